This design comes from an exercise in tuning for small area, a short achievable clock period and few clock cycles on the open sky130 flow, not from production work. RTL that was checked went through simulation tests only; none was proved equivalent to the original. Order is by start time. A run may have started before the one above it ended, and the first run may already hold edits. Not every run is shown, and edits may drop behaviour that the tests do not exercise. Function not checked in runs 2, 4, 6 to 15 and 24 to 29: the RTL went through the layout flow alone. Power and IR drop assume default switching activity.

==> flow/design.v <==
module usbpd_msg_engine (
    input  wire         clk,
    input  wire         rst,           
    input  wire         cmd_valid,
    output wire         cmd_ready,
    input  wire [2:0]   cmd_op,
    input  wire [31:0]  cmd_arg,
    input  wire [223:0] cmd_obj,       
    output reg          rsp_valid,
    output reg          rsp_ok,
    output reg  [47:0]  rsp_data,
    output wire [223:0] rsp_obj,       
    output wire         tx_valid,
    input  wire         tx_ready,
    output reg  [7:0]   tx_data,
    input  wire         rx_valid,
    output wire         rx_ready,
    input  wire [7:0]   rx_data
);
    localparam [2:0] OP_PACKHDR   = 3'd0;
    localparam [2:0] OP_UNPACKHDR = 3'd1;
    localparam [2:0] OP_UNPACKCAP = 3'd2;
    localparam [2:0] OP_PACKREQ   = 3'd3;
    localparam [2:0] OP_WRMSG     = 3'd4;
    localparam [2:0] OP_RDFRAME   = 3'd5;
    localparam [7:0] TOK_SYNC1   = 8'h12;
    localparam [7:0] TOK_SYNC2   = 8'h13;
    localparam [7:0] TOK_PACKSYM = 8'h80;
    localparam [7:0] TOK_JAMCRC  = 8'hFF;
    localparam [7:0] TOK_EOP     = 8'h14;
    localparam [7:0] TOK_TXOFF   = 8'hFE;
    localparam [7:0] TOK_TXON    = 8'hA1;
    localparam [7:0] RX_SOP_MASK = 8'hE0;
    localparam [7:0] RX_SOP_TAG  = 8'hE0;
    localparam [1:0] S_IDLE = 2'd0;
    localparam [1:0] S_TX   = 2'd1;
    localparam [1:0] S_RX   = 2'd2;
    reg [1:0]   state;
    reg [5:0]   cnt;           
    reg [2:0]   nobj;          
    reg [15:0]  hdr;           
    reg [223:0] obj;           
    reg         sop_ok;
    assign cmd_ready = (state == S_IDLE);
    assign tx_valid  = (state == S_TX);
    assign rx_ready  = (state == S_RX);
    assign rsp_obj   = obj;
    wire accept = cmd_valid && cmd_ready;
    wire [15:0] packhdr = {1'b0, cmd_arg[7:5], cmd_arg[10:8], cmd_arg[11],
                           cmd_arg[13:12], cmd_arg[14], cmd_arg[4:0]};
    wire [15:0] unpackhdr = {5'd0, cmd_arg[11:9], cmd_arg[14:12], cmd_arg[4:0]};
    wire [15:0] cap_mv = cmd_arg[19:10] * 16'd50;
    wire [15:0] cap_ma = cmd_arg[9:0] * 16'd10;
    wire [47:0] unpackcap = {6'd0, cmd_arg[21:20], cmd_arg[24], cmd_arg[25],
                             cmd_arg[26], cmd_arg[27], cmd_arg[28], cmd_arg[29],
                             cmd_arg[31:30], cap_ma, cap_mv};
    wire [13:0] req_ma  = cmd_arg[29:16];
    wire [13:0] req_raw = req_ma / 14'd10;
    wire [31:0] packreq = {1'b0, cmd_arg[2:0], 3'b000, 1'b1, 4'b0000,
                           req_raw[9:0], req_raw[9:0]};
    wire [5:0] tx_last    = 6'd10 + {1'b0, nobj, 2'b00};
    wire [5:0] tx_payload = cnt - 6'd7;    
    always @(*) begin
        if (cnt < 6'd3)
            tx_data = TOK_SYNC1;
        else if (cnt == 6'd3)
            tx_data = TOK_SYNC2;
        else if (cnt == 6'd4)
            tx_data = TOK_PACKSYM | (8'd2 + {3'd0, nobj, 2'b00});
        else if (cnt == 6'd5)
            tx_data = hdr[7:0];
        else if (cnt == 6'd6)
            tx_data = hdr[15:8];
        else if (cnt < tx_last - 6'd3)
            tx_data = obj[tx_payload*8 +: 8];
        else if (cnt == tx_last - 6'd3)
            tx_data = TOK_JAMCRC;
        else if (cnt == tx_last - 6'd2)
            tx_data = TOK_EOP;
        else if (cnt == tx_last - 6'd1)
            tx_data = TOK_TXOFF;
        else
            tx_data = TOK_TXON;
    end
    wire [5:0] rx_ndo     = (cnt < 6'd3) ? 6'd0 : {3'd0, hdr[14:12]};
    wire [5:0] rx_last    = 6'd6 + {rx_ndo[3:0], 2'b00};
    wire [5:0] rx_payload = cnt - 6'd3;
    always @(posedge clk) begin
        rsp_valid <= 1'b0;
        if (rst) begin
            state     <= S_IDLE;
            cnt       <= 6'd0;
            rsp_ok    <= 1'b0;
            rsp_data  <= 48'd0;
        end else begin
            case (state)
            S_IDLE: if (accept) begin
                rsp_ok   <= 1'b1;
                rsp_data <= 48'd0;
                cnt      <= 6'd0;
                case (cmd_op)
                OP_PACKHDR:   begin rsp_valid <= 1'b1; rsp_data <= {32'd0, packhdr}; end
                OP_UNPACKHDR: begin rsp_valid <= 1'b1; rsp_data <= {32'd0, unpackhdr}; end
                OP_UNPACKCAP: begin rsp_valid <= 1'b1; rsp_data <= unpackcap; end
                OP_PACKREQ:   begin rsp_valid <= 1'b1; rsp_data <= {16'd0, packreq}; end
                OP_WRMSG: begin
                    state <= S_TX;
                    hdr   <= cmd_arg[15:0];
                    nobj  <= cmd_arg[18:16];
                    obj   <= cmd_obj;
                end
                OP_RDFRAME: begin
                    state <= S_RX;
                end
                default: begin rsp_valid <= 1'b1; rsp_ok <= 1'b0; end
                endcase
            end
            S_TX: if (tx_ready) begin
                cnt <= cnt + 6'd1;
                if (cnt == tx_last) begin
                    state     <= S_IDLE;
                    rsp_valid <= 1'b1;
                end
            end
            S_RX: if (rx_valid) begin
                cnt <= cnt + 6'd1;
                if (cnt == 6'd0)
                    sop_ok <= ((rx_data & RX_SOP_MASK) == RX_SOP_TAG);
                else if (cnt == 6'd1)
                    hdr[7:0] <= rx_data;
                else if (cnt == 6'd2)
                    hdr[15:8] <= rx_data;
                else if (rx_payload < {rx_ndo[3:0], 2'b00})
                    obj[rx_payload*8 +: 8] <= rx_data;
                if (cnt == 6'd2 && !sop_ok) begin
                    state     <= S_IDLE;
                    rsp_valid <= 1'b1;
                    rsp_ok    <= 1'b0;
                end else if (cnt == rx_last) begin
                    state     <= S_IDLE;
                    rsp_valid <= 1'b1;
                    rsp_data  <= {32'd0, hdr};
                end
            end
            default: state <= S_IDLE;
            endcase
        end
    end
endmodule
==> flow/run.sh <==
#!/bin/bash
# synth_recipe.tcl (not shown) runs the flow's synth.tcl, then flattens the netlist and writes it again
# the make line also repeats each setting of config.mk as NAME=value (left out here)
make -C /OpenROAD-flow-scripts/flow DESIGN_CONFIG=/design/flow/config.mk WORK_HOME=/design/flow/orfs CLKGATE_MAP_FILE= SYNTH_SCRIPT=/design/flow/synth_recipe.tcl finish
==> flow/config.mk <==
export PLATFORM = sky130hd
export DESIGN_NAME = usbpd_msg_engine
export DESIGN_NICKNAME = usbpd_msg_engine
export VERILOG_FILES = /design/flow/design.v
export SDC_FILE = /design/flow/constraint.sdc
export NUM_CORES = 4
export LEC_CHECK = 0
export CAP_MARGIN = 20
export CORE_AREA = 10 10 370 370
export DIE_AREA = 0 0 380 380
export SLEW_MARGIN = 20
==> flow/constraint.sdc <==
create_clock -name core_clock -period 12.0 [get_ports {clk}]
set_input_delay 2.4000 -clock core_clock [delete_from_list [all_inputs] [get_ports {clk}]]
set_output_delay 2.4000 -clock core_clock [all_outputs]
set_load 0.01 [all_outputs]
==> results.cfg, run 1 <==
[power]
vdd_ir_drop_max_uv = 82.15
p_total_mw = 4.025
p_per_area_mw_per_mm2 = 127.0
cellLeakagePower_nw = 11.28

[yosys]
synth-async-reset-ratio_pct = 0
post-synth-top-area-cell = edfxtp_1
yosysTopAreaCellShare_pct = 33.00
synth_flop_cell = edfxtp_1
seq_area_frac_synth_pct = 37.60
syn_area_sq_mm = 0.02220
ys_ff_latch = 295
syn_inst = 2342
synth_edf_count = 244
yosysWarningCount = 1
synth_cell_types = 104
ys_top_cells_by_area = edfxtp_1 (33%), mux2i_1 (11%), a21oi_1 (7.1%)
synth_area_per_cell_sq_um = 9.481

[global_routing]
grt_pass1_vias = 21542
grt_remaining_overflow = 0
grt_pass1_wl_um = 161700
grt_max_degree = 134
antenna_found_initial = 12
grt_usage_pct = 15.19

[cells_and_area]
layout-drive-gt1-share_pct = 11.94
multi_input_area_sq_mm = 0.01304
final_common_cell = clkdlybuf4s50_1
layout_common_cells = clkdlybuf4s50_1 (540), nor2_1 (338), a21oi_1 (316)
nNetsFinal = 3272
area_growth_pct = 42.73
fin_cells = 4695
fillers = 13992
final_core_util_pct = 24.54
seqCellArea_sq_mm = 0.008352

[clock_network]
cts.clk_slew.worst_paths_ns = 0.07
ctsLongestPathBuffers = 3
cts-htree-levels = 2
root_buffer = clkbuf_16
cts_buffers = 41
clock_latency_ns = 0.62
post_cts_buffers = 0
cts_resized = 0
cts_tree = done
hold_buffers = 0
clkSinkCount = 295

[detailed_routing]
wire_per_inst_um = 24.58
drc = 0
drt_iter0_markers = 2101
dr.pass1.iters = 5
num_vias = 21498
wirelength_um = 115400
via_per_inst = 4.579
ant_nets = 0

[floorplanning]
start_util_pct = 17.19
die_h_um = 380
fp.dieW_um = 380
num_io_pins = 557
rows = 132
die_area_sq_mm = 0.1444
coreArea_sq_mm = 0.1292

[critical_path]
critical_path_peak_fanout = 9
r2r_setup_slack_ns = 6.34
cp_slowest_cell = clkdlybuf4s50_1
path_class = primary input to register
cp_data_required_time_ns = 12.54
slowest_delay_ns = 0.60
start_kind = primary input
worst_setup_path_end_kind = register
cp.arrival_ns = 11.57

[placement]
portBuffers = 549
hpwlAfterDp_um = 88610
place_congestion = 0.9121
placedCellCount = 4616

[timing]
worst_pin_slew_ns = 1.092
period_minus_slack_ns = 11.03
timing.final.crit_share_pct = 91.94
hold_viol = 0
finalSetupViolCount = 0
skew_ns = 0.03713
max_clock_freq_mhz = 90.64
holdWs_ns = 0.4481
slew_headroom_pct = 27.22
rsz0062_at_grt = false
tns_ns = 0
slew_viol_final = 0

[run]
max-cap-violations = 0

[hold_path]
min_path_type = register to register

[run_status]
status = no timing/DRC/antenna violations
[sequential cells by signal (all words and copies together) (netlist names)]
signal	flops
obj	224
rsp_data	41
hdr	16
cnt	6
nobj	3
state	2
rsp_ok	1
rsp_valid	1
sop_ok	1
[cell usage after synthesis (48+ instances only)]
master	instances
a21oi_1	317
clkbuf_1	142
dfxtp_1	51
edfxtp_1	244
ha_1	77
inv_1	60
mux2i_1	239
mux4_2	65
nand2_1	168
nand3_1	54
nor2_1	341
o21ai_0	88
xnor2_1	48
[final cells by class]
class | count | area share, %
Clock inverter | 20 | 0.5685
Timing Repair Buffer | 695 | 20.74
Clock buffer | 55 | 3.565
Inverter | 60 | 0.7107
Multi-Input combinational cell | 1824 | 41.16
Tap cell | 1742 | 6.878
Sequential cell | 295 | 26.35
Antenna cell | 4 | 0.03159
[final timing paths]
path	startpoint	endpoint	depth (start not counted)
worst max register to register	cnt[0]$_SDFFE_PP0P_	obj[161]$_DFFE_PP_	13
worst min-delay path	rsp_data[32]$_SDFFE_PP0P_	rsp_data[32]$_SDFFE_PP0P_	2
worst min register to register	rsp_data[32]$_SDFFE_PP0P_	rsp_data[32]$_SDFFE_PP0P_	2
worst max-delay path	cmd_arg[17]	rsp_data[10]$_SDFFE_PP0P_	32
[critical path: cells and delay by family]
| family | cells | cell delay, ns |
|---|---|---|
| compound gates | 17 | 4.69 |
| simple gates | 9 | 2.77 |
| buf+inv | 4 | 1.09 |
| mux | 1 | 0.36 |
| fa+ha+maj | 1 | 0.26 |
[metal layers]
layer	vias up	global-route usage, %	routed length (um)
met4	6	4.661	3706
li1	9898	-	-
met3	137	4.436	9783
met1	10560	18.67	47190
met5	-	0	39
met2	897	25.45	54690
[cells by family after synthesis]
| group | count (synthesis) | synth area share [%] |
|---|---|---|
| flops | 295 | 37.60 |
| compound gates | 628 | 18.00 |
| mux | 307 | 17.54 |
| buf+inv | 229 | 4.108 |
| xor+xnor | 69 | 2.857 |
| fa+ha+maj | 83 | 4.880 |
| simple gates | 730 | 15.01 |
| other cells | 1 | 0.01689 |
[where the power goes]
group	total (mW)	internal, mW	switching, mW
clock	1.24	0.706	0.538
sequential	1.24	1.19	0.0537
combinational	1.54	0.696	0.843
[through the flow]
step | setup WS [ns] | cell area (sq um)
finish | 0.9675 | 31690
global route | 0.2493 | 31680
CTS | 1.113 | 31670
detailed placement | 0.5190 | 30360
global placement | 0.5861 | 30360
floorplan | 1.578 | 22230
Testbench counts, summed over its fixed seeds: cycles 71,104.
==> run 2, diff against run 1 <==
==> flow/design.v (replaced) <==
module usbpd_msg_engine (
    input  wire         clk,
    input  wire         rst,           
    input  wire         cmd_valid,
    output wire         cmd_ready,
    input  wire [2:0]   cmd_op,
    input  wire [31:0]  cmd_arg,
    input  wire [223:0] cmd_obj,       
    output reg          rsp_valid,
    output reg          rsp_ok,
    output reg  [47:0]  rsp_data,
    output wire [223:0] rsp_obj,       
    output wire         tx_valid,
    input  wire         tx_ready,
    output reg  [7:0]   tx_data,
    input  wire         rx_valid,
    output wire         rx_ready,
    input  wire [7:0]   rx_data
);
    localparam [7:0] TOK_SYNC1   = 8'h12;
    localparam [7:0] TOK_SYNC2   = 8'h13;
    localparam [7:0] TOK_JAMCRC  = 8'hFF;
    localparam [7:0] TOK_EOP     = 8'h14;
    localparam [7:0] TOK_TXOFF   = 8'hFE;
    localparam [7:0] TOK_TXON    = 8'hA1;
    reg         idle;          
    reg         bc;            
    reg         is_cap;        
    reg         btx;           
    reg         brx;           
    reg [5:0]   cnt;           
    reg [2:0]   nobj;          
    reg         f_data;        
    reg         f_end;         
    reg [223:0] obj;
    assign cmd_ready = idle;
    assign tx_valid  = btx;
    assign rx_ready  = brx;
    assign rsp_obj   = obj;
    wire op_tx  = (cmd_op == 3'd4);
    wire op_rx  = (cmd_op == 3'd5);
    wire op_2c  = (cmd_op[2:1] == 2'b01);
    wire tx_go  = btx & tx_ready;
    wire rx_go  = brx & rx_valid;
    wire done   = (tx_go | rx_go) & f_end;
    wire sh     = (tx_go | rx_go) & f_data;
    wire [15:0] packhdr = {1'b0, cmd_arg[7:5], cmd_arg[10:8], cmd_arg[11],
                           cmd_arg[13:12], cmd_arg[14], cmd_arg[4:0]};
    wire [15:0] unpackhdr = {5'd0, cmd_arg[11:9], cmd_arg[14:12], cmd_arg[4:0]};
    wire [47:0] unpackcap_raw = {6'd0, cmd_arg[21:20], cmd_arg[24], cmd_arg[25],
                                 cmd_arg[26], cmd_arg[27], cmd_arg[28], cmd_arg[29],
                                 cmd_arg[31:30], 6'd0, cmd_arg[9:0], 6'd0, cmd_arg[19:10]};
    wire [31:0] packreq_raw = {1'b0, cmd_arg[2:0], 3'b000, 1'b1, 4'b0000,
                               6'd0, cmd_arg[29:16]};
    reg [47:0] codec;
    always @(*) begin
        case (cmd_op)
        3'd0:    codec = {32'd0, packhdr};
        3'd1:    codec = {32'd0, unpackhdr};
        3'd2:    codec = unpackcap_raw;
        3'd3:    codec = {16'd0, packreq_raw};
        3'd4:    codec = {32'd0, cmd_arg[15:0]};    
        default: codec = 48'd0;
        endcase
    end
    wire [15:0] cap_mv  = rsp_data[9:0] * 16'd50;
    wire [15:0] cap_ma  = rsp_data[25:16] * 16'd10;
    wire [13:0] req_raw = rsp_data[13:0] / 14'd10;
    wire [5:0] cn  = cnt + 6'd1;
    wire [5:0] n4  = {1'b0, nobj, 2'b00};
    always @(posedge clk) begin
        if (rst) begin
            idle      <= 1'b1;
            bc        <= 1'b0;
            btx       <= 1'b0;
            brx       <= 1'b0;
            rsp_valid <= 1'b0;
        end else begin
            rsp_valid <= (idle & cmd_valid & ~op_tx & ~op_rx & ~op_2c) | bc | done;
            if (idle) begin
                if (cmd_valid & (op_tx | op_rx | op_2c)) idle <= 1'b0;
                bc  <= cmd_valid & op_2c;
                btx <= cmd_valid & op_tx;
                brx <= cmd_valid & op_rx;
            end else if (bc | done) begin
                idle <= 1'b1;
                bc   <= 1'b0;
                btx  <= 1'b0;
                brx  <= 1'b0;
            end
        end
    end
    always @(posedge clk) begin
        if (idle) begin
            cnt    <= 6'd0;
            nobj   <= cmd_arg[18:16];
            f_data <= 1'b0;
            f_end  <= 1'b0;
        end else if (btx) begin
            if (tx_ready) begin
                cnt    <= cn;
                f_data <= (cn >= 6'd6) && (cn <= 6'd5 + n4);
                f_end  <= (cn == 6'd10 + n4);
            end
        end else if (brx) begin
            if (rx_valid) begin
                cnt <= cn;
                if (cnt == 6'd2) begin
                    nobj   <= rx_data[6:4];
                    f_data <= (rx_data[6:4] != 3'd0);
                end else begin
                    f_data <= (cn >= 6'd3) && (cn < 6'd3 + n4);
                end
                f_end <= (cnt == 6'd1) ? ~rsp_ok : ((cnt >= 6'd3) && (cn == 6'd6 + n4));
            end
        end
    end
    always @(posedge clk) begin
        if (idle)
            tx_data <= TOK_SYNC1;
        else if (tx_go) begin
            if (cn <= 6'd2)
                tx_data <= TOK_SYNC1;
            else if (cn == 6'd3)
                tx_data <= TOK_SYNC2;
            else if (cn == 6'd4)
                tx_data <= {3'b100, nobj, 2'b10};
            else if (cn == 6'd5)
                tx_data <= rsp_data[7:0];
            else if (cn == 6'd6)
                tx_data <= rsp_data[15:8];
            else if (f_data)
                tx_data <= obj[7:0];
            else if (cn == 6'd7 + n4)
                tx_data <= TOK_JAMCRC;
            else if (cn == 6'd8 + n4)
                tx_data <= TOK_EOP;
            else if (cn == 6'd9 + n4)
                tx_data <= TOK_TXOFF;
            else
                tx_data <= TOK_TXON;
        end
    end
    always @(posedge clk) begin
        if (idle) begin
            rsp_ok   <= (cmd_op[2:1] != 2'b11);
            rsp_data <= codec;
            is_cap   <= ~cmd_op[0];
        end else if (bc) begin
            if (is_cap) begin
                rsp_data[15:0]  <= cap_mv;
                rsp_data[31:16] <= cap_ma;
            end else begin
                rsp_data[19:0]  <= {req_raw[9:0], req_raw[9:0]};
            end
        end else if (tx_go) begin
            if (cn == 6'd6) rsp_data[15:0] <= 16'd0;    
        end else if (rx_go) begin
            if (cnt == 6'd0) rsp_ok <= (rx_data[7:5] == 3'b111);
            if (cnt == 6'd1 && rsp_ok) rsp_data[7:0]  <= rx_data;
            if (cnt == 6'd2 && rsp_ok) rsp_data[15:8] <= rx_data;
        end
    end
    integer j;
    always @(posedge clk) begin
        if (idle)
            obj <= cmd_obj;
        else if (sh) begin
            for (j = 0; j < 27; j = j + 1)
                if (brx && (j % 4 == 3) && (nobj == j / 4 + 1))
                    obj[8*j +: 8] <= rx_data;
                else
                    obj[8*j +: 8] <= obj[8*j+8 +: 8];
            obj[223:216] <= rx_data;
        end
    end
endmodule
==> run 2 against run 1 <==
Clock skew is 0.013 ns lower. Die area stayed put. Cell count is 12% lower. First-iteration DRC count is 13% lower. Global-route usage is 1.5 points lower. Clock power is about 10% lower. Register-to-register slack worse by 5.4 ns. Power is 95% higher. Critical path type is now register to register. Largest power group unchanged.
==> results.cfg, run 2 <==
[run_status]
status = no timing/DRC/antenna violations

[floorplanning]
die_area_sq_mm = 0.1444
fp.dieW_um = 380
die_h_um = 380
rows = 132
coreArea_sq_mm = 0.1292
num_io_pins = 557
start_util_pct = 14.98

[global_routing]
antenna_found_initial = 51
grt_util_met1_pct = 15.20
grt_pass1_vias = 17693
grt_usage_pct = 13.64
grt_max_degree = 165
grt_pass1_wl_um = 142600
gr-usage-met2_pct = 24.26
busiest_layer = met2
grt_use_met3_pct = 4.958
grt_remaining_overflow = 0

[timing]
slew_viol_final = 0
rsz0062_at_grt = false
timing.final.crit_share_pct = 91.89
tns_ns = 0
finalSetupViolCount = 0
worst_pin_slew_ns = 1.237
period_minus_slack_ns = 11.03
max_clock_freq_mhz = 90.69
slew_headroom_pct = 17.29
hold_viol = 0
skew_ns = 0.02398
holdWs_ns = 0.4950

[clock_network]
clock_latency_ns = 0.57
hold_buffers = 0
cts_resized = 0
post_cts_buffers = 0
root_buffer = clkbuf_16
cts.clk_slew.worst_paths_ns = 0.06
clkSinkCount = 291
cts_tree = done
cts-htree-levels = 2
cts_buffers = 36
ctsLongestPathBuffers = 3

[detailed_routing]
via_per_inst = 4.270
ant_nets = 0
dr.pass1.iters = 5
wire_per_inst_um = 25.12
wirelength_um = 104300
drt_iter0_markers = 1819
num_vias = 17726
drc = 0

[cells_and_area]
layout_common_cells = clkdlybuf4s50_1 (549), edfxtp_1 (270), mux2_2 (181)
top_regs = obj: 224 flops, rsp_data: 41 flops, tx_data: 8 flops
nNetsFinal = 2729
area_growth_pct = 45.35
layout-drive-gt1-share_pct = 13.48
largest-register = obj
fin_cells = 4151
largest_reg_flops = 224
final_common_cell = clkdlybuf4s50_1
final_core_util_pct = 21.78

[power]
vdd_ir_drop_max_uv = 361.4
p_per_area_mw_per_mm2 = 279.5
cellLeakagePower_nw = 10.56

[yosys]
yosysTopAreaCellShare_pct = 41.90
synth_flop_cell = edfxtp_1
synth-async-reset-ratio_pct = 0
syn_area_sq_mm = 0.01935
syn_inst = 1841
synth_cell_types = 107
synth_area_per_cell_sq_um = 10.51
synth_edf_count = 270
post-synth-top-area-cell = edfxtp_1
ys_ff_latch = 291
yosysWarningCount = 1
yosysMostFrequentCell = edfxtp_1
synth_top_cells_by_count = edfxtp_1 (270), mux2_2 (181), nand2_1 (171), o21ai_0 (146), nor2_1 (99)
seq_area_frac_synth_pct = 44.07
ys_top_cells_by_area = edfxtp_1 (42%), mux2_2 (11%), ha_1 (5.4%)

[run]
max-cap-violations = 0

[placement]
portBuffers = 549
place_congestion = 0.9000
placedCellCount = 4072
hpwlAfterDp_um = 85970

[hold_path]
min_path_type = register to register

[critical_path]
cp_slowest_cell = or4_4
start_kind = register
crit_top_cell = o31ai_1
cp.arrival_ns = 11.31
worst_setup_path_end_kind = register
slowest_delay_ns = 0.61
cp_data_required_time_ns = 12.28
path_class = register to register
critical_path_peak_fanout = 15
run 2: path summary, 6_finish.rpt:
| path | from | end | slack (ns) | cells after the start |
|---|---|---|---|---|
| max | rsp_data[8]$_DFFE_PP_ | rsp_data[0]$_DFFE_PP_ | 0.97 | 34 |
| min | tx_data[2]$_SDFFE_PP0P_ | tx_data[2]$_SDFFE_PP0P_ | 0.49 | 2 |
| max reg2reg | rsp_data[8]$_DFFE_PP_ | rsp_data[0]$_DFFE_PP_ | 0.97 | 34 |
| min reg2reg | tx_data[2]$_SDFFE_PP0P_ | tx_data[2]$_SDFFE_PP0P_ | 0.49 | 2 |
run 2: per-stage QoR:
step / area [sq um] / worst slack (ns) / power, mW
final: 28120 / 0.9731 / 7.860
after global routing: 28100 / 0.1396 / 8.382
after CTS: 28090 / 1.105 / 7.832
after detailed placement: 26920 / 1.188 / 6.665
after global placement: 26920 / 1.280 / 6.722
after floorplan: 19370 / 1.978 / 4.971
run 2: metal layers:
metal / part of all wire (%) / vias up
met5: 0.34 / -
met4: 3.0 / 54
met3: 10 / 154
met2: 50 / 779
met1: 36 / 8682
li1: - / 8057
run 2: power by group:
group	internal [mW]	switching (mW)	leakage (nW)
registers	1.28	0.136	3.00
clock network	0.631	0.482	0.569
logic	2.17	3.16	6.99
run 2: cell families after synthesis:
logic type | Yosys count | synth area share, %
AOI/OAI and AO/OA | 496 | 17.18
muxes | 250 | 14.13
other | 1 | 0.01938
buffers and inverters | 164 | 3.466
DFF | 291 | 44.07
and+or+nand+nor | 486 | 12.25
xor gates and xnor gates | 64 | 2.897
adders and majority gates | 89 | 5.988
run 2: final cells by class:
type                       instances  area (sq um)
inverter                          57         214.0
tap                             1742          2180
multi-input combinational       1392         10180
antenna                           13         32.53
clock inverter                    22         225.2
sequential                       291          8532
clock buffer                      44         940.9
timing repair buffer             590          5816
fill                           14103        101000
run 2: worst max-delay path, delay by kind of cell (launching register included):
kind | cells | cell delay (ns)
compound gates | 20 | 5.90
xor+xnor | 2 | 0.40
fa+ha+maj | 1 | 0.30
simple gates | 8 | 2.78
flops | 1 | 0.58
mux | 1 | 0.18
buf+inv | 2 | 0.60
==> run 3, diff against run 2 <==
--- a/flow/design.v
+++ b/flow/design.v
@@ -49,23 +49,24 @@
     wire [15:0] unpackhdr = {5'd0, cmd_arg[11:9], cmd_arg[14:12], cmd_arg[4:0]};
     wire [47:0] unpackcap_raw = {6'd0, cmd_arg[21:20], cmd_arg[24], cmd_arg[25],
                                  cmd_arg[26], cmd_arg[27], cmd_arg[28], cmd_arg[29],
-                                 cmd_arg[31:30], 6'd0, cmd_arg[9:0], 6'd0, cmd_arg[19:10]};
-    wire [31:0] packreq_raw = {1'b0, cmd_arg[2:0], 3'b000, 1'b1, 4'b0000,
-                               6'd0, cmd_arg[29:16]};
+                                 cmd_arg[31:30], 12'd0, cmd_arg[9:0], cmd_arg[19:10]};
+    wire [47:0] packreq_raw = {6'd0, cmd_arg[29:20], 1'b0, cmd_arg[2:0], 3'b000, 1'b1,
+                               cmd_arg[19:16], 20'd0};
     reg [47:0] codec;
     always @(*) begin
         case (cmd_op)
         3'd0:    codec = {32'd0, packhdr};
         3'd1:    codec = {32'd0, unpackhdr};
         3'd2:    codec = unpackcap_raw;
-        3'd3:    codec = {16'd0, packreq_raw};
+        3'd3:    codec = packreq_raw;
         3'd4:    codec = {32'd0, cmd_arg[15:0]};    
         default: codec = 48'd0;
         endcase
     end
     wire [15:0] cap_mv  = rsp_data[9:0] * 16'd50;
-    wire [15:0] cap_ma  = rsp_data[25:16] * 16'd10;
-    wire [13:0] req_raw = rsp_data[13:0] / 14'd10;
+    wire [15:0] cap_ma  = rsp_data[19:10] * 16'd10;
+    wire [13:0] req_ma  = {rsp_data[41:32], rsp_data[23:20]};
+    wire [13:0] req_raw = req_ma / 14'd10;
     wire [5:0] cn  = cnt + 6'd1;
     wire [5:0] n4  = {1'b0, nobj, 2'b00};
     always @(posedge clk) begin
@@ -151,7 +152,8 @@
                 rsp_data[15:0]  <= cap_mv;
                 rsp_data[31:16] <= cap_ma;
             end else begin
-                rsp_data[19:0]  <= {req_raw[9:0], req_raw[9:0]};
+                rsp_data[41:32] <= 10'd0;
+                rsp_data[23:0]  <= {4'd0, req_raw[9:0], req_raw[9:0]};
             end
         end else if (tx_go) begin
             if (cn == 6'd6) rsp_data[15:0] <= 16'd0;    
==> flow/flow/run.sh (new file) <==
#!/bin/bash
cp standard.sh standard_sh_copy.txt
export BUFFER_PORTS_ARGS="-buffer_cell sky130_fd_sc_hd__buf_2"
export SETUP_SLACK_MARGIN=7.5
bash standard.sh > standard.log 2>&1
==> flow/standard.sh (new file) <==
#!/bin/bash
# synth_recipe.tcl (not shown) runs the flow's synth.tcl, then flattens the netlist and writes it again
# the make line also repeats each setting of config.mk as NAME=value (left out here)
make -C /OpenROAD-flow-scripts/flow DESIGN_CONFIG=/design/flow/config.mk WORK_HOME=/design/flow/orfs CLKGATE_MAP_FILE= SYNTH_SCRIPT=/design/flow/synth_recipe.tcl "${@:-finish}"
removed: flow/run.sh
==> run 3 against run 2 <==
Setup slack gained 6.6 ns. Fmax grew to 2.5 times the previous value. Register-to-register slack gained 6.6 ns. Final area shrank 17%. Via count shrank 17%. Clock-buffer cell count grew 2. Largest cell class is now flip-flops and latches.
==> results.cfg, run 3 <==
[run_status]
status = no timing/DRC/antenna violations

[yosys]
synthMuxAreaShare_pct = 14.90
synth_flop_cell = edfxtp_1
synthSimpleGateAreaFrac_pct = 9.502
synth_compound_area_share_pct = 14.03
synth-async-reset-ratio_pct = 0
ys_ff_latch = 291
synth_edf_count = 270
syn_area_sq_mm = 0.01697
synth_comb_area_leader = multiplexers
synth_cell_types = 97
synth_fa_ha_area_share_pct = 5.779
yosysWarningCount = 1
seq_area_frac_synth_pct = 50.24
syn_inst = 1474
yosysMostFrequentCell = edfxtp_1
synth_top_cells_by_count = edfxtp_1 (270), mux2_2 (173), nand2_1 (134), o21ai_0 (90), a21oi_1 (76)
yosysTopAreaCellShare_pct = 47.77
synth_area_per_cell_sq_um = 11.52
ys_top_cells_by_area = edfxtp_1 (48%), mux2_2 (11%), ha_1 (5.0%)
post-synth-top-area-cell = edfxtp_1
synth_xor_area_share_pct = 1.541

[clock_network]
clock_latency_ns = 0.62
cts_buffers = 40
cts_tree = done
root_buffer = clkbuf_16
ctsLongestPathBuffers = 3
clkSinkCount = 291
cts.clk_slew.worst_paths_ns = 0.06
cts-htree-levels = 2

[power]
p_sw_mw = 1.230
vdd_ir_drop_max_uv = 94.94
clockPowerShare_pct = 34.8
p_seq_share_pct = 38.4
pwr-share-comb_pct = 26.8
p_per_area_mw_per_mm2 = 155.1
p_int_mw = 2.388
p_total_mw = 3.618
cellLeakagePower_nw = 9.834
p_sw_share_pct = 34.00

[timing]
timing.final.crit_share_pct = 36.54
worst_pin_slew_ns = 1.026
rsz0062_at_grt = true
holdWs_ns = 0.4610
slew_viol_final = 0
hold_viol = 0
finalSetupViolCount = 0
skew_ns = 0.04846
setup_ws_ns = 7.615
slew_headroom_pct = 31.43
period_minus_slack_ns = 4.385
tns_ns = 0
max_clock_freq_mhz = 228.1

[detailed_routing]
num_vias = 14754
wirelength_um = 88090
ant_nets = 0
dr.pass1.iters = 6
wire_per_inst_um = 23.24
drt_iter0_markers = 1242
via_per_inst = 3.892
drc = 0

[placement]
dp_slack_ns = 6.152
place_congestion = 0.8611
portBuffers = 549
placedCellCount = 3678
hpwlAfterDp_um = 69210

[cells_and_area]
layout_common_cells = buf_2 (549), edfxtp_1 (270), mux2_2 (173)
top_regs = obj: 224 flops, rsp_data: 41 flops, tx_data: 8 flops
fillers = 14411
fin_cells = 3791
largest-register = obj
layout-drive-gt1-share_pct = 43.20
final_common_cell = buf_2
area_growth_pct = 37.45
nNetsFinal = 2359
largest_reg_flops = 224

[global_routing]
grt_max_degree = 149
grt_usage_pct = 11.61
grt_pass1_vias = 14670
grt_remaining_overflow = 0
antenna_found_initial = 58
grt_pass1_wl_um = 119200

[floorplanning]
fp.dieW_um = 380
die_area_sq_mm = 0.1444
coreArea_sq_mm = 0.1292
start_util_pct = 13.14
num_io_pins = 557
die_h_um = 380
rows = 132

[critical_path]
cp_slowest_cell = edfxtp_1
critical_path_peak_fanout = 8
worstPathCellList = buf_12 -> xor2_2 -> o32ai_2 -> a2111o_1 -> o211a_1 -> a211o_4 -> a41o_1 -> or3_1 -> and3_1 -> o21a_1 -> o31a_1 -> o31ai_2 -> a22oi_1
cp_data_required_time_ns = 12.30
slowest_delay_ns = 0.52
start_kind = register
worst_setup_path_end_kind = register
cp.arrival_ns = 4.69
path_class = register to register

[hold_path]
min_path_type = register to register

[run]
max-cap-violations = 0
-- run 3: changes by cell type after synthesis, moves of 15 or more --
cell,delta
ha_1,-15
nand2_1,-37
nand3_1,-26
nor2_1,-27
nor3_1,-21
o211ai_1,-22
o21ai_0,-56
o22ai_1,-15
xnor2_1,-28
-- run 3: path summary, 6_finish.rpt --
kind	slack, ns	startpoint	endpoint	cells past startpoint
hold reg to reg	0.46	f_end$_SDFFE_PP0P_	f_end$_SDFFE_PP0P_	2
setup / recovery	7.62	rsp_data[38]$_SDFFCE_PN0P_	rsp_data[1]$_DFFE_PP_	13
setup reg to reg	7.62	rsp_data[38]$_SDFFCE_PN0P_	rsp_data[1]$_DFFE_PP_	13
hold / removal	0.46	f_end$_SDFFE_PP0P_	f_end$_SDFFE_PP0P_	2
-- run 3: kinds of logic (layout without fill, tap and decap cells) --
family | count (synthesis) | count (layout)
AND/OR/NAND/NOR | 336 | 336
flip-flops | 291 | 291
other | 1 | 12
buffers and inverters | 157 | 720
XOR/XNOR | 29 | 29
adder cells (fa/ha/maj) | 75 | 75
multiplexers | 231 | 231
AO/OA/AOI/OAI | 354 | 355
-- run 3: cell type report --
type / instances / area [sq um] / area share, %
repair buffers: 593 / 3123 / 13.39
well taps: 1742 / 2180 / 9.342
clock inverters: 27 / 317.8 / 1.362
multi-input cells: 1033 / 7940 / 34.03
flip-flops and latches: 291 / 8532 / 36.57
inverters: 54 / 202.7 / 0.8688
diodes: 5 / 12.51 / 0.05363
clock buffers: 46 / 1023 / 4.387
-- run 3: per-layer routing --
metal | share of wire [%] | global-route usage (%) | vias to the layer above
li1 | - | - | 6650
met1 | 37 | 13.11 | 7143
met2 | 47 | 19.18 | 694
met3 | 11 | 5.467 | 183
met4 | 3.7 | 3.828 | 84
met5 | 0.65 | 0 | -
-- run 3: worst max-delay path, delay by kind of cell, from the launching register on --
family / cells / cell delay (ns)
buf+inv: 1 / 0.20
xor+xnor: 1 / 0.19
compound gates: 9 / 2.51
simple gates: 2 / 0.66
flops: 1 / 0.52
-- run 3: what timing repair did --
item	4_1_cts	5_1_grt
setup endpoints to repair	71	71
setup buffers	21	13
hold buffers	0	0
gates resized for setup	8	25
pin swaps	0	4
gates cloned	1	0
-- run 3: power by group through the flow --
stage | combinational (mW) | sequential [mW] | clock (mW)
after detailed placement | 0.917 | 1.42 | 0
after floorplan | 0.534 | 1.40 | 0
after global placement | 0.907 | 1.42 | 0
after CTS | 0.945 | 1.40 | 1.30
final | 0.970 | 1.39 | 1.26
after global routing | 1.07 | 1.41 | 1.33
-- run 3: per-stage QoR --
| step | util (%) | area [sq um] |
|---|---|---|
| 6_report | 18.06 | 23330 |
| 5_1_grt | 18.06 | 23330 |
| 4_1_cts | 17.88 | 23100 |
| 3_5_place_dp | 16.69 | 21550 |
| 3_3_place_gp | 16.69 | 21550 |
| 2_1_floorplan | - | 17010 |
Testbench counts for the RTL of run 3, summed over its fixed seeds: cycles 72,052.
==> run 4, diff against run 3 <==
--- a/flow/design.v
+++ b/flow/design.v
@@ -30,8 +30,10 @@
     reg         brx;           
     reg [5:0]   cnt;           
     reg [2:0]   nobj;          
-    reg         f_data;        
-    reg         f_end;         
+    reg         ft;            
+    reg         fr;            
+    reg         et;            
+    reg         er;            
     reg [223:0] obj;
     assign cmd_ready = idle;
     assign tx_valid  = btx;
@@ -42,8 +44,8 @@
     wire op_2c  = (cmd_op[2:1] == 2'b01);
     wire tx_go  = btx & tx_ready;
     wire rx_go  = brx & rx_valid;
-    wire done   = (tx_go | rx_go) & f_end;
-    wire sh     = (tx_go | rx_go) & f_data;
+    wire done   = (et & tx_ready) | (er & rx_valid);
+    wire sh     = (ft & tx_ready) | (fr & rx_valid);
     wire [15:0] packhdr = {1'b0, cmd_arg[7:5], cmd_arg[10:8], cmd_arg[11],
                            cmd_arg[13:12], cmd_arg[14], cmd_arg[4:0]};
     wire [15:0] unpackhdr = {5'd0, cmd_arg[11:9], cmd_arg[14:12], cmd_arg[4:0]};
@@ -92,28 +94,26 @@
         end
     end
     always @(posedge clk) begin
-        if (idle) begin
-            cnt    <= 6'd0;
-            nobj   <= cmd_arg[18:16];
-            f_data <= 1'b0;
-            f_end  <= 1'b0;
-        end else if (btx) begin
-            if (tx_ready) begin
-                cnt    <= cn;
-                f_data <= (cn >= 6'd6) && (cn <= 6'd5 + n4);
-                f_end  <= (cn == 6'd10 + n4);
+        if (idle | rst) begin
+            cnt  <= 6'd0;
+            nobj <= cmd_arg[18:16];
+            ft   <= 1'b0;
+            fr   <= 1'b0;
+            et   <= 1'b0;
+            er   <= 1'b0;
+        end else if (tx_go) begin
+            cnt <= cn;
+            ft  <= (cn >= 6'd6) && (cn <= 6'd5 + n4);
+            et  <= (cn == 6'd10 + n4);
+        end else if (rx_go) begin
+            cnt <= cn;
+            if (cnt == 6'd2) begin
+                nobj <= rx_data[6:4];
+                fr   <= (rx_data[6:4] != 3'd0);
+            end else begin
+                fr   <= (cn >= 6'd3) && (cn < 6'd3 + n4);
             end
-        end else if (brx) begin
-            if (rx_valid) begin
-                cnt <= cn;
-                if (cnt == 6'd2) begin
-                    nobj   <= rx_data[6:4];
-                    f_data <= (rx_data[6:4] != 3'd0);
-                end else begin
-                    f_data <= (cn >= 6'd3) && (cn < 6'd3 + n4);
-                end
-                f_end <= (cnt == 6'd1) ? ~rsp_ok : ((cnt >= 6'd3) && (cn == 6'd6 + n4));
-            end
+            er <= (cnt == 6'd1) ? ~rsp_ok : ((cnt >= 6'd3) && (cn == 6'd6 + n4));
         end
     end
     always @(posedge clk) begin
@@ -130,7 +130,7 @@
                 tx_data <= rsp_data[7:0];
             else if (cn == 6'd6)
                 tx_data <= rsp_data[15:8];
-            else if (f_data)
+            else if (ft)
                 tx_data <= obj[7:0];
             else if (cn == 6'd7 + n4)
                 tx_data <= TOK_JAMCRC;
==> flow/flow/run.sh (replaced) <==
#!/bin/bash
cp standard.sh standard_sh_copy.txt
export BUFFER_PORTS_ARGS="-buffer_cell sky130_fd_sc_hd__buf_2"
export SETUP_SLACK_MARGIN=8.5
bash standard.sh > standard.log 2>&1
==> run 4 against run 3 <==
Setup slack better by 0.35 ns. Clock-buffer cell count up 4. Final area up 12%. Die area unchanged. Utilization up 2.2 points. Sequential cell count up 2. Synthesized cell count down 1.5%. Global-route usage about the same. Fmax up 8.6%. Clock power down 6%. Highest routed layer unchanged. Cell count up 5.1%. Worst hold slack worse by 0.0051 ns. Still clean.
==> results.cfg, run 4 <==
[placement]
placedCellCount = 3663
place_area_sq_mm = 0.02169
hpwlAfterDp_um = 67730
place_congestion = 0.8448
portBuffers = 549

[yosys]
yosysMostFrequentCell = edfxtp_1
synth_flop_cell = edfxtp_1
synth_top_cells_by_count = edfxtp_1 (270), mux2_2 (177), nand2_1 (131), o21ai_0 (99), clkbuf_1 (72)
syn_area_sq_mm = 0.01697
ys_ff_latch = 293
yosysWarningCount = 1
yosysTopAreaCellShare_pct = 47.78
synth_edf_count = 270
syn_inst = 1452
post-synth-top-area-cell = edfxtp_1
seq_area_frac_synth_pct = 50.49
synth_area_per_cell_sq_um = 11.69
ys_top_cells_by_area = edfxtp_1 (48%), mux2_2 (12%), ha_1 (5.0%)
synth-async-reset-ratio_pct = 0
synth_cell_types = 106

[critical_path]
cp_slowest_cell = or4_1
timing.rr.end = rsp_data[10]$_DFFE_PP_
start_kind = register
worst-r2r-cell-count = 17
crit_start = rsp_data[37]$_SDFFCE_PN0P_
critical_path_peak_fanout = 10
cp.arrival_ns = 4.40
r2r-start = rsp_data[37]$_SDFFCE_PN0P_
path_class = register to register
slowest_delay_ns = 0.42
worst_setup_path_end_kind = register
cp_num_buf_inv = 4
crit_top_cell = buf_4
worstPathCellList = buf_6 -> or3b_1 -> a22oi_2 -> buf_4 -> o21a_4 -> buf_4 -> nand4_1 -> nand4_1 -> buf_4 -> nand2_1 -> a41oi_1 -> and3_4 -> a311oi_4 -> or2_4 -> or4_1 -> o311ai_2 -> o21ai_1
cp_data_required_time_ns = 12.37
crit_family = simple AND/OR/NAND/NOR gates
r2r_setup_slack_ns = 7.96

[global_routing]
grt_remaining_overflow = 0
grt_pass1_vias = 15158
grt_max_degree = 85
grt_usage_pct = 11.56
antenna_found_initial = 49
grt_pass1_wl_um = 119600

[hold_path]
whs_path_depth = 2
min_path_type = register to register
min_from = et$_SDFFE_PN0P_
whs_endpoint = et$_SDFFE_PN0P_

[power]
cellLeakagePower_nw = 11.07
p_per_area_mw_per_mm2 = 146.9
p_total_mw = 3.842
pwr-share-comb_pct = 33.5
p_seq_share_pct = 35.4
p_sw_share_pct = 33.93
vdd_ir_drop_max_uv = 120.1
p_sw_mw = 1.303
clockPowerShare_pct = 31.1
p_int_mw = 2.538

[clock_network]
cts_tree = done
root_buffer = clkbuf_16
cts.clk_slew.worst_paths_ns = 0.07
clkSinkCount = 293
cts_buffers = 40
cts-htree-levels = 2
ctsLongestPathBuffers = 3
clock_latency_ns = 0.63

[timing]
tns_ns = 0
finalSetupViolCount = 0
period_minus_slack_ns = 4.036
slew_headroom_pct = 26.87
timing.final.crit_share_pct = 33.63
rsz0062_at_grt = true
slew_viol_final = 0
skew_ns = 0.06210
worst_pin_slew_ns = 1.094
max_clock_freq_mhz = 247.8
hold_viol = 0

[floorplanning]
die_area_sq_mm = 0.1444
fp.dieW_um = 380
rows = 132
coreArea_sq_mm = 0.1292
num_io_pins = 557
die_h_um = 380
start_util_pct = 13.14

[detailed_routing]
wire_per_inst_um = 22.42
ant_nets = 0
routedLengthMet1_um = 33670
wirelength_um = 89320
dr.pass1.iters = 6
drt_iter0_markers = 1497
via_per_inst = 3.854
top_layer = met5
num_vias = 15360
wl_met3_um = 9373
drc = 0
met2_length_um = 42370

[cells_and_area]
final_common_cell = buf_2
largest-register = obj
final_core_util_pct = 20.24
area_growth_pct = 54.07
layout_common_cells = buf_2 (409), edfxtp_1 (270), buf_4 (231)
layout-drive-gt1-share_pct = 51.55
top_regs = obj: 224 flops, rsp_data: 41 flops, tx_data: 8 flops
fin_cells = 3985
fin_area_sq_mm = 0.02615
nNetsFinal = 2548
largest_reg_flops = 224

[run_status]
status = no timing/DRC/antenna violations

[run]
max-cap-violations = 0
[run 4: how the worst max path moves through the flow]
stage                                  end  cells after the start
finish              rsp_data[10]$_DFFE_PP_                     17
global route        rsp_data[10]$_DFFE_PP_                     16
CTS                 rsp_data[10]$_DFFE_PP_                     13
detailed placement       obj[16]$_DFFE_PP_                      4
global placement         obj[16]$_DFFE_PP_                      4
floorplan                 obj[0]$_DFFE_PP_                      1
[run 4: power groups by stage]
stage	registers (mW)	logic (mW)	clock network [mW]
finish	1.36	1.29	1.19
global route	1.37	1.38	1.27
CTS	1.36	1.19	1.24
detailed placement	1.42	0.921	0
global placement	1.41	0.909	0
floorplan	1.40	0.524	0
[run 4: layout make-up]
type                       instances  area [sq um]
fill                           14103        103000
tap                             1742          2180
timing repair buffer             801          5659
multi-input combinational       1012          8223
sequential                       293          8586
clock inverter                    23         217.7
clock buffer                      50          1049
inverter                          54         206.4
antenna                           10         25.02
[run 4: through the flow]
step           setup WS [ns]  hold WS [ns]
6_report               7.964        0.4560
3_5_place_dp           7.201        0.4475
4_1_cts                8.110        0.4553
2_1_floorplan          7.545        0.4321
3_3_place_gp           7.214        0.4406
5_1_grt                7.793        0.4810
[run 4: timing repair]
item	in CTS	in global routing
gates resized for setup	254	78
setup buffers	160	76
pin swaps	38	35
hold buffers	0	0
gates cloned	2	1
endpoints found under the setup margin	356	341
[run 4: logic make-up (layout without fill, tap and decap cells)]
logic type | count (synthesis) | count (layout) | share of synthesized area, %
and+or+nand+nor | 341 | 341 | 9.961
AOI/OAI and AO/OA | 328 | 329 | 13.24
DFF | 293 | 293 | 50.49
muxes | 230 | 230 | 14.87
buffers and inverters | 154 | 928 | 4.048
adders and majority gates | 74 | 74 | 5.721
xor gates and xnor gates | 31 | 31 | 1.644
other | 1 | 17 | 0.02210
[run 4: worst register-to-register path, delay by kind of cell, from the launching register on]
family	cells	cell delay (ns)
AO/OA/AOI/OAI	6	1.02
buffers and inverters	4	0.63
flip-flops	1	0.40
AND/OR/NAND/NOR	7	1.76
[run 4: metal layers]
| layer | up-vias | global-route usage, % |
|---|---|---|
| li1 | 6983 | - |
| met4 | 62 | 4.058 |
| met2 | 774 | 19.23 |
| met1 | 7355 | 13.08 |
| met5 | - | 0 |
| met3 | 186 | 5.064 |
==> run 5, diff against run 4 <==
==> flow/design.v: back to that of run 3 <==
==> flow/flow/run.sh (replaced) <==
#!/bin/bash
cp standard.sh standard_sh_copy.txt
export BUFFER_PORTS_ARGS="-buffer_cell sky130_fd_sc_hd__buf_2"
export SETUP_SLACK_MARGIN=7.5
bash standard.sh > standard.log 2>&1
--- a/flow/config.mk
+++ b/flow/config.mk
@@ -6,6 +6,6 @@
 export NUM_CORES = 4
 export LEC_CHECK = 0
 export CAP_MARGIN = 20
-export CORE_AREA = 10 10 370 370
-export DIE_AREA = 0 0 380 380
+export CORE_MARGIN = 2
+export CORE_UTILIZATION = 50
 export SLEW_MARGIN = 20
==> run 5 against run 4 <==
Non-clock buffer count decreased by 218. Synthesized cell count increased by 1.5%. Clock power decreased by about 10%. Worst hold slack got worse by 0.00052 ns. Critical path depth decreased by 3. First-iteration DRC count decreased by 6.9%. Final area decreased by 18%. Still clean. Clock skew decreased by 0.035 ns. Power decreased by 12%. Die area decreased by 75%. Sequential cell count decreased by 2.
==> results.cfg, run 5 <==
[yosys]
synth-async-reset-ratio_pct = 0
post-synth-top-area-cell = edfxtp_1
synth_top_cells_by_count = edfxtp_1 (270), mux2_2 (173), nand2_1 (134), o21ai_0 (90), a21oi_1 (76)
yosysTopAreaCellShare_pct = 47.77
syn_inst = 1474
synth_flop_cell = edfxtp_1
syn_area_sq_mm = 0.01697
yosysMostFrequentCell = edfxtp_1
seq_area_frac_synth_pct = 50.24
ys_top_cells_by_area = edfxtp_1 (48%), mux2_2 (11%), ha_1 (5.0%)
yosysWarningCount = 1
synth_cell_types = 97
synth_area_per_cell_sq_um = 11.52
synth_edf_count = 270
ys_ff_latch = 291

[critical_path]
cp-endpoint = rsp_data[0]$_DFFE_PP_
r2r-start = rsp_data[37]$_SDFFCE_PN0P_
critical_path_peak_fanout = 12
path_class = register to register
cp_data_required_time_ns = 12.24
crit_start = rsp_data[37]$_SDFFCE_PN0P_
cp.arrival_ns = 4.60
start_kind = register
worstPathCellList = buf_4 -> or3_1 -> o221ai_1 -> o41a_1 -> or2_1 -> nor3_1 -> or3_1 -> a311oi_2 -> a2111oi_4 -> or3_4 -> nor4bb_1 -> o311a_1 -> o41ai_2 -> a22oi_2
cp_slowest_cell = edfxtp_1
crit_top_cell = or3_1
slowest_delay_ns = 0.54
worst_setup_path_end_kind = register
worst-r2r-cell-count = 14
timing.rr.end = rsp_data[0]$_DFFE_PP_
r2r_setup_slack_ns = 7.64

[power]
p_sw_mw = 1.085
p_sw_share_pct = 32.13
clockPowerShare_pct = 31.8
p_seq_share_pct = 40.6
pwr-share-comb_pct = 27.6
p_per_area_mw_per_mm2 = 158.0
cellLeakagePower_nw = 9.693
vdd_ir_drop_max_uv = 123.7
p_int_mw = 2.293

[floorplanning]
die_h_um = 188.3
rows = 67
coreArea_sq_mm = 0.03345
num_io_pins = 557
start_util_pct = 50.75
fp.dieW_um = 188.3
die_area_sq_mm = 0.03544

[timing]
timing.final.crit_share_pct = 36.36
slew_viol_final = 0
slew_headroom_pct = 22.81
max_clock_freq_mhz = 229.2
finalSetupViolCount = 0
tns_ns = 0
period_minus_slack_ns = 4.363
rsz0062_at_grt = true
setup_ws_ns = 7.637
skew_ns = 0.02734
worst_pin_slew_ns = 1.158
hold_viol = 0

[cells_and_area]
final_common_cell = buf_2
layout-drive-gt1-share_pct = 42.45
fillers = 2752
area_growth_pct = 25.98
largest_reg_flops = 224
nNetsFinal = 2342
layout_common_cells = buf_2 (550), edfxtp_1 (270), mux2_2 (173)
top_regs = obj: 224 flops, rsp_data: 41 flops, tx_data: 8 flops
multi_input_area_sq_mm = 0.007886
seqCellArea_sq_mm = 0.008532
largest-register = obj
fin_cells = 2478

[run]
max-cap-violations = 0

[global_routing]
grt_pass1_wl_um = 84900
antenna_found_initial = 17
grt_remaining_overflow = 0
grt_usage_pct = 31.68
grt_pass1_vias = 13728
grt_max_degree = 219

[detailed_routing]
drt_iter0_markers = 1393
num_vias = 14365
ant_nets = 0
dr.pass1.iters = 6
wire_per_inst_um = 23.64
wirelength_um = 58590
drc = 0
via_per_inst = 5.797

[clock_network]
hold_buffers = 0
cts_buffers = 34
ctsLongestPathBuffers = 3
cts_tree = done
cts.clk_slew.worst_paths_ns = 0.06
clkSinkCount = 291
cts-htree-levels = 2
clock_latency_ns = 0.52
root_buffer = clkbuf_16

[placement]
place_congestion = 0.9800
placedCellCount = 2379
dp_slack_ns = 7.176
portBuffers = 549
hpwlAfterDp_um = 43790

[run_status]
status = no timing/DRC/antenna violations

[hold_path]
min_path_type = register to register
## run 5: metal layers
metal / track usage (%) / share of wire, % / up-vias
met5: 0 / 0.18 / -
li1: - / - / 6600
met3: 7.581 / 8.8 / 90
met4: 8.419 / 2.2 / 16
met2: 52.46 / 49 / 639
met1: 41.81 / 40 / 7020
## run 5: per-stage QoR
stage / area, sq um / util, % / power [mW] / hold WS, ns
after floorplan: 17010 / - / 1.933 / 0.4322
after global routing: 21370 / 63.89 / 3.512 / 0.4783
after detailed placement: 19910 / 59.51 / 2.263 / 0.4468
after CTS: 21130 / 63.18 / 3.338 / 0.4557
after global placement: 19910 / 59.51 / 2.253 / 0.4403
final: 21380 / 63.93 / 3.378 / 0.4555
## run 5: cells by family (layout without fill, tap and decap cells)
family	Yosys count	count (layout)	share of synthesized area (%)
AO/OA/AOI/OAI	354	354	14.03
AND/OR/NAND/NOR	336	336	9.502
flip-flops	291	291	50.24
multiplexers	231	231	14.90
buffers and inverters	157	698	3.988
adder cells (fa/ha/maj)	75	75	5.779
XOR/XNOR	29	29	1.541
other	1	16	0.02209
## run 5: power by group through the flow
stage                     clock, mW  combinational (mW)  sequential, mW
after global placement            0               0.857            1.40
after detailed placement          0               0.866            1.40
after CTS                      1.08               0.883            1.37
after global routing           1.12                1.01            1.38
after floorplan                   0               0.534            1.40
final                          1.07               0.932            1.37
## run 5: final cells by class
type	count	area share [%]
timing repair buffer	583	14.15
antenna	9	0.1053
clock buffer	44	4.540
tap	448	2.621
clock inverter	17	0.8601
sequential	291	39.90
multi-input combinational	1032	36.88
inverter	54	0.9479
## run 5: critical path: cells and delay by family (launching register included)
kind	cells	cell delay (ns)
compound gates	7	1.59
simple gates	6	1.70
buf+inv	1	0.25
flops	1	0.54
## run 5: how the worst min path moves through the flow
stage | from | endpoint | slack, ns | cells after the start
after floorplan | f_end$_SDFFE_PP0P_ | f_end$_SDFFE_PP0P_ | 0.43 | 2
after global placement | tx_data[0]$_SDFFE_PP0P_ | tx_data[0]$_SDFFE_PP0P_ | 0.44 | 2
after detailed placement | f_end$_SDFFE_PP0P_ | f_end$_SDFFE_PP0P_ | 0.45 | 2
after CTS | f_end$_SDFFE_PP0P_ | f_end$_SDFFE_PP0P_ | 0.46 | 2
after global routing | tx_data[0]$_SDFFE_PP0P_ | tx_data[0]$_SDFFE_PP0P_ | 0.48 | 2
final | f_end$_SDFFE_PP0P_ | f_end$_SDFFE_PP0P_ | 0.46 | 2
## run 5: repair_timing
item | 4_1_cts | 5_1_grt
setup buffers | 9 | 20
hold endpoints to repair | 0 | 0
setup endpoints to repair | 7 | 9
gates cloned | 0 | 0
pin swaps | 0 | 1
gates resized for setup | 1 | 20
Testbench counts for the RTL of run 5, summed over its fixed seeds: cycles 72,052.
==> run 6, diff against run 5 <==
--- a/flow/design.v
+++ b/flow/design.v
@@ -24,14 +24,17 @@
     localparam [7:0] TOK_TXOFF   = 8'hFE;
     localparam [7:0] TOK_TXON    = 8'hA1;
     reg         idle;          
+    reg         bm;            
     reg         bc;            
     reg         is_cap;        
     reg         btx;           
     reg         brx;           
     reg [5:0]   cnt;           
     reg [2:0]   nobj;          
-    reg         f_data;        
-    reg         f_end;         
+    reg         ft;            
+    reg         fr;            
+    reg         et;            
+    reg         er;            
     reg [223:0] obj;
     assign cmd_ready = idle;
     assign tx_valid  = btx;
@@ -42,16 +45,16 @@
     wire op_2c  = (cmd_op[2:1] == 2'b01);
     wire tx_go  = btx & tx_ready;
     wire rx_go  = brx & rx_valid;
-    wire done   = (tx_go | rx_go) & f_end;
-    wire sh     = (tx_go | rx_go) & f_data;
+    wire done   = (et & tx_ready) | (er & rx_valid);
+    wire sh     = (ft & tx_ready) | (fr & rx_valid);
     wire [15:0] packhdr = {1'b0, cmd_arg[7:5], cmd_arg[10:8], cmd_arg[11],
                            cmd_arg[13:12], cmd_arg[14], cmd_arg[4:0]};
     wire [15:0] unpackhdr = {5'd0, cmd_arg[11:9], cmd_arg[14:12], cmd_arg[4:0]};
     wire [47:0] unpackcap_raw = {6'd0, cmd_arg[21:20], cmd_arg[24], cmd_arg[25],
                                  cmd_arg[26], cmd_arg[27], cmd_arg[28], cmd_arg[29],
                                  cmd_arg[31:30], 12'd0, cmd_arg[9:0], cmd_arg[19:10]};
-    wire [47:0] packreq_raw = {6'd0, cmd_arg[29:20], 1'b0, cmd_arg[2:0], 3'b000, 1'b1,
-                               cmd_arg[19:16], 20'd0};
+    wire [47:0] packreq_raw = {6'd0, cmd_arg[29:21], 1'b0, 1'b0, cmd_arg[2:0], 3'b000, 1'b1,
+                               19'd0, cmd_arg[20:16]};
     reg [47:0] codec;
     always @(*) begin
         case (cmd_op)
@@ -65,13 +68,18 @@
     end
     wire [15:0] cap_mv  = rsp_data[9:0] * 16'd50;
     wire [15:0] cap_ma  = rsp_data[19:10] * 16'd10;
-    wire [13:0] req_ma  = {rsp_data[41:32], rsp_data[23:20]};
-    wire [13:0] req_raw = req_ma / 14'd10;
+    wire [8:0]  req_xh  = rsp_data[41:33];
+    wire [5:0]  req_qh  = req_xh / 9'd10;
+    wire [3:0]  req_rh  = req_xh % 9'd10;
+    wire [8:0]  req_xl  = {rsp_data[41:38], rsp_data[4:0]};
+    wire [4:0]  req_ql  = req_xl / 9'd10;
+    wire [9:0]  req_raw = {rsp_data[14:10], req_ql};
     wire [5:0] cn  = cnt + 6'd1;
     wire [5:0] n4  = {1'b0, nobj, 2'b00};
     always @(posedge clk) begin
         if (rst) begin
             idle      <= 1'b1;
+            bm        <= 1'b0;
             bc        <= 1'b0;
             btx       <= 1'b0;
             brx       <= 1'b0;
@@ -80,9 +88,13 @@
             rsp_valid <= (idle & cmd_valid & ~op_tx & ~op_rx & ~op_2c) | bc | done;
             if (idle) begin
                 if (cmd_valid & (op_tx | op_rx | op_2c)) idle <= 1'b0;
-                bc  <= cmd_valid & op_2c;
+                bm  <= cmd_valid & (cmd_op == 3'd3);
+                bc  <= cmd_valid & (cmd_op == 3'd2);
                 btx <= cmd_valid & op_tx;
                 brx <= cmd_valid & op_rx;
+            end else if (bm) begin
+                bm   <= 1'b0;
+                bc   <= 1'b1;
             end else if (bc | done) begin
                 idle <= 1'b1;
                 bc   <= 1'b0;
@@ -92,28 +104,26 @@
         end
     end
     always @(posedge clk) begin
-        if (idle) begin
-            cnt    <= 6'd0;
-            nobj   <= cmd_arg[18:16];
-            f_data <= 1'b0;
-            f_end  <= 1'b0;
-        end else if (btx) begin
-            if (tx_ready) begin
-                cnt    <= cn;
-                f_data <= (cn >= 6'd6) && (cn <= 6'd5 + n4);
-                f_end  <= (cn == 6'd10 + n4);
+        if (idle | rst) begin
+            cnt  <= 6'd0;
+            nobj <= cmd_arg[18:16];
+            ft   <= 1'b0;
+            fr   <= 1'b0;
+            et   <= 1'b0;
+            er   <= 1'b0;
+        end else if (tx_go) begin
+            cnt <= cn;
+            ft  <= (cn >= 6'd6) && (cn <= 6'd5 + n4);
+            et  <= (cn == 6'd10 + n4);
+        end else if (rx_go) begin
+            cnt <= cn;
+            if (cnt == 6'd2) begin
+                nobj <= rx_data[6:4];
+                fr   <= (rx_data[6:4] != 3'd0);
+            end else begin
+                fr   <= (cn >= 6'd3) && (cn < 6'd3 + n4);
             end
-        end else if (brx) begin
-            if (rx_valid) begin
-                cnt <= cn;
-                if (cnt == 6'd2) begin
-                    nobj   <= rx_data[6:4];
-                    f_data <= (rx_data[6:4] != 3'd0);
-                end else begin
-                    f_data <= (cn >= 6'd3) && (cn < 6'd3 + n4);
-                end
-                f_end <= (cnt == 6'd1) ? ~rsp_ok : ((cnt >= 6'd3) && (cn == 6'd6 + n4));
-            end
+            er <= (cnt == 6'd1) ? ~rsp_ok : ((cnt >= 6'd3) && (cn == 6'd6 + n4));
         end
     end
     always @(posedge clk) begin
@@ -130,7 +140,7 @@
                 tx_data <= rsp_data[7:0];
             else if (cn == 6'd6)
                 tx_data <= rsp_data[15:8];
-            else if (f_data)
+            else if (ft)
                 tx_data <= obj[7:0];
             else if (cn == 6'd7 + n4)
                 tx_data <= TOK_JAMCRC;
@@ -147,6 +157,9 @@
             rsp_ok   <= (cmd_op[2:1] != 2'b11);
             rsp_data <= codec;
             is_cap   <= ~cmd_op[0];
+        end else if (bm) begin
+            rsp_data[41:38] <= req_rh;
+            rsp_data[15:10] <= req_qh;
         end else if (bc) begin
             if (is_cap) begin
                 rsp_data[15:0]  <= cap_mv;
==> flow/flow/run.sh (replaced) <==
#!/bin/bash
export BUFFER_PORTS_ARGS="-buffer_cell sky130_fd_sc_hd__buf_1"
export SETUP_SLACK_MARGIN=8.2
bash standard.sh > standard.log 2>&1
--- a/flow/config.mk
+++ b/flow/config.mk
@@ -8,4 +8,5 @@
 export CAP_MARGIN = 20
 export CORE_MARGIN = 2
 export CORE_UTILIZATION = 50
+export CTS_BUF_LIST = sky130_fd_sc_hd__clkbuf_4 sky130_fd_sc_hd__clkbuf_8
 export SLEW_MARGIN = 20
==> run 6 against run 5 <==
Clock power shrank 15%. Utilization is 0.80 points higher. Sequential share of layout area down 1.4 points. Global-route usage is 2.2 points higher. Cell count up 7.1%. Combinational power increased by about 50%. Non-clock buffer count is 80 higher.
==> results.cfg, run 6 <==
[placement]
hpwlAfterDp_um = 46310
portBuffers = 549
place_congestion = 0.9182

[detailed_routing]
wirelength_um = 65820
drc = 0
via_per_inst = 5.847
num_vias = 15517
ant_nets = 0
wire_per_inst_um = 24.80
dr.pass1.iters = 5
drt_iter0_markers = 1470

[timing]
timing.final.crit_share_pct = 32.49
skew_ns = 0.01787
worst_pin_slew_ns = 1.100
hold_viol = 0
finalSetupViolCount = 0
slew_viol_final = 0
holdWs_ns = 0.4618
tns_ns = 0
slew_headroom_pct = 26.68
max_clock_freq_mhz = 256.5
period_minus_slack_ns = 3.899
rsz0062_at_grt = true

[global_routing]
grt_max_degree = 215
grt_pass1_wl_um = 90800
grt_remaining_overflow = 0
grt_pass1_vias = 14690
grt_usage_pct = 33.85
antenna_found_initial = 11

[power]
p_total_mw = 3.739
vdd_ir_drop_max_uv = 102.2
p_per_area_mw_per_mm2 = 167.6
cellLeakagePower_nw = 8.785

[cells_and_area]
largest_reg_flops = 224
layout-drive-gt1-share_pct = 22.78
largest-register = obj
final_common_cell = buf_1
nNetsFinal = 2515
layout_common_cells = buf_1 (541), edfxtp_1 (270), mux2_2 (183)
fillers = 2897
area_growth_pct = 27.68
top_regs = obj: 224 flops, rsp_data: 41 flops, tx_data: 8 flops

[critical_path]
worst_setup_path_end_kind = register
cp_slowest_cell = or4_1
path_class = register to register
cp_data_required_time_ns = 12.44
crit_start = rsp_data[3]$_DFFE_PP_
start_kind = register
worstPathCellList = buf_6 -> inv_8 -> buf_4 -> ha_4 -> and2b_2 -> o21ai_4 -> a21o_1 -> a211oi_4 -> o21ai_2 -> buf_4 -> or4_1 -> nand3_2 -> nand2_1 -> a21oi_2 -> nor4_4 -> buf_4 -> o221a_1 -> o32ai_2
r2r_setup_slack_ns = 8.10
crit_top_cell = buf_4
cp.arrival_ns = 4.34
cp-endpoint = rsp_data[11]$_DFFE_PP_
worst-r2r-cell-count = 18
r2r-start = rsp_data[3]$_DFFE_PP_
slowest_delay_ns = 0.53
timing.rr.end = rsp_data[11]$_DFFE_PP_
critical_path_peak_fanout = 7

[hold_path]
min_path_type = register to register
min_from = et$_SDFFE_PN0P_

[clock_network]
cts_tree = done
clkSinkCount = 294
hold_buffers = 0
clock_latency_ns = 0.63
cts_buffers = 52
cts.clk_slew.worst_paths_ns = 0.06
cts-htree-levels = 2
root_buffer = clkbuf_8
ctsLongestPathBuffers = 3

[floorplanning]
fp.dieW_um = 190.9
start_util_pct = 50.70
num_io_pins = 557
die_area_sq_mm = 0.03645
rows = 68
die_h_um = 190.9
coreArea_sq_mm = 0.03446

[yosys]
synth_top_cells_by_count = edfxtp_1 (270), mux2_2 (184), nand2_1 (125), nor2_1 (92), o21ai_0 (87)
synth-async-reset-ratio_pct = 0
synthMuxAreaShare_pct = 15.70
syn_inst = 1534
ys_top_cells_by_area = edfxtp_1 (46%), mux2_2 (12%), ha_1 (5.6%)
post-synth-top-area-cell = edfxtp_1
synthSimpleGateAreaFrac_pct = 9.311
ys_ff_latch = 294
syn_area_sq_mm = 0.01747
synth_flop_cell = edfxtp_1
yosysMostFrequentCell = edfxtp_1
yosysWarningCount = 1
synth_xor_area_share_pct = 2.335
synth_edf_count = 270
synth_comb_area_leader = multiplexers
synth_compound_area_share_pct = 13.21
synth_area_per_cell_sq_um = 11.39
synth_cell_types = 87
yosysTopAreaCellShare_pct = 46.41
seq_area_frac_synth_pct = 49.16
synth_fa_ha_area_share_pct = 6.331

[run_status]
status = no timing/DRC/antenna violations

[run]
max-cap-violations = 0
## run 6: cell types whose count changed in the layout (fill, tap and decap cells not counted), moves of 23 or more
cell	previous run	this run
buf_2	550	2
buf_1	0	541
buf_4	31	92
clkbuf_8	4	54
clkbuf_16	36	2
clkbuf_4	0	23
## run 6: worst min path at each step
stage,to,slack (ns),cells past startpoint
final,et$_SDFFE_PN0P_,0.46,2
after global routing,et$_SDFFE_PN0P_,0.47,2
after CTS,et$_SDFFE_PN0P_,0.46,2
after detailed placement,et$_SDFFE_PN0P_,0.45,2
after global placement,et$_SDFFE_PN0P_,0.45,2
after floorplan,et$_SDFFE_PN0P_,0.43,2
## run 6: kinds of logic after synthesis
kind of cell             Yosys count
flip-flops                       294
other                              1
AND/OR/NAND/NOR                  345
XOR/XNOR                          45
adder cells (fa/ha/maj)           85
buffers and inverters            163
AO/OA/AOI/OAI                    350
multiplexers                     251
## run 6: timing repair
action	4_1_cts	5_1_grt
gates resized for setup	37	98
setup buffers	59	41
pin swaps	9	62
cloned	2	3
setup endpoints to repair	185	189
## run 6: per-layer routing
layer | up-vias | track usage, % | share of wire, %
met4 | 12 | 13.12 | 4.1
met2 | 859 | 56.45 | 49
met1 | 7468 | 41.73 | 37
li1 | 7009 | - | -
met3 | 169 | 9.308 | 9.3
met5 | - | 0 | 0.12
## run 6: report_power, final
group          internal (mW)  switching, mW  total, mW
combinational          0.598          0.798       1.40
sequential              1.32          0.117       1.43
clock                  0.484          0.425      0.909
## run 6: area by class of cell
type                       count  area (sq um)  share of cell area (%)
clock inverter                13         60.06                  0.2693
antenna                        4         10.01                 0.04488
tap                          455         569.3                   2.552
inverter                      63         256.5                   1.150
sequential                   294          8593                   38.53
clock buffer                  77         915.9                   4.106
multi-input combinational   1085          8762                   39.28
timing repair buffer         663          3138                   14.07
## run 6: worst max-delay path: cells and delay by family, from the launching register on
| family | cells | cell delay (ns) |
|---|---|---|
| AO/OA/AOI/OAI | 7 | 1.34 |
| buffers and inverters | 5 | 0.67 |
| flip-flops | 1 | 0.41 |
| AND/OR/NAND/NOR | 5 | 1.07 |
| adder cells (fa/ha/maj) | 1 | 0.21 |
## run 6: stage by stage
step | utilization (%) | instances | setup slack [ns] | instance area, sq um
finish | 64.73 | 2654 | 8.101 | 22310
global route | 64.72 | 2652 | 7.923 | 22300
CTS | 62.26 | 2606 | 8.119 | 21450
detailed placement | 57.58 | 2455 | 7.192 | 19840
global placement | 57.58 | 2455 | 7.285 | 19840
floorplan | - | 1540 | 7.545 | 17580
==> run 7, diff against run 6 <==
--- a/flow/design.v
+++ b/flow/design.v
@@ -24,6 +24,8 @@
     localparam [7:0] TOK_TXOFF   = 8'hFE;
     localparam [7:0] TOK_TXON    = 8'hA1;
     reg         idle;          
+    reg         busy;          
+    wire        ld = ~busy;    
     reg         bm;            
     reg         bc;            
     reg         is_cap;        
@@ -66,8 +68,9 @@
         default: codec = 48'd0;
         endcase
     end
-    wire [15:0] cap_mv  = rsp_data[9:0] * 16'd50;
-    wire [15:0] cap_ma  = rsp_data[19:10] * 16'd10;
+    wire [15:0] cap_ma  = {rsp_data[19:10], 3'b000} + {rsp_data[19:10], 1'b0};
+    wire [12:0] cap_t   = {rsp_data[9:0], 2'b00} + rsp_data[9:0];
+    wire [15:0] cap_mv  = {rsp_data[12:0], 3'b000} + {rsp_data[12:0], 1'b0};
     wire [8:0]  req_xh  = rsp_data[41:33];
     wire [5:0]  req_qh  = req_xh / 9'd10;
     wire [3:0]  req_rh  = req_xh % 9'd10;
@@ -79,6 +82,7 @@
     always @(posedge clk) begin
         if (rst) begin
             idle      <= 1'b1;
+            busy      <= 1'b0;
             bm        <= 1'b0;
             bc        <= 1'b0;
             btx       <= 1'b0;
@@ -87,9 +91,12 @@
         end else begin
             rsp_valid <= (idle & cmd_valid & ~op_tx & ~op_rx & ~op_2c) | bc | done;
             if (idle) begin
-                if (cmd_valid & (op_tx | op_rx | op_2c)) idle <= 1'b0;
-                bm  <= cmd_valid & (cmd_op == 3'd3);
-                bc  <= cmd_valid & (cmd_op == 3'd2);
+                if (cmd_valid & (op_tx | op_rx | op_2c)) begin
+                    idle <= 1'b0;
+                    busy <= 1'b1;
+                end
+                bm  <= cmd_valid & op_2c;
+                bc  <= 1'b0;
                 btx <= cmd_valid & op_tx;
                 brx <= cmd_valid & op_rx;
             end else if (bm) begin
@@ -97,6 +104,7 @@
                 bc   <= 1'b1;
             end else if (bc | done) begin
                 idle <= 1'b1;
+                busy <= 1'b0;
                 bc   <= 1'b0;
                 btx  <= 1'b0;
                 brx  <= 1'b0;
@@ -104,7 +112,7 @@
         end
     end
     always @(posedge clk) begin
-        if (idle | rst) begin
+        if (ld | rst) begin
             cnt  <= 6'd0;
             nobj <= cmd_arg[18:16];
             ft   <= 1'b0;
@@ -127,7 +135,7 @@
         end
     end
     always @(posedge clk) begin
-        if (idle)
+        if (ld)
             tx_data <= TOK_SYNC1;
         else if (tx_go) begin
             if (cn <= 6'd2)
@@ -153,17 +161,21 @@
         end
     end
     always @(posedge clk) begin
-        if (idle) begin
+        if (ld) begin
             rsp_ok   <= (cmd_op[2:1] != 2'b11);
             rsp_data <= codec;
             is_cap   <= ~cmd_op[0];
         end else if (bm) begin
-            rsp_data[41:38] <= req_rh;
-            rsp_data[15:10] <= req_qh;
+            if (is_cap) begin
+                rsp_data[31:16] <= cap_ma;
+                rsp_data[12:0]  <= cap_t;
+            end else begin
+                rsp_data[41:38] <= req_rh;
+                rsp_data[15:10] <= req_qh;
+            end
         end else if (bc) begin
             if (is_cap) begin
                 rsp_data[15:0]  <= cap_mv;
-                rsp_data[31:16] <= cap_ma;
             end else begin
                 rsp_data[41:32] <= 10'd0;
                 rsp_data[23:0]  <= {4'd0, req_raw[9:0], req_raw[9:0]};
@@ -178,7 +190,7 @@
     end
     integer j;
     always @(posedge clk) begin
-        if (idle)
+        if (ld)
             obj <= cmd_obj;
         else if (sh) begin
             for (j = 0; j < 27; j = j + 1)
==> run 7 against run 6 <==
Fmax rose by 3.4%. Worst hold slack improved by 0.036 ns. Clock skew rose by 0.028 ns. Synthesized cell count fell by 8.0%. Largest power group unchanged. Utilization fell by 2.3 points. Setup slack improved by 0.13 ns. Via count fell by 9.0%. Cell count fell by 7.2%. Sequential power fell by 5%. Final area fell by 9.2%.
==> results.cfg, run 7 <==
[clock_network]
hold_buffers = 0
clkSinkCount = 295
root_buffer = clkbuf_8
cts_buffers = 51
clock_latency_ns = 0.63
cts_tree = done
cts.clk_slew.worst_paths_ns = 0.06
cts-htree-levels = 2
ctsLongestPathBuffers = 3

[yosys]
synth_top_cells_by_count = edfxtp_1 (270), mux2_2 (182), nor2_1 (126), a21oi_1 (118), mux2i_1 (73)
synth-async-reset-ratio_pct = 0
yosysMostFrequentCell = edfxtp_1
post-synth-top-area-cell = edfxtp_1
syn_area_sq_mm = 0.01643
synth_flop_cell = edfxtp_1
yosysTopAreaCellShare_pct = 49.35
yosysWarningCount = 1
synth_cell_types = 83
seq_area_frac_synth_pct = 52.40
synth_edf_count = 270
synth_area_per_cell_sq_um = 11.64
ys_ff_latch = 295
syn_inst = 1412
ys_top_cells_by_area = edfxtp_1 (49%), mux2_2 (12%), mux2i_1 (4.4%)

[cells_and_area]
fin_cells = 2464
final_common_cell = buf_1
layout_common_cells = buf_1 (547), edfxtp_1 (270), mux2_2 (182)
area_growth_pct = 23.23
fillers = 2881
largest_reg_flops = 224
largest-register = obj
nNetsFinal = 2279
top_regs = obj: 224 flops, rsp_data: 41 flops, tx_data: 8 flops
layout-drive-gt1-share_pct = 17.83
fin_area_sq_mm = 0.02025

[detailed_routing]
ant_nets = 0
drc = 0
via_per_inst = 5.733
wire_per_inst_um = 24.04
wirelength_um = 59240
dr.pass1.iters = 9
drt_iter0_markers = 1189
num_vias = 14127

[critical_path]
critical_path_peak_fanout = 18
path_class = primary input to register
start_kind = primary input
cp_data_required_time_ns = 12.31
r2r_setup_slack_ns = 8.37
cp.arrival_ns = 4.08
worst_setup_path_end_kind = register

[power]
p_total_mw = 3.021
p_per_area_mw_per_mm2 = 149.2
vdd_ir_drop_max_uv = 115.0
cellLeakagePower_nw = 7.562

[run]
max-cap-violations = 0

[timing]
period_minus_slack_ns = 3.770
setup_ws_ns = 8.230
tns_ns = 0
rsz0062_at_grt = true
slew_viol_final = 0
worst_pin_slew_ns = 1.147
slew_headroom_pct = 23.56
skew_ns = 0.04543
hold_viol = 0
finalSetupViolCount = 0
timing.final.crit_share_pct = 31.41
max_clock_freq_mhz = 265.3

[global_routing]
antenna_found_initial = 15
grt_pass1_vias = 13240
grt_pass1_wl_um = 83040
grt_max_degree = 193
grt_usage_pct = 33.24
grt_remaining_overflow = 0

[placement]
dp_slack_ns = 7.239
place_area_sq_mm = 0.01874
hpwlAfterDp_um = 43510
portBuffers = 549
placedCellCount = 2318
place_congestion = 0.8885

[floorplanning]
num_io_pins = 557
die_area_sq_mm = 0.03433
coreArea_sq_mm = 0.03245
rows = 66
fp.dieW_um = 185.3
die_h_um = 185.3
start_util_pct = 50.62

[hold_path]
min_path_type = register to register

[run_status]
status = no timing/DRC/antenna violations
-- run 7: cell count changes in the layout (fill, tap and decap cells not counted), sizes merged, moves of 7 or more --
cell,change
buf,-63
nand2,-55
ha,-40
a21oi,+35
nor2,+34
o21ai,-29
inv,-28
a211oi,-12
o211ai,-12
xnor2,-11
diode,+10
and2,-8
clkbuf,+7
o22ai,-7
-- run 7: report_power, final --
group	switching [mW]	internal [mW]
clock	0.429	0.550
sequential	0.0921	1.27
combinational	0.414	0.266
-- run 7: layout make-up --
type                    count  area, sq um  area share (%)
flip-flops and latches    295         8615           42.55
repair buffers            598         2486           12.28
multi-input cells         987         7343           36.27
well taps                 442        553.0           2.731
inverters                  34        127.6          0.6303
clock inverters             9        86.33          0.4264
diodes                     14        35.03          0.1730
clock buffers              85         1001           4.944
-- run 7: final timing paths --
check | endpoint | start | cells past startpoint
hold / removal | et$_SDFFE_PN0P_ | et$_SDFFE_PN0P_ | 2
hold reg to reg | et$_SDFFE_PN0P_ | et$_SDFFE_PN0P_ | 2
setup / recovery | rsp_data[11]$_DFFE_PP_ | tx_ready | 6
setup reg to reg | rsp_data[10]$_DFFE_PP_ | rsp_data[38]$_DFFE_PP_ | 12
-- run 7: per-stage QoR --
step           utilization [%]  hold WS, ns
4_1_cts                  61.80       0.4989
3_5_place_dp             57.73       0.4851
2_1_floorplan                -       0.4544
6_report                 62.39       0.4981
5_1_grt                  62.32       0.5130
3_3_place_gp             57.73       0.4877
-- run 7: cell families (layout without fill, tap and decap cells) --
kind of cell | Yosys count | in the layout | synth area share, %
other cells | 1 | 21 | 0.02282
mux | 256 | 256 | 17.01
buf+inv | 137 | 726 | 3.587
fa+ha+maj | 42 | 42 | 3.260
xor+xnor | 33 | 33 | 1.843
flops | 295 | 295 | 52.40
compound gates | 323 | 324 | 12.54
simple gates | 325 | 325 | 9.344
-- run 7: worst max-delay path, cell delays in order --
cell,delay [ns]
buf_1,0.34
nand2_4,0.22
nand3_1,0.22
nor2_1,0.12
a2111oi_2,0.59
inv_1,0.18
-- run 7: timing repair --
action	in CTS	in global routing
resized for setup	14	15
setup buffers	24	12
setup endpoints to repair	182	184
pin swaps	1	2
gates cloned	1	1
-- run 7: metal layers --
layer  track usage [%]  share of wire [%]  vias up
met5                 0              0.096        -
met4             16.10                4.5        8
met3             9.162                9.3      134
met2             53.09                 48      724
met1             41.70                 38     6790
li1                  -                  -     6471
==> run 8, diff against run 7 <==
==> flow/flow/run.sh (replaced) <==
#!/bin/bash
export BUFFER_PORTS_ARGS="-buffer_cell sky130_fd_sc_hd__buf_1"
export SETUP_SLACK_MARGIN=8.5
bash standard.sh > standard.log 2>&1
--- a/flow/config.mk
+++ b/flow/config.mk
@@ -8,5 +8,7 @@
 export CAP_MARGIN = 20
 export CORE_MARGIN = 2
 export CORE_UTILIZATION = 50
-export CTS_BUF_LIST = sky130_fd_sc_hd__clkbuf_4 sky130_fd_sc_hd__clkbuf_8
+export CTS_BUF_LIST = sky130_fd_sc_hd__clkbuf_16
+export CTS_CLUSTER_DIAMETER = 80
+export CTS_CLUSTER_SIZE = 30
 export SLEW_MARGIN = 20
==> run 8 against run 7 <==
Routed wire length up 4.2%. Still clean. Sequential share of layout area down 3.5 points. Setup slack worse by 0.019 ns. First-iteration DRC count up 23%. Sequential power about the same. Cell count up 3.4%. Largest power group unchanged.
==> results.cfg, run 8 <==
[yosys]
yosysTopAreaCellShare_pct = 49.35
synth_area_per_cell_sq_um = 11.64
synth_cell_types = 83
post-synth-top-area-cell = edfxtp_1
yosysWarningCount = 1
synth-async-reset-ratio_pct = 0
synth_flop_cell = edfxtp_1
syn_area_sq_mm = 0.01643
syn_inst = 1412
seq_area_frac_synth_pct = 52.40
synth_top_cells_by_count = edfxtp_1 (270), mux2_2 (182), nor2_1 (126), a21oi_1 (118), mux2i_1 (73)
synth_edf_count = 270
ys_top_cells_by_area = edfxtp_1 (49%), mux2_2 (12%), mux2i_1 (4.4%)
yosysMostFrequentCell = edfxtp_1
ys_ff_latch = 295

[floorplanning]
num_io_pins = 557
fp.dieW_um = 185.3
rows = 66
coreArea_sq_mm = 0.03245
die_area_sq_mm = 0.03433
start_util_pct = 50.62
die_h_um = 185.3

[power]
cellLeakagePower_nw = 8.960
p_per_area_mw_per_mm2 = 135.6
vdd_ir_drop_max_uv = 161.2

[timing]
finalSetupViolCount = 0
period_minus_slack_ns = 3.788
max_clock_freq_mhz = 264.0
slew_viol_final = 0
hold_viol = 0
rsz0062_at_grt = true
tns_ns = 0
setup_ws_ns = 8.212
worst_pin_slew_ns = 1.057
skew_ns = 0.04680
timing.final.crit_share_pct = 31.57
slew_headroom_pct = 29.53

[critical_path]
crit_family = compound AO/OA/AOI/OAI gates
critical_path_peak_fanout = 7
cp.arrival_ns = 4.06
worst_setup_path_end_kind = register
slowest_delay_ns = 0.46
path_class = register to register
start_kind = register
crit_top_cell = a22oi_2
worstPathCellList = buf_6 -> buf_4 -> nor2b_4 -> a31oi_1 -> a22oi_2 -> nand3_4 -> o311ai_4 -> a22oi_2 -> ha_2 -> a21o_1 -> nor4_2 -> a311oi_2 -> a41oi_2 -> nor3_2 -> or3_1
cp_data_required_time_ns = 12.27
cp_slowest_cell = a22oi_2
cp_num_buf_inv = 2

[clock_network]
cts-htree-levels = 1
hold_buffers = 0
cts.clk_slew.worst_paths_ns = 0.10
root_buffer = clkbuf_16
clock_latency_ns = 0.55
cts_buffers = 18
ctsLongestPathBuffers = 3
cts_tree = done
clkSinkCount = 295

[global_routing]
antenna_found_initial = 17
grt_max_degree = 167
grt_usage_pct = 33.67
grt_pass1_vias = 13282
grt_pass1_wl_um = 85060
grt_remaining_overflow = 0

[placement]
hpwlAfterDp_um = 43930
place_congestion = 0.9050
place_area_sq_mm = 0.01877
dp_slack_ns = 6.823
portBuffers = 549

[cells_and_area]
fillers = 2657
nNetsFinal = 2396
layout-drive-gt1-share_pct = 34.56
layout_common_cells = buf_1 (313), edfxtp_1 (270), mux2_2 (181)
fin_area_sq_mm = 0.02209
final_common_cell = buf_1
top_regs = obj: 224 flops, rsp_data: 41 flops, tx_data: 8 flops
area_growth_pct = 34.44
seqCellArea_sq_mm = 0.008625
largest_reg_flops = 224
largest-register = obj
multi_input_area_sq_mm = 0.007644

[detailed_routing]
num_vias = 14710
drt_iter0_markers = 1460
drc = 0
ant_nets = 0
wire_per_inst_um = 24.21
via_per_inst = 5.771
wirelength_um = 61710
dr.pass1.iters = 5

[hold_path]
min_path_type = register to register

[run_status]
status = no timing/DRC/antenna violations

[run]
max-cap-violations = 0
==> run 8: changes by cell type in the layout (fill, tap and decap cells not counted), moves of 28 or more <==
cell      delta
clkbuf_8    -58
buf_1      -234
buf_2       +41
clkbuf_4    -28
clkbuf_2   +119
buf_6       +85
buf_4      +136
==> run 8: per-layer routing <==
metal  global-route usage [%]  vias to the layer above  wire length (um)
li1                         -                     6679                 -
met1                    42.75                     7160             23650
met2                    56.76                      731             30200
met3                    7.766                      132              5264
met4                    11.14                        8              2545
met5                        0                        -                53
==> run 8: worst register-to-register path, delay by kind of cell, from the launching register on <==
kind	cells	cell delay, ns
fa+ha+maj	1	0.21
simple gates	5	1.05
compound gates	7	1.54
buf+inv	2	0.32
flops	1	0.43
==> run 8: area by class of cell <==
class / instances / share of cell area (%)
inverter: 34 / 0.6118
antenna: 12 / 0.1360
tap: 442 / 2.504
sequential: 295 / 39.05
clock inverter: 13 / 0.9234
multi-input combinational: 988 / 34.61
timing repair buffer: 747 / 20.13
clock buffer: 18 / 2.039
==> run 8: cells by family after synthesis <==
group	share of synthesized area [%]
other cells	0.02282
compound gates	12.54
flops	52.40
mux	17.01
xor+xnor	1.843
fa+ha+maj	3.260
simple gates	9.344
buf+inv	3.587
==> run 8: stage by stage <==
step / hold slack (ns) / std cells / util, % / total power, mW
6_report: 0.4962 / 2549 / 68.06 / 2.995
5_1_grt: 0.5209 / 2542 / 68.00 / 3.097
2_1_floorplan: 0.4544 / 1418 / - / 1.763
3_3_place_gp: 0.4730 / 2320 / 57.84 / 2.014
4_1_cts: 0.4975 / 2462 / 64.31 / 2.873
3_5_place_dp: 0.4795 / 2320 / 57.84 / 2.022
==> run 8: worst paths after layout <==
check / to / from / slack, ns / cells past startpoint
hold reg to reg: tx_data[3]$_SDFFE_PN0P_ / tx_data[3]$_SDFFE_PN0P_ / 0.50 / 2
setup / recovery: rsp_data[10]$_DFFE_PP_ / rsp_data[39]$_DFFE_PP_ / 8.21 / 15
hold / removal: tx_data[3]$_SDFFE_PN0P_ / tx_data[3]$_SDFFE_PN0P_ / 0.50 / 2
setup reg to reg: rsp_data[10]$_DFFE_PP_ / rsp_data[39]$_DFFE_PP_ / 8.21 / 15
==> run 8: repair_timing <==
action                                  in CTS  in global routing
cloned                                       3                  1
endpoints found under the setup margin     437                318
gates resized for setup                    246                228
pin swaps                                    5                 23
setup buffers                              108                 74
==> run 8: report_power, final <==
group | internal (mW) | leakage [nW] | switching (mW) | total [mW]
Sequential | 1.27 | 3.03 | 0.0849 | 1.35
Clock | 0.330 | 0.319 | 0.418 | 0.748
Combinational | 0.420 | 5.61 | 0.476 | 0.896
Total | 2.02 | 8.96 | 0.979 | 3.00
==> run 9, diff against run 8 <==
--- a/flow/design.v
+++ b/flow/design.v
@@ -34,9 +34,13 @@
     reg [5:0]   cnt;           
     reg [2:0]   nobj;          
     reg         ft;            
+    reg         tgen;          
+    reg         tfull;         
+    reg [7:0]   tx_next;       
     reg         fr;            
-    reg         et;            
     reg         er;            
+    reg [7:0]   rb;            
+    reg         rbv;           
     reg [223:0] obj;
     assign cmd_ready = idle;
     assign tx_valid  = btx;
@@ -45,10 +49,12 @@
     wire op_tx  = (cmd_op == 3'd4);
     wire op_rx  = (cmd_op == 3'd5);
     wire op_2c  = (cmd_op[2:1] == 2'b01);
-    wire tx_go  = btx & tx_ready;
+    wire push   = btx & tgen & ~tfull;         
+    wire pop    = btx & tx_ready;              
+    wire et     = btx & ~tgen & ~tfull;        
     wire rx_go  = brx & rx_valid;
     wire done   = (et & tx_ready) | (er & rx_valid);
-    wire sh     = (ft & tx_ready) | (fr & rx_valid);
+    wire sh     = (push & ft) | rbv;
     wire [15:0] packhdr = {1'b0, cmd_arg[7:5], cmd_arg[10:8], cmd_arg[11],
                            cmd_arg[13:12], cmd_arg[14], cmd_arg[4:0]};
     wire [15:0] unpackhdr = {5'd0, cmd_arg[11:9], cmd_arg[14:12], cmd_arg[4:0]};
@@ -113,16 +119,16 @@
     end
     always @(posedge clk) begin
         if (ld | rst) begin
-            cnt  <= 6'd0;
-            nobj <= cmd_arg[18:16];
-            ft   <= 1'b0;
-            fr   <= 1'b0;
-            et   <= 1'b0;
-            er   <= 1'b0;
-        end else if (tx_go) begin
-            cnt <= cn;
-            ft  <= (cn >= 6'd6) && (cn <= 6'd5 + n4);
-            et  <= (cn == 6'd10 + n4);
+            cnt   <= 6'd0;
+            nobj  <= cmd_arg[18:16];
+            ft    <= 1'b0;
+            tgen  <= 1'b1;
+            fr    <= 1'b0;
+            er    <= 1'b0;
+        end else if (push) begin
+            cnt  <= cn;
+            ft   <= (cn >= 6'd6) && (cn <= 6'd5 + n4);
+            tgen <= (cn != 6'd10 + n4);
         end else if (rx_go) begin
             cnt <= cn;
             if (cnt == 6'd2) begin
@@ -134,38 +140,50 @@
             er <= (cnt == 6'd1) ? ~rsp_ok : ((cnt >= 6'd3) && (cn == 6'd6 + n4));
         end
     end
-    always @(posedge clk) begin
-        if (ld)
+    reg [7:0] tx_new;
+    always @(*) begin
+        if (cn <= 6'd2)
+            tx_new = TOK_SYNC1;
+        else if (cn == 6'd3)
+            tx_new = TOK_SYNC2;
+        else if (cn == 6'd4)
+            tx_new = {3'b100, nobj, 2'b10};
+        else if (cn == 6'd5)
+            tx_new = rsp_data[7:0];
+        else if (cn == 6'd6)
+            tx_new = rsp_data[15:8];
+        else if (ft)
+            tx_new = obj[7:0];
+        else if (cn == 6'd7 + n4)
+            tx_new = TOK_JAMCRC;
+        else if (cn == 6'd8 + n4)
+            tx_new = TOK_EOP;
+        else if (cn == 6'd9 + n4)
+            tx_new = TOK_TXOFF;
+        else
+            tx_new = TOK_TXON;
+    end
+    always @(posedge clk) begin
+        if (ld | rst) begin
             tx_data <= TOK_SYNC1;
-        else if (tx_go) begin
-            if (cn <= 6'd2)
-                tx_data <= TOK_SYNC1;
-            else if (cn == 6'd3)
-                tx_data <= TOK_SYNC2;
-            else if (cn == 6'd4)
-                tx_data <= {3'b100, nobj, 2'b10};
-            else if (cn == 6'd5)
-                tx_data <= rsp_data[7:0];
-            else if (cn == 6'd6)
-                tx_data <= rsp_data[15:8];
-            else if (ft)
-                tx_data <= obj[7:0];
-            else if (cn == 6'd7 + n4)
-                tx_data <= TOK_JAMCRC;
-            else if (cn == 6'd8 + n4)
-                tx_data <= TOK_EOP;
-            else if (cn == 6'd9 + n4)
-                tx_data <= TOK_TXOFF;
-            else
-                tx_data <= TOK_TXON;
-        end
-    end
-    always @(posedge clk) begin
-        if (ld) begin
-            rsp_ok   <= (cmd_op[2:1] != 2'b11);
-            rsp_data <= codec;
-            is_cap   <= ~cmd_op[0];
-        end else if (bm) begin
+            tfull   <= 1'b0;
+        end else begin
+            if (pop)
+                tx_data <= tfull ? tx_next : tx_new;
+            if (push & ~pop)
+                tx_next <= tx_new;
+            if (pop)
+                tfull <= 1'b0;
+            else if (push)
+                tfull <= 1'b1;
+        end
+    end
+    always @(posedge clk) begin
+        rb  <= rx_data;
+        rbv <= rx_go & fr & ~rst;
+    end
+    always @(posedge clk) begin
+        if (bm) begin
             if (is_cap) begin
                 rsp_data[31:16] <= cap_ma;
                 rsp_data[12:0]  <= cap_t;
@@ -180,7 +198,11 @@
                 rsp_data[41:32] <= 10'd0;
                 rsp_data[23:0]  <= {4'd0, req_raw[9:0], req_raw[9:0]};
             end
-        end else if (tx_go) begin
+        end else if (ld) begin
+            rsp_ok   <= (cmd_op[2:1] != 2'b11);
+            rsp_data <= codec;
+            is_cap   <= ~cmd_op[0];
+        end else if (push) begin
             if (cn == 6'd6) rsp_data[15:0] <= 16'd0;    
         end else if (rx_go) begin
             if (cnt == 6'd0) rsp_ok <= (rx_data[7:5] == 3'b111);
@@ -195,10 +217,10 @@
         else if (sh) begin
             for (j = 0; j < 27; j = j + 1)
                 if (brx && (j % 4 == 3) && (nobj == j / 4 + 1))
-                    obj[8*j +: 8] <= rx_data;
+                    obj[8*j +: 8] <= rb;
                 else
                     obj[8*j +: 8] <= obj[8*j+8 +: 8];
-            obj[223:216] <= rx_data;
+            obj[223:216] <= rb;
         end
     end
 endmodule
==> flow/flow/run.sh (replaced) <==
#!/bin/bash
export BUFFER_PORTS_ARGS="-buffer_cell sky130_fd_sc_hd__buf_1"
export SETUP_SLACK_MARGIN=8.2
bash standard.sh > standard.log 2>&1
--- a/flow/config.mk
+++ b/flow/config.mk
@@ -8,7 +8,5 @@
 export CAP_MARGIN = 20
 export CORE_MARGIN = 2
 export CORE_UTILIZATION = 50
-export CTS_BUF_LIST = sky130_fd_sc_hd__clkbuf_16
-export CTS_CLUSTER_DIAMETER = 80
-export CTS_CLUSTER_SIZE = 30
+export CTS_BUF_LIST = sky130_fd_sc_hd__clkbuf_4 sky130_fd_sc_hd__clkbuf_8
 export SLEW_MARGIN = 20
==> run 9 against run 8 <==
Still clean on timing, DRC and antenna. Sequential power increased by 7%. Die area increased by 5.9%. Clock power increased by 28%. Setup slack improved by 0.013 ns. Routed wire length increased by 5.3%. Critical path depth decreased by 13. Combinational power decreased by 11%. Power increased by 6.7%. Sequential share of layout area increased by 3.9 points. Global-route usage increased by 1.0 points. Via count increased by 2.5%. Sequential cell count increased by 18. Critical endpoint is now rsp_data[40].
==> results.cfg, run 9 <==
[detailed_routing]
drt_iter0_markers = 1403
ant_nets = 0
num_vias = 15083
via_per_inst = 5.853
wirelength_um = 65000
wire_per_inst_um = 25.22
drc = 0
dr.pass1.iters = 6

[clock_network]
clock_latency_ns = 0.65
cts_buffers = 51
hold_buffers = 0
cts_tree = done
cts-htree-levels = 2
root_buffer = clkbuf_8
ctsLongestPathBuffers = 3
cts.clk_slew.worst_paths_ns = 0.06
clkSinkCount = 313

[power]
vdd_ir_drop_max_uv = 123.9
p_per_area_mw_per_mm2 = 151.5
cellLeakagePower_nw = 7.913
p_total_mw = 3.197

[global_routing]
grt_max_degree = 226
grt_remaining_overflow = 0
antenna_found_initial = 19
grt_pass1_wl_um = 91540
grt_pass1_vias = 14031
grt_usage_pct = 34.72

[timing]
max_clock_freq_mhz = 264.9
setup_ws_ns = 8.225
slew_headroom_pct = 28.67
timing.final.crit_share_pct = 31.46
slew_viol_final = 0
tns_ns = 0
rsz0062_at_grt = false
worst_pin_slew_ns = 1.070
period_minus_slack_ns = 3.775
finalSetupViolCount = 0
hold_viol = 0
skew_ns = 0.02432

[yosys]
synth_cell_types = 87
synth_area_per_cell_sq_um = 11.38
synth_compound_area_share_pct = 13.10
synth-async-reset-ratio_pct = 0
yosysMostFrequentCell = edfxtp_1
yosysWarningCount = 1
synthSimpleGateAreaFrac_pct = 10.42
syn_inst = 1530
synth_flop_cell = edfxtp_1
ys_ff_latch = 313
synth_edf_count = 278
ys_top_cells_by_area = edfxtp_1 (48%), mux2_2 (12%), mux2i_1 (4.3%)
seq_area_frac_synth_pct = 51.95
synthMuxAreaShare_pct = 16.03
post-synth-top-area-cell = edfxtp_1
syn_area_sq_mm = 0.01742
yosysTopAreaCellShare_pct = 47.93
synth_comb_area_leader = multiplexers
synth_top_cells_by_count = edfxtp_1 (278), mux2_2 (180), nor2_1 (142), a21oi_1 (134), nand2_1 (89)
synth_xor_area_share_pct = 1.674
synth_fa_ha_area_share_pct = 3.139

[critical_path]
cp.arrival_ns = 1.38
cp_data_required_time_ns = 9.60
critical_path_peak_fanout = 24
path_class = register to output pin
worst_setup_path_end_kind = output pin
start_kind = register

[placement]
portBuffers = 549
hpwlAfterDp_um = 49010
dp_slack_ns = 6.791
place_congestion = 0.9619
place_area_sq_mm = 0.01972

[cells_and_area]
fin_area_sq_mm = 0.02111
nNetsFinal = 2385
final_core_util_pct = 61.26
area_growth_pct = 21.18
final_common_cell = buf_1
largest-register = obj
top_regs = obj: 224 flops, rsp_data: 41 flops
layout-drive-gt1-share_pct = 16.39
largest_reg_flops = 224
layout_common_cells = buf_1 (541), edfxtp_1 (278), mux2_2 (180)
fillers = 3065

[hold_path]
min_path_type = register to register

[run]
max-cap-violations = 0

[floorplanning]
start_util_pct = 50.55
die_h_um = 190.6
fp.dieW_um = 190.6
num_io_pins = 557
coreArea_sq_mm = 0.03446
rows = 68
die_area_sq_mm = 0.03635

[run_status]
status = no timing/DRC/antenna violations
## run 9: repair_timing
action,CTS,global route
setup endpoints to repair,51,26
pin swaps,0,1
gates cloned,1,0
setup buffers,20,5
gates resized for setup,19,10
## run 9: power by group
| part | leakage (nW) | switching (mW) | internal (mW) |
|---|---|---|---|
| sequential | 3.19 | 0.104 | 1.34 |
| combinational | 4.18 | 0.493 | 0.304 |
| clock | 0.546 | 0.448 | 0.508 |
| total | 7.91 | 1.05 | 2.15 |
## run 9: through the flow
step,hold slack [ns],std cells
finish,0.4567,2577
floorplan,0.4322,1536
global placement,0.4425,2448
detailed placement,0.4531,2448
global route,0.4791,2568
CTS,0.4594,2560
## run 9: worst paths after layout
| kind | slack, ns | endpoint | startpoint | cells after the start |
|---|---|---|---|---|
| worst max-delay path | 8.22 | rsp_data[40] | rsp_data[40]$_DFFE_PP_ | 2 |
| worst min-delay path | 0.46 | tx_data[0]$_SDFFE_PN0P_ | tx_data[0]$_SDFFE_PN0P_ | 2 |
| worst max register to register | 8.38 | rsp_data[41]$_DFFE_PP_ | rsp_data[39]$_DFFE_PP_ | 13 |
| worst min register to register | 0.46 | tx_data[0]$_SDFFE_PN0P_ | tx_data[0]$_SDFFE_PN0P_ | 2 |
## run 9: critical path: stages (launching register included)
cell	delay, ns
edfxtp_1	0.42
buf_12	0.18
buf_1	0.13
## run 9: cell families (layout without fill, tap and decap cells)
logic type,Yosys count,count (layout)
AOI/OAI and AO/OA,358,358
xor gates and xnor gates,30,30
adders and majority gates,43,43
buffers and inverters,150,725
DFF,313,313
muxes,256,256
other,1,18
and+or+nand+nor,379,379
## run 9: layout make-up
cell class	instances	area, sq um	share of cell area [%]
Inverter	48	180.2	0.8536
Sequential cell	313	9056	42.90
Multi-Input combinational cell	1073	7800	36.95
Tap cell	455	569.3	2.697
Clock buffer	82	965.9	4.576
Clock inverter	9	53.80	0.2549
Timing Repair Buffer	586	2455	11.63
Antenna cell	11	27.53	0.1304
## run 9: per-layer routing
metal / part of all wire (%) / vias up / global-route usage [%] / wire [um]
met5: 0.17 / - / 0 / 113
li1: - / 6840 / - / -
met1: 38 / 7307 / 43.84 / 24710
met2: 47 / 766 / 54.49 / 30510
met3: 10 / 154 / 11.41 / 6822
met4: 4.4 / 16 / 15.24 / 2841
==> run 10, diff against run 9 <==
--- a/flow/design.v
+++ b/flow/design.v
@@ -183,7 +183,11 @@
         rbv <= rx_go & fr & ~rst;
     end
     always @(posedge clk) begin
-        if (bm) begin
+        if (ld) begin
+            rsp_ok   <= (cmd_op[2:1] != 2'b11);
+            rsp_data <= codec;
+            is_cap   <= ~cmd_op[0];
+        end else if (bm) begin
             if (is_cap) begin
                 rsp_data[31:16] <= cap_ma;
                 rsp_data[12:0]  <= cap_t;
@@ -198,10 +202,6 @@
                 rsp_data[41:32] <= 10'd0;
                 rsp_data[23:0]  <= {4'd0, req_raw[9:0], req_raw[9:0]};
             end
-        end else if (ld) begin
-            rsp_ok   <= (cmd_op[2:1] != 2'b11);
-            rsp_data <= codec;
-            is_cap   <= ~cmd_op[0];
         end else if (push) begin
             if (cn == 6'd6) rsp_data[15:0] <= 16'd0;    
         end else if (rx_go) begin
==> run 10 against run 9 <==
Via count decreased by 0.77%. Cell count shrank 0.66%. First-iteration DRC count shrank 12%. Critical path type unchanged. Critical endpoint is now rsp_data[38]. Highest routed layer unchanged.
==> results.cfg, run 10 <==
[yosys]
syn_inst = 1482
synth_flop_cell = edfxtp_1
syn_area_sq_mm = 0.01708
synth_edf_count = 278
synth_cell_types = 86
synth_area_per_cell_sq_um = 11.52
yosysMostFrequentCell = edfxtp_1
post-synth-top-area-cell = edfxtp_1
yosysWarningCount = 1
ys_top_cells_by_area = edfxtp_1 (49%), mux2_2 (12%), dfxtp_1 (4.1%)
synth-async-reset-ratio_pct = 0
seq_area_frac_synth_pct = 52.99
synth_top_cells_by_count = edfxtp_1 (278), mux2_2 (180), nor2_1 (129), a21oi_1 (128), nand2_1 (91)
yosysTopAreaCellShare_pct = 48.88
ys_ff_latch = 313

[hold_path]
min_path_type = register to register

[floorplanning]
die_area_sq_mm = 0.03565
die_h_um = 188.8
rows = 67
coreArea_sq_mm = 0.03362
num_io_pins = 557
fp.dieW_um = 188.8
start_util_pct = 50.80

[power]
p_sw_share_pct = 31.87
cellLeakagePower_nw = 7.941
p_sw_mw = 1.015
p_seq_share_pct = 45.1
vdd_ir_drop_max_uv = 104.1
p_total_mw = 3.186
clockPowerShare_pct = 32.6
p_per_area_mw_per_mm2 = 151.4
p_int_mw = 2.171
pwr-share-comb_pct = 22.3

[cells_and_area]
nNetsFinal = 2374
largest-register = obj
final_common_cell = buf_1
layout-drive-gt1-share_pct = 17.50
final_core_util_pct = 62.62
top_regs = obj: 224 flops, rsp_data: 41 flops
fin_cells = 2560
layout_common_cells = buf_1 (542), edfxtp_1 (278), mux2_2 (180)
area_growth_pct = 23.27
fin_area_sq_mm = 0.02105
largest_reg_flops = 224

[critical_path]
start_kind = register
path_class = register to output pin
critical_path_peak_fanout = 5
cp_data_required_time_ns = 9.60
worstPathCellList = buf_6 -> buf_6
cp.arrival_ns = 1.39
cp_slowest_cell = edfxtp_1
crit_top_cell = buf_6
slowest_delay_ns = 0.48
worst_setup_path_end_kind = output pin

[clock_network]
root_buffer = clkbuf_8
cts-htree-levels = 2
cts_buffers = 56
cts.clk_slew.worst_paths_ns = 0.06
clkSinkCount = 313
cts_tree = done
clock_latency_ns = 0.64
ctsLongestPathBuffers = 3

[global_routing]
grt_usage_pct = 34.61
antenna_found_initial = 9
grt_remaining_overflow = 0
grt_pass1_vias = 14328
grt_max_degree = 183
grt_pass1_wl_um = 91180

[timing]
period_minus_slack_ns = 3.791
worst_pin_slew_ns = 1.065
skew_ns = 0.03432
slew_headroom_pct = 28.97
finalSetupViolCount = 0
hold_viol = 0
tns_ns = 0
timing.final.crit_share_pct = 31.59
holdWs_ns = 0.4636
slew_viol_final = 0
setup_ws_ns = 8.209
rsz0062_at_grt = true
max_clock_freq_mhz = 263.8

[placement]
portBuffers = 549
placedCellCount = 2402
place_area_sq_mm = 0.01943
dp_slack_ns = 7.576
place_congestion = 0.9361
hpwlAfterDp_um = 47750

[detailed_routing]
num_vias = 14967
ant_nets = 0
drc = 0
via_per_inst = 5.846
drt_iter0_markers = 1239
dr.pass1.iters = 6
wirelength_um = 63910
wire_per_inst_um = 24.96

[run]
max-cap-violations = 0

[run_status]
status = no timing/DRC/antenna violations
## run 10: cell count changes after synthesis, sizes merged, moves of 6 or more
cell,change
nor2,-13
inv,-9
o22ai,+6
xnor2,+6
a211oi,-10
mux2i,-7
a21oi,-6
nand2b,+8
## run 10: routing by layer
metal	share of wire, %	global-route usage [%]	vias up
met5	0.088	0	-
met4	4.1	13.97	8
met3	8.8	9.033	141
met2	49	57.82	821
met1	38	42.79	7246
li1	-	-	6751
## run 10: cell families (layout without fill, tap and decap cells)
kind of cell,Yosys count,in the layout,synth area share [%]
and+or+nand+nor,359,359,9.781
AOI/OAI and AO/OA,350,350,13.00
DFF,313,313,52.99
muxes,249,249,15.91
buffers and inverters,136,756,3.363
adders and majority gates,41,41,3.077
xor gates and xnor gates,33,33,1.861
other,1,11,0.02196
## run 10: final cells by class
type                    count  area, sq um
diodes                      4        10.01
clock buffers              65        844.6
clock inverters            39        290.3
fillers                  2906        12560
inverters                  38        142.6
multi-input cells        1039         7547
flip-flops and latches    313         9056
well taps                 448        560.5
repair buffers            614         2600
## run 10: worst paths after layout
check | start | endpoint | slack [ns] | cells past startpoint
hold / removal | er$_SDFFE_PN0P_ | er$_SDFFE_PN0P_ | 0.46 | 2
setup reg to reg | rsp_data[40]$_DFFE_PP_ | rsp_data[41]$_DFFE_PP_ | 8.23 | 18
setup / recovery | rsp_data[38]$_DFFE_PP_ | rsp_data[38] | 8.21 | 2
hold reg to reg | er$_SDFFE_PN0P_ | er$_SDFFE_PN0P_ | 0.46 | 2
## run 10: power groups by stage
stage | logic, mW | clock network, mW | registers [mW]
global route | 0.759 | 1.09 | 1.45
finish | 0.712 | 1.04 | 1.44
CTS | 0.688 | 1.05 | 1.43
global placement | 0.633 | 0 | 1.47
floorplan | 0.349 | 0 | 1.48
detailed placement | 0.636 | 0 | 1.48
## run 10: repair_timing
item                       in CTS  in global routing
setup endpoints to repair      87                 75
setup buffers                  39                 11
hold buffers                    0                  0
pin swaps                       2                  3
resized for setup              19                 12
## run 10: worst max-delay path: cells and delay by family (launching register included)
family / cells / cell delay, ns
flops: 1 / 0.48
buf+inv: 2 / 0.28
==> run 11, diff against run 10 <==
--- a/flow/design.v
+++ b/flow/design.v
@@ -41,6 +41,7 @@
     reg         er;            
     reg [7:0]   rb;            
     reg         rbv;           
+    reg [2:0]   tk;            
     reg [223:0] obj;
     assign cmd_ready = idle;
     assign tx_valid  = btx;
@@ -137,7 +138,7 @@
             end else begin
                 fr   <= (cn >= 6'd3) && (cn < 6'd3 + n4);
             end
-            er <= (cnt == 6'd1) ? ~rsp_ok : ((cnt >= 6'd3) && (cn == 6'd6 + n4));
+            er <= (cnt == 6'd1) ? (rb[7:5] != 3'b111) : ((cnt >= 6'd3) && (cn == 6'd6 + n4));
         end
     end
     reg [7:0] tx_new;
@@ -179,15 +180,12 @@
         end
     end
     always @(posedge clk) begin
-        rb  <= rx_data;
+        if (rx_go) rb <= rx_data;
         rbv <= rx_go & fr & ~rst;
-    end
-    always @(posedge clk) begin
-        if (ld) begin
-            rsp_ok   <= (cmd_op[2:1] != 2'b11);
-            rsp_data <= codec;
-            is_cap   <= ~cmd_op[0];
-        end else if (bm) begin
+        tk  <= {3{rx_go & ~rst}} & {cnt == 6'd2, cnt == 6'd1, cnt == 6'd0};
+    end
+    always @(posedge clk) begin
+        if (bm) begin
             if (is_cap) begin
                 rsp_data[31:16] <= cap_ma;
                 rsp_data[12:0]  <= cap_t;
@@ -202,12 +200,16 @@
                 rsp_data[41:32] <= 10'd0;
                 rsp_data[23:0]  <= {4'd0, req_raw[9:0], req_raw[9:0]};
             end
+        end else if (ld) begin
+            rsp_ok   <= (cmd_op[2:1] != 2'b11);
+            rsp_data <= codec;
+            is_cap   <= ~cmd_op[0];
         end else if (push) begin
             if (cn == 6'd6) rsp_data[15:0] <= 16'd0;    
-        end else if (rx_go) begin
-            if (cnt == 6'd0) rsp_ok <= (rx_data[7:5] == 3'b111);
-            if (cnt == 6'd1 && rsp_ok) rsp_data[7:0]  <= rx_data;
-            if (cnt == 6'd2 && rsp_ok) rsp_data[15:8] <= rx_data;
+        end else begin
+            if (tk[0]) rsp_ok <= (rb[7:5] == 3'b111);
+            if (tk[1] && rsp_ok) rsp_data[7:0]  <= rb;
+            if (tk[2] && rsp_ok) rsp_data[15:8] <= rb;
         end
     end
     integer j;
==> flow/flow/run.sh (replaced) <==
#!/bin/bash
export BUFFER_PORTS_ARGS="-buffer_cell sky130_fd_sc_hd__buf_1"
export SETUP_SLACK_MARGIN=8.5
bash standard.sh > standard.log 2>&1
==> run 11 against run 10 <==
Die area rose by 1.7%. Worst hold slack better by 0.011 ns. Sequential power about the same. Sequential cell count rose by 3. Highest routed layer unchanged. Utilization increased by 4.5 points. Power is 7.2% higher. Critical path type unchanged.
==> results.cfg, run 11 <==
[yosys]
yosysWarningCount = 1
synth-async-reset-ratio_pct = 0
ys_top_cells_by_area = edfxtp_1 (49%), mux2_2 (12%), mux2i_1 (4.2%)
yosysMostFrequentCell = edfxtp_1
yosysTopAreaCellShare_pct = 49.42
synth_flop_cell = edfxtp_1
post-synth-top-area-cell = edfxtp_1
syn_area_sq_mm = 0.01738
synth_edf_count = 286
seq_area_frac_synth_pct = 52.88
synth_area_per_cell_sq_um = 11.42
synth_cell_types = 77
synth_top_cells_by_count = edfxtp_1 (286), mux2_2 (179), nor2_1 (136), a21oi_1 (130), nand2_1 (92)
ys_ff_latch = 316
syn_inst = 1522

[global_routing]
grt_util_met1_pct = 43.43
grt_pass1_wl_um = 92920
antenna_found_initial = 15
busiest_layer = met2
grt_pass1_vias = 14619
grt_remaining_overflow = 0
grt_max_degree = 182
gr-usage-met2_pct = 58.49
grt_use_met3_pct = 9.183
grt_usage_pct = 34.79

[clock_network]
clkSinkCount = 316
hold_buffers = 0
cts-htree-levels = 2
root_buffer = clkbuf_8
cts_buffers = 54
cts_tree = done
cts.clk_slew.worst_paths_ns = 0.06
clock_latency_ns = 0.66
ctsLongestPathBuffers = 3

[timing]
tns_ns = 0
setup_ws_ns = 8.256
slew_viol_final = 0
worst_pin_slew_ns = 1.166
holdWs_ns = 0.4745
finalSetupViolCount = 0
hold_viol = 0
rsz0062_at_grt = true
slew_headroom_pct = 22.27
skew_ns = 0.03190
timing.final.crit_share_pct = 31.20
max_clock_freq_mhz = 267.1
period_minus_slack_ns = 3.744

[floorplanning]
die_area_sq_mm = 0.03626
coreArea_sq_mm = 0.03437
start_util_pct = 50.56
fp.dieW_um = 190.4
rows = 68
die_h_um = 190.4
num_io_pins = 557

[critical_path]
start_kind = register
worstPathCellList = buf_1
worst_setup_path_end_kind = output pin
path_class = register to output pin
slowest_delay_ns = 0.51
cp_num_buf_inv = 1
cp.arrival_ns = 1.34
cp_slowest_cell = edfxtp_1
cp_data_required_time_ns = 9.60
crit_family = flip-flops
critical_path_peak_fanout = 2

[detailed_routing]
dr.pass1.iters = 5
wire_per_inst_um = 24.31
drt_iter0_markers = 1367
wirelength_um = 65420
drc = 0
via_per_inst = 5.726
num_vias = 15409
ant_nets = 0

[placement]
hpwlAfterDp_um = 47180
portBuffers = 549
dp_slack_ns = 7.612
place_congestion = 0.9349

[power]
p_per_area_mw_per_mm2 = 148.1
vdd_ir_drop_max_uv = 114.6
cellLeakagePower_nw = 9.508

[run_status]
status = no timing/DRC/antenna violations

[cells_and_area]
area_growth_pct = 32.73
nNetsFinal = 2496
layout_common_cells = buf_1 (287), edfxtp_1 (286), mux2_2 (179)
largest-register = obj
top_regs = obj: 224 flops, rsp_data: 41 flops
layout-drive-gt1-share_pct = 34.52
final_common_cell = buf_1
largest_reg_flops = 224

[hold_path]
min_path_type = register to register

[run]
max-cap-violations = 0
==> run 11: changes by cell type after synthesis, sizes merged, moves of 5 or more <==
cell / before / now
a211oi: 10 / 23
a22oi: 14 / 7
clkbuf: 66 / 76
dfxtp: 35 / 30
edfxtp: 278 / 286
inv: 36 / 42
nor2: 129 / 136
o211ai: 9 / 2
==> run 11: metal layers <==
layer	up-vias	routed length, um
li1	7010	-
met1	7568	25170
met2	675	32340
met3	144	5438
met4	12	2383
met5	-	81
==> run 11: path summary, 6_finish.rpt <==
kind	startpoint	endpoint	slack, ns	cells after the start
setup / recovery	rsp_data[5]$_DFFE_PP_	rsp_data[5]	8.26	1
hold / removal	tx_data[4]$_SDFFE_PN1P_	tx_data[4]$_SDFFE_PN1P_	0.47	2
setup reg to reg	rsp_data[36]$_SDFFCE_PP0P_	rsp_data[40]$_DFFE_PP_	8.40	16
hold reg to reg	tx_data[4]$_SDFFE_PN1P_	tx_data[4]$_SDFFE_PN1P_	0.47	2
==> run 11: what timing repair did <==
item / in CTS / in global routing
endpoints found under the hold margin: 0 / 0
cloned: 0 / 0
resized for setup: 267 / 181
setup buffers: 101 / 43
setup endpoints to repair: 302 / 300
pin swaps: 7 / 8
==> run 11: power by group <==
group | total (mW) | leakage, nW | switching (mW) | internal, mW
logic | 0.881 | 5.67 | 0.483 | 0.398
clock network | 1.10 | 0.643 | 0.469 | 0.627
registers | 1.44 | 3.19 | 0.0886 | 1.35
==> run 11: metrics by stage <==
stage | cells | cell area, sq um | util, % | power [mW]
3_3_place_gp | 2435 | 19760 | 57.49 | 2.135
5_1_grt | 2687 | 23060 | 67.08 | 3.537
4_1_cts | 2639 | 22380 | 65.10 | 3.355
3_5_place_dp | 2436 | 19770 | 57.51 | 2.145
2_1_floorplan | 1528 | 17610 | - | 1.876
6_report | 2691 | 23070 | 67.10 | 3.417
==> run 11: worst register-to-register path, cell delays in order (launching register included) <==
cell	delay, ns
edfxtp_1	0.40
buf_4	0.16
buf_4	0.16
nor2b_2	0.18
a22o_1	0.24
a222oi_1	0.21
a21oi_1	0.12
a31oi_2	0.20
a21oi_2	0.11
ha_2	0.21
a21oi_4	0.13
inv_2	0.05
maj3_2	0.33
a211oi_4	0.29
o21ai_4	0.13
mux2_4	0.35
o22ai_2	0.17
==> run 11: final cells by class <==
class	instances	area, sq um
multi-input cells	1060	7782
fillers	2847	11310
well taps	455	569.3
clock inverters	14	160.2
flip-flops and latches	316	9219
inverters	42	160.2
diodes	8	20.02
clock buffers	88	1061
repair buffers	708	4094
==> run 11: cell families after synthesis <==
kind of cell	Yosys count	synth area share, %
DFF	316	52.88
and+or+nand+nor	376	10.04
adders and majority gates	44	3.240
xor gates and xnor gates	31	1.728
buffers and inverters	152	3.650
other	1	0.02158
AOI/OAI and AO/OA	349	12.58
muxes	253	15.87
==> run 12, diff against run 11 <==
==> flow/flow/run.sh (replaced) <==
#!/bin/bash
export BUFFER_PORTS_ARGS="-buffer_cell sky130_fd_sc_hd__buf_1"
export SETUP_SLACK_MARGIN=8.8
bash standard.sh > standard.log 2>&1
==> run 12 against run 11 <==
Sequential share of layout area decreased by 0.96 points. Register-to-register slack better by 0.08 ns. Clock power decreased by 8%. Largest cell class unchanged. Routed wire length grew 0.78%. Final area up 2.5%. Non-clock buffer count increased by 38. Sequential power barely moved. Global-route usage is 0.077 points lower. Sequential cell count unchanged. Area after synthesis is the same.
==> results.cfg, run 12 <==
[detailed_routing]
drc = 0
num_vias = 15648
wire_per_inst_um = 24.13
wirelength_um = 65930
ant_nets = 0
via_per_inst = 5.728
drt_iter0_markers = 1303
dr.pass1.iters = 5

[cells_and_area]
multi_input_area_sq_mm = 0.007974
seqCellArea_sq_mm = 0.009221
layout_common_cells = buf_1 (290), edfxtp_1 (286), mux2_2 (179)
top_regs = obj: 224 flops, rsp_data: 41 flops
layout-drive-gt1-share_pct = 36.58
area_growth_pct = 36.05
largest_reg_flops = 224
final_common_cell = buf_1
final_core_util_pct = 68.78
fillers = 2757
largest-register = obj
nNetsFinal = 2536

[critical_path]
worstPathCellList = buf_8 -> buf_6
cp.arrival_ns = 1.35
worst_setup_path_end_kind = output pin
cp_slowest_cell = edfxtp_1
slowest_delay_ns = 0.44
critical_path_peak_fanout = 2
r2r_setup_slack_ns = 8.48
crit_family = flip-flops
cp_num_buf_inv = 2
path_class = register to output pin
start_kind = register
cp_data_required_time_ns = 9.60

[global_routing]
grt_usage_pct = 34.72
grt_pass1_vias = 14733
antenna_found_initial = 17
grt_max_degree = 99
grt_pass1_wl_um = 92430
grt_remaining_overflow = 0

[timing]
skew_ns = 0.02790
tns_ns = 0
rsz0062_at_grt = true
timing.final.crit_share_pct = 31.25
max_clock_freq_mhz = 266.6
finalSetupViolCount = 0
worst_pin_slew_ns = 0.9385
slew_headroom_pct = 37.44
period_minus_slack_ns = 3.751
slew_viol_final = 0
hold_viol = 0
holdWs_ns = 0.4797

[power]
cellLeakagePower_nw = 9.760
p_per_area_mw_per_mm2 = 142.5
vdd_ir_drop_max_uv = 97.75

[floorplanning]
start_util_pct = 50.56
die_h_um = 190.4
die_area_sq_mm = 0.03626
num_io_pins = 557
rows = 68
fp.dieW_um = 190.4
coreArea_sq_mm = 0.03437

[yosys]
synth_flop_cell = edfxtp_1
syn_area_sq_mm = 0.01738
syn_inst = 1522
yosysWarningCount = 1
synth_edf_count = 286
synth_top_cells_by_count = edfxtp_1 (286), mux2_2 (179), nor2_1 (136), a21oi_1 (130), nand2_1 (92)
synth_area_per_cell_sq_um = 11.42
synth-async-reset-ratio_pct = 0
yosysTopAreaCellShare_pct = 49.42
ys_ff_latch = 316
post-synth-top-area-cell = edfxtp_1
ys_top_cells_by_area = edfxtp_1 (49%), mux2_2 (12%), mux2i_1 (4.2%)
yosysMostFrequentCell = edfxtp_1
seq_area_frac_synth_pct = 52.88
synth_cell_types = 77

[clock_network]
cts.clk_slew.worst_paths_ns = 0.06
cts_buffers = 55
clock_latency_ns = 0.67
hold_buffers = 0
cts_tree = done
clkSinkCount = 316
root_buffer = clkbuf_8
ctsLongestPathBuffers = 3
cts-htree-levels = 2

[placement]
portBuffers = 549
hpwlAfterDp_um = 46780
place_congestion = 0.9135

[run]
max-cap-violations = 0

[hold_path]
min_path_type = register to register

[run_status]
status = no timing/DRC/antenna violations
==> run 12: cell types whose count changed in the layout (fill, tap and decap cells not counted), moves of 5 or more <==
cell,before,now
nor2b_4,0,6
nor2_4,1,7
o21ai_1,13,21
diode_2,8,16
o21ai_0,58,48
nor2_1,131,125
nor2b_1,18,13
buf_4,151,176
buf_2,53,47
==> run 12: routing by layer <==
metal	GRT usage (%)	share of wire (%)	vias to the layer above
li1	-	-	7114
met1	43.11	38	7659
met2	58.08	49	727
met3	9.257	8.6	140
met4	13.00	3.7	8
met5	0	0.079	-
==> run 12: worst paths after layout <==
path                                                 to  cells past startpoint                    start
worst max-delay path                       rsp_data[41]                      2   rsp_data[41]$_DFFE_PP_
worst min-delay path            tx_data[4]$_SDFFE_PN1P_                      2  tx_data[4]$_SDFFE_PN1P_
worst max register to register   rsp_data[40]$_DFFE_PP_                     18   rsp_data[41]$_DFFE_PP_
worst min register to register  tx_data[4]$_SDFFE_PN1P_                      2  tx_data[4]$_SDFFE_PN1P_
==> run 12: cell type report <==
class                      instances  share of cell area, %
antenna                           16                 0.1693
clock buffer                      82                  4.191
clock inverter                    14                 0.4445
inverter                          42                 0.7621
multi-input combinational       1061                  33.73
sequential                       316                  39.00
tap                              455                  2.408
timing repair buffer             746                  19.30
==> run 12: worst reg2reg max path, delay by kind of cell (launching register included) <==
kind	cells	cell delay, ns
AOI/OAI and AO/OA	8	1.39
muxes	1	0.35
adders and majority gates	2	0.51
DFF	1	0.41
buffers and inverters	7	0.71
==> run 12: cells by family after synthesis <==
family	Yosys count	synth area share (%)
other	1	0.02158
flip-flops	316	52.88
XOR/XNOR	31	1.728
adder cells (fa/ha/maj)	44	3.240
AND/OR/NAND/NOR	376	10.04
AO/OA/AOI/OAI	349	12.58
buffers and inverters	152	3.650
multiplexers	253	15.87
==> run 12: power by group <==
group | switching [mW] | internal [mW] | total, mW
registers | 0.0907 | 1.35 | 1.44
clock network | 0.466 | 0.548 | 1.01
logic | 0.492 | 0.421 | 0.913
total | 1.05 | 2.32 | 3.37
==> run 12: per-stage QoR <==
| step | worst slack [ns] | cell area, sq um | total power, mW | std cells |
|---|---|---|---|---|
| 5_1_grt | 8.225 | 23620 | 3.484 | 2721 |
| 3_3_place_gp | 7.488 | 19800 | 2.140 | 2436 |
| 6_report | 8.249 | 23640 | 3.368 | 2732 |
| 3_5_place_dp | 7.476 | 19800 | 2.147 | 2436 |
| 4_1_cts | 8.219 | 22650 | 3.298 | 2655 |
| 2_1_floorplan | 7.111 | 17710 | 1.880 | 1528 |
==> run 12: repair_timing <==
item / CTS / global route
endpoints found under the setup margin: 435 / 376
pin swaps: 17 / 30
setup buffers: 119 / 58
resized for setup: 295 / 214
cloned: 4 / 3
==> run 13, diff against run 12 <==
==> flow/design.v: back to that of run 7 <==
==> flow/flow/run.sh (replaced) <==
#!/bin/bash
export BUFFER_PORTS_ARGS="-buffer_cell sky130_fd_sc_hd__buf_1"
export SETUP_SLACK_MARGIN=8.2
bash standard.sh > standard.log 2>&1
--- a/flow/config.mk
+++ b/flow/config.mk
@@ -8,5 +8,7 @@
 export CAP_MARGIN = 20
 export CORE_MARGIN = 2
 export CORE_UTILIZATION = 50
-export CTS_BUF_LIST = sky130_fd_sc_hd__clkbuf_4 sky130_fd_sc_hd__clkbuf_8
+export CTS_BUF_LIST = sky130_fd_sc_hd__clkbuf_8
+export CTS_CLUSTER_DIAMETER = 60
+export CTS_CLUSTER_SIZE = 16
 export SLEW_MARGIN = 20
==> run 13 against run 12 <==
Routed wire length fell by 10%. Fmax fell by 0.61%. Setup slack got worse by 0.023 ns. Via count fell by 11%. Largest power group unchanged.
==> results.cfg, run 13 <==
[clock_network]
root_buffer = clkbuf_8
hold_buffers = 0
clock_latency_ns = 0.63
cts-htree-levels = 1
cts_buffers = 29
ctsLongestPathBuffers = 3
clkSinkCount = 295
cts_tree = done
cts.clk_slew.worst_paths_ns = 0.10

[detailed_routing]
dr.pass1.iters = 5
drc = 0
ant_nets = 0
via_per_inst = 5.771
wire_per_inst_um = 24.50
drt_iter0_markers = 1131
num_vias = 13982
wirelength_um = 59370

[yosys]
ys_ff_latch = 295
synth_edf_count = 270
syn_area_sq_mm = 0.01643
yosysWarningCount = 1
yosysMostFrequentCell = edfxtp_1
synth_top_cells_by_count = edfxtp_1 (270), mux2_2 (182), nor2_1 (126), a21oi_1 (118), mux2i_1 (73)
synth-async-reset-ratio_pct = 0
synth_area_per_cell_sq_um = 11.64
yosysTopAreaCellShare_pct = 49.35
synth_flop_cell = edfxtp_1
post-synth-top-area-cell = edfxtp_1
seq_area_frac_synth_pct = 52.40
syn_inst = 1412
synth_cell_types = 83
ys_top_cells_by_area = edfxtp_1 (49%), mux2_2 (12%), mux2i_1 (4.4%)

[floorplanning]
die_area_sq_mm = 0.03433
fp.dieW_um = 185.3
coreArea_sq_mm = 0.03245
die_h_um = 185.3
rows = 66
start_util_pct = 50.62
num_io_pins = 557

[timing]
skew_ns = 0.03326
tns_ns = 0
slew_viol_final = 0
timing.final.crit_share_pct = 31.45
rsz0062_at_grt = true
slew_headroom_pct = 25.88
max_clock_freq_mhz = 265.0
hold_viol = 0
finalSetupViolCount = 0
period_minus_slack_ns = 3.774
worst_pin_slew_ns = 1.112

[critical_path]
worst_setup_path_end_kind = output pin
cp.arrival_ns = 1.37
cp_data_required_time_ns = 9.60
r2r_setup_slack_ns = 8.35
worst-r2r-cell-count = 14
cp_slowest_cell = buf_1
critical_path_peak_fanout = 2
path_class = register to output pin
start_kind = register
cp_num_buf_inv = 1
slowest_delay_ns = 0.40
cp.depth = 1
crit_family = buffers and inverters
timing.rr.end = rsp_data[40]$_DFFE_PP_
worstPathCellList = buf_1
r2r-start = rsp_data[38]$_DFFE_PP_

[power]
vdd_ir_drop_max_uv = 132.4
clockPowerShare_pct = 25.5
p_per_area_mw_per_mm2 = 138.3
p_int_mw = 1.840
p_seq_share_pct = 49.5
cellLeakagePower_nw = 7.346
p_sw_mw = 0.9014
pwr-share-comb_pct = 25.1
p_sw_share_pct = 32.88

[cells_and_area]
layout-drive-gt1-share_pct = 16.08
layout_common_cells = buf_1 (545), edfxtp_1 (270), mux2_2 (182)
area_growth_pct = 20.69
top_regs = obj: 224 flops, rsp_data: 41 flops, tx_data: 8 flops
final_common_cell = buf_1
seqCellArea_sq_mm = 0.008615
largest_reg_flops = 224
fillers = 2883
largest-register = obj
fin_area_sq_mm = 0.01983
multi_input_area_sq_mm = 0.007348
nNetsFinal = 2262

[placement]
portBuffers = 549
hpwlAfterDp_um = 43510
place_area_sq_mm = 0.01874
place_congestion = 0.8885

[global_routing]
grt_pass1_vias = 13030
grt_max_degree = 193
grt_pass1_wl_um = 83230
grt_usage_pct = 33.14
grt_remaining_overflow = 0
antenna_found_initial = 15

[run]
max-cap-violations = 0

[hold_path]
min_path_type = register to register
whs_path_depth = 2
min_from = tx_data[3]$_SDFFE_PN0P_
whs_endpoint = tx_data[3]$_SDFFE_PN0P_

[run_status]
status = no timing/DRC/antenna violations
[run 13: cell count changes after synthesis, sizes merged, moves of 7 or more]
cell / delta
inv: -9
a211oi: -12
nor2: -10
nor3: -13
a22oi: +7
a21oi: -12
nand2: -21
nand3: +9
clkbuf: -7
edfxtp: -16
[run 13: worst max path at each step]
stage | from | endpoint | slack, ns
after floorplan | tx_ready | obj[0]$_DFFE_PP_ | 7.55
after global placement | rx_valid | obj[209]$_DFFE_PP_ | 7.24
after detailed placement | rx_valid | obj[210]$_DFFE_PP_ | 7.24
after CTS | rsp_data[38]$_DFFE_PP_ | rsp_data[10]$_DFFE_PP_ | 8.15
after global routing | rsp_data[38]$_DFFE_PP_ | rsp_data[10]$_DFFE_PP_ | 8.09
final | obj[135]$_DFFE_PP_ | rsp_obj[135] | 8.23
[run 13: kinds of logic (layout without fill, tap and decap cells)]
family	count (synthesis)	count (layout)	synth area share, %
AND/OR/NAND/NOR	325	325	9.344
AO/OA/AOI/OAI	323	325	12.54
flip-flops	295	295	52.40
multiplexers	256	256	17.01
buffers and inverters	137	688	3.587
adder cells (fa/ha/maj)	42	42	3.260
XOR/XNOR	33	33	1.843
other	1	17	0.02282
[run 13: metrics by stage]
stage	std cells	total power, mW	hold WS (ns)	worst slack, ns	util [%]
finish	2423	2.741	0.5056	8.226	61.10
global route	2417	2.848	0.5216	8.085	61.05
CTS	2401	2.725	0.5062	8.154	60.58
detailed placement	2318	2.018	0.4851	7.239	57.73
global placement	2318	2.010	0.4877	7.242	57.73
floorplan	1418	1.759	0.4544	7.545	-
[run 13: routing by layer]
layer	vias up	GRT usage, %	share of wire [%]
met5	-	0	0.11
met4	10	12.70	3.8
met3	127	7.707	8.5
met2	653	54.73	49
met1	6782	42.31	39
li1	6410	-	-
[run 13: area by class of cell]
| cell class | count | area share (%) |
|---|---|---|
| antenna | 10 | 0.1262 |
| inverter | 34 | 0.6436 |
| sequential | 295 | 43.44 |
| multi-input combinational | 988 | 37.06 |
| timing repair buffer | 602 | 12.78 |
| clock inverter | 23 | 1.148 |
| tap | 442 | 2.789 |
| clock buffer | 29 | 2.013 |
[run 13: timing repair]
item	CTS	global route
gates cloned	2	1
pin swaps	1	3
setup buffers	29	11
endpoints found under the setup margin	186	90
gates resized for setup	14	15
[run 13: power groups by stage]
stage	registers [mW]	logic [mW]	clock network (mW)
final	1.36	0.687	0.698
after global placement	1.40	0.613	0
after global routing	1.37	0.740	0.740
after detailed placement	1.40	0.618	0
after floorplan	1.41	0.351	0
after CTS	1.36	0.668	0.702
[run 13: tightest hold or removal path, delay by kind of cell, from the launching register on]
kind	cells	cell delay [ns]
AND/OR/NAND/NOR	1	0.08
flip-flops	1	0.33
AO/OA/AOI/OAI	1	0.05
==> run 14, diff against run 13 <==
==> flow/design.v: back to that of run 11 <==
==> run 14 against run 13 <==
Utilization down 0.81 points. Via count up 5.7%. Global-route usage up 0.22 points. Power up 7.7%. First-iteration DRC count up 21%. Critical endpoint is now rsp_obj[187]. Synthesized cell count up 7.8%. Area after synthesis up 5.8%. Still clean on timing, DRC and antenna.
==> results.cfg, run 14 <==
[timing]
worst_pin_slew_ns = 1.135
hold_viol = 0
setup_ws_ns = 8.236
tns_ns = 0
slew_viol_final = 0
max_clock_freq_mhz = 265.7
finalSetupViolCount = 0
timing.final.crit_share_pct = 31.37
skew_ns = 0.06412
slew_headroom_pct = 24.35
holdWs_ns = 0.4754
rsz0062_at_grt = true
period_minus_slack_ns = 3.764

[clock_network]
ctsLongestPathBuffers = 3
clock_latency_ns = 0.67
root_buffer = clkbuf_8
cts_buffers = 31
clkSinkCount = 316
cts_tree = done
cts-htree-levels = 1
cts.clk_slew.worst_paths_ns = 0.11
hold_buffers = 0

[cells_and_area]
largest_reg_flops = 224
final_core_util_pct = 60.29
area_growth_pct = 19.25
layout_common_cells = buf_1 (542), edfxtp_1 (286), mux2_2 (179)
final_common_cell = buf_1
layout-drive-gt1-share_pct = 15.21
nNetsFinal = 2361
largest-register = obj
fin_cells = 2535
fin_area_sq_mm = 0.02072
top_regs = obj: 224 flops, rsp_data: 41 flops

[detailed_routing]
via_per_inst = 5.828
wire_per_inst_um = 24.89
drc = 0
wirelength_um = 63100
dr.pass1.iters = 7
ant_nets = 0
num_vias = 14773
drt_iter0_markers = 1369

[critical_path]
cp_slowest_cell = edfxtp_1
worst_setup_path_end_kind = output pin
slowest_delay_ns = 0.50
cp.arrival_ns = 1.36
critical_path_peak_fanout = 2
worstPathCellList = buf_1
cp_data_required_time_ns = 9.60
start_kind = register
crit_family = flip-flops
path_class = register to output pin
cp_num_buf_inv = 1

[yosys]
synthMuxAreaShare_pct = 15.87
synth_compound_area_share_pct = 12.58
yosysWarningCount = 1
yosysMostFrequentCell = edfxtp_1
synth_comb_area_leader = multiplexers
ys_top_cells_by_area = edfxtp_1 (49%), mux2_2 (12%), mux2i_1 (4.2%)
syn_inst = 1522
syn_area_sq_mm = 0.01738
synth-async-reset-ratio_pct = 0
synth_flop_cell = edfxtp_1
synth_fa_ha_area_share_pct = 3.240
yosysTopAreaCellShare_pct = 49.42
synthSimpleGateAreaFrac_pct = 10.04
synth_area_per_cell_sq_um = 11.42
synth_top_cells_by_count = edfxtp_1 (286), mux2_2 (179), nor2_1 (136), a21oi_1 (130), nand2_1 (92)
synth_cell_types = 77
seq_area_frac_synth_pct = 52.88
synth_edf_count = 286
synth_xor_area_share_pct = 1.728
post-synth-top-area-cell = edfxtp_1
ys_ff_latch = 316

[power]
p_seq_share_pct = 48.9
pwr-share-comb_pct = 24.3
p_sw_share_pct = 32.92
p_total_mw = 2.953
vdd_ir_drop_max_uv = 113.6
cellLeakagePower_nw = 7.728
p_sw_mw = 0.9723
clockPowerShare_pct = 26.8
p_int_mw = 1.981
p_per_area_mw_per_mm2 = 142.5

[floorplanning]
num_io_pins = 557
coreArea_sq_mm = 0.03437
rows = 68
die_h_um = 190.4
die_area_sq_mm = 0.03626
start_util_pct = 50.56
fp.dieW_um = 190.4

[placement]
placedCellCount = 2436
place_area_sq_mm = 0.01968
hpwlAfterDp_um = 46750
dp_slack_ns = 7.268
portBuffers = 549
place_congestion = 0.9332

[global_routing]
antenna_found_initial = 16
grt_remaining_overflow = 0
grt_pass1_vias = 13776
grt_usage_pct = 33.36
grt_max_degree = 93
grt_pass1_wl_um = 88820

[hold_path]
min_path_type = register to register

[run]
max-cap-violations = 0

[run_status]
status = no timing/DRC/antenna violations
==> run 14: cell types whose count changed after synthesis, moves of 11 or more <==
cell and change:
nand2_1 +21, edfxtp_1 +16, nor3_1 +14, a21oi_1 +12
a211oi_1 +11, o21ai_0 +11
==> run 14: layer usage <==
| metal | global-route usage [%] | wire [um] | up-vias |
|---|---|---|---|
| li1 | - | - | 6732 |
| met1 | 41.33 | 24280 | 7174 |
| met2 | 54.36 | 30340 | 678 |
| met3 | 9.956 | 5353 | 173 |
| met4 | 14.07 | 3024 | 16 |
| met5 | 0 | 110 | - |
==> run 14: worst paths after layout <==
path	from	to	slack, ns	cells past startpoint
setup / recovery	obj[187]$_DFFE_PP_	rsp_obj[187]	8.24	1
hold / removal	bm$_SDFF_PP0_	bc$_SDFFE_PP0P_	0.48	2
setup reg to reg	rsp_data[36]$_SDFFCE_PP0P_	rsp_data[40]$_DFFE_PP_	8.30	15
hold reg to reg	bm$_SDFF_PP0_	bc$_SDFFE_PP0P_	0.48	2
==> run 14: cell families after synthesis <==
logic type,Yosys count
other,1
AO/OA/AOI/OAI,349
adder cells (fa/ha/maj),44
buffers and inverters,152
flip-flops,316
multiplexers,253
XOR/XNOR,31
AND/OR/NAND/NOR,376
==> run 14: cell type report <==
type | instances | area [sq um]
Inverter | 42 | 157.7
Sequential cell | 316 | 9199
Fill cell | 3063 | 13650
Timing Repair Buffer | 596 | 2424
Clock inverter | 24 | 270.3
Multi-Input combinational cell | 1060 | 7627
Tap cell | 455 | 569.3
Antenna cell | 9 | 22.52
Clock buffer | 33 | 454.2
==> run 14: timing repair <==
action,in CTS,in global routing
setup buffers,27,6
gates cloned,0,0
resized for setup,10,10
setup endpoints to repair,45,14
==> run 14: power by group through the flow <==
stage                     combinational [mW]  clock [mW]  sequential (mW)
final                                  0.718       0.791             1.44
after global placement                 0.640           0             1.49
after floorplan                        0.372           0             1.50
after detailed placement               0.646           0             1.49
after global routing                   0.770       0.836             1.46
after CTS                              0.699       0.801             1.44
==> run 15, diff against run 14 <==
==> flow/design.v (replaced) <==
module usbpd_msg_engine (
    input  wire         clk,
    input  wire         rst,           
    input  wire         cmd_valid,
    output wire         cmd_ready,
    input  wire [2:0]   cmd_op,
    input  wire [31:0]  cmd_arg,
    input  wire [223:0] cmd_obj,       
    output reg          rsp_valid,
    output reg          rsp_ok,
    output reg  [47:0]  rsp_data,
    output wire [223:0] rsp_obj,       
    output wire         tx_valid,
    input  wire         tx_ready,
    output reg  [7:0]   tx_data,
    input  wire         rx_valid,
    output wire         rx_ready,
    input  wire [7:0]   rx_data
);
    localparam [7:0] TOK_SYNC1   = 8'h12;
    localparam [7:0] TOK_SYNC2   = 8'h13;
    localparam [7:0] TOK_JAMCRC  = 8'hFF;
    localparam [7:0] TOK_EOP     = 8'h14;
    localparam [7:0] TOK_TXOFF   = 8'hFE;
    localparam [7:0] TOK_TXON    = 8'hA1;
    reg         idle;          
    reg         busy;          
    wire        ld = ~busy;    
    reg         bm;            
    reg         bc;            
    reg         is_cap;        
    reg         btx;           
    reg         brx;           
    reg [5:0]   cnt;           
    reg [2:0]   nobj;          
    reg         ft;            
    reg         fr;            
    reg         et;            
    reg         er;            
    reg [223:0] obj;
    assign cmd_ready = idle;
    assign tx_valid  = btx;
    assign rx_ready  = brx;
    assign rsp_obj   = obj;
    wire op_tx  = (cmd_op == 3'd4);
    wire op_rx  = (cmd_op == 3'd5);
    wire op_2c  = (cmd_op[2:1] == 2'b01);
    wire tx_go  = btx & tx_ready;
    wire rx_go  = brx & rx_valid;
    wire done   = (et & tx_ready) | (er & rx_valid);
    wire sh     = (ft & tx_ready) | (fr & rx_valid);
    wire [15:0] packhdr = {1'b0, cmd_arg[7:5], cmd_arg[10:8], cmd_arg[11],
                           cmd_arg[13:12], cmd_arg[14], cmd_arg[4:0]};
    wire [15:0] unpackhdr = {5'd0, cmd_arg[11:9], cmd_arg[14:12], cmd_arg[4:0]};
    wire [47:0] unpackcap_raw = {6'd0, cmd_arg[21:20], cmd_arg[24], cmd_arg[25],
                                 cmd_arg[26], cmd_arg[27], cmd_arg[28], cmd_arg[29],
                                 cmd_arg[31:30], 12'd0, cmd_arg[19:0]};
    wire [47:0] packreq_raw = {6'd0, cmd_arg[29:21], 1'b0, 1'b0, cmd_arg[2:0], 3'b000, 1'b1,
                               19'd0, cmd_arg[20:16]};
    reg [47:0] codec;
    always @(*) begin
        case (cmd_op)
        3'd0:    codec = {32'd0, packhdr};
        3'd1:    codec = {32'd0, unpackhdr};
        3'd2:    codec = unpackcap_raw;
        3'd3:    codec = packreq_raw;
        3'd4:    codec = {32'd0, cmd_arg[15:0]};    
        default: codec = 48'd0;
        endcase
    end
    wire [12:0] m5_a    = {rsp_data[12:10] & {3{~bm}}, rsp_data[9:0]};
    wire [14:0] m5      = {m5_a, 2'b00} + m5_a;
    wire [12:0] cap_t   = {rsp_data[19:10], 2'b00} + rsp_data[19:10];
    wire [15:0] cap_x10 = {m5, 1'b0};
    wire [8:0]  req_v   = {rsp_data[41:38], bm ? rsp_data[37:33] : rsp_data[4:0]};
    wire [5:0]  req_q   = req_v / 9'd10;
    wire [3:0]  req_r   = req_v % 9'd10;
    wire [9:0]  req_raw = {rsp_data[14:10], req_q[4:0]};
    wire [5:0] cn  = cnt + 6'd1;
    wire [5:0] n4  = {1'b0, nobj, 2'b00};
    always @(posedge clk) begin
        if (rst) begin
            idle      <= 1'b1;
            busy      <= 1'b0;
            bm        <= 1'b0;
            bc        <= 1'b0;
            btx       <= 1'b0;
            brx       <= 1'b0;
            rsp_valid <= 1'b0;
        end else begin
            rsp_valid <= (idle & cmd_valid & ~op_tx & ~op_rx & ~op_2c) | bc | done;
            if (idle) begin
                if (cmd_valid & (op_tx | op_rx | op_2c)) begin
                    idle <= 1'b0;
                    busy <= 1'b1;
                end
                bm  <= cmd_valid & op_2c;
                bc  <= 1'b0;
                btx <= cmd_valid & op_tx;
                brx <= cmd_valid & op_rx;
            end else if (bm) begin
                bm   <= 1'b0;
                bc   <= 1'b1;
            end else if (bc | done) begin
                idle <= 1'b1;
                busy <= 1'b0;
                bc   <= 1'b0;
                btx  <= 1'b0;
                brx  <= 1'b0;
            end
        end
    end
    always @(posedge clk) begin
        if (ld | rst) begin
            cnt  <= 6'd0;
            nobj <= cmd_arg[18:16];
            ft   <= 1'b0;
            fr   <= 1'b0;
            et   <= 1'b0;
            er   <= 1'b0;
        end else if (tx_go) begin
            cnt <= cn;
            ft  <= (cn >= 6'd6) && (cn <= 6'd5 + n4);
            et  <= (cn == 6'd10 + n4);
        end else if (rx_go) begin
            cnt <= cn;
            if (cnt == 6'd2) begin
                nobj <= rx_data[6:4];
                fr   <= (rx_data[6:4] != 3'd0);
            end else begin
                fr   <= (cn >= 6'd3) && (cn < 6'd3 + n4);
            end
            er <= (cnt == 6'd1) ? ~rsp_ok : ((cnt >= 6'd3) && (cn == 6'd6 + n4));
        end
    end
    always @(posedge clk) begin
        if (ld)
            tx_data <= TOK_SYNC1;
        else if (tx_go) begin
            if (cn <= 6'd2)
                tx_data <= TOK_SYNC1;
            else if (cn == 6'd3)
                tx_data <= TOK_SYNC2;
            else if (cn == 6'd4)
                tx_data <= {3'b100, nobj, 2'b10};
            else if (cn == 6'd5)
                tx_data <= rsp_data[7:0];
            else if (cn == 6'd6)
                tx_data <= rsp_data[15:8];
            else if (ft)
                tx_data <= obj[7:0];
            else if (cn == 6'd7 + n4)
                tx_data <= TOK_JAMCRC;
            else if (cn == 6'd8 + n4)
                tx_data <= TOK_EOP;
            else if (cn == 6'd9 + n4)
                tx_data <= TOK_TXOFF;
            else
                tx_data <= TOK_TXON;
        end
    end
    always @(posedge clk) begin
        if (ld) begin
            rsp_ok   <= (cmd_op[2:1] != 2'b11);
            rsp_data <= codec;
            is_cap   <= ~cmd_op[0];
        end else if (bm) begin
            if (is_cap) begin
                rsp_data[31:16] <= cap_x10;
                rsp_data[12:0]  <= cap_t;
            end else begin
                rsp_data[41:38] <= req_r;
                rsp_data[15:10] <= req_q;
            end
        end else if (bc) begin
            if (is_cap) begin
                rsp_data[15:0]  <= cap_x10;
            end else begin
                rsp_data[41:32] <= 10'd0;
                rsp_data[23:0]  <= {4'd0, req_raw[9:0], req_raw[9:0]};
            end
        end else if (tx_go) begin
            if (cn == 6'd6) rsp_data[15:0] <= 16'd0;    
        end else if (rx_go) begin
            if (cnt == 6'd0) rsp_ok <= (rx_data[7:5] == 3'b111);
            if (cnt == 6'd1 && rsp_ok) rsp_data[7:0]  <= rx_data;
            if (cnt == 6'd2 && rsp_ok) rsp_data[15:8] <= rx_data;
        end
    end
    integer j;
    always @(posedge clk) begin
        if (ld)
            obj <= cmd_obj;
        else if (sh) begin
            for (j = 0; j < 27; j = j + 1)
                if (brx && (j % 4 == 3) && (nobj == j / 4 + 1))
                    obj[8*j +: 8] <= rx_data;
                else
                    obj[8*j +: 8] <= obj[8*j+8 +: 8];
            obj[223:216] <= rx_data;
        end
    end
endmodule
==> run 15 against run 14 <==
Fmax shrank 11%. Sequential share of layout area down 0.69 points. Area after synthesis shrank 7.2%. Register-to-register slack got worse by 0.53 ns. Power is 0.68% lower. Die area is 7.1% lower. Critical endpoint is now rsp_data[41]$_DFFE_PP_. Largest cell class unchanged.
==> results.cfg, run 15 <==
[cells_and_area]
final_common_cell = buf_1
area_growth_pct = 22.72
final_core_util_pct = 62.55
nNetsFinal = 2234
multi_input_area_sq_mm = 0.007172
seqCellArea_sq_mm = 0.008647
largest-register = obj
fillers = 2722
top_regs = obj: 224 flops, rsp_data: 42 flops, tx_data: 8 flops
layout-drive-gt1-share_pct = 17.78
largest_reg_flops = 224
layout_common_cells = buf_1 (544), edfxtp_1 (271), mux2_2 (181)

[yosys]
syn_area_sq_mm = 0.01612
yosysTopAreaCellShare_pct = 50.47
yosysMostFrequentCell = edfxtp_1
yosysWarningCount = 1
synth_top_cells_by_count = edfxtp_1 (271), mux2_2 (181), nor2_1 (117), a21oi_1 (105), nand2_1 (73)
synth_flop_cell = edfxtp_1
seq_area_frac_synth_pct = 53.57
synth_cell_types = 80
syn_inst = 1363
synth-async-reset-ratio_pct = 0
post-synth-top-area-cell = edfxtp_1
synth_edf_count = 271
ys_ff_latch = 296
synth_area_per_cell_sq_um = 11.83
ys_top_cells_by_area = edfxtp_1 (50%), mux2_2 (13%), mux2i_1 (3.5%)

[run]
max-cap-violations = 0

[timing]
period_minus_slack_ns = 4.235
skew_ns = 0.02205
slew_viol_final = 0
hold_viol = 0
rsz0062_at_grt = true
tns_ns = 0
slew_headroom_pct = 23.13
finalSetupViolCount = 0
timing.final.crit_share_pct = 35.29
worst_pin_slew_ns = 1.153
max_clock_freq_mhz = 236.1

[detailed_routing]
drt_iter0_markers = 1366
dr.pass1.iters = 7
drc = 0
num_vias = 13853
wire_per_inst_um = 25.53
ant_nets = 0
wirelength_um = 59930
via_per_inst = 5.902

[floorplanning]
start_util_pct = 50.97
die_area_sq_mm = 0.03370
rows = 65
fp.dieW_um = 183.6
num_io_pins = 557
coreArea_sq_mm = 0.03164
die_h_um = 183.6

[critical_path]
r2r_setup_slack_ns = 7.77
worst-r2r-cell-count = 17
cp.arrival_ns = 4.60
cp_data_required_time_ns = 12.37
worst_setup_path_end_kind = register
start_kind = register
critical_path_peak_fanout = 4
path_class = register to register

[clock_network]
ctsLongestPathBuffers = 3
clkSinkCount = 296
clock_latency_ns = 0.62
root_buffer = clkbuf_8
cts.clk_slew.worst_paths_ns = 0.10
cts_tree = done
cts-htree-levels = 1
cts_buffers = 28
hold_buffers = 0

[global_routing]
grt_remaining_overflow = 0
grt_max_degree = 99
antenna_found_initial = 10
grt_usage_pct = 33.86
grt_pass1_wl_um = 84280
grt_pass1_vias = 13207

[placement]
place_congestion = 0.9652
portBuffers = 550
hpwlAfterDp_um = 43990

[power]
cellLeakagePower_nw = 7.384
p_total_mw = 2.933
p_per_area_mw_per_mm2 = 148.2
vdd_ir_drop_max_uv = 114.7

[run_status]
status = no timing/DRC/antenna violations

[hold_path]
min_path_type = register to register
whs_path_depth = 2
-- run 15: cell count changes after synthesis, sizes merged, moves of 13 or more --
cell / delta
a211oi: -20
a21oi: -25
a22oi: +13
edfxtp: -15
inv: -14
mux2i: -14
nand2: -19
nor2: -19
-- run 15: worst paths after layout --
kind	startpoint	to
hold reg to reg	tx_data[2]$_SDFFE_PN0P_	tx_data[2]$_SDFFE_PN0P_
setup / recovery	bm$_SDFF_PP0_	rsp_data[41]$_DFFE_PP_
setup reg to reg	bm$_SDFF_PP0_	rsp_data[41]$_DFFE_PP_
hold / removal	tx_data[2]$_SDFFE_PN0P_	tx_data[2]$_SDFFE_PN0P_
-- run 15: logic make-up after synthesis --
logic type | Yosys count | share of synthesized area [%]
fa+ha+maj | 41 | 3.275
xor+xnor | 33 | 1.886
mux | 241 | 16.42
other cells | 1 | 0.02326
flops | 296 | 53.57
simple gates | 306 | 8.838
compound gates | 320 | 12.78
buf+inv | 125 | 3.205
-- run 15: final cells by class --
| type | count | area share, % |
|---|---|---|
| antenna | 5 | 0.06323 |
| clock buffer | 28 | 1.948 |
| clock inverter | 21 | 1.176 |
| inverter | 29 | 0.5501 |
| multi-input combinational | 949 | 36.24 |
| sequential | 296 | 43.70 |
| tap | 402 | 2.542 |
| timing repair buffer | 617 | 13.78 |
-- run 15: layer usage --
layer / vias to the layer above / wire [um] / track usage, %
met4: 6 / 2510 / 12.00
met5: - / 37 / 0
li1: 6278 / - / -
met1: 6683 / 22440 / 42.26
met2: 735 / 28980 / 56.71
met3: 151 / 5952 / 9.192
-- run 15: timing repair --
| item | CTS | global route |
|---|---|---|
| cloned | 3 | 1 |
| resized for setup | 31 | 26 |
| pin swaps | 10 | 12 |
| setup endpoints to repair | 206 | 105 |
| setup buffers | 38 | 15 |
-- run 15: stage by stage --
stage	area, sq um	setup WS (ns)	cells	hold WS (ns)
finish	19790	7.765	2347	0.4653
global route	19780	7.644	2344	0.4781
CTS	19550	7.973	2325	0.4671
detailed placement	18430	7.056	2235	0.4526
global placement	18430	7.137	2235	0.4422
floorplan	16180	7.545	1368	0.4317
-- run 15: where the power goes --
group	switching, mW	leakage (nW)	total [mW]	internal [mW]
combinational	0.502	4.03	0.837	0.336
clock	0.396	0.325	0.695	0.300
sequential	0.108	3.03	1.40	1.29
total	1.01	7.38	2.93	1.93
-- run 15: critical path, cell delays in order, from the launching register on --
cell	delay [ns]
dfxtp_4	0.38
buf_6	0.11
mux2i_4	0.29
xnor2_2	0.11
o311a_4	0.35
or3_4	0.42
a211oi_2	0.23
a31oi_1	0.08
o211ai_1	0.28
nand2_1	0.14
ha_2	0.20
a21o_1	0.20
buf_4	0.15
buf_4	0.13
o31ai_4	0.24
a31oi_4	0.15
and3_1	0.21
or3_1	0.33
==> run 16, diff against run 15 <==
--- a/flow/design.v
+++ b/flow/design.v
@@ -160,11 +160,7 @@
         end
     end
     always @(posedge clk) begin
-        if (ld) begin
-            rsp_ok   <= (cmd_op[2:1] != 2'b11);
-            rsp_data <= codec;
-            is_cap   <= ~cmd_op[0];
-        end else if (bm) begin
+        if (bm) begin
             if (is_cap) begin
                 rsp_data[31:16] <= cap_x10;
                 rsp_data[12:0]  <= cap_t;
@@ -179,9 +175,13 @@
                 rsp_data[41:32] <= 10'd0;
                 rsp_data[23:0]  <= {4'd0, req_raw[9:0], req_raw[9:0]};
             end
-        end else if (tx_go) begin
-            if (cn == 6'd6) rsp_data[15:0] <= 16'd0;    
-        end else if (rx_go) begin
+        end else if (ld) begin
+            rsp_ok   <= (cmd_op[2:1] != 2'b11);
+            rsp_data <= codec;
+            is_cap   <= ~cmd_op[0];
+        end else if (btx) begin
+            if (cnt >= 6'd6) rsp_data[15:0] <= 16'd0;
+        end else if (brx) begin
             if (cnt == 6'd0) rsp_ok <= (rx_data[7:5] == 3'b111);
             if (cnt == 6'd1 && rsp_ok) rsp_data[7:0]  <= rx_data;
             if (cnt == 6'd2 && rsp_ok) rsp_data[15:8] <= rx_data;
==> run 16 against run 15 <==
Still clean on timing, DRC and antenna. Sequential share of layout area rose by 0.69 points. Sequential cell count unchanged. Global-route usage is 1.9 points lower. Largest cell class unchanged. Utilization shrank 0.82 points. Largest power group unchanged. Fmax up 8.5%. Combinational power increased by 11%.
==> results.cfg, run 16 <==
[critical_path]
worst-r2r-cell-count = 15
cp-endpoint = rsp_data[41]$_DFFE_PP_
cp.depth = 15
worst_setup_path_end_kind = register
cp.arrival_ns = 4.24
cp_slowest_cell = edfxtp_1
r2r_setup_slack_ns = 8.10
timing.rr.end = rsp_data[41]$_DFFE_PP_
crit_family = compound AO/OA/AOI/OAI gates
start_kind = register
cp_data_required_time_ns = 12.34
critical_path_peak_fanout = 6
cp_num_buf_inv = 0
worstPathCellList = nor2_1 -> mux4_2 -> o311ai_4 -> o31ai_4 -> and3_4 -> xnor2_1 -> ha_1 -> a31oi_2 -> nand2_1 -> or2_2 -> a41oi_2 -> o32ai_4 -> and2b_1 -> xnor2_1 -> o22ai_1
r2r-start = rsp_data[2]$_DFFE_PP_
slowest_delay_ns = 0.56
crit_start = rsp_data[2]$_DFFE_PP_
crit_top_cell = xnor2_1
path_class = register to register

[yosys]
post-synth-top-area-cell = edfxtp_1
ys_top_cells_by_area = edfxtp_1 (51%), mux2_2 (13%), mux2i_1 (4.2%)
synth_top_cells_by_count = edfxtp_1 (271), mux2_2 (186), a21oi_1 (108), nor2_1 (104), nand2_1 (74)
synth_flop_cell = edfxtp_1
synth_cell_types = 82
synth-async-reset-ratio_pct = 0
yosysMostFrequentCell = edfxtp_1
syn_area_sq_mm = 0.01598
synth_area_per_cell_sq_um = 12.15
syn_inst = 1316
seq_area_frac_synth_pct = 54.05
yosysWarningCount = 1
ys_ff_latch = 296
yosysTopAreaCellShare_pct = 50.92
synth_edf_count = 271

[cells_and_area]
largest-register = obj
area_growth_pct = 21.87
largest_reg_flops = 224
layout_common_cells = buf_1 (547), edfxtp_1 (271), mux2_2 (186)
layout-drive-gt1-share_pct = 17.42
top_regs = obj: 224 flops, rsp_data: 42 flops, tx_data: 8 flops
final_common_cell = buf_1
nNetsFinal = 2187
fin_cells = 2299

[clock_network]
clkSinkCount = 296
cts_buffers = 29
cts.clk_slew.worst_paths_ns = 0.10
ctsLongestPathBuffers = 3
clock_latency_ns = 0.60
hold_buffers = 0
cts_tree = done
root_buffer = clkbuf_8
cts-htree-levels = 1

[floorplanning]
num_io_pins = 557
die_area_sq_mm = 0.03341
die_h_um = 182.8
rows = 65
start_util_pct = 50.65
coreArea_sq_mm = 0.03156
fp.dieW_um = 182.8

[global_routing]
grt_pass1_vias = 12761
grt_pass1_wl_um = 80250
grt_remaining_overflow = 0
grt_usage_pct = 31.99
grt_max_degree = 81
grt_use_met3_pct = 7.387
antenna_found_initial = 8
gr-usage-met2_pct = 54.62
busiest_layer = met2
grt_util_met1_pct = 40.66

[power]
p_per_area_mw_per_mm2 = 155.4
cellLeakagePower_nw = 7.283
p_total_mw = 3.026
vdd_ir_drop_max_uv = 115.2

[placement]
hpwlAfterDp_um = 40610
portBuffers = 550
dp_slack_ns = 6.232
place_congestion = 0.9302
placedCellCount = 2198

[run_status]
status = no timing/DRC/antenna violations

[timing]
skew_ns = 0.01693
rsz0062_at_grt = true
worst_pin_slew_ns = 1.150
finalSetupViolCount = 0
tns_ns = 0
hold_viol = 0
slew_headroom_pct = 23.34
max_clock_freq_mhz = 256.3
period_minus_slack_ns = 3.901
timing.final.crit_share_pct = 32.51
slew_viol_final = 0
setup_ws_ns = 8.099

[hold_path]
min_path_type = register to register
whs_path_depth = 2

[run]
max-cap-violations = 0

[detailed_routing]
drt_iter0_markers = 1158
wirelength_um = 56140
dr.pass1.iters = 5
wire_per_inst_um = 24.42
num_vias = 13352
ant_nets = 0
via_per_inst = 5.808
drc = 0
==> run 16: layout make-up <==
type	count	area (sq um)
clock buffer	29	399.1
antenna	3	7.507
inverter	34	127.6
multi-input combinational	908	6982
timing repair buffer	605	2644
clock inverter	22	170.2
tap	402	503.0
fill	2782	12080
sequential	296	8646
==> run 16: worst min-delay path by stage <==
| stage | start | endpoint | slack, ns |
|---|---|---|---|
| after global routing | et$_SDFFE_PN0P_ | et$_SDFFE_PN0P_ | 0.48 |
| final | et$_SDFFE_PN0P_ | et$_SDFFE_PN0P_ | 0.46 |
| after CTS | et$_SDFFE_PN0P_ | et$_SDFFE_PN0P_ | 0.46 |
| after detailed placement | et$_SDFFE_PN0P_ | et$_SDFFE_PN0P_ | 0.45 |
| after global placement | tx_data[6]$_SDFFE_PN0P_ | tx_data[6]$_SDFFE_PN0P_ | 0.45 |
| after floorplan | et$_SDFFE_PN0P_ | et$_SDFFE_PN0P_ | 0.43 |
==> run 16: worst min-delay path, cell delays in order (launching register included) <==
cell	delay [ns]
dfxtp_1	0.32
nand2_1	0.05
a21oi_1	0.05
==> run 16: report_power, final <==
group / internal, mW / switching (mW) / leakage [nW] / total [mW]
clock network: 0.244 / 0.402 / 0.276 / 0.646
registers: 1.32 / 0.127 / 3.01 / 1.45
logic: 0.379 / 0.552 / 4.00 / 0.931
total: 1.94 / 1.08 / 7.28 / 3.03
==> run 16: kinds of logic (layout without fill, tap and decap cells) <==
group                      Yosys count  count (layout)  share of synthesized area [%]
muxes                              257             257                          17.75
adders and majority gates           41              41                          3.304
buffers and inverters              120             690                          3.116
and+or+nand+nor                    294             294                          8.729
xor gates and xnor gates            33              33                          1.894
DFF                                296             296                          54.05
other                                1              10                        0.02346
AOI/OAI and AO/OA                  274             276                          11.13
==> run 16: through the flow <==
stage	cell area [sq um]	hold WS [ns]	util, %
after floorplan	16040	0.4320	-
after global routing	19480	0.4776	61.72
after global placement	18310	0.4454	58.03
after detailed placement	18310	0.4510	58.03
final	19480	0.4618	61.73
after CTS	19350	0.4640	61.32
==> run 16: layer usage <==
layer / up-vias / wire length, um
li1: 6079 / -
met1: 6546 / 21830
met2: 608 / 27670
met3: 111 / 4779
met4: 8 / 1814
met5: - / 45
==> run 16: what timing repair did <==
item / in CTS / in global routing
gates cloned: 6 / 0
endpoints found under the setup margin: 181 / 13
pin swaps: 3 / 2
setup buffers: 30 / 11
gates resized for setup: 22 / 10
Testbench counts for the RTL of run 16, summed over its fixed seeds: cycles 73,000.
==> run 17, diff against run 16 <==
--- a/flow/design.v
+++ b/flow/design.v
@@ -179,9 +179,9 @@
             rsp_ok   <= (cmd_op[2:1] != 2'b11);
             rsp_data <= codec;
             is_cap   <= ~cmd_op[0];
-        end else if (btx) begin
-            if (cnt >= 6'd6) rsp_data[15:0] <= 16'd0;
-        end else if (brx) begin
+        end else if (tx_go) begin
+            if (cn == 6'd6) rsp_data[15:0] <= 16'd0;    
+        end else if (rx_go) begin
             if (cnt == 6'd0) rsp_ok <= (rx_data[7:5] == 3'b111);
             if (cnt == 6'd1 && rsp_ok) rsp_data[7:0]  <= rx_data;
             if (cnt == 6'd2 && rsp_ok) rsp_data[15:8] <= rx_data;
==> run 17 against run 16 <==
Still clean. Fmax up 3.3%. Area after synthesis increased by 1.4%. Sequential cell count unchanged. Critical endpoint is now rsp_data[38]. Largest cell class unchanged. Highest routed layer unchanged.
==> results.cfg, run 17 <==
[global_routing]
gr-usage-met2_pct = 55.38
grt_remaining_overflow = 0
antenna_found_initial = 5
grt_use_met3_pct = 7.924
grt_usage_pct = 32.99
grt_pass1_vias = 13157
busiest_layer = met2
grt_max_degree = 101
grt_pass1_wl_um = 82880
grt_util_met1_pct = 42.65

[cells_and_area]
area_growth_pct = 19.96
largest_reg_flops = 224
largest-register = obj
top_regs = obj: 224 flops, rsp_data: 42 flops, tx_data: 8 flops
layout_common_cells = buf_1 (549), edfxtp_1 (271), mux2_2 (187)
nNetsFinal = 2201
fin_cells = 2315
final_common_cell = buf_1
final_core_util_pct = 61.31
multi_input_area_sq_mm = 0.007128
layout-drive-gt1-share_pct = 15.83
fillers = 2768
seqCellArea_sq_mm = 0.008650

[critical_path]
start_kind = register
timing.rr.end = rsp_data[40]$_DFFE_PP_
critical_path_peak_fanout = 4
worst_setup_path_end_kind = output pin
cp_data_required_time_ns = 9.60
cp.arrival_ns = 1.38
r2r-start = rsp_data[38]$_DFFE_PP_
path_class = register to output pin
cp-endpoint = rsp_data[38]
worst-r2r-cell-count = 14
crit_start = rsp_data[38]$_DFFE_PP_
r2r_setup_slack_ns = 8.31

[yosys]
ys_top_cells_by_area = edfxtp_1 (50%), mux2_2 (13%), mux2i_1 (4.0%)
synth_edf_count = 271
yosysWarningCount = 1
synth-async-reset-ratio_pct = 0
yosysMostFrequentCell = edfxtp_1
syn_area_sq_mm = 0.01621
syn_inst = 1351
ys_ff_latch = 296
synth_top_cells_by_count = edfxtp_1 (271), mux2_2 (187), nor2_1 (115), a21oi_1 (97), nand2_1 (78)
post-synth-top-area-cell = edfxtp_1
synth_cell_types = 80
seq_area_frac_synth_pct = 53.29
synth_flop_cell = edfxtp_1
synth_area_per_cell_sq_um = 12.00
yosysTopAreaCellShare_pct = 50.20

[timing]
finalSetupViolCount = 0
slew_viol_final = 0
max_clock_freq_mhz = 264.9
rsz0062_at_grt = true
hold_viol = 0
timing.final.crit_share_pct = 31.46
tns_ns = 0
slew_headroom_pct = 23.36
skew_ns = 0.02409
period_minus_slack_ns = 3.775
worst_pin_slew_ns = 1.150

[placement]
placedCellCount = 2231
hpwlAfterDp_um = 42540
place_congestion = 0.9662
portBuffers = 550

[floorplanning]
coreArea_sq_mm = 0.03172
fp.dieW_um = 184.1
start_util_pct = 51.11
die_h_um = 184.1
num_io_pins = 557
rows = 65
die_area_sq_mm = 0.03388

[detailed_routing]
wirelength_um = 57550
num_vias = 13642
dr.pass1.iters = 7
drt_iter0_markers = 1352
via_per_inst = 5.893
wire_per_inst_um = 24.86
ant_nets = 0
drc = 0

[clock_network]
ctsLongestPathBuffers = 3
cts.clk_slew.worst_paths_ns = 0.09
clock_latency_ns = 0.61
cts_buffers = 28
root_buffer = clkbuf_8
cts-htree-levels = 1
clkSinkCount = 296
cts_tree = done

[power]
cellLeakagePower_nw = 7.267
p_per_area_mw_per_mm2 = 148.9
vdd_ir_drop_max_uv = 101.3

[run]
max-cap-violations = 0

[run_status]
status = no timing/DRC/antenna violations

[hold_path]
min_path_type = register to register
run 17: area by class of cell:
type,instances,area share [%]
multi-input combinational,932,36.66
inverter,38,0.7335
tap,402,2.587
antenna,5,0.06434
timing repair buffer,592,12.43
clock buffer,29,2.052
sequential,296,44.48
clock inverter,21,0.9973
run 17: worst min-delay path by stage:
stage | from | to | depth (start not counted)
6_report | et$_SDFFE_PN0P_ | et$_SDFFE_PN0P_ | 2
3_5_place_dp | et$_SDFFE_PN0P_ | et$_SDFFE_PN0P_ | 2
4_1_cts | et$_SDFFE_PN0P_ | et$_SDFFE_PN0P_ | 2
2_1_floorplan | er$_SDFFE_PN0P_ | er$_SDFFE_PN0P_ | 2
3_3_place_gp | er$_SDFFE_PN0P_ | er$_SDFFE_PN0P_ | 2
5_1_grt | er$_SDFFE_PN0P_ | er$_SDFFE_PN0P_ | 2
run 17: metal layers:
layer / up-vias / part of all wire (%) / wire length [um]
met5: - / 0.021 / 12
met3: 122 / 9.3 / 5323
met1: 6639 / 39 / 22380
met2: 687 / 49 / 27970
met4: 2 / 3.2 / 1861
li1: 6192 / - / -
run 17: cells by family (layout without fill, tap and decap cells):
kind of cell             count (synthesis)  count (layout)  synth area share (%)
flip-flops                             296             296                 53.29
multiplexers                           255             255                 17.38
adder cells (fa/ha/maj)                 41              41                 3.257
XOR/XNOR                                30              30                 1.798
other                                    1              12               0.02313
AND/OR/NAND/NOR                        318             318                 9.177
buffers and inverters                  130             680                 3.373
AO/OA/AOI/OAI                          280             281                 11.70
run 17: per-stage QoR:
step                total power, mW  setup slack, ns  hold WS (ns)  cell area [sq um]
finish                        2.896            8.225        0.4775              19450
global route                  3.015            8.164        0.4971              19430
CTS                           2.891            8.218        0.4674              19380
detailed placement            2.191            6.729        0.4543              18540
global placement              2.183            6.810        0.4511              18540
floorplan                     1.881            7.546        0.4317              16300
run 17: repair_timing:
action	CTS	global route
setup buffers	26	2
hold buffers	0	0
gates resized for setup	10	9
endpoints found under the hold margin	0	0
pin swaps	1	1
cloned	1	0
endpoints found under the setup margin	113	96
run 17: worst max-delay path, cell delays in order, from the launching register on:
cell and delay (ns):
edfxtp_1 0.47, buf_4 0.18, buf_1 0.12
run 17: power breakdown:
| part | leakage [nW] | switching, mW | internal [mW] | total (mW) |
|---|---|---|---|---|
| registers | 3.02 | 0.105 | 1.29 | 1.40 |
| clock network | 0.315 | 0.390 | 0.283 | 0.673 |
| logic | 3.93 | 0.510 | 0.314 | 0.823 |
| total | 7.27 | 1.00 | 1.89 | 2.90 |
Testbench counts for the RTL of run 17, summed over its fixed seeds: cycles 73,000.
==> run 18, diff against run 17 <==
--- a/flow/config.mk
+++ b/flow/config.mk
@@ -5,6 +5,7 @@
 export SDC_FILE = /design/flow/constraint.sdc
 export NUM_CORES = 4
 export LEC_CHECK = 0
+export ABC_AREA = 1
 export CAP_MARGIN = 20
 export CORE_MARGIN = 2
 export CORE_UTILIZATION = 50
==> run 18 against run 17 <==
Fmax down 1.6%. Final area decreased by 3.0%. Critical path depth is the same. Routed wire length grew 6.5%. Largest cell class unchanged. Combinational power is 16% higher. Utilization is 0.33 points higher. Still clean.
==> results.cfg, run 18 <==
[critical_path]
critical_path_peak_fanout = 5
cp_num_buf_inv = 2
slowest_delay_ns = 0.51
crit_family = flip-flops
cp.depth = 2
worst-r2r-cell-count = 27
cp_slowest_cell = edfxtp_1
cp_data_required_time_ns = 9.60
worstPathCellList = buf_4 -> buf_1
worst_setup_path_end_kind = output pin
cp.arrival_ns = 1.44
start_kind = register
path_class = register to output pin

[power]
p_seq_share_pct = 47.0
p_sw_mw = 1.190
p_per_area_mw_per_mm2 = 163.4
p_total_mw = 3.081
p_sw_share_pct = 38.63
p_int_mw = 1.891
cellLeakagePower_nw = 8.000
clockPowerShare_pct = 22.1
vdd_ir_drop_max_uv = 94.91
pwr-share-comb_pct = 30.9

[timing]
timing.final.crit_share_pct = 31.99
setup_ws_ns = 8.162
hold_viol = 0
slew_viol_final = 0
period_minus_slack_ns = 3.838
max_clock_freq_mhz = 260.5
skew_ns = 0.02589
rsz0062_at_grt = true
slew_headroom_pct = 12.18
holdWs_ns = 0.4775
finalSetupViolCount = 0
worst_pin_slew_ns = 1.303
tns_ns = 0

[cells_and_area]
top_regs = obj: 224 flops, rsp_data: 42 flops, tx_data: 8 flops
final_common_cell = nand2_1
layout-drive-gt1-share_pct = 5.857
largest-register = obj
layout_common_cells = nand2_1 (697), buf_1 (548), edfxtp_1 (271)
area_growth_pct = 21.26
nNetsFinal = 2596
largest_reg_flops = 224
final_core_util_pct = 61.64

[yosys]
yosysMostFrequentCell = nand2_1
synth_flop_cell = edfxtp_1
seq_area_frac_synth_pct = 55.55
ys_ff_latch = 296
yosysWarningCount = 1
synth_area_per_cell_sq_um = 8.881
synth_top_cells_by_count = nand2_1 (706), edfxtp_1 (271), inv_1 (120), nor2_1 (84), o21ai_0 (79)
synth_cell_types = 53
ys_top_cells_by_area = edfxtp_1 (52%), nand2_1 (17%), dfxtp_1 (3.2%)
post-synth-top-area-cell = edfxtp_1
yosysTopAreaCellShare_pct = 52.33
synth_edf_count = 271
syn_area_sq_mm = 0.01555
syn_inst = 1751
synth-async-reset-ratio_pct = 0

[detailed_routing]
num_vias = 15308
dr.pass1.iters = 6
drc = 0
ant_nets = 0
wire_per_inst_um = 22.62
drt_iter0_markers = 1784
wirelength_um = 61260
via_per_inst = 5.653

[clock_network]
cts-htree-levels = 1
cts_buffers = 29
clock_latency_ns = 0.62
clkSinkCount = 296
ctsLongestPathBuffers = 3
root_buffer = clkbuf_8
cts_tree = done
cts.clk_slew.worst_paths_ns = 0.10

[placement]
portBuffers = 550
hpwlAfterDp_um = 46260
dp_slack_ns = 7.093
place_congestion = 0.9764

[global_routing]
grt_pass1_vias = 14319
antenna_found_initial = 8
grt_max_degree = 231
grt_pass1_wl_um = 89230
grt_remaining_overflow = 0
grt_usage_pct = 36.30

[floorplanning]
start_util_pct = 50.83
num_io_pins = 557
rows = 64
coreArea_sq_mm = 0.03059
die_h_um = 180.4
fp.dieW_um = 180.4
die_area_sq_mm = 0.03253

[hold_path]
min_path_type = register to register
whs_path_depth = 2

[run]
max-cap-violations = 0

[run_status]
status = no timing/DRC/antenna violations
-- run 18: cell count changes after synthesis, moves of 15 or more --
cell	change
xnor2_1	-16
mux2i_1	-64
a21oi_1	-25
inv_1	+83
nand3_1	+33
o21a_1	+35
nand2_1	+628
o211ai_1	+41
nor2_1	-31
o21ai_0	+37
mux2_2	-187
nor2b_1	-15
-- run 18: path summary, 6_finish.rpt --
| path | slack, ns | endpoint | from |
|---|---|---|---|
| max | 8.16 | rsp_data[39] | rsp_data[39]$_DFFE_PP_ |
| min | 0.48 | tx_data[5]$_SDFFE_PN0P_ | tx_data[5]$_SDFFE_PN0P_ |
| max reg2reg | 8.30 | rsp_data[40]$_DFFE_PP_ | rsp_data[41]$_DFFE_PP_ |
| min reg2reg | 0.48 | tx_data[5]$_SDFFE_PN0P_ | tx_data[5]$_SDFFE_PN0P_ |
-- run 18: through the flow --
step / instances / area, sq um
global placement: 2631 / 17900
finish: 2708 / 18860
detailed placement: 2631 / 17900
floorplan: 1757 / 15590
CTS: 2690 / 18590
global route: 2705 / 18850
-- run 18: timing repair --
action | 4_1_cts | 5_1_grt
pin swaps | 0 | 10
resized for setup | 10 | 47
hold buffers | 0 | 0
setup endpoints to repair | 96 | 94
setup buffers | 6 | 11
-- run 18: metal layers --
metal / GRT usage, % / wire (um) / vias up / part of all wire, %
met2: 59.39 / 29120 / 907 / 48
li1: - / - / 6996 / -
met5: 0 / 13 / - / 0.021
met3: 6.730 / 6145 / 153 / 10
met4: 14.39 / 2713 / 2 / 4.4
met1: 47.99 / 23270 / 7250 / 38
-- run 18: logic make-up after synthesis --
| group | share of synthesized area, % |
|---|---|
| fa+ha+maj | 3.396 |
| compound gates | 12.82 |
| buf+inv | 5.262 |
| other cells | 0.02412 |
| simple gates | 22.16 |
| flops | 55.55 |
| xor+xnor | 0.7886 |
-- run 18: worst min-delay path: stages (launching register included) --
cell and delay (ns):
dfxtp_1 0.34, nand2_1 0.05, o21ai_0 0.06
-- run 18: cell type report --
type	count	area [sq um]
repair buffers	574	2285
clock inverters	23	196.4
fillers	2811	11730
clock buffers	30	412.9
flip-flops and latches	296	8643
well taps	396	495.5
inverters	131	499.2
diodes	7	17.52
multi-input cells	1251	6306
-- run 18: power by group through the flow --
| stage | clock network [mW] | registers (mW) | logic (mW) |
|---|---|---|---|
| floorplan | 0 | 1.49 | 0.455 |
| global placement | 0 | 1.47 | 0.830 |
| detailed placement | 0 | 1.47 | 0.843 |
| CTS | 0.685 | 1.44 | 0.863 |
| global route | 0.719 | 1.46 | 1.03 |
| finish | 0.681 | 1.45 | 0.952 |
==> run 19, diff against run 18 <==
==> flow/flow/run.sh (replaced) <==
#!/bin/bash
export BUFFER_PORTS_ARGS="-buffer_cell sky130_fd_sc_hd__buf_1"
export POST_GLOBAL_PLACE_TCL="$PWD/flow/size_inbufs.tcl"
export SETUP_SLACK_MARGIN=8.2
bash standard.sh > standard.log 2>&1
==> flow/flow/size_inbufs.tcl (new file) <==
# Hook run after global placement (POST_GLOBAL_PLACE_TCL): the port buffers
# that buffer_ports inserted are all sky130_fd_sc_hd__buf_1; give the input
# ports whose buffer drives many pins a stronger buffer.
set block [ord::get_db_block]
set n_up 0
foreach bterm [$block getBTerms] {
  if {[$bterm getIoType] != "INPUT"} { continue }
  set net [$bterm getNet]
  if {$net == "NULL"} { continue }
  foreach iterm [$net getITerms] {
    set inst [$iterm getInst]
    set master [[$inst getMaster] getName]
    if {![string match "sky130_fd_sc_hd__buf_1" $master]} { continue }
    foreach it [$inst getITerms] {
      if {![$it isOutputSignal]} { continue }
      set onet [$it getNet]
      if {$onet == "NULL"} { continue }
      set fo [expr {[llength [$onet getITerms]] - 1}]
      set cell ""
      if {$fo >= 4} {
        set cell sky130_fd_sc_hd__buf_4
      } elseif {$fo >= 2} {
        set cell sky130_fd_sc_hd__buf_2
      }
      if {$cell ne ""} {
        replace_cell [$inst getName] $cell
        incr n_up
        puts "size_inbufs: [$bterm getName] fanout $fo -> $cell"
      }
    }
  }
}
puts "size_inbufs: resized $n_up input port buffers"
==> run 19 against run 18 <==
Still clean on timing, DRC and antenna. Sequential share of layout area decreased by 0.13 points. Final area grew 0.29%. Via count fell by 0.52%. Register-to-register slack about the same. Power up 0.29%. Critical path type unchanged.
==> results.cfg, run 19 <==
[clock_network]
clock_latency_ns = 0.62
cts-htree-levels = 1
clkSinkCount = 296
ctsLongestPathBuffers = 3
root_buffer = clkbuf_8
cts.clk_slew.worst_paths_ns = 0.10
cts_tree = done
cts_buffers = 28

[critical_path]
worst_setup_path_end_kind = output pin
slowest_delay_ns = 0.53
cp_num_buf_inv = 2
critical_path_peak_fanout = 6
r2r_setup_slack_ns = 8.29
timing.rr.end = rsp_data[40]$_DFFE_PP_
r2r-start = rsp_data[39]$_DFFE_PP_
worst-r2r-cell-count = 24
path_class = register to output pin
cp_slowest_cell = edfxtp_1
cp.arrival_ns = 1.42
worstPathCellList = buf_6 -> buf_6
crit_top_cell = buf_6
start_kind = register
cp_data_required_time_ns = 9.60
crit_family = flip-flops

[timing]
slew_viol_final = 0
max_clock_freq_mhz = 262.0
worst_pin_slew_ns = 1.340
slew_headroom_pct = 9.736
tns_ns = 0
rsz0062_at_grt = true
timing.final.crit_share_pct = 31.80
skew_ns = 0.04179
hold_viol = 0
setup_ws_ns = 8.184
period_minus_slack_ns = 3.816
finalSetupViolCount = 0

[yosys]
syn_area_sq_mm = 0.01555
synth_top_cells_by_count = nand2_1 (706), edfxtp_1 (271), inv_1 (120), nor2_1 (84), o21ai_0 (79)
synth_flop_cell = edfxtp_1
seq_area_frac_synth_pct = 55.55
synth_area_per_cell_sq_um = 8.881
yosysWarningCount = 1
ys_ff_latch = 296
ys_top_cells_by_area = edfxtp_1 (52%), nand2_1 (17%), dfxtp_1 (3.2%)
synth_cell_types = 53
synth-async-reset-ratio_pct = 0
syn_inst = 1751
synth_edf_count = 271
post-synth-top-area-cell = edfxtp_1
yosysMostFrequentCell = nand2_1
yosysTopAreaCellShare_pct = 52.33

[cells_and_area]
nNetsFinal = 2595
largest-register = obj
layout-drive-gt1-share_pct = 7.127
multi_input_area_sq_mm = 0.006290
fin_area_sq_mm = 0.01891
fin_cells = 2702
layout_common_cells = nand2_1 (697), buf_1 (513), edfxtp_1 (271)
final_common_cell = nand2_1
seqCellArea_sq_mm = 0.008643
fillers = 2838
top_regs = obj: 224 flops, rsp_data: 42 flops, tx_data: 8 flops
largest_reg_flops = 224
final_core_util_pct = 61.82
area_growth_pct = 21.61

[floorplanning]
die_h_um = 180.4
die_area_sq_mm = 0.03253
num_io_pins = 557
fp.dieW_um = 180.4
rows = 64
coreArea_sq_mm = 0.03059
start_util_pct = 50.83

[run_status]
status = no timing/DRC/antenna violations

[placement]
placedCellCount = 2631
hpwlAfterDp_um = 46380
portBuffers = 550
place_area_sq_mm = 0.01796
dp_slack_ns = 7.152

[detailed_routing]
wl_met3_um = 6146
num_vias = 15229
top_layer = met5
wire_per_inst_um = 22.65
dr.pass1.iters = 9
drt_iter0_markers = 1697
via_per_inst = 5.636
routedLengthMet1_um = 23330
drc = 0
ant_nets = 0
met2_length_um = 28900
wirelength_um = 61210

[global_routing]
grt_pass1_wl_um = 88780
grt_usage_pct = 36.07
grt_remaining_overflow = 0
grt_pass1_vias = 14298
grt_max_degree = 231
antenna_found_initial = 6

[run]
max-cap-violations = 0

[power]
vdd_ir_drop_max_uv = 103.7
cellLeakagePower_nw = 8.091
p_per_area_mw_per_mm2 = 163.4

[hold_path]
whs_path_depth = 2
whs_endpoint = tx_data[3]$_SDFFE_PN0P_
min_path_type = register to register
min_from = tx_data[3]$_SDFFE_PN0P_
==> run 19: layout make-up <==
cell class | count | area share (%)
multi-input cells | 1251 | 33.26
repair buffers | 574 | 12.46
diodes | 5 | 0.06616
clock buffers | 31 | 2.256
inverters | 131 | 2.640
clock inverters | 18 | 0.9925
well taps | 396 | 2.620
flip-flops and latches | 296 | 45.71
==> run 19: worst min-delay path: stages, from the launching register on <==
cell and delay, ns:
dfxtp_1 0.33, nand2_1 0.06, nand2_1 0.05
==> run 19: cells by family after synthesis <==
kind of cell,synth area share [%]
other,0.02412
and+or+nand+nor,22.16
DFF,55.55
adders and majority gates,3.396
buffers and inverters,5.262
AOI/OAI and AO/OA,12.82
xor gates and xnor gates,0.7886
==> run 19: report_power, final <==
group | internal, mW | total, mW | switching [mW] | leakage, nW
clock network | 0.295 | 0.693 | 0.398 | 0.321
logic | 0.303 | 0.948 | 0.645 | 4.72
registers | 1.32 | 1.45 | 0.132 | 3.04
total | 1.92 | 3.09 | 1.17 | 8.09
==> run 19: how the worst max path moves through the flow <==
stage                                start  cells after the start                      to  slack, ns
CTS                 rsp_data[41]$_DFFE_PP_                      2            rsp_data[41]       8.18
finish              rsp_data[41]$_DFFE_PP_                      2            rsp_data[41]       8.18
detailed placement                rx_valid                      4      obj[148]$_DFFE_PP_       7.15
floorplan                         rx_valid                      1        obj[0]$_DFFE_PP_       7.55
global route        rsp_data[40]$_DFFE_PP_                     30  rsp_data[40]$_DFFE_PP_       8.09
global placement                  tx_ready                      4      obj[149]$_DFFE_PP_       7.15
==> run 19: through the flow <==
| stage | hold slack [ns] | total power, mW |
|---|---|---|
| 3_5_place_dp | 0.4629 | 2.312 |
| 3_3_place_gp | 0.4468 | 2.299 |
| 2_1_floorplan | 0.4561 | 1.943 |
| 6_report | 0.4838 | 3.090 |
| 5_1_grt | 0.5191 | 3.220 |
| 4_1_cts | 0.4851 | 3.002 |
==> run 19: timing repair <==
action                                  CTS  global route
gates resized for setup                  10            44
hold buffers                              0             0
endpoints found under the setup margin   86            89
pin swaps                                 0            13
cloned                                    0             0
setup buffers                             4            12
==> run 19: layer usage <==
metal	GRT usage (%)	vias to the layer above
met2	59.21	888
met4	14.06	2
met3	7.053	159
li1	-	6994
met5	0	-
met1	47.37	7186
==> run 20, diff against run 19 <==
--- a/flow/design.v
+++ b/flow/design.v
@@ -179,9 +179,9 @@
             rsp_ok   <= (cmd_op[2:1] != 2'b11);
             rsp_data <= codec;
             is_cap   <= ~cmd_op[0];
-        end else if (tx_go) begin
-            if (cn == 6'd6) rsp_data[15:0] <= 16'd0;    
-        end else if (rx_go) begin
+        end else if (btx) begin
+            if (cnt >= 6'd6) rsp_data[15:0] <= 16'd0;
+        end else if (brx) begin
             if (cnt == 6'd0) rsp_ok <= (rx_data[7:5] == 3'b111);
             if (cnt == 6'd1 && rsp_ok) rsp_data[7:0]  <= rx_data;
             if (cnt == 6'd2 && rsp_ok) rsp_data[15:8] <= rx_data;
==> run 20 against run 19 <==
Still clean on timing, DRC and antenna. Synthesized cell count is 0.80% higher. Utilization is 0.46 points lower. Cell count is 0.67% higher. Non-clock buffer count is 3 lower. First-iteration DRC count is 15% lower. Sequential cell count stayed put. Critical path type unchanged.
==> results.cfg, run 20 <==
[critical_path]
start_kind = register
path_class = register to output pin
cp_data_required_time_ns = 9.60
cp_num_buf_inv = 1
worst_setup_path_end_kind = output pin
cp.arrival_ns = 1.36
worstPathCellList = buf_1
crit_family = flip-flops
critical_path_peak_fanout = 4
slowest_delay_ns = 0.55
cp_slowest_cell = edfxtp_1

[cells_and_area]
largest-register = obj
fin_cells = 2720
layout_common_cells = nand2_1 (726), buf_1 (512), edfxtp_1 (271)
layout-drive-gt1-share_pct = 6.770
final_common_cell = nand2_1
area_growth_pct = 20.34
nNetsFinal = 2607
largest_reg_flops = 224
top_regs = obj: 224 flops, rsp_data: 42 flops, tx_data: 8 flops
final_core_util_pct = 61.36

[floorplanning]
num_io_pins = 557
fp.dieW_um = 180.9
start_util_pct = 50.99
coreArea_sq_mm = 0.03067
die_area_sq_mm = 0.03271
die_h_um = 180.9
rows = 64

[placement]
portBuffers = 550
hpwlAfterDp_um = 43320
placedCellCount = 2645

[yosys]
yosysMostFrequentCell = nand2_1
yosysWarningCount = 1
synth_edf_count = 271
post-synth-top-area-cell = edfxtp_1
synth-async-reset-ratio_pct = 0
syn_area_sq_mm = 0.01564
syn_inst = 1765
ys_ff_latch = 296
seq_area_frac_synth_pct = 55.24
synth_flop_cell = edfxtp_1
synth_area_per_cell_sq_um = 8.860
yosysTopAreaCellShare_pct = 52.04
ys_top_cells_by_area = edfxtp_1 (52%), nand2_1 (17%), dfxtp_1 (3.2%)
synth_top_cells_by_count = nand2_1 (728), edfxtp_1 (271), inv_1 (113), nor2_1 (80), o21ai_0 (72)
synth_cell_types = 48

[power]
p_per_area_mw_per_mm2 = 159.5
p_total_mw = 3.001
vdd_ir_drop_max_uv = 108.6
cellLeakagePower_nw = 8.070

[clock_network]
clock_latency_ns = 0.64
hold_buffers = 0
cts_buffers = 31
cts.clk_slew.worst_paths_ns = 0.08
cts-htree-levels = 1
clkSinkCount = 296
ctsLongestPathBuffers = 3
root_buffer = clkbuf_8
cts_tree = done

[detailed_routing]
wire_per_inst_um = 20.86
drc = 0
ant_nets = 0
via_per_inst = 5.461
dr.pass1.iters = 6
num_vias = 14853
drt_iter0_markers = 1448
wirelength_um = 56730

[timing]
holdWs_ns = 0.4660
worst_pin_slew_ns = 1.059
max_clock_freq_mhz = 266.1
period_minus_slack_ns = 3.758
timing.final.crit_share_pct = 31.32
tns_ns = 0
finalSetupViolCount = 0
slew_viol_final = 0
hold_viol = 0
slew_headroom_pct = 29.43
rsz0062_at_grt = true
skew_ns = 0.03170

[run_status]
status = no timing/DRC/antenna violations

[global_routing]
grt_pass1_wl_um = 84570
grt_max_degree = 104
antenna_found_initial = 4
grt_pass1_vias = 14057
grt_remaining_overflow = 0
grt_usage_pct = 33.70

[hold_path]
min_path_type = register to register

[run]
max-cap-violations = 0
## run 20: cell count changes after synthesis, sizes merged, moves of 3 or more
cell / change
o221ai: -3
nand4: +3
inv: -5
a21boi: -3
o21ai: -3
a22oi: +7
nand3: -13
o2111ai: +4
nand2: +31
## run 20: layer usage
layer	vias to the layer above	share of wire, %	global-route usage, %
met5	-	0.048	0
met4	4	4.6	13.16
met3	151	9.1	7.015
met2	765	48	56.55
met1	6907	38	42.85
li1	7026	-	-
## run 20: per-stage QoR
| step | worst slack [ns] | area, sq um |
|---|---|---|
| after floorplan | 7.545 | 15670 |
| after global placement | 6.968 | 17960 |
| after detailed placement | 7.006 | 18020 |
| after CTS | 8.203 | 18730 |
| after global routing | 8.160 | 18810 |
| final | 8.242 | 18820 |
## run 20: layout make-up
type / instances / area (sq um)
inverters: 126 / 480.5
diodes: 5 / 12.51
clock buffers: 32 / 440.4
well taps: 396 / 495.5
repair buffers: 571 / 2302
fillers: 2852 / 11850
flip-flops and latches: 296 / 8646
clock inverters: 26 / 198.9
multi-input cells: 1268 / 6243
## run 20: repair_timing
item | CTS | global route
setup buffers | 5 | 7
setup endpoints to repair | 93 | 19
gates resized for setup | 7 | 10
cloned | 0 | 0
pin swaps | 0 | 3
## run 20: path summary, 6_finish.rpt
kind	startpoint	to	slack, ns	cells after the start
max	rsp_data[9]$_DFFE_PP_	rsp_data[9]	8.24	1
min	tx_data[2]$_SDFFE_PN0P_	tx_data[2]$_SDFFE_PN0P_	0.47	2
max reg2reg	rsp_data[39]$_DFFE_PP_	rsp_data[41]$_DFFE_PP_	8.46	30
min reg2reg	tx_data[2]$_SDFFE_PN0P_	tx_data[2]$_SDFFE_PN0P_	0.47	2
## run 20: cells by family after synthesis
| family | synth area share [%] |
|---|---|
| flip-flops | 55.24 |
| AO/OA/AOI/OAI | 12.59 |
| adder cells (fa/ha/maj) | 3.376 |
| AND/OR/NAND/NOR | 22.82 |
| buffers and inverters | 5.224 |
| XOR/XNOR | 0.7281 |
| other | 0.02398 |
## run 20: report_power, final
group	switching (mW)	internal, mW
Clock	0.407	0.285
Sequential	0.128	1.32
Combinational	0.593	0.273
Total	1.13	1.87
Testbench counts for the RTL of run 20, summed over its fixed seeds: cycles 73,000.
==> run 21, diff against run 20 <==
==> flow/flow/run.sh (replaced) <==
#!/bin/bash
export BUFFER_PORTS_ARGS="-buffer_cell sky130_fd_sc_hd__buf_1"
export POST_GLOBAL_PLACE_TCL="$PWD/flow/size_inbufs.tcl"
export SETUP_SLACK_MARGIN=8.35
bash standard.sh > standard.log 2>&1
==> run 21 against run 20 <==
Still clean on timing, DRC and antenna. Non-clock buffer count up 61. Setup slack better by 0.027 ns. Power up 5.2%. Clock skew down 0.0043 ns. Sequential power about the same. Worst hold slack better by 0.0093 ns. Sequential cell count unchanged. First-iteration DRC count up 1.5%. Utilization up 2.6 points. Register-to-register slack better by 0.03 ns. Fmax up 0.72%. Clock-buffer cell count down 1. Critical path type unchanged. Largest cell class unchanged.
==> results.cfg, run 21 <==
[run_status]
status = no timing/DRC/antenna violations

[yosys]
synth_flop_cell = edfxtp_1
ys_top_cells_by_area = edfxtp_1 (52%), nand2_1 (17%), dfxtp_1 (3.2%)
syn_area_sq_mm = 0.01564
synth_edf_count = 271
synth_cell_types = 48
post-synth-top-area-cell = edfxtp_1
ys_ff_latch = 296
yosysWarningCount = 1
synth-async-reset-ratio_pct = 0
yosysTopAreaCellShare_pct = 52.04
synth_area_per_cell_sq_um = 8.860
yosysMostFrequentCell = nand2_1
seq_area_frac_synth_pct = 55.24
synth_top_cells_by_count = nand2_1 (728), edfxtp_1 (271), inv_1 (113), nor2_1 (80), o21ai_0 (72)
syn_inst = 1765

[clock_network]
cts_tree = done
root_buffer = clkbuf_8
clock_latency_ns = 0.63
cts_buffers = 30
cts.clk_slew.worst_paths_ns = 0.11
clkSinkCount = 296
ctsLongestPathBuffers = 3
cts-htree-levels = 1

[cells_and_area]
fin_cells = 2778
top_regs = obj: 224 flops, rsp_data: 42 flops, tx_data: 8 flops
largest-register = obj
layout-drive-gt1-share_pct = 13.03
area_growth_pct = 25.41
multi_input_area_sq_mm = 0.006276
fillers = 2775
nNetsFinal = 2668
layout_common_cells = nand2_1 (722), buf_1 (433), edfxtp_1 (271)
final_common_cell = nand2_1
largest_reg_flops = 224
seqCellArea_sq_mm = 0.008651

[timing]
finalSetupViolCount = 0
timing.final.crit_share_pct = 31.10
slew_viol_final = 0
slew_headroom_pct = 28.48
period_minus_slack_ns = 3.731
hold_viol = 0
max_clock_freq_mhz = 268.0
worst_pin_slew_ns = 1.073
tns_ns = 0
skew_ns = 0.02736
rsz0062_at_grt = true

[global_routing]
grt_usage_pct = 34.02
grt_pass1_vias = 14222
grt_pass1_wl_um = 85240
grt_max_degree = 160
grt_remaining_overflow = 0
antenna_found_initial = 3

[floorplanning]
rows = 64
fp.dieW_um = 180.9
num_io_pins = 557
die_h_um = 180.9
die_area_sq_mm = 0.03271
coreArea_sq_mm = 0.03067
start_util_pct = 50.99

[placement]
hpwlAfterDp_um = 43380
placedCellCount = 2643
portBuffers = 550

[critical_path]
cp_slowest_cell = edfxtp_1
cp.arrival_ns = 1.33
path_class = register to output pin
worstPathCellList = clkbuf_2
slowest_delay_ns = 0.52
cp.depth = 1
start_kind = register
worst_setup_path_end_kind = output pin
critical_path_peak_fanout = 2
worst-r2r-cell-count = 32
crit_family = flip-flops
cp_data_required_time_ns = 9.60
cp_num_buf_inv = 1

[power]
p_per_area_mw_per_mm2 = 161.0
cellLeakagePower_nw = 8.683
vdd_ir_drop_max_uv = 97.96

[detailed_routing]
dr.pass1.iters = 6
drt_iter0_markers = 1469
wire_per_inst_um = 21.00
num_vias = 15182
via_per_inst = 5.465
ant_nets = 0
wirelength_um = 58340
drc = 0

[hold_path]
min_path_type = register to register
whs_path_depth = 2

[run]
max-cap-violations = 0
-- run 21: changes by cell type in the layout (fill, tap and decap cells not counted), moves of 5 or more --
cell      previous run  this run
buf_1              512       433
buf_4               24        84
clkbuf_2             0        43
buf_2               33        52
buf_6                0        18
inv_1              119       114
inv_8                1         6
-- run 21: area by class of cell --
| cell class | count | share of cell area [%] |
|---|---|---|
| Inverter | 126 | 2.475 |
| Timing Repair Buffer | 632 | 15.20 |
| Antenna cell | 3 | 0.03828 |
| Multi-Input combinational cell | 1269 | 32.00 |
| Clock inverter | 25 | 1.474 |
| Tap cell | 396 | 2.526 |
| Sequential cell | 296 | 44.11 |
| Clock buffer | 31 | 2.175 |
-- run 21: cell families after synthesis --
group,Yosys count,share of synthesized area [%]
xor gates and xnor gates,13,0.7281
buffers and inverters,207,5.224
other,1,0.02398
AOI/OAI and AO/OA,307,12.59
and+or+nand+nor,900,22.82
DFF,296,55.24
adders and majority gates,41,3.376
-- run 21: timing repair --
item / in CTS / in global routing
pin swaps: 0 / 6
setup endpoints to repair: 261 / 209
setup buffers: 38 / 37
gates resized for setup: 63 / 72
hold buffers: 0 / 0
cloned: 1 / 0
-- run 21: power breakdown --
part | switching (mW) | internal, mW | leakage (nW)
registers | 0.110 | 1.32 | 3.05
clock network | 0.424 | 0.349 | 0.368
logic | 0.624 | 0.336 | 5.27
-- run 21: worst paths after layout --
check | startpoint | to | slack (ns)
max | obj[7]$_DFFE_PP_ | rsp_obj[7] | 8.27
min | tx_data[3]$_SDFFE_PN0P_ | tx_data[3]$_SDFFE_PN0P_ | 0.48
max reg2reg | rsp_data[39]$_DFFE_PP_ | rsp_data[41]$_DFFE_PP_ | 8.49
min reg2reg | tx_data[3]$_SDFFE_PN0P_ | tx_data[3]$_SDFFE_PN0P_ | 0.48
-- run 21: worst reg2reg max path, delay by kind of cell (launching register included) --
kind,cells,cell delay (ns)
simple gates,24,2.04
buf+inv,6,0.49
compound gates,1,0.15
fa+ha+maj,1,0.17
flops,1,0.44
-- run 21: through the flow --
stage               instance area (sq um)  worst slack, ns  hold slack [ns]  power [mW]  utilization (%)
detailed placement                  18040            7.468           0.4594       2.289            58.81
finish                              19610            8.269           0.4753       3.158            63.95
floorplan                           15680            7.545           0.4561       1.939                -
global placement                    17980            7.462           0.4550       2.277            58.62
global route                        19610            8.220           0.4975       3.289            63.93
CTS                                 19180            8.200           0.4732       3.097            62.54
-- run 21: per-layer routing --
| metal | vias to the layer above | GRT usage, % | part of all wire (%) |
|---|---|---|---|
| met5 | - | 0 | 0.019 |
| met2 | 775 | 57.66 | 48 |
| met1 | 7134 | 43.50 | 39 |
| li1 | 7145 | - | - |
| met3 | 126 | 6.954 | 8.8 |
| met4 | 2 | 11.65 | 3.9 |
==> run 22, diff against run 21 <==
==> flow/flow/run.sh (replaced) <==
#!/bin/bash
export BUFFER_PORTS_ARGS="-buffer_cell sky130_fd_sc_hd__buf_1"
export POST_GLOBAL_PLACE_TCL="$PWD/flow/size_inbufs.tcl"
export SETUP_SLACK_MARGIN=8.2
bash standard.sh > standard.log 2>&1
--- a/flow/config.mk
+++ b/flow/config.mk
@@ -8,7 +8,7 @@
 export ABC_AREA = 1
 export CAP_MARGIN = 20
 export CORE_MARGIN = 2
-export CORE_UTILIZATION = 50
+export CORE_UTILIZATION = 58
 export CTS_BUF_LIST = sky130_fd_sc_hd__clkbuf_8
 export CTS_CLUSTER_DIAMETER = 60
 export CTS_CLUSTER_SIZE = 16
==> run 22 against run 21 <==
Non-clock buffer count is 66 lower. Register-to-register slack lost 0.09 ns. Setup slack lost 0.057 ns. Final area fell by 4.3%. Critical path depth stayed put. Via count increased by 1.5%. Area after synthesis did not move. Clock-buffer cell count decreased by 1. Die area shrank 13%. Routed wire length shrank 1.2%. Sequential share of layout area grew 1.9 points. Clock skew decreased by 0.0051 ns.
==> results.cfg, run 22 <==
[floorplanning]
rows = 60
start_util_pct = 58.52
fp.dieW_um = 168.2
coreArea_sq_mm = 0.02673
die_h_um = 168.2
die_area_sq_mm = 0.02829
num_io_pins = 557

[timing]
holdWs_ns = 0.4720
skew_ns = 0.02229
worst_pin_slew_ns = 1.085
period_minus_slack_ns = 3.788
tns_ns = 0
max_clock_freq_mhz = 264.0
slew_headroom_pct = 27.68
timing.final.crit_share_pct = 31.57
slew_viol_final = 0
rsz0062_at_grt = true
finalSetupViolCount = 0
hold_viol = 0

[yosys]
synth_area_per_cell_sq_um = 8.860
ys_ff_latch = 296
synth_flop_cell = edfxtp_1
yosysMostFrequentCell = nand2_1
synth_edf_count = 271
syn_area_sq_mm = 0.01564
yosysTopAreaCellShare_pct = 52.04
yosysWarningCount = 1
ys_top_cells_by_area = edfxtp_1 (52%), nand2_1 (17%), dfxtp_1 (3.2%)
syn_inst = 1765
post-synth-top-area-cell = edfxtp_1
synth-async-reset-ratio_pct = 0
seq_area_frac_synth_pct = 55.24
synth_cell_types = 48
synth_top_cells_by_count = nand2_1 (728), edfxtp_1 (271), inv_1 (113), nor2_1 (80), o21ai_0 (72)

[critical_path]
crit_family = flip-flops
worst_setup_path_end_kind = output pin
cp.arrival_ns = 1.39
critical_path_peak_fanout = 5
slowest_delay_ns = 0.58
cp_data_required_time_ns = 9.60
cp_slowest_cell = edfxtp_1
start_kind = register
cp_num_buf_inv = 1
path_class = register to output pin
worstPathCellList = buf_1

[global_routing]
grt_max_degree = 186
grt_remaining_overflow = 0
grt_pass1_vias = 14123
antenna_found_initial = 2
grt_usage_pct = 39.08
grt_pass1_wl_um = 83580

[cells_and_area]
layout-drive-gt1-share_pct = 6.621
fillers = 2261
final_common_cell = nand2_1
fin_area_sq_mm = 0.01877
fin_cells = 2655
largest_reg_flops = 224
largest-register = obj
nNetsFinal = 2601
area_growth_pct = 20.05
layout_common_cells = nand2_1 (726), buf_1 (511), edfxtp_1 (271)
top_regs = obj: 224 flops, rsp_data: 42 flops, tx_data: 8 flops

[power]
p_per_area_mw_per_mm2 = 162.4
cellLeakagePower_nw = 8.064
vdd_ir_drop_max_uv = 136.5

[clock_network]
cts_buffers = 30
root_buffer = clkbuf_8
cts-htree-levels = 1
hold_buffers = 0
cts.clk_slew.worst_paths_ns = 0.10
ctsLongestPathBuffers = 3
clkSinkCount = 296
cts_tree = done
clock_latency_ns = 0.62

[placement]
portBuffers = 550
place_area_sq_mm = 0.01797
hpwlAfterDp_um = 43920
placedCellCount = 2590

[detailed_routing]
wirelength_um = 57660
drt_iter0_markers = 1813
wire_per_inst_um = 21.72
num_vias = 15416
ant_nets = 0
drc = 0
dr.pass1.iters = 8
via_per_inst = 5.806

[run]
max-cap-violations = 0

[run_status]
status = no timing/DRC/antenna violations

[hold_path]
min_path_type = register to register
-- run 22: cell count changes in the layout (fill, tap and decap cells not counted), moves of 3 or more --
cell / before / now
buf_6: 18 / 2
clkbuf_2: 43 / 0
nand2_1: 722 / 726
buf_2: 52 / 34
buf_4: 84 / 17
buf_1: 433 / 511
clkinv_8: 0 / 3
nand2_2: 20 / 17
inv_8: 6 / 1
-- run 22: worst paths after layout --
kind / start / end / slack [ns] / cells after the start
setup / recovery: rsp_data[0]$_DFFE_PP_ / rsp_data[0] / 8.21 / 1
hold / removal: tx_data[3]$_SDFFE_PN0P_ / tx_data[3]$_SDFFE_PN0P_ / 0.47 / 2
setup reg to reg: bm$_SDFF_PP0_ / rsp_data[41]$_DFFE_PP_ / 8.40 / 28
hold reg to reg: tx_data[3]$_SDFFE_PN0P_ / tx_data[3]$_SDFFE_PN0P_ / 0.47 / 2
-- run 22: kinds of logic (layout without fill, tap and decap cells) --
logic type,count (synthesis),in the layout,synth area share [%]
simple gates,900,900,22.82
buf+inv,207,747,5.224
other cells,1,10,0.02398
fa+ha+maj,41,41,3.376
xor+xnor,13,13,0.7281
compound gates,307,307,12.59
flops,296,296,55.24
-- run 22: final cells by class --
cell class | instances | area (sq um) | area share (%)
timing repair buffer | 566 | 2291 | 12.20
antenna | 3 | 7.507 | 0.03999
inverter | 126 | 480.5 | 2.559
clock inverter | 25 | 275.3 | 1.466
clock buffer | 30 | 412.9 | 2.199
tap | 341 | 426.7 | 2.273
sequential | 296 | 8643 | 46.04
multi-input combinational | 1268 | 6237 | 33.22
-- run 22: repair_timing --
action / in CTS / in global routing
gates resized for setup: 4 / 9
setup buffers: 4 / 2
gates cloned: 0 / 1
endpoints found under the setup margin: 20 / 200
-- run 22: stage by stage --
stage | worst slack (ns) | power (mW) | util (%)
after CTS | 8.201 | 3.021 | 69.97
after floorplan | 7.545 | 1.939 | -
after global routing | 8.135 | 3.164 | 70.23
final | 8.212 | 3.048 | 70.25
after global placement | 7.247 | 2.274 | 67.01
after detailed placement | 7.300 | 2.296 | 67.23
-- run 22: power breakdown --
group / switching [mW] / internal, mW / total (mW)
registers: 0.134 / 1.32 / 1.45
logic: 0.594 / 0.268 / 0.862
clock network: 0.416 / 0.320 / 0.736
total: 1.14 / 1.90 / 3.05
-- run 22: layer usage --
layer	track usage, %	share of wire, %	routed length (um)
met5	0	0.023	13
met4	16.23	5.0	2904
met3	8.980	11	6199
met2	64.09	47	27060
met1	50.41	37	21490
==> run 23, diff against run 22 <==
--- a/flow/config.mk
+++ b/flow/config.mk
@@ -8,8 +8,9 @@
 export ABC_AREA = 1
 export CAP_MARGIN = 20
 export CORE_MARGIN = 2
-export CORE_UTILIZATION = 58
+export CORE_UTILIZATION = 50
 export CTS_BUF_LIST = sky130_fd_sc_hd__clkbuf_8
 export CTS_CLUSTER_DIAMETER = 60
 export CTS_CLUSTER_SIZE = 16
 export SLEW_MARGIN = 20
+export TNS_END_PERCENT = 40
==> run 23 against run 22 <==
Global-route usage shrank 5.6 points. Cell count rose by 2.2%. Sequential power is essentially flat. Fmax fell by 1.4%. Clock skew grew 0.017 ns. Final area hardly changed. Combinational power shrank 1%. Worst hold slack worse by 0.0066 ns. Clock-buffer cell count up 2. Routed wire length down 1.8%. Register-to-register slack better by 0.07 ns. Largest power group unchanged.
==> results.cfg, run 23 <==
[timing]
timing.final.crit_share_pct = 32.02
worst_pin_slew_ns = 1.055
finalSetupViolCount = 0
holdWs_ns = 0.4654
max_clock_freq_mhz = 260.3
slew_viol_final = 0
hold_viol = 0
period_minus_slack_ns = 3.842
skew_ns = 0.03956
tns_ns = 0
rsz0062_at_grt = true
slew_headroom_pct = 29.67

[run_status]
status = no timing/DRC/antenna violations

[detailed_routing]
ant_nets = 0
num_vias = 14889
via_per_inst = 5.488
wirelength_um = 56620
wire_per_inst_um = 20.87
drc = 0
dr.pass1.iters = 7
drt_iter0_markers = 1424

[clock_network]
hold_buffers = 0
clock_latency_ns = 0.64
cts_tree = done
cts.clk_slew.worst_paths_ns = 0.10
clkSinkCount = 296
cts_buffers = 31
cts-htree-levels = 1
root_buffer = clkbuf_8
ctsLongestPathBuffers = 3

[yosys]
syn_area_sq_mm = 0.01564
synth-async-reset-ratio_pct = 0
syn_inst = 1765
yosysTopAreaCellShare_pct = 52.04
ys_ff_latch = 296
synth_cell_types = 48
seq_area_frac_synth_pct = 55.24
yosysWarningCount = 1
post-synth-top-area-cell = edfxtp_1
synth_edf_count = 271
ys_top_cells_by_area = edfxtp_1 (52%), nand2_1 (17%), dfxtp_1 (3.2%)
synth_area_per_cell_sq_um = 8.860
yosysMostFrequentCell = nand2_1
synth_flop_cell = edfxtp_1
synth_top_cells_by_count = nand2_1 (728), edfxtp_1 (271), inv_1 (113), nor2_1 (80), o21ai_0 (72)

[floorplanning]
fp.dieW_um = 180.9
coreArea_sq_mm = 0.03067
start_util_pct = 50.99
die_area_sq_mm = 0.03271
rows = 64
num_io_pins = 557
die_h_um = 180.9

[cells_and_area]
fillers = 2859
multi_input_area_sq_mm = 0.006251
final_common_cell = nand2_1
area_growth_pct = 20.07
largest-register = obj
top_regs = obj: 224 flops, rsp_data: 42 flops, tx_data: 8 flops
seqCellArea_sq_mm = 0.008643
layout_common_cells = nand2_1 (725), buf_1 (512), edfxtp_1 (271)
largest_reg_flops = 224
layout-drive-gt1-share_pct = 6.655
nNetsFinal = 2602

[critical_path]
cp_data_required_time_ns = 9.60
crit_family = flip-flops
cp.arrival_ns = 1.44
path_class = register to output pin
r2r_setup_slack_ns = 8.47
critical_path_peak_fanout = 6
start_kind = register
cp_slowest_cell = edfxtp_1
worstPathCellList = buf_1
worst_setup_path_end_kind = output pin
cp_num_buf_inv = 1
slowest_delay_ns = 0.61

[power]
p_sw_mw = 1.124
clockPowerShare_pct = 23.0
p_seq_share_pct = 48.5
cellLeakagePower_nw = 8.047
p_int_mw = 1.871
p_sw_share_pct = 37.54
vdd_ir_drop_max_uv = 108.7
p_per_area_mw_per_mm2 = 159.5
p_total_mw = 2.996
pwr-share-comb_pct = 28.5

[global_routing]
grt_pass1_vias = 14053
grt_max_degree = 104
grt_usage_pct = 33.51
antenna_found_initial = 4
grt_remaining_overflow = 0
grt_pass1_wl_um = 84210

[run]
max-cap-violations = 0

[hold_path]
min_path_type = register to register

[placement]
portBuffers = 550
hpwlAfterDp_um = 43320
run 23: cell counts after synthesis:
Identical to the previous run, type by type.
run 23: metrics by stage:
| stage | cells | util, % | instance area [sq um] | setup slack (ns) |
|---|---|---|---|---|
| 3_5_place_dp | 2645 | 58.77 | 18020 | 7.006 |
| 6_report | 2713 | 61.23 | 18780 | 8.158 |
| 2_1_floorplan | 1771 | - | 15670 | 7.545 |
| 4_1_cts | 2703 | 60.92 | 18680 | 8.137 |
| 3_3_place_gp | 2645 | 58.58 | 17960 | 6.968 |
| 5_1_grt | 2711 | 61.21 | 18770 | 8.128 |
run 23: logic make-up after synthesis:
kind of cell    synth area share, %
compound gates                12.59
flops                         55.24
xor+xnor                     0.7281
other cells                 0.02398
fa+ha+maj                     3.376
simple gates                  22.82
buf+inv                       5.224
run 23: power by group through the flow:
stage / registers, mW / clock network [mW] / logic, mW
4_1_cts: 1.45 / 0.700 / 0.831
3_5_place_dp: 1.47 / 0 / 0.826
5_1_grt: 1.47 / 0.739 / 0.932
6_report: 1.45 / 0.690 / 0.853
2_1_floorplan: 1.49 / 0 / 0.451
3_3_place_gp: 1.47 / 0 / 0.809
run 23: timing repair:
item,CTS,global route
resized for setup,6,10
setup endpoints to repair,93,30
setup buffers,0,7
pin swaps,0,5
run 23: per-layer routing:
layer / global-route usage, % / wire [um]
met3: 7.176 / 5033
met5: 0 / 27
met2: 56.29 / 27180
met1: 42.29 / 21780
met4: 13.39 / 2592
run 23: layout make-up:
type / instances / share of cell area, %
Clock buffer: 32 / 2.345
Clock inverter: 26 / 1.059
Timing Repair Buffer: 566 / 12.04
Inverter: 126 / 2.559
Antenna cell: 3 / 0.03998
Sequential cell: 296 / 46.03
Multi-Input combinational cell: 1268 / 33.29
Tap cell: 396 / 2.639
run 23: path summary, 6_finish.rpt:
| kind | startpoint | to | cells after the start |
|---|---|---|---|
| max | rsp_data[14]$_DFFE_PP_ | rsp_data[14] | 1 |
| min | tx_data[2]$_SDFFE_PN0P_ | tx_data[2]$_SDFFE_PN0P_ | 2 |
| max reg2reg | rsp_data[39]$_DFFE_PP_ | rsp_data[41]$_DFFE_PP_ | 30 |
| min reg2reg | tx_data[2]$_SDFFE_PN0P_ | tx_data[2]$_SDFFE_PN0P_ | 2 |
==> run 24, diff against run 23 <==
--- a/flow/design.v
+++ b/flow/design.v
@@ -187,17 +187,18 @@
             if (cnt == 6'd2 && rsp_ok) rsp_data[15:8] <= rx_data;
         end
     end
+    reg [223:0] obj_sh;
     integer j;
-    always @(posedge clk) begin
-        if (ld)
-            obj <= cmd_obj;
-        else if (sh) begin
-            for (j = 0; j < 27; j = j + 1)
-                if (brx && (j % 4 == 3) && (nobj == j / 4 + 1))
-                    obj[8*j +: 8] <= rx_data;
-                else
-                    obj[8*j +: 8] <= obj[8*j+8 +: 8];
-            obj[223:216] <= rx_data;
-        end
+    always @(*) begin
+        for (j = 0; j < 27; j = j + 1)
+            if (brx && (j % 4 == 3) && (nobj == j / 4 + 1))
+                obj_sh[8*j +: 8] = rx_data;
+            else
+                obj_sh[8*j +: 8] = obj[8*j+8 +: 8];
+        obj_sh[223:216] = rx_data;
+    end
+    always @(posedge clk) begin
+        if (ld | sh)
+            obj <= (cmd_obj & {224{ld}}) | (obj_sh & {224{sh}});
     end
 endmodule
--- a/flow/config.mk
+++ b/flow/config.mk
@@ -13,4 +13,3 @@
 export CTS_CLUSTER_DIAMETER = 60
 export CTS_CLUSTER_SIZE = 16
 export SLEW_MARGIN = 20
-export TNS_END_PERCENT = 40
==> run 24 against run 23 <==
Still clean. Die area shrank 2.5%. Cell count shrank 10%. Sequential share of layout area grew 0.44 points. Via count shrank 2.6%. Synthesized cell count shrank 16%. Area after synthesis shrank 2.5%. Clock skew shrank 0.021 ns. Register-to-register slack lost 0.04 ns. Sequential cell count is the same. Power shrank 4.8%. Critical path type unchanged.
==> results.cfg, run 24 <==
[yosys]
syn_inst = 1490
seq_area_frac_synth_pct = 56.66
synth_flop_cell = edfxtp_1
yosysWarningCount = 1
post-synth-top-area-cell = edfxtp_1
syn_area_sq_mm = 0.01525
synth_compound_area_share_pct = 21.40
synth_xor_area_share_pct = 0.6319
ys_top_cells_by_area = edfxtp_1 (53%), a22o_1 (9.7%), nand2_1 (5.7%)
yosysMostFrequentCell = edfxtp_1
synth_area_per_cell_sq_um = 10.23
synth-async-reset-ratio_pct = 0
synth_comb_area_leader = compound AO/OA/AOI/OAI gates
ys_ff_latch = 296
synth_fa_ha_area_share_pct = 3.463
yosysTopAreaCellShare_pct = 53.38
synthSimpleGateAreaFrac_pct = 12.11
synth_top_cells_by_count = edfxtp_1 (271), nand2_1 (231), a22o_1 (169), o21ai_0 (141), inv_1 (132)
synth_edf_count = 271
synthMuxAreaShare_pct = 0
synth_cell_types = 48

[critical_path]
cp_data_required_time_ns = 9.60
cp_slowest_cell = edfxtp_1
r2r_setup_slack_ns = 8.43
r2r-start = rsp_data[41]$_DFFE_PP_
worst_setup_path_end_kind = output pin
timing.rr.end = rsp_data[40]$_DFFE_PP_
start_kind = register
cp.arrival_ns = 1.41
path_class = register to output pin
cp_num_buf_inv = 1
slowest_delay_ns = 0.61
critical_path_peak_fanout = 5
worst-r2r-cell-count = 28
crit_family = flip-flops
worstPathCellList = buf_1

[clock_network]
cts-htree-levels = 1
ctsLongestPathBuffers = 3
clock_latency_ns = 0.62
cts_tree = done
cts_buffers = 29
root_buffer = clkbuf_8
cts.clk_slew.worst_paths_ns = 0.09
clkSinkCount = 296

[power]
vdd_ir_drop_max_uv = 114.6
p_per_area_mw_per_mm2 = 153.4
cellLeakagePower_nw = 7.356

[floorplanning]
num_io_pins = 557
rows = 63
die_area_sq_mm = 0.03191
die_h_um = 178.6
start_util_pct = 51.17
fp.dieW_um = 178.6
coreArea_sq_mm = 0.02980

[run]
max-cap-violations = 0

[global_routing]
grt_usage_pct = 35.63
grt_pass1_wl_um = 83100
antenna_found_initial = 4
grt_max_degree = 152
grt_pass1_vias = 13120
grt_remaining_overflow = 0

[placement]
hpwlAfterDp_um = 44080
place_area_sq_mm = 0.01765
placedCellCount = 2364
dp_slack_ns = 5.763
portBuffers = 550

[timing]
max_clock_freq_mhz = 262.5
slew_headroom_pct = 35.84
slew_viol_final = 0
finalSetupViolCount = 0
timing.final.crit_share_pct = 31.75
hold_viol = 0
holdWs_ns = 0.4854
worst_pin_slew_ns = 0.9624
skew_ns = 0.01895
period_minus_slack_ns = 3.810
setup_ws_ns = 8.190
rsz0062_at_grt = false
tns_ns = 0

[detailed_routing]
drc = 0
drt_iter0_markers = 1478
wire_per_inst_um = 24.39
wirelength_um = 59470
ant_nets = 0
via_per_inst = 5.947
dr.pass1.iters = 6
num_vias = 14500

[cells_and_area]
nNetsFinal = 2335
top_regs = obj: 224 flops, rsp_data: 42 flops, tx_data: 8 flops
final_common_cell = buf_1
fillers = 2655
largest_reg_flops = 224
largest-register = obj
layout-drive-gt1-share_pct = 8.020
layout_common_cells = buf_1 (514), edfxtp_1 (271), nand2_1 (226)
fin_cells = 2438
fin_area_sq_mm = 0.01860
area_growth_pct = 21.98

[hold_path]
whs_path_depth = 2
min_from = tx_data[5]$_SDFFE_PN0P_
min_path_type = register to register
whs_endpoint = tx_data[5]$_SDFFE_PN0P_

[run_status]
status = no timing/DRC/antenna violations
-- run 24: cell count changes after synthesis, sizes merged, moves of 3 or more --
cell	delta
o21ai	+71
nor2	+31
o22ai	+6
a22o	+166
nand4	+4
o211ai	-37
a21oi	+18
o21a	-40
a22oi	-6
inv	+18
nand3	+3
nand2	-500
-- run 24: per-stage QoR --
step                util (%)  power (mW)
floorplan                  -       1.845
global placement       59.06       2.146
detailed placement     59.24       2.160
CTS                    62.01       2.827
global route           62.41       2.963
finish                 62.41       2.852
-- run 24: how the worst max path moves through the flow --
stage / from / end / depth (start not counted)
floorplan: tx_ready / obj[0]$_DFFE_PP_ / 5
global placement: tx_ready / obj[11]$_DFFE_PP_ / 8
detailed placement: tx_ready / obj[12]$_DFFE_PP_ / 8
CTS: rsp_data[2]$_DFFE_PP_ / rsp_data[2] / 1
global route: rsp_data[41]$_DFFE_PP_ / rsp_data[39]$_DFFE_PP_ / 29
finish: rsp_data[2]$_DFFE_PP_ / rsp_data[2] / 1
-- run 24: cell type report --
class / instances / area, sq um / share of cell area, %
Antenna cell: 3 / 7.507 / 0.04037
Clock buffer: 29 / 399.1 / 2.146
Clock inverter: 25 / 214.0 / 1.151
Inverter: 143 / 559.3 / 3.007
Multi-Input combinational cell: 980 / 5869 / 31.56
Sequential cell: 296 / 8641 / 46.46
Tap cell: 390 / 488.0 / 2.624
Timing Repair Buffer: 572 / 2419 / 13.01
-- run 24: per-layer routing --
| layer | GRT usage (%) | routed length, um | vias up |
|---|---|---|---|
| met4 | 11.48 | 2297 | 2 |
| met2 | 58.03 | 28450 | 888 |
| met5 | 0 | 13 | - |
| li1 | - | - | 6501 |
| met1 | 48.75 | 23150 | 6966 |
| met3 | 5.946 | 5561 | 143 |
-- run 24: tightest hold or removal path, cell delays in order (launching register included) --
cell     delay (ns)
dfxtp_1        0.33
nand2_1        0.06
a21oi_1        0.06
-- run 24: what timing repair did --
| action | 4_1_cts | 5_1_grt |
|---|---|---|
| endpoints found under the setup margin | 334 | 60 |
| setup buffers | 3 | 8 |
| endpoints found under the hold margin | 0 | 0 |
| cloned | 6 | 0 |
| hold buffers | 0 | 0 |
| gates resized for setup | 14 | 19 |
| pin swaps | 1 | 3 |
-- run 24: report_power, final --
group | leakage (nW) | internal (mW) | switching [mW]
combinational | 3.94 | 0.265 | 0.519
clock | 0.318 | 0.267 | 0.406
sequential | 3.10 | 1.28 | 0.115
-- run 24: kinds of logic (layout without fill, tap and decap cells) --
family                   count (synthesis)  in the layout
AO/OA/AOI/OAI                          483            483
XOR/XNOR                                11             11
adder cells (fa/ha/maj)                 41             41
other                                    1             10
flip-flops                             296            296
buffers and inverters                  223            769
AND/OR/NAND/NOR                        435            438
==> run 25, diff against run 24 <==
--- a/flow/design.v
+++ b/flow/design.v
@@ -199,6 +199,6 @@
     end
     always @(posedge clk) begin
         if (ld | sh)
-            obj <= (cmd_obj & {224{ld}}) | (obj_sh & {224{sh}});
+            obj <= (cmd_obj & {224{idle}}) | (obj_sh & {224{busy}});
     end
 endmodule
==> run 25 against run 24 <==
Global-route usage rose by 0.38 points. Routed wire length rose by 2.7%. Power rose by 10%. Via count fell by 0.72%. Critical path depth rose by 2. Area after synthesis rose by 0.39%. Fmax fell by 1.1%. Clock power rose by about 10%. Non-clock buffer count rose by 9. First-iteration DRC count rose by 5.4%.
==> results.cfg, run 25 <==
[hold_path]
min_from = tx_data[0]$_SDFFE_PN0P_
min_path_type = register to register
whs_path_depth = 2
whs_endpoint = tx_data[0]$_SDFFE_PN0P_

[cells_and_area]
num_antenna_cells = 0
area_growth_pct = 22.22
fillers = 2731
largest_reg_flops = 224
layout-drive-gt1-share_pct = 8.440
layout_common_cells = buf_1 (514), edfxtp_1 (271), nand2_1 (214)
final_core_util_pct = 61.63
largest-register = obj
final_common_cell = buf_1
top_regs = obj: 224 flops, rsp_data: 42 flops, tx_data: 8 flops
nNetsFinal = 2318

[yosys]
yosysMostFrequentCell = edfxtp_1
syn_area_sq_mm = 0.01530
ys_top_cells_by_area = edfxtp_1 (53%), a22o_1 (11%), nand2_1 (5.3%)
syn_inst = 1469
synth_edf_count = 271
yosysTopAreaCellShare_pct = 53.17
post-synth-top-area-cell = edfxtp_1
yosysWarningCount = 1
ys_ff_latch = 296
synth_flop_cell = edfxtp_1
seq_area_frac_synth_pct = 56.44
synth_area_per_cell_sq_um = 10.42
synth_top_cells_by_count = edfxtp_1 (271), nand2_1 (217), a22o_1 (193), o21ai_0 (145), inv_1 (130)
synth_cell_types = 57
synth-async-reset-ratio_pct = 0

[clock_network]
cts.clk_slew.worst_paths_ns = 0.10
root_buffer = clkbuf_8
clock_latency_ns = 0.62
clkSinkCount = 296
cts_buffers = 29
ctsLongestPathBuffers = 3
cts_tree = done
cts-htree-levels = 1

[detailed_routing]
drc = 0
ant_nets = 0
num_vias = 14396
wirelength_um = 61080
dr.pass1.iters = 5
drt_iter0_markers = 1558
via_per_inst = 5.944
wire_per_inst_um = 25.22

[critical_path]
cp_slowest_cell = a221o_4
critical_path_peak_fanout = 185
cp_data_required_time_ns = 12.10
cp.arrival_ns = 3.95
r2r-start = rsp_data[39]$_DFFE_PP_
crit_family = compound AO/OA/AOI/OAI gates
r2r_setup_slack_ns = 8.45
start_kind = primary input
worstPathCellList = buf_2 -> a221o_4 -> buf_16
worst_setup_path_end_kind = register
timing.rr.end = rsp_data[10]$_DFFE_PP_
worst-r2r-cell-count = 29
slowest_delay_ns = 0.67
path_class = primary input to register
cp_num_buf_inv = 2

[floorplanning]
die_h_um = 179.0
start_util_pct = 50.43
coreArea_sq_mm = 0.03035
rows = 64
die_area_sq_mm = 0.03202
fp.dieW_um = 179.0
num_io_pins = 557

[run_status]
status = no timing/DRC/antenna violations

[timing]
hold_viol = 0
slew_viol_final = 0
timing.final.crit_share_pct = 32.10
period_minus_slack_ns = 3.853
max_clock_freq_mhz = 259.6
skew_ns = 0.03351
slew_headroom_pct = 17.21
rsz0062_at_grt = true
finalSetupViolCount = 0
worst_pin_slew_ns = 1.242
tns_ns = 0

[global_routing]
grt_pass1_vias = 13125
antenna_found_initial = 1
grt_max_degree = 186
grt_pass1_wl_um = 83700
grt_usage_pct = 36.01
grt_remaining_overflow = 0

[run]
max-cap-violations = 0

[power]
vdd_ir_drop_max_uv = 112.7
cellLeakagePower_nw = 7.741
p_per_area_mw_per_mm2 = 168.0

[placement]
hpwlAfterDp_um = 46240
portBuffers = 550
[run 25: cell count changes in the layout (fill, tap and decap cells not counted), sizes merged, moves of 5 or more]
cell	previous run	this run
nand2	250	237
nor2	114	106
a21oi	88	61
buf	569	579
clkinv	13	8
a22o	169	193
[run 25: cell families (layout without fill, tap and decap cells)]
group | after synthesis | count (layout) | synth area share, %
AO/OA/AOI/OAI | 480 | 480 | 21.93
XOR/XNOR | 10 | 10 | 0.5723
adder cells (fa/ha/maj) | 41 | 41 | 3.450
buffers and inverters | 218 | 769 | 5.592
flip-flops | 296 | 296 | 56.44
other | 1 | 7 | 0.02450
AND/OR/NAND/NOR | 423 | 423 | 11.99
[run 25: how the worst max path moves through the flow]
stage | from | to | cells after the start
finish | tx_ready | obj[7]$_DFFE_PP_ | 3
global route | rsp_data[38]$_DFFE_PP_ | rsp_data[38] | 1
CTS | idle$_SDFF_PP1_ | cmd_ready | 1
detailed placement | cmd_op[1] | rsp_data[11]$_DFFE_PP_ | 13
global placement | cmd_op[1] | rsp_data[11]$_DFFE_PP_ | 13
floorplan | tx_ready | obj[0]$_DFFE_PP_ | 1
[run 25: layout make-up]
class | instances | area, sq um | area share [%]
timing repair buffer | 581 | 2456 | 13.13
clock buffer | 30 | 412.9 | 2.207
tap | 396 | 495.5 | 2.649
multi-input combinational | 961 | 5921 | 31.65
sequential | 296 | 8650 | 46.24
inverter | 136 | 515.5 | 2.756
clock inverter | 22 | 255.2 | 1.365
[run 25: tightest hold or removal path, cell delays in order (launching register included)]
cell and delay (ns):
dfxtp_1 0.33, nand2_1 0.06, a21oi_1 0.05
[run 25: where the power goes]
group,total (mW),switching (mW),leakage (nW),internal [mW]
clock network,0.742,0.406,0.350,0.336
logic,0.939,0.617,4.34,0.322
registers,1.46,0.145,3.05,1.32
total,3.14,1.17,7.74,1.97
[run 25: through the flow]
| step | hold WS [ns] | setup WS [ns] | std cells | area (sq um) | power (mW) |
|---|---|---|---|---|---|
| after floorplan | 0.4452 | 7.545 | 1475 | 15340 | 1.965 |
| after global placement | 0.4632 | 7.413 | 2348 | 17650 | 2.335 |
| after detailed placement | 0.4640 | 7.427 | 2348 | 17720 | 2.350 |
| after CTS | 0.4801 | 8.118 | 2405 | 18440 | 3.085 |
| after global routing | 0.5157 | 8.176 | 2422 | 18710 | 3.261 |
| final | 0.4762 | 8.147 | 2422 | 18710 | 3.143 |
[run 25: timing repair]
| action | 4_1_cts | 5_1_grt |
|---|---|---|
| pin swaps | 0 | 7 |
| gates resized for setup | 2 | 28 |
| endpoints found under the setup margin | 19 | 129 |
| gates cloned | 0 | 1 |
| setup buffers | 5 | 16 |
| hold buffers | 0 | 0 |
[run 25: routing by layer]
metal | wire (um) | vias to the layer above | GRT usage (%)
li1 | - | 6456 | -
met1 | 23590 | 6936 | 47.45
met2 | 29220 | 864 | 59.09
met3 | 5944 | 138 | 7.761
met4 | 2312 | 2 | 12.13
met5 | 11 | - | 0
==> run 26, diff against run 25 <==
--- a/flow/design.v
+++ b/flow/design.v
@@ -159,46 +159,53 @@
                 tx_data <= TOK_TXON;
         end
     end
-    always @(posedge clk) begin
-        if (bm) begin
-            if (is_cap) begin
-                rsp_data[31:16] <= cap_x10;
-                rsp_data[12:0]  <= cap_t;
-            end else begin
-                rsp_data[41:38] <= req_r;
-                rsp_data[15:10] <= req_q;
-            end
-        end else if (bc) begin
-            if (is_cap) begin
-                rsp_data[15:0]  <= cap_x10;
-            end else begin
-                rsp_data[41:32] <= 10'd0;
-                rsp_data[23:0]  <= {4'd0, req_raw[9:0], req_raw[9:0]};
-            end
-        end else if (ld) begin
-            rsp_ok   <= (cmd_op[2:1] != 2'b11);
-            rsp_data <= codec;
-            is_cap   <= ~cmd_op[0];
-        end else if (btx) begin
-            if (cnt >= 6'd6) rsp_data[15:0] <= 16'd0;
-        end else if (brx) begin
-            if (cnt == 6'd0) rsp_ok <= (rx_data[7:5] == 3'b111);
-            if (cnt == 6'd1 && rsp_ok) rsp_data[7:0]  <= rx_data;
-            if (cnt == 6'd2 && rsp_ok) rsp_data[15:8] <= rx_data;
-        end
-    end
-    reg [223:0] obj_sh;
+    wire        w_cm  = bm & is_cap;                      
+    wire        w_rm  = bm & ~is_cap;                     
+    wire        w_cc  = bc & is_cap;                      
+    wire        w_rc  = bc & ~is_cap;                     
+    wire        w_th  = btx & (cnt >= 6'd6);              
+    wire        w_lo  = brx & (cnt == 6'd1) & rsp_ok;     
+    wire        w_hi  = brx & (cnt == 6'd2) & rsp_ok;     
+    wire [47:0] d_cm  = {16'd0, cap_x10, 3'd0, cap_t};
+    wire [47:0] m_cm  = {16'd0, 16'hffff, 3'd0, 13'h1fff};
+    wire [47:0] d_rm  = {6'd0, req_r, 22'd0, req_q, 10'd0};
+    wire [47:0] m_rm  = {6'd0, 4'hf, 22'd0, 6'h3f, 10'd0};
+    wire [47:0] d_cc  = {32'd0, cap_x10};
+    wire [47:0] m_cc  = {32'd0, 16'hffff};
+    wire [47:0] d_rc  = {28'd0, req_raw[9:0], req_raw[9:0]};
+    wire [47:0] m_rc  = {6'd0, 10'h3ff, 8'd0, 24'hffffff};
+    wire [47:0] m_th  = {32'd0, 16'hffff};
+    wire [47:0] d_rx  = {32'd0, rx_data, rx_data};
+    wire [47:0] m_lo  = {40'd0, 8'hff};
+    wire [47:0] m_hi  = {32'd0, 8'hff, 8'd0};
+    wire [47:0] rd_en = {48{ld}} | ({48{w_cm}} & m_cm) | ({48{w_rm}} & m_rm) |
+                        ({48{w_cc}} & m_cc) | ({48{w_rc}} & m_rc) |
+                        ({48{w_th}} & m_th) | ({48{w_lo}} & m_lo) | ({48{w_hi}} & m_hi);
+    wire [47:0] rd_d  = ({48{ld}} & codec) | ({48{w_cm}} & d_cm) | ({48{w_rm}} & d_rm) |
+                        ({48{w_cc}} & d_cc) | ({48{w_rc}} & d_rc) |
+                        ({48{w_lo}} & m_lo & d_rx) | ({48{w_hi}} & m_hi & d_rx);
+    integer k;
+    always @(posedge clk) begin
+        for (k = 0; k < 48; k = k + 1)
+            if (rd_en[k]) rsp_data[k] <= rd_d[k];
+        if (ld) begin
+            rsp_ok <= (cmd_op[2:1] != 2'b11);
+            is_cap <= ~cmd_op[0];
+        end else if (brx & (cnt == 6'd0)) begin
+            rsp_ok <= (rx_data[7:5] == 3'b111);
+        end
+    end
     integer j;
-    always @(*) begin
-        for (j = 0; j < 27; j = j + 1)
-            if (brx && (j % 4 == 3) && (nobj == j / 4 + 1))
-                obj_sh[8*j +: 8] = rx_data;
-            else
-                obj_sh[8*j +: 8] = obj[8*j+8 +: 8];
-        obj_sh[223:216] = rx_data;
-    end
-    always @(posedge clk) begin
-        if (ld | sh)
-            obj <= (cmd_obj & {224{idle}}) | (obj_sh & {224{busy}});
+    always @(posedge clk) begin
+        if (ld)
+            obj <= cmd_obj;
+        else if (sh) begin
+            for (j = 0; j < 27; j = j + 1)
+                if (brx && (j % 4 == 3) && (nobj == j / 4 + 1))
+                    obj[8*j +: 8] <= rx_data;
+                else
+                    obj[8*j +: 8] <= obj[8*j+8 +: 8];
+            obj[223:216] <= rx_data;
+        end
     end
 endmodule
==> run 26 against run 25 <==
Fmax up 1.8%. Routed wire length down 2.3%. Utilization up 0.28 points. Critical path type is now register to output pin. Largest cell class unchanged.
==> results.cfg, run 26 <==
[yosys]
post-synth-top-area-cell = edfxtp_1
synth_area_per_cell_sq_um = 8.811
yosysMostFrequentCell = nand2_1
yosysWarningCount = 1
synth_edf_count = 271
ys_top_cells_by_area = edfxtp_1 (52%), nand2_1 (17%), a21oi_1 (3.4%)
yosysTopAreaCellShare_pct = 52.21
ys_ff_latch = 296
synth-async-reset-ratio_pct = 0
seq_area_frac_synth_pct = 55.42
synth_flop_cell = edfxtp_1
synth_cell_types = 49
syn_inst = 1769
synth_top_cells_by_count = nand2_1 (703), edfxtp_1 (271), inv_1 (140), nor2_1 (109), a21oi_1 (105)
syn_area_sq_mm = 0.01559

[clock_network]
cts-htree-levels = 1
root_buffer = clkbuf_8
cts_buffers = 30
clock_latency_ns = 0.65
hold_buffers = 0
clkSinkCount = 296
cts_tree = done
cts.clk_slew.worst_paths_ns = 0.10
ctsLongestPathBuffers = 3

[global_routing]
grt_max_degree = 185
grt_usage_pct = 35.00
grt_pass1_wl_um = 86570
antenna_found_initial = 7
grt_pass1_vias = 14374
grt_remaining_overflow = 0

[detailed_routing]
ant_nets = 0
wire_per_inst_um = 21.86
drc = 0
dr.pass1.iters = 8
num_vias = 15155
wirelength_um = 59690
via_per_inst = 5.549
drt_iter0_markers = 1459

[timing]
finalSetupViolCount = 0
rsz0062_at_grt = false
setup_ws_ns = 8.216
period_minus_slack_ns = 3.784
worst_pin_slew_ns = 0.9738
skew_ns = 0.02137
max_clock_freq_mhz = 264.2
timing.final.crit_share_pct = 31.54
slew_viol_final = 0
holdWs_ns = 0.4729
hold_viol = 0
tns_ns = 0
slew_headroom_pct = 34.84

[cells_and_area]
final_common_cell = nand2_1
nNetsFinal = 2621
largest-register = obj
layout_common_cells = nand2_1 (702), buf_1 (518), edfxtp_1 (271)
largest_reg_flops = 224
top_regs = obj: 224 flops, rsp_data: 42 flops, tx_data: 8 flops
fin_cells = 2731
layout-drive-gt1-share_pct = 6.652
area_growth_pct = 21.83
fillers = 2813
fin_area_sq_mm = 0.01899
final_core_util_pct = 61.92

[floorplanning]
start_util_pct = 50.82
die_area_sq_mm = 0.03260
num_io_pins = 557
rows = 64
coreArea_sq_mm = 0.03067
die_h_um = 180.6
fp.dieW_um = 180.6

[critical_path]
worstPathCellList = buf_1
worst-r2r-cell-count = 24
cp_num_buf_inv = 1
crit_family = flip-flops
cp_data_required_time_ns = 9.60
slowest_delay_ns = 0.53
cp.depth = 1
path_class = register to output pin
worst_setup_path_end_kind = output pin
cp_slowest_cell = edfxtp_1
cp.arrival_ns = 1.38
start_kind = register
critical_path_peak_fanout = 4

[power]
p_total_mw = 2.993
cellLeakagePower_nw = 8.136
p_per_area_mw_per_mm2 = 157.6
vdd_ir_drop_max_uv = 116.4

[run]
max-cap-violations = 0

[run_status]
status = no timing/DRC/antenna violations

[hold_path]
whs_path_depth = 2
min_path_type = register to register

[placement]
placedCellCount = 2651
portBuffers = 550
hpwlAfterDp_um = 44860
dp_slack_ns = 7.460
place_area_sq_mm = 0.01799
run 26: area by class of cell:
cell class / instances / area (sq um) / share of cell area (%)
clock buffers: 30 / 412.9 / 2.174
inverters: 145 / 549.3 / 2.893
repair buffers: 575 / 2372 / 12.49
flip-flops and latches: 296 / 8645 / 45.52
clock inverters: 26 / 365.4 / 1.924
diodes: 5 / 12.51 / 0.06589
multi-input cells: 1258 / 6137 / 32.32
well taps: 396 / 495.5 / 2.609
run 26: kinds of logic (layout without fill, tap and decap cells):
group	count (synthesis)	count (layout)	share of synthesized area, %
DFF	296	296	55.42
AOI/OAI and AO/OA	298	298	11.96
other	1	12	0.02406
adders and majority gates	43	43	3.548
buffers and inverters	221	776	5.587
and+or+nand+nor	898	898	22.79
xor gates and xnor gates	12	12	0.6743
run 26: worst min-delay path: cells and delay by family (launching register included):
family           cells  cell delay, ns
flip-flops           1            0.32
AO/OA/AOI/OAI        1            0.06
AND/OR/NAND/NOR      1            0.06
run 26: power by group:
group | total [mW] | internal, mW | leakage (nW) | switching [mW]
logic | 0.760 | 0.238 | 4.67 | 0.523
clock network | 0.828 | 0.404 | 0.389 | 0.423
registers | 1.40 | 1.29 | 3.07 | 0.110
run 26: worst paths after layout:
kind	from	end	slack, ns
worst max-delay path	rsp_data[12]$_DFFE_PP_	rsp_data[12]	8.22
worst min-delay path	tx_data[7]$_SDFFE_PN0P_	tx_data[7]$_SDFFE_PN0P_	0.47
worst max register to register	bm$_SDFF_PP0_	rsp_data[39]$_DFFE_PP_	8.58
worst min register to register	tx_data[7]$_SDFFE_PN0P_	tx_data[7]$_SDFFE_PN0P_	0.47
run 26: timing repair:
item | 4_1_cts | 5_1_grt
resized for setup | 3 | 6
endpoints found under the setup margin | 16 | 136
cloned | 0 | 1
setup buffers | 12 | 5
pin swaps | 0 | 2
run 26: routing by layer:
layer / vias to the layer above / wire length [um] / global-route usage (%)
li1: 7024 / - / -
met1: 7069 / 22280 / 44.32
met2: 877 / 28460 / 58.67
met3: 177 / 6138 / 7.538
met4: 8 / 2755 / 13.84
met5: - / 48 / 0
==> run 27, diff against run 26 <==
--- a/flow/design.v
+++ b/flow/design.v
@@ -195,17 +195,18 @@
             rsp_ok <= (rx_data[7:5] == 3'b111);
         end
     end
+    reg [223:0] obj_sh;
     integer j;
-    always @(posedge clk) begin
-        if (ld)
-            obj <= cmd_obj;
-        else if (sh) begin
-            for (j = 0; j < 27; j = j + 1)
-                if (brx && (j % 4 == 3) && (nobj == j / 4 + 1))
-                    obj[8*j +: 8] <= rx_data;
-                else
-                    obj[8*j +: 8] <= obj[8*j+8 +: 8];
-            obj[223:216] <= rx_data;
-        end
+    always @(*) begin
+        for (j = 0; j < 27; j = j + 1)
+            if (brx && (j % 4 == 3) && (nobj == j / 4 + 1))
+                obj_sh[8*j +: 8] = rx_data;
+            else
+                obj_sh[8*j +: 8] = obj[8*j+8 +: 8];
+        obj_sh[223:216] = rx_data;
+    end
+    always @(posedge clk) begin
+        if (ld | sh)
+            obj <= (cmd_obj & {224{ld}}) | (obj_sh & {224{sh}});
     end
 endmodule
==> run 27 against run 26 <==
Clock skew up 0.0043 ns. Critical path depth unchanged. Critical endpoint is now rsp_data[7]. Worst hold slack lost 0.0040 ns. Routed wire length up 1.2%. Utilization grew 0.59 points. Register-to-register slack got worse by 0.06 ns. Largest power group unchanged. Sequential share of layout area increased by 1.1 points. Via count fell by 5.6%. Fmax down 0.46%. Area after synthesis is 3.2% lower.
==> results.cfg, run 27 <==
[run_status]
status = no timing/DRC/antenna violations

[critical_path]
worst-r2r-cell-count = 26
worstPathCellList = buf_1
critical_path_peak_fanout = 4
timing.rr.end = rsp_data[41]$_DFFE_PP_
r2r-start = rsp_data[41]$_DFFE_PP_
path_class = register to output pin
worst_setup_path_end_kind = output pin
cp_data_required_time_ns = 9.60
cp_num_buf_inv = 1
cp.arrival_ns = 1.40
start_kind = register
cp_slowest_cell = edfxtp_1
r2r_setup_slack_ns = 8.52
crit_family = flip-flops
slowest_delay_ns = 0.57

[yosys]
synth_fa_ha_area_share_pct = 3.666
post-synth-top-area-cell = edfxtp_1
yosysWarningCount = 1
syn_area_sq_mm = 0.01509
synth_flop_cell = edfxtp_1
seq_area_frac_synth_pct = 57.26
ys_ff_latch = 296
synth_comb_area_leader = compound AO/OA/AOI/OAI gates
yosysMostFrequentCell = edfxtp_1
synth_edf_count = 271
synthMuxAreaShare_pct = 0.06635
synthSimpleGateAreaFrac_pct = 11.58
synth_cell_types = 52
synth_area_per_cell_sq_um = 10.40
yosysTopAreaCellShare_pct = 53.94
synth_xor_area_share_pct = 0.8127
synth-async-reset-ratio_pct = 0
synth_compound_area_share_pct = 21.15
syn_inst = 1450
ys_top_cells_by_area = edfxtp_1 (54%), a22o_1 (9.9%), nand2_1 (5.5%)
synth_top_cells_by_count = edfxtp_1 (271), nand2_1 (222), a22o_1 (170), inv_1 (132), o21ai_0 (132)

[detailed_routing]
ant_nets = 0
via_per_inst = 5.950
drc = 0
wire_per_inst_um = 25.13
drt_iter0_markers = 1602
dr.pass1.iters = 5
wirelength_um = 60400
num_vias = 14299

[clock_network]
cts_buffers = 31
hold_buffers = 0
ctsLongestPathBuffers = 3
cts_tree = done
cts-htree-levels = 1
clock_latency_ns = 0.63
clkSinkCount = 296
root_buffer = clkbuf_8
cts.clk_slew.worst_paths_ns = 0.09

[cells_and_area]
area_growth_pct = 22.80
multi_input_area_sq_mm = 0.005753
seqCellArea_sq_mm = 0.008641
fin_area_sq_mm = 0.01853
layout-drive-gt1-share_pct = 7.214
fin_cells = 2403
final_core_util_pct = 62.51
nNetsFinal = 2302
top_regs = obj: 224 flops, rsp_data: 42 flops, tx_data: 8 flops
largest-register = obj
fillers = 2649
final_common_cell = buf_1
largest_reg_flops = 224
layout_common_cells = buf_1 (519), edfxtp_1 (271), nand2_1 (220)

[floorplanning]
die_h_um = 177.7
num_io_pins = 557
fp.dieW_um = 177.7
die_area_sq_mm = 0.03158
start_util_pct = 50.90
coreArea_sq_mm = 0.02964
rows = 63

[timing]
timing.final.crit_share_pct = 31.68
rsz0062_at_grt = false
hold_viol = 0
period_minus_slack_ns = 3.802
slew_viol_final = 0
tns_ns = 0
slew_headroom_pct = 25.97
setup_ws_ns = 8.198
max_clock_freq_mhz = 263.0
finalSetupViolCount = 0
holdWs_ns = 0.4690
worst_pin_slew_ns = 1.111
skew_ns = 0.02569

[power]
p_per_area_mw_per_mm2 = 149.1
vdd_ir_drop_max_uv = 92.56
cellLeakagePower_nw = 7.277
p_total_mw = 2.762

[global_routing]
grt_max_degree = 148
grt_pass1_wl_um = 84120
grt_pass1_vias = 13147
grt_remaining_overflow = 0
antenna_found_initial = 5
grt_usage_pct = 36.71

[run]
max-cap-violations = 0

[placement]
dp_slack_ns = 5.591
placedCellCount = 2326
hpwlAfterDp_um = 44470
portBuffers = 550
place_area_sq_mm = 0.01752

[hold_path]
whs_path_depth = 2
min_from = tx_data[7]$_SDFFE_PN0P_
whs_endpoint = tx_data[7]$_SDFFE_PN0P_
min_path_type = register to register
## run 27: cell count changes after synthesis, sizes merged, moves of 6 or more
cell,delta
a22o,+168
a21oi,-23
o21ai,+77
o211ai,-30
o21a,-22
nand2,-486
inv,-6
## run 27: power breakdown
part	switching (mW)	total, mW	leakage [nW]	internal (mW)
sequential	0.111	1.38	3.12	1.27
clock	0.421	0.752	0.364	0.331
combinational	0.418	0.633	3.80	0.215
## run 27: repair_timing
action | 4_1_cts | 5_1_grt
endpoints found under the setup margin | 289 | 174
setup buffers | 2 | 9
pin swaps | 1 | 1
gates resized for setup | 10 | 7
cloned | 7 | 0
## run 27: cell type report
class                      instances  area share (%)
inverter                         139           2.965
sequential                       296           46.64
multi-input combinational        951           31.05
antenna                            3         0.04052
timing repair buffer             568           12.81
clock buffer                      31           2.303
clock inverter                    25           1.553
tap                              390           2.634
## run 27: worst min-delay path: cells and delay by family, from the launching register on
family / cells / cell delay (ns)
and+or+nand+nor: 1 / 0.06
DFF: 1 / 0.32
AOI/OAI and AO/OA: 1 / 0.05
## run 27: worst max-delay path by stage
stage,startpoint,to,slack [ns],depth (start not counted)
after global placement,tx_ready,obj[11]$_DFFE_PP_,5.47,7
final,rsp_data[7]$_DFFE_PP_,rsp_data[7],8.20,1
after global routing,rsp_data[7]$_DFFE_PP_,rsp_data[7],8.20,1
after floorplan,tx_ready,obj[0]$_DFFE_PP_,7.87,5
after CTS,rsp_data[15]$_DFFE_PP_,rsp_data[15],8.21,1
after detailed placement,tx_ready,obj[2]$_DFFE_PP_,5.59,7
## run 27: cell families (layout without fill, tap and decap cells)
logic type      after synthesis  in the layout
buf+inv                     213            763
other cells                   1             10
xor+xnor                     14             14
simple gates                416            420
mux                           1              1
compound gates              466            466
fa+ha+maj                    43             43
flops                       296            296
## run 27: metal layers
layer | routed length [um] | vias up | track usage [%] | share of wire (%)
li1 | - | 6388 | - | -
met1 | 22930 | 6853 | 47.62 | 38
met2 | 28460 | 913 | 59.22 | 47
met3 | 6115 | 141 | 8.098 | 10
met4 | 2862 | 4 | 16.09 | 4.7
met5 | 26 | - | 0 | 0.043
==> run 28, diff against run 27 <==
--- a/flow/config.mk
+++ b/flow/config.mk
@@ -9,7 +9,7 @@
 export CAP_MARGIN = 20
 export CORE_MARGIN = 2
 export CORE_UTILIZATION = 50
-export CTS_BUF_LIST = sky130_fd_sc_hd__clkbuf_8
+export CTS_BUF_LIST = sky130_fd_sc_hd__clkbuf_16
 export CTS_CLUSTER_DIAMETER = 60
 export CTS_CLUSTER_SIZE = 16
 export SLEW_MARGIN = 20
==> run 28 against run 27 <==
Largest cell class unchanged. Via count down 0.32%. Fmax grew 1.2%. Worst hold slack worse by 0.0041 ns. Highest routed layer unchanged. Largest power group unchanged. Synthesized cell count is the same. Routed wire length decreased by 0.22%.
==> results.cfg, run 28 <==
[run_status]
status = no timing/DRC/antenna violations

[clock_network]
cts.clk_slew.worst_paths_ns = 0.07
cts-htree-levels = 1
cts_buffers = 31
clock_latency_ns = 0.58
root_buffer = clkbuf_16
cts_tree = done
hold_buffers = 0
ctsLongestPathBuffers = 3
clkSinkCount = 296

[timing]
holdWs_ns = 0.4649
finalSetupViolCount = 0
period_minus_slack_ns = 3.757
rsz0062_at_grt = false
max_clock_freq_mhz = 266.2
timing.final.crit_share_pct = 31.31
skew_ns = 0.01595
slew_headroom_pct = 25.67
worst_pin_slew_ns = 1.115
slew_viol_final = 0
tns_ns = 0
hold_viol = 0

[global_routing]
gr-usage-met2_pct = 59.75
grt_pass1_vias = 13211
grt_max_degree = 148
antenna_found_initial = 6
grt_remaining_overflow = 0
grt_util_met1_pct = 47.12
grt_pass1_wl_um = 84350
busiest_layer = met2
grt_usage_pct = 36.75
grt_use_met3_pct = 8.483

[power]
p_int_mw = 2.033
vdd_ir_drop_max_uv = 104.4
p_seq_share_pct = 45.9
p_total_mw = 3.012
p_sw_share_pct = 32.51
p_per_area_mw_per_mm2 = 160.0
cellLeakagePower_nw = 7.404
p_sw_mw = 0.9791
pwr-share-comb_pct = 20.7
clockPowerShare_pct = 33.4

[critical_path]
path_class = register to output pin
crit_family = flip-flops
critical_path_peak_fanout = 4
cp_data_required_time_ns = 9.60
cp_slowest_cell = edfxtp_1
worstPathCellList = buf_1
start_kind = register
worst_setup_path_end_kind = output pin
slowest_delay_ns = 0.60
cp.arrival_ns = 1.36
cp_num_buf_inv = 1

[cells_and_area]
largest_reg_flops = 224
layout_common_cells = buf_1 (519), edfxtp_1 (271), nand2_1 (219)
layout-drive-gt1-share_pct = 6.940
top_regs = obj: 224 flops, rsp_data: 42 flops, tx_data: 8 flops
nNetsFinal = 2295
final_common_cell = buf_1
area_growth_pct = 24.79
final_core_util_pct = 63.52
largest-register = obj
fin_area_sq_mm = 0.01883

[detailed_routing]
wirelength_um = 60270
drc = 0
drt_iter0_markers = 1591
num_vias = 14253
dr.pass1.iters = 5
via_per_inst = 5.946
wire_per_inst_um = 25.14
ant_nets = 0

[yosys]
seq_area_frac_synth_pct = 57.26
yosysMostFrequentCell = edfxtp_1
post-synth-top-area-cell = edfxtp_1
synth_flop_cell = edfxtp_1
yosysTopAreaCellShare_pct = 53.94
synth_cell_types = 52
yosysWarningCount = 1
syn_inst = 1450
ys_ff_latch = 296
synth-async-reset-ratio_pct = 0
synth_area_per_cell_sq_um = 10.40
synth_edf_count = 271
syn_area_sq_mm = 0.01509
synth_top_cells_by_count = edfxtp_1 (271), nand2_1 (222), a22o_1 (170), inv_1 (132), o21ai_0 (132)
ys_top_cells_by_area = edfxtp_1 (54%), a22o_1 (9.9%), nand2_1 (5.5%)

[floorplanning]
die_h_um = 177.7
die_area_sq_mm = 0.03158
start_util_pct = 50.90
num_io_pins = 557
fp.dieW_um = 177.7
coreArea_sq_mm = 0.02964
rows = 63

[placement]
portBuffers = 550
place_area_sq_mm = 0.01752
hpwlAfterDp_um = 44470

[hold_path]
min_path_type = register to register

[run]
max-cap-violations = 0
## run 28: changes by cell type in the layout (fill, tap and decap cells not counted)
| cell | delta |
|---|---|
| buf_4 | -7 |
| clkbuf_16 | +31 |
| clkbuf_8 | -31 |
| clkinvlp_4 | -1 |
| diode_2 | +1 |
| inv_6 | +2 |
| inv_8 | -1 |
| nand2_1 | -1 |
| nand2_2 | +1 |
## run 28: what timing repair did
item / CTS / global route
endpoints found under the setup margin: 287 / 19
pin swaps: 2 / 0
gates cloned: 7 / 0
resized for setup: 10 / 7
setup buffers: 1 / 3
hold endpoints to repair: 0 / 0
## run 28: final timing paths
| check | startpoint | endpoint | slack [ns] | cells past startpoint |
|---|---|---|---|---|
| worst max-delay path | rsp_data[15]$_DFFE_PP_ | rsp_data[15] | 8.24 | 1 |
| worst min-delay path | tx_data[7]$_SDFFE_PN0P_ | tx_data[7]$_SDFFE_PN0P_ | 0.46 | 2 |
| worst max register to register | bm$_SDFF_PP0_ | rsp_data[41]$_DFFE_PP_ | 8.54 | 25 |
| worst min register to register | tx_data[7]$_SDFFE_PN0P_ | tx_data[7]$_SDFFE_PN0P_ | 0.46 | 2 |
## run 28: layer usage
metal / share of wire [%] / wire, um
met4: 4.9 / 2972
met1: 38 / 22710
met3: 11 / 6344
met2: 47 / 28220
met5: 0.043 / 26
## run 28: logic make-up after synthesis
logic type	after synthesis	synth area share [%]
AOI/OAI and AO/OA	466	21.15
xor gates and xnor gates	14	0.8128
buffers and inverters	213	5.449
and+or+nand+nor	416	11.58
muxes	1	0.06635
DFF	296	57.26
other	1	0.02486
adders and majority gates	43	3.666
## run 28: power by group through the flow
| stage | Combinational, mW | Sequential (mW) | Clock [mW] |
|---|---|---|---|
| 5_1_grt | 0.673 | 1.39 | 1.05 |
| 2_1_floorplan | 0.312 | 1.40 | 0 |
| 3_3_place_gp | 0.594 | 1.40 | 0 |
| 4_1_cts | 0.611 | 1.38 | 1.01 |
| 6_report | 0.623 | 1.38 | 1.01 |
| 3_5_place_dp | 0.602 | 1.40 | 0 |
## run 28: layout make-up
| class | count | area [sq um] |
|---|---|---|
| fillers | 2612 | 10810 |
| diodes | 4 | 10.01 |
| clock buffers | 31 | 775.7 |
| multi-input cells | 951 | 5756 |
| clock inverters | 25 | 289.0 |
| inverters | 139 | 546.8 |
| flip-flops and latches | 296 | 8641 |
| well taps | 390 | 488.0 |
| repair buffers | 561 | 2321 |
## run 28: metrics by stage
step                worst slack [ns]  cells
floorplan                      7.875   1456
finish                         8.243   2397
CTS                            8.203   2390
detailed placement             5.591   2326
global route                   8.200   2394
global placement               5.471   2326
==> run 29, diff against run 28 <==
--- a/flow/config.mk
+++ b/flow/config.mk
@@ -9,7 +9,7 @@
 export CAP_MARGIN = 20
 export CORE_MARGIN = 2
 export CORE_UTILIZATION = 50
-export CTS_BUF_LIST = sky130_fd_sc_hd__clkbuf_16
+export CTS_BUF_LIST = sky130_fd_sc_hd__clkbuf_8 sky130_fd_sc_hd__clkbuf_16
 export CTS_CLUSTER_DIAMETER = 60
 export CTS_CLUSTER_SIZE = 16
 export SLEW_MARGIN = 20
==> run 29 against run 28 <==
Synthesized cell count is the same. Combinational power is essentially flat. Critical path type unchanged. Register-to-register slack is essentially flat. Global-route usage is the same. Die area is the same.
==> results.cfg, run 29 <==
[timing]
skew_ns = 0.01595
max_clock_freq_mhz = 266.2
worst_pin_slew_ns = 1.115
tns_ns = 0
holdWs_ns = 0.4649
timing.final.crit_share_pct = 31.31
slew_headroom_pct = 25.67
finalSetupViolCount = 0
slew_viol_final = 0
period_minus_slack_ns = 3.757
hold_viol = 0
rsz0062_at_grt = false
setup_ws_ns = 8.243

[yosys]
ys_ff_latch = 296
synth_top_cells_by_count = edfxtp_1 (271), nand2_1 (222), a22o_1 (170), inv_1 (132), o21ai_0 (132)
synthMuxAreaShare_pct = 0.06635
synth-async-reset-ratio_pct = 0
yosysWarningCount = 1
synth_area_per_cell_sq_um = 10.40
yosysMostFrequentCell = edfxtp_1
yosysTopAreaCellShare_pct = 53.94
synth_fa_ha_area_share_pct = 3.666
synthSimpleGateAreaFrac_pct = 11.58
synth_cell_types = 52
syn_area_sq_mm = 0.01509
synth_flop_cell = edfxtp_1
post-synth-top-area-cell = edfxtp_1
seq_area_frac_synth_pct = 57.26
synth_comb_area_leader = compound AO/OA/AOI/OAI gates
synth_compound_area_share_pct = 21.15
ys_top_cells_by_area = edfxtp_1 (54%), a22o_1 (9.9%), nand2_1 (5.5%)
synth_edf_count = 271
synth_xor_area_share_pct = 0.8127
syn_inst = 1450

[clock_network]
ctsLongestPathBuffers = 3
cts.clk_slew.worst_paths_ns = 0.07
cts_buffers = 31
cts_tree = done
cts-htree-levels = 1
clkSinkCount = 296
root_buffer = clkbuf_16
clock_latency_ns = 0.58

[global_routing]
antenna_found_initial = 6
grt_usage_pct = 36.75
grt_pass1_wl_um = 84350
grt_pass1_vias = 13211
grt_max_degree = 148
grt_remaining_overflow = 0

[detailed_routing]
drc = 0
dr.pass1.iters = 5
via_per_inst = 5.946
num_vias = 14253
wire_per_inst_um = 25.14
wirelength_um = 60270
drt_iter0_markers = 1591
ant_nets = 0

[run]
max-cap-violations = 0

[floorplanning]
die_h_um = 177.7
start_util_pct = 50.90
coreArea_sq_mm = 0.02964
die_area_sq_mm = 0.03158
fp.dieW_um = 177.7
rows = 63
num_io_pins = 557

[critical_path]
crit_family = flip-flops
cp_data_required_time_ns = 9.60
worstPathCellList = buf_1
cp.arrival_ns = 1.36
cp_slowest_cell = edfxtp_1
r2r_setup_slack_ns = 8.54
start_kind = register
path_class = register to output pin
worst_setup_path_end_kind = output pin
slowest_delay_ns = 0.60
cp_num_buf_inv = 1
critical_path_peak_fanout = 4

[cells_and_area]
final_common_cell = buf_1
layout-drive-gt1-share_pct = 6.940
nNetsFinal = 2295
fin_cells = 2397
largest_reg_flops = 224
layout_common_cells = buf_1 (519), edfxtp_1 (271), nand2_1 (219)
largest-register = obj
area_growth_pct = 24.79
top_regs = obj: 224 flops, rsp_data: 42 flops, tx_data: 8 flops

[power]
cellLeakagePower_nw = 7.404
vdd_ir_drop_max_uv = 104.4
p_per_area_mw_per_mm2 = 160.0

[placement]
hpwlAfterDp_um = 44470
placedCellCount = 2326
portBuffers = 550
dp_slack_ns = 5.591

[run_status]
status = no timing/DRC/antenna violations

[hold_path]
min_path_type = register to register
-- run 29: routing by layer --
metal  GRT usage [%]  vias to the layer above  wire (um)
li1                -                     6382          -
met1           47.12                     6825      22710
met2           59.75                      895      28220
met3           8.483                      147       6344
met4           15.92                        4       2972
met5               0                        -         26
-- run 29: final timing paths --
| kind | start | end | cells past startpoint |
|---|---|---|---|
| max reg2reg | bm$_SDFF_PP0_ | rsp_data[41]$_DFFE_PP_ | 25 |
| min | tx_data[7]$_SDFFE_PN0P_ | tx_data[7]$_SDFFE_PN0P_ | 2 |
| min reg2reg | tx_data[7]$_SDFFE_PN0P_ | tx_data[7]$_SDFFE_PN0P_ | 2 |
| max | rsp_data[15]$_DFFE_PP_ | rsp_data[15] | 1 |
-- run 29: kinds of logic after synthesis --
family          count (synthesis)
xor+xnor                       14
compound gates                466
mux                             1
buf+inv                       213
simple gates                  416
flops                         296
other cells                     1
fa+ha+maj                      43
-- run 29: through the flow --
step / power [mW] / area [sq um] / utilization, %
2_1_floorplan: 1.716 / 15160 / -
3_3_place_gp: 1.995 / 17460 / 58.90
3_5_place_dp: 2.002 / 17520 / 59.10
4_1_cts: 3.003 / 18780 / 63.36
5_1_grt: 3.111 / 18820 / 63.50
6_report: 3.012 / 18830 / 63.52
-- run 29: cell type report --
type                       count  area, sq um
timing repair buffer         561         2321
clock buffer                  31        775.7
fill                        2612        10810
clock inverter                25        289.0
multi-input combinational    951         5756
antenna                        4        10.01
inverter                     139        546.8
tap                          390        488.0
sequential                   296         8641
-- run 29: power breakdown --
group	leakage [nW]	switching, mW	internal (mW)
combinational	3.76	0.412	0.211
sequential	3.12	0.114	1.27
clock	0.527	0.453	0.554
total	7.40	0.979	2.03
-- run 29: what timing repair did --
item / in CTS / in global routing
gates resized for setup: 10 / 7
setup buffers: 1 / 3
pin swaps: 2 / 0
endpoints found under the setup margin: 287 / 19
hold buffers: 0 / 0
cloned: 7 / 0

[re-timing with driven ports]
Ports are ideal in the flow. The routed layouts listed here were re-timed in OpenROAD.
Step 1: set_driving_cell puts a clkbuf_16 on clk and a buf_2 on each other input, an assumption about the parent block.
Step 2 times the ports against the registers' clock, not the clock port: input delays grow and output delays shrink by t, the midpoint of the rising clock arrivals with the driver on.
a / b / c = ideal ports / drivers / drivers and shift; a / b = the first two.
| run | t, ns | slack for setup (ns) | slew at the worst register clock pin (ns) | worst data-port slew with drivers (ns) | cell pins on the clock port's net |
|---|---|---|---|---|---|
| run 1 | 0.659 | 0.967 / 0.971 / 0.312 | 0.07 / 0.07 | 0.09 | 1 |
| run 2 | 0.611 | 0.973 / 0.973 / 0.973 | 0.06 / 0.06 | 0.21 | 1 |
| run 3 | 0.652 | 7.615 / 7.615 / 7.055 | 0.07 / 0.07 | 0.20 | 1 |
| run 4 | 0.660 | 7.964 / 7.964 / 7.854 | 0.07 / 0.07 | 0.21 | 1 |
| run 5 | 0.564 | 7.637 / 7.637 / 7.208 | 0.06 / 0.06 | 0.11 | 1 |
| run 6 | 0.673 | 8.101 / 8.064 / 7.598 | 0.07 / 0.07 | 0.14 | 1 |
| run 7 | 0.658 | 8.230 / 8.183 / 7.595 | 0.06 / 0.06 | 0.12 | 1 |
| run 8 | 0.586 | 8.212 / 8.212 / 7.754 | 0.11 / 0.11 | 0.11 | 1 |
| run 9 | 0.689 | 8.225 / 8.173 / 7.590 | 0.07 / 0.07 | 0.12 | 1 |
| run 10 | 0.683 | 8.209 / 8.155 / 7.664 | 0.07 / 0.07 | 0.12 | 1 |
| run 11 | 0.696 | 8.256 / 8.205 / 7.894 | 0.07 / 0.07 | 0.12 | 1 |
| run 12 | 0.702 | 8.249 / 8.199 / 8.025 | 0.07 / 0.07 | 0.18 | 1 |
| run 13 | 0.661 | 8.226 / 8.174 / 7.640 | 0.11 / 0.11 | 0.12 | 1 |
| run 14 | 0.698 | 8.236 / 8.183 / 7.566 | 0.11 / 0.11 | 0.16 | 1 |
| run 15 | 0.663 | 7.765 / 7.765 / 7.459 | 0.11 / 0.11 | 0.11 | 1 |
| run 16 | 0.643 | 8.099 / 8.070 / 7.510 | 0.10 / 0.10 | 0.11 | 1 |
| run 17 | 0.651 | 8.225 / 8.175 / 7.581 | 0.10 / 0.10 | 0.11 | 1 |
| run 18 | 0.659 | 8.162 / 8.111 / 7.679 | 0.11 / 0.11 | 0.09 | 1 |
| run 19 | 0.649 | 8.184 / 8.135 / 7.685 | 0.11 / 0.11 | 0.09 | 1 |
| run 20 | 0.674 | 8.242 / 8.192 / 7.613 | 0.11 / 0.11 | 0.11 | 1 |
| run 21 | 0.668 | 8.269 / 8.219 / 7.683 | 0.11 / 0.11 | 0.09 | 1 |
| run 22 | 0.659 | 8.212 / 8.162 / 7.644 | 0.11 / 0.11 | 0.11 | 1 |
| run 23 | 0.672 | 8.158 / 8.107 / 7.567 | 0.11 / 0.11 | 0.11 | 1 |
| run 24 | 0.657 | 8.190 / 8.139 / 7.563 | 0.11 / 0.11 | 0.11 | 1 |
| run 25 | 0.659 | 8.147 / 8.135 / 7.506 | 0.11 / 0.11 | 0.09 | 1 |
| run 26 | 0.683 | 8.216 / 8.167 / 7.664 | 0.11 / 0.11 | 0.08 | 1 |
| run 27 | 0.659 | 8.198 / 8.149 / 7.741 | 0.10 / 0.10 | 0.12 | 1 |
| run 28 | 0.621 | 8.243 / 8.188 / 7.694 | 0.07 / 0.07 | 0.12 | 1 |
| run 29 | 0.621 | 8.243 / 8.188 / 7.694 | 0.07 / 0.07 | 0.12 | 1 |
After both steps setup and hold are still met in every run listed. The setup slack of run 14, which loses most, moves by -0.053 ns with the drivers and by -0.670 ns with both steps.
